What follows belongs to an exercise in optimizing a design on an open flow for small area and few clock cycles; a production flow would make more cautious choices. At most, simulation tests tie the RTL to the original design; equivalence was not proved. Order is by start time. A run may have started before the one above it ended, and the first run may already hold edits. Not every run is shown, and edits may drop behaviour that the tests do not exercise. Function not checked in run 3: the RTL went through the layout flow alone. The clock cells of runs 7 to 17 come from the design's own scripts or RTL, not from TritonCTS. No driver is modelled on the clock port, so clock power and skew are understated where the tree is cut down; a real chip needs a root buffer or a tree. Power figures rest on the tool's default switching activity, not on a simulated workload.

==> design.v <==
module gxc16 (
    input  wire         clk,
    input  wire         rst,             
    input  wire         cmd_valid,
    output wire         cmd_ready,
    input  wire [127:0] cmd_word,
    output wire         rsp_valid,
    output wire [1:0]   rsp_status,
    output wire [15:0]  rsp_data,
    output wire [7:0]   rsp_errp,
    output wire         bus_req_valid,
    output wire [1:0]   bus_req_op,      
    output wire [7:0]   bus_req_reg,
    output wire [1:0]   bus_req_len,     
    output wire [15:0]  bus_req_wdata,   
    input  wire         bus_cpl_valid,
    input  wire         bus_cpl_err,
    input  wire [7:0]   bus_cpl_rdata,
    input  wire [7:0]   bus_cpl_errp
);
    localparam [1:0] ST_OK      = 2'd0,
                     ST_ERR_DIR = 2'd1,
                     ST_ERR_ILL = 2'd2,
                     ST_ERR_BUS = 2'd3;
    localparam [1:0] OP_W = 2'd0,
                     OP_S = 2'd1,
                     OP_R = 2'd2;
    localparam [3:0] OPC_CFG   = 4'h1,
                     OPC_RD    = 4'h2,
                     OPC_RDPIN = 4'h3,
                     OPC_WR    = 4'h4,
                     OPC_WRPIN = 4'h5;
    localparam [2:0] S_IDLE   = 3'd0,
                     S_DECODE = 3'd1,
                     S_NEXT   = 3'd2,
                     S_BUS    = 3'd3,
                     S_RESP   = 3'd4;
    reg [15:0] input_mask;
    reg [15:0] output_mask;
    reg [15:0] direction_mask;
    reg [15:0] active_low_mask;
    reg [15:0] output_cache;
    reg [2:0]   state;
    reg [127:0] cmd_q;
    reg [2:0]   step;         
    reg [15:0]  pu_acc;
    reg [15:0]  inten_acc;
    reg [15:0]  defval_acc;
    reg [15:0]  cmp_acc;
    reg [15:0]  new_val;      
    reg [15:0]  result;
    reg [1:0]   status_q;
    reg [7:0]   errp_q;
    wire [3:0]  opc   = cmd_q[127:124];
    wire        var_b = cmd_q[123];
    wire        apply = cmd_q[96];
    wire [3:0]  pin   = cmd_q[3:0];
    wire        vbit  = cmd_q[8];
    reg legal;
    always @(*) begin
        legal = 1'b0;
        if (!var_b) begin
            case (opc)
                OPC_CFG:   legal = (cmd_q[122:97] == 26'd0);
                OPC_RD:    legal = (cmd_q[122:16] == 107'd0);
                OPC_RDPIN: legal = (cmd_q[122:4]  == 119'd0);
                OPC_WR:    legal = (cmd_q[122:32] == 91'd0);
                OPC_WRPIN: legal = (cmd_q[122:9]  == 114'd0) && (cmd_q[7:4] == 4'd0);
                default:   legal = 1'b0;
            endcase
        end
    end
    reg [15:0] f_in, f_out, f_pu, f_al, f_rise, f_fall;
    integer p;
    always @(*) begin
        for (p = 0; p < 16; p = p + 1) begin
            f_in[p]   = cmd_q[6*p + 0];
            f_out[p]  = cmd_q[6*p + 1];
            f_pu[p]   = cmd_q[6*p + 2];
            f_al[p]   = cmd_q[6*p + 3];
            f_rise[p] = cmd_q[6*p + 4];
            f_fall[p] = cmd_q[6*p + 5];
        end
    end
    wire [15:0] pin_bit = 16'd1 << pin;
    wire dir_err = (opc == OPC_RDPIN && !direction_mask[pin]) ||
                   (opc == OPC_WRPIN && !output_mask[pin]);
    wire [15:0] rd_mask = cmd_q[15:0];
    wire [15:0] wr_mask = cmd_q[31:16] & output_mask;
    wire [15:0] wr_val  = cmd_q[15:0];
    reg        tr_needed;
    reg        tr_last;
    reg [1:0]  tr_op;
    reg [7:0]  tr_reg;
    reg [1:0]  tr_len;
    reg [15:0] tr_wdata;
    always @(*) begin
        tr_needed = 1'b0;
        tr_last   = 1'b1;
        tr_op     = OP_W;
        tr_reg    = 8'h00;
        tr_len    = 2'd0;
        tr_wdata  = 16'h0000;
        case (opc)
            OPC_CFG: begin
                tr_needed = 1'b1;
                tr_last   = (step == 3'd4);
                tr_op     = OP_W;
                tr_len    = 2'd2;
                case (step)
                    3'd0: begin tr_reg = 8'h00; tr_wdata = direction_mask; end
                    3'd1: begin tr_reg = 8'h04; tr_wdata = inten_acc;      end
                    3'd2: begin tr_reg = 8'h06; tr_wdata = defval_acc;     end
                    3'd3: begin tr_reg = 8'h08; tr_wdata = cmp_acc;        end
                    default: begin tr_reg = 8'h0C; tr_wdata = pu_acc;     end
                endcase
            end
            OPC_RD: begin
                tr_last = (step == 3'd3);
                case (step)
                    3'd0: begin tr_needed = (rd_mask[7:0]  != 8'd0); tr_op = OP_S; tr_reg = 8'h12; end
                    3'd1: begin tr_needed = (rd_mask[7:0]  != 8'd0); tr_op = OP_R; end
                    3'd2: begin tr_needed = (rd_mask[15:8] != 8'd0); tr_op = OP_S; tr_reg = 8'h13; end
                    default: begin tr_needed = (rd_mask[15:8] != 8'd0); tr_op = OP_R; end
                endcase
            end
            OPC_RDPIN: begin
                tr_needed = 1'b1;
                tr_last   = (step == 3'd1);
                if (step == 3'd0) begin
                    tr_op  = OP_S;
                    tr_reg = pin[3] ? 8'h13 : 8'h12;
                end else begin
                    tr_op  = OP_R;
                end
            end
            OPC_WR: begin
                tr_last = (step == 3'd1);
                tr_op   = OP_W;
                tr_len  = 2'd1;
                if (step == 3'd0) begin
                    tr_needed = (wr_mask[7:0] != 8'd0);
                    tr_reg    = 8'h12;
                    tr_wdata  = {8'h00, new_val[7:0] ^ active_low_mask[7:0]};
                end else begin
                    tr_needed = (wr_mask[15:8] != 8'd0);
                    tr_reg    = 8'h13;
                    tr_wdata  = {8'h00, new_val[15:8] ^ active_low_mask[15:8]};
                end
            end
            OPC_WRPIN: begin
                tr_needed = 1'b1;
                tr_last   = 1'b1;
                tr_op     = OP_W;
                tr_len    = 2'd1;
                if (pin[3]) begin
                    tr_reg   = 8'h13;
                    tr_wdata = {8'h00, new_val[15:8] ^ active_low_mask[15:8]};
                end else begin
                    tr_reg   = 8'h12;
                    tr_wdata = {8'h00, new_val[7:0] ^ active_low_mask[7:0]};
                end
            end
            default: ;
        endcase
    end
    wire [7:0] rd_byte_a = bus_cpl_rdata ^ active_low_mask[7:0];
    wire [7:0] rd_byte_b = bus_cpl_rdata ^ active_low_mask[15:8];
    always @(posedge clk) begin
        if (rst) begin
            state           <= S_IDLE;
            input_mask      <= 16'h0000;
            output_mask     <= 16'h0000;
            direction_mask  <= 16'hFFFF;
            active_low_mask <= 16'h0000;
            output_cache    <= 16'h0000;
            cmd_q           <= 128'd0;
            step            <= 3'd0;
            pu_acc          <= 16'h0000;
            inten_acc       <= 16'h0000;
            defval_acc      <= 16'h0000;
            cmp_acc         <= 16'h0000;
            new_val         <= 16'h0000;
            result          <= 16'h0000;
            status_q        <= ST_OK;
            errp_q          <= 8'h00;
        end else begin
            case (state)
                S_IDLE: begin
                    if (cmd_valid) begin
                        cmd_q <= cmd_word;
                        state <= S_DECODE;
                    end
                end
                S_DECODE: begin
                    step     <= 3'd0;
                    result   <= 16'h0000;
                    status_q <= ST_OK;
                    errp_q   <= 8'h00;
                    if (!legal) begin
                        status_q <= ST_ERR_ILL;
                    end else if (dir_err) begin
                        status_q <= ST_ERR_DIR;
                        result   <= 16'hFFFF;
                    end else begin
                        case (opc)
                            OPC_CFG: begin
                                active_low_mask <= active_low_mask | f_al;
                                input_mask      <= input_mask | f_in;
                                output_mask     <= output_mask | (f_out & ~f_in);
                                direction_mask  <= direction_mask & ~(f_out & ~f_in);
                                pu_acc     <= f_in & f_pu;
                                inten_acc  <= f_in & (f_rise | f_fall);
                                cmp_acc    <= f_in & (f_rise ^ f_fall);
                                defval_acc <= f_in & f_fall & ~f_rise;
                            end
                            OPC_WR:
                                new_val <= (output_cache & ~wr_mask) | (wr_val & wr_mask);
                            OPC_WRPIN:
                                new_val <= (output_cache & ~pin_bit) | ({16{vbit}} & pin_bit);
                            default: ;
                        endcase
                    end
                    if (!legal || dir_err || (opc == OPC_CFG && !apply))
                        state <= S_RESP;
                    else
                        state <= S_NEXT;
                end
                S_NEXT: begin
                    if (tr_needed) begin
                        state <= S_BUS;
                    end else if (tr_last) begin
                        state <= S_RESP;
                        if (opc == OPC_WR)
                            output_cache <= new_val;
                    end else begin
                        step <= step + 3'd1;
                    end
                end
                S_BUS: begin
                    if (bus_cpl_valid) begin
                        if (bus_cpl_err) begin
                            status_q <= ST_ERR_BUS;
                            errp_q   <= bus_cpl_errp;
                            result   <= 16'h0000;
                            state    <= S_RESP;
                        end else begin
                            if (tr_op == OP_R) begin
                                case (opc)
                                    OPC_RD: begin
                                        if (step == 3'd1)
                                            result[7:0]  <= rd_byte_a & rd_mask[7:0] & input_mask[7:0];
                                        else
                                            result[15:8] <= rd_byte_b & rd_mask[15:8] & input_mask[15:8];
                                    end
                                    default: begin  
                                        result <= {15'd0, pin[3] ? rd_byte_b[pin[2:0]]
                                                                 : rd_byte_a[pin[2:0]]};
                                    end
                                endcase
                            end
                            if (tr_last) begin
                                state <= S_RESP;
                                if (opc == OPC_WR || opc == OPC_WRPIN)
                                    output_cache <= new_val;
                            end else begin
                                step  <= step + 3'd1;
                                state <= S_NEXT;
                            end
                        end
                    end
                end
                default: begin  
                    state <= S_IDLE;
                end
            endcase
        end
    end
    assign cmd_ready     = (state == S_IDLE);
    assign rsp_valid     = (state == S_RESP);
    assign rsp_status    = status_q;
    assign rsp_data      = result;
    assign rsp_errp      = errp_q;
    assign bus_req_valid = (state == S_BUS);
    assign bus_req_op    = tr_op;
    assign bus_req_reg   = tr_reg;
    assign bus_req_len   = tr_len;
    assign bus_req_wdata = tr_wdata;
endmodule
==> run.sh <==
#!/bin/bash
# synth_recipe.tcl (not shown) runs the flow's synth.tcl, then flattens the netlist and writes it again
# the make line also repeats each setting of config.mk as NAME=value (left out here)
make -C /OpenROAD-flow-scripts/flow DESIGN_CONFIG=/design/flow/config.mk WORK_HOME=/design/flow/orfs CLKGATE_MAP_FILE= SYNTH_SCRIPT=/design/flow/synth_recipe.tcl finish
==> config.mk <==
export PLATFORM = sky130hd
export DESIGN_NAME = gxc16
export DESIGN_NICKNAME = gxc16
export VERILOG_FILES = /design/flow/design.v
export SDC_FILE = /design/flow/constraint.sdc
export NUM_CORES = 4
export LEC_CHECK = 0
export CAP_MARGIN = 20
export CORE_MARGIN = 2
export CORE_UTILIZATION = 40
export SLEW_MARGIN = 20
==> constraint.sdc <==
create_clock -name core_clock -period 10.0 [get_ports {clk}]
set_input_delay 2.0000 -clock core_clock [delete_from_list [all_inputs] [get_ports {clk}]]
set_output_delay 2.0000 -clock core_clock [all_outputs]
set_load 0.01 [all_outputs]
==> metrics.cfg, run 1 <==
[timing]
setup_ws_ps = 4479
fmax_mhz = 181.1
timing_hold_violations_final = 0
min_period_over_period = 0.5521
rsz0062_at_grt = no
slew_violations = 0
setup_tns_ps = 0
tightest_slew_ps = 1134
setup_viol = 0
relSlewSlack = 0.2405
post-route-min-period_ps = 5521
finClkSkew_ps = 18.95

[cells_and_area]
utilization = 0.5054
final_common_cell = nand2_1
instances_no_fill = 2464
antenna_cells = 0
layout-area-overhead-vs-synth_pct = 23.69
nFillCells = 3570
layout_common_cells = nand2_1 (391), dfxtp_1 (320), a21oi_1 (273), clkdlybuf4s50_1 (201), nor2_1 (100)
fin_nets = 2146
seq_area_sq_um = 6406
multi_input_comb_area_sq_um = 7303
final_layout_size_suffix_gt1_frac = 0.05691

[job]
drv_cap = 0

[placement]
place_inst = 2396
place.gp.congestion = 0.9778
port_buffers = 202
post-place-ws_ps = 5102
dp_hpwl_um = 37360

[drt]
first_pass_iters = 5
drt_iter0_drc = 1213
via_count = 14040
wl_per_cell_um = 20.87
drtAntennaViolNets = 0
drc = 0
viasPerCell = 5.697
drt_wl_total_um = 51440

[status]
status = complete, no violations

[global_routing]
antenna_found_initial = 0
track_usage = 0.2626
grt_max_degree = 179
grt.overflow.total = 0
grt_pass1_wl_um = 77810
first_global_vias = 13010

[floorplan]
die_h_um = 195.1
die-area_sq_um = 38050
core_area_sq_um = 35740
die_w_um = 195.1
initial_core_util = 0.4086
rows = 69
pin_count = 206

[pwr]
p_leak_nw = 6.080
p_per_area_nw_per_um2 = 169.3
ir_drop_mv = 0.1047

[critical_path]
rrSetupSlack_ps = 6070
endpoint_kind = output port
cp-start-kind = register
crit_required_ps = 8000
crit_type = register to output port
cp_max_fo = 17
arrival_ps = 3520

[synthesis]
synth_edf_count = 0
ys_seq_elements = 320
yosysWarnings = 1
synth_seq_area_share = 0.4387
synthCells = 1850
ys_async_sr_fraction = 0
syn_area_sq_um = 14600
ys_types = 68
syn_avg_cell_area_sq_um = 7.894
synth_top_flop_cell = dfxtp_1

[clocking]
clock_sinks = 320
clk_pin_slew_worst_paths_ps = 60
cts_tree = built
ctsResizeCount = 0
cts_hold_buffers = 0
clock_latency_ps = 530
clockBufferDepth = 3
root_buffer = clkbuf_16
numCtsBuffers = 38
htreeDepth = 2
postCtsSetupBuffers = 0

[worst_hold_path]
hold_path_class = register to register

-- layer usage --
metal,GRT usage,part of all wire,vias to the layer above
met3,0.05268,0.081,113
met5,0,0,-
met4,0.1077,0.043,0
li1,-,-,6674
met2,0.4065,0.44,595
met1,0.3578,0.43,6655
-- synth_stat cells, types with 32 or more instances --
master    count  area share
inv_1        86       0.022
dfxtp_1     320        0.44
mux2i_1      36       0.025
nor4_1       33       0.014
nand4_1      32       0.014
clkbuf_1    106       0.027
nand2_1     392        0.10
nor3_1       58       0.020
nand3_1      60       0.021
a21oi_1     273       0.094
nor2_1      100       0.026
xnor2_1      33       0.020
o21ai_0      48       0.016
-- critical path, stage by stage, from the launching register on --
cell             delay [ps]
dfxtp_1                 350
inv_1                   110
ha_1                    240
nor2b_2                 940
a221oi_1                220
o21ai_0                 500
clkdlybuf4s50_1         640
-- report_power, final --
part | internal, mW | switching (mW) | total, mW
registers | 1.31 | 0.0476 | 1.36
logic | 0.139 | 0.174 | 0.313
clock network | 0.834 | 0.549 | 1.38
total | 2.29 | 0.771 | 3.06
-- layout make-up --
class	instances	share of cell area
inverters	87	0.01808
clock buffers	53	0.06192
flip-flops and latches	320	0.3546
well taps	461	0.03193
repair buffers	223	0.1216
clock inverters	14	0.007481
multi-input cells	1306	0.4043
-- logic make-up after synthesis --
logic type	count (synthesis)	synth area share
muxes	47	0.04267
xor gates and xnor gates	34	0.02039
and+or+nand+nor	752	0.2324
DFF	320	0.4387
buffers and inverters	226	0.06348
other	1	0.0002568
adders and majority gates	21	0.01799
AOI/OAI and AO/OA	449	0.1841
-- through the flow --
| step | power [mW] | cell area (sq um) | hold WS, ps |
|---|---|---|---|
| global route | 3.159 | 18060 | 467.5 |
| global placement | 1.699 | 16790 | 436.2 |
| CTS | 3.077 | 18060 | 450.6 |
| floorplan | 1.541 | 14610 | 425.5 |
| detailed placement | 1.702 | 16800 | 442.7 |
| finish | 3.057 | 18060 | 451.7 |
-- final timing paths --
| kind | from | end | cells after the start |
|---|---|---|---|
| max | step[1]$_SDFFE_PP0P_ | bus_req_wdata[4] | 6 |
| min | input_mask[2]$_SDFFE_PP0P_ | input_mask[2]$_SDFFE_PP0P_ | 2 |
| max reg2reg | cmd_q[36]$_SDFFE_PP0P_ | direction_mask[0]$_SDFFE_PP1P_ | 8 |
| min reg2reg | input_mask[2]$_SDFFE_PP0P_ | input_mask[2]$_SDFFE_PP0P_ | 2 |
-- state kept, by name, summed over array words and instances, names as in the netlist --
| name | flops |
|---|---|
| errp_q | 8 |
| step | 3 |
| new_val | 16 |
| output_cache | 16 |
| state | 3 |
| pu_acc | 16 |
| output_mask | 16 |
| cmp_acc | 16 |
| direction_mask | 16 |
| defval_acc | 16 |
| cmd_q | 128 |
| result | 16 |
| inten_acc | 16 |
| active_low_mask | 16 |
| input_mask | 16 |
| status_q | 2 |
Testbench counts, summed over its fixed seeds: cycles 36,103.
==> inputs of run 2 (changes only) <==
==> design.v (replaced) <==
module gxc16 (
    input  wire         clk,
    input  wire         rst,             
    input  wire         cmd_valid,
    output wire         cmd_ready,
    input  wire [127:0] cmd_word,
    output wire         rsp_valid,
    output wire [1:0]   rsp_status,
    output wire [15:0]  rsp_data,
    output wire [7:0]   rsp_errp,
    output wire         bus_req_valid,
    output wire [1:0]   bus_req_op,      
    output wire [7:0]   bus_req_reg,
    output wire [1:0]   bus_req_len,     
    output wire [15:0]  bus_req_wdata,   
    input  wire         bus_cpl_valid,
    input  wire         bus_cpl_err,
    input  wire [7:0]   bus_cpl_rdata,
    input  wire [7:0]   bus_cpl_errp
);
    localparam [1:0] ST_OK      = 2'd0,
                     ST_ERR_DIR = 2'd1,
                     ST_ERR_ILL = 2'd2,
                     ST_ERR_BUS = 2'd3;
    localparam [3:0] OPC_CFG   = 4'h1,
                     OPC_RD    = 4'h2,
                     OPC_RDPIN = 4'h3,
                     OPC_WR    = 4'h4,
                     OPC_WRPIN = 4'h5;
    reg [15:0] input_mask;
    reg [15:0] output_mask;
    reg [15:0] active_low_mask;
    reg [15:0] output_cache;
    wire [15:0] direction_mask = ~output_mask;
    reg         req;         
    reg         rsp;         
    reg         m_cfg;       
    reg         m_rd;        
    reg         m_pin;       
    reg  [2:0]  cnt;         
    reg         half;        
    reg         phase;       
    reg         cont;        
    reg  [1:0]  status_q;
    reg  [47:0] dq;
    wire [127:0] w   = cmd_word;
    wire [3:0]   opc = w[127:124];
    wire z_res = ~|w[122:97];
    wire z_a   = ~|w[96:32];
    wire z_b   = ~|w[31:16];
    wire z_c   = ~|w[15:9];
    wire z_d   = ~w[8];
    wire z_e   = ~|w[7:4];
    wire is_cfg   = (opc == OPC_CFG);
    wire is_rd    = (opc == OPC_RD);
    wire is_rdpin = (opc == OPC_RDPIN);
    wire is_wr    = (opc == OPC_WR);
    wire is_wrpin = (opc == OPC_WRPIN);
    wire legal = ~w[123] & z_res &
                 (is_cfg |
                  (is_rd    & z_a & z_b) |
                  (is_rdpin & z_a & z_b & z_c & z_d & z_e) |
                  (is_wr    & z_a) |
                  (is_wrpin & z_a & z_b & z_c & z_e));
    reg [15:0] f_in, f_out, f_pu, f_al, f_rise, f_fall;
    integer p;
    always @(*) begin
        for (p = 0; p < 16; p = p + 1) begin
            f_in[p]   = w[6*p + 0];
            f_out[p]  = w[6*p + 1];
            f_pu[p]   = w[6*p + 2];
            f_al[p]   = w[6*p + 3];
            f_rise[p] = w[6*p + 4];
            f_fall[p] = w[6*p + 5];
        end
    end
    wire        is_pin  = is_rdpin | is_wrpin;
    wire        is_rdc  = is_rd | is_rdpin;
    wire [15:0] pin_bit = 16'd1 << w[3:0];
    wire [15:0] mask    = is_pin ? pin_bit : (is_wr ? w[31:16] : w[15:0]);
    wire [15:0] val     = is_wrpin ? {16{w[8]}} : w[15:0];
    wire [15:0] mo      = mask & output_mask;
    wire        pin_out = |mo;                        
    wire        dir_err = (is_rdpin & pin_out) | (is_wrpin & ~pin_out);
    wire [15:0] tmask   = is_rdc ? mask : mo;         
    wire        t_a     = |tmask[7:0];
    wire        t_b     = |tmask[15:8];
    wire [15:0] new_val = (output_cache & ~mo) | (val & mo);
    wire cfg_upd  = legal & is_cfg;
    wire no_txn   = ~legal | dir_err | (is_cfg ? ~w[96] : ~(t_a | t_b));
    wire [15:0] d_ir = dq[15:0];
    wire [15:0] d_if = dq[31:16];
    wire [15:0] d_ip = dq[47:32];
    reg  [15:0] cfg_wd;
    always @(*) begin
        case (cnt)
            3'b000:  cfg_wd = direction_mask;
            3'b010:  cfg_wd = d_ir | d_if;
            3'b011:  cfg_wd = d_if & ~d_ir;
            3'b100:  cfg_wd = d_ir ^ d_if;
            default: cfg_wd = d_ip;
        endcase
    end
    wire [7:0] wr_byte = half ? (dq[15:8] ^ active_low_mask[15:8])
                              : (dq[7:0]  ^ active_low_mask[7:0]);
    wire [7:0] rd_x   = bus_cpl_rdata ^ (half ? active_low_mask[15:8] : active_low_mask[7:0]);
    wire [7:0] rd_y   = rd_x & (half ? dq[15:8] : dq[7:0]);
    wire       rd_bit = |rd_y;
    wire cpl  = req & bus_cpl_valid;
    wire acc  = cmd_valid & ~req;
    wire last = m_cfg ? (cnt == 3'b110) : ((~m_rd | phase) & ~cont);
    always @(posedge clk) begin
        if (rst) begin
            req             <= 1'b0;
            rsp             <= 1'b0;
            input_mask      <= 16'h0000;
            output_mask     <= 16'h0000;
            active_low_mask <= 16'h0000;
            output_cache    <= 16'h0000;
        end else begin
            rsp <= 1'b0;
            if (acc) begin
                m_cfg    <= is_cfg;
                m_rd     <= is_rdc;
                m_pin    <= is_rdpin;
                cnt      <= 3'b000;
                phase    <= 1'b0;
                half     <= ~t_a;
                cont     <= t_a & t_b;
                status_q <= ~legal ? ST_ERR_ILL : (dir_err ? ST_ERR_DIR : ST_OK);
                req      <= ~no_txn;
                rsp      <= no_txn;
                if (cfg_upd) begin
                    active_low_mask <= active_low_mask | f_al;
                    input_mask      <= input_mask | f_in;
                    output_mask     <= output_mask | (f_out & ~f_in);
                end
                if (is_cfg)
                    dq <= {f_in & f_pu, f_in & f_fall, f_in & f_rise};
                else if (is_rd)
                    dq[15:0] <= mask & input_mask;
                else if (is_rdpin)
                    dq[15:0] <= mask;
                else
                    dq[15:0] <= new_val;
            end else if (cpl) begin
                if (bus_cpl_err) begin
                    req        <= 1'b0;
                    rsp        <= 1'b1;
                    status_q   <= ST_ERR_BUS;
                    dq[23:16]  <= bus_cpl_errp;
                end else begin
                    if (m_rd & phase) begin
                        if (m_pin)
                            dq[15:0] <= {15'd0, rd_bit};
                        else if (half)
                            dq[15:8] <= rd_y;
                        else
                            dq[7:0]  <= rd_y;
                    end
                    if (last) begin
                        req <= 1'b0;
                        rsp <= 1'b1;
                        if (~m_cfg & ~m_rd)
                            output_cache <= dq[15:0];
                    end else if (m_cfg) begin
                        case (cnt)
                            3'b000:  cnt <= 3'b010;
                            3'b010:  cnt <= 3'b011;
                            3'b011:  cnt <= 3'b100;
                            default: cnt <= 3'b110;
                        endcase
                    end else if (m_rd & ~phase) begin
                        phase <= 1'b1;
                    end else begin
                        half  <= 1'b1;
                        phase <= 1'b0;
                        cont  <= 1'b0;
                    end
                end
            end
        end
    end
    assign cmd_ready     = ~req;
    assign rsp_valid     = rsp;
    assign rsp_status    = status_q;
    assign rsp_data      = ({16{m_rd & (status_q == ST_OK)}} & dq[15:0]) |
                           {16{status_q == ST_ERR_DIR}};
    assign rsp_errp      = dq[23:16];
    assign bus_req_valid = req;
    assign bus_req_op    = {m_rd & phase, m_rd & ~phase};
    assign bus_req_reg   = m_cfg ? {4'h0, cnt, 1'b0} : {7'b0001001, half};
    assign bus_req_len   = {m_cfg, ~m_cfg};
    assign bus_req_wdata = {cfg_wd[15:8], m_cfg ? cfg_wd[7:0] : wr_byte};
endmodule
--- a/config.mk
+++ b/config.mk
@@ -5,6 +5,7 @@
 export SDC_FILE = /design/flow/constraint.sdc
 export NUM_CORES = 4
 export LEC_CHECK = 0
+export ABC_AREA = 1
 export CAP_MARGIN = 20
 export CORE_MARGIN = 2
 export CORE_UTILIZATION = 40
==> run 2 against run 1 <==
Still clean on timing, DRC and antenna. Sequential power shrank about 60%. Final area is 38% lower. Power decreased by 56%. Synthesized cell count fell by 36%. Maximum frequency rose by 5.9%. Register-to-register slack gained 660 ps. Count of clock-buffer cells in the layout is 36 lower. Via count is 34% lower. Cell count decreased by 33%. Critical endpoint is now bus_req_wdata[13]. Largest cell class unchanged.
==> metrics.cfg, run 2 <==
[status]
status = complete, no violations  ; unchanged

[clocking]
cts_tree = built  ; unchanged
clockBufferDepth = 2  ; was 3
clock_sinks = 125  ; was 320
numCtsBuffers = 17  ; was 38
cts_hold_buffers = 0  ; unchanged
clock_latency_ps = 420  ; was 530 ps
htreeDepth = 4  ; was 2
ctsResizeCount = 0  ; unchanged
postCtsSetupBuffers = 0  ; unchanged
root_buffer = clkbuf_16  ; unchanged
clk_pin_slew_worst_paths_ps = 70  ; was 60 ps

[pwr]
finalPower_mw = 1.352  ; was 3.057 mW
ir_drop_mv = 0.1162  ; was 0.1047 mV
p_per_area_nw_per_um2 = 121.3  ; was 169.3 nW/um^2
p_leak_nw = 4.649  ; was 6.080 nW

[global_routing]
grt.overflow.total = 0  ; unchanged
grt_pass1_wl_um = 53960  ; was 77810 um
grt_max_degree = 54  ; was 179
first_global_vias = 8867  ; was 13010
track_usage = 0.3269  ; was 0.2626
met2_usage = 0.5170  ; was 0.4065
grt_busiest_layer = met2  ; unchanged
antenna_found_initial = 1  ; was 0
met1_usage = 0.4541  ; was 0.3578
met3_usage = 0.06159  ; was 0.05268

[critical_path]
crit_required_ps = 8000  ; about the same
crit_buf_inv = 3  ; was 2
cp_max_fo = 9  ; was 17
worstRegToRegCells = 8  ; unchanged
slowest_delay_ps = 690  ; was 940 ps
endpoint_kind = output port  ; unchanged
crit_type = register to output port  ; unchanged
arrival_ps = 3210  ; was 3520 ps
cp_slowest_cell = nor2_1  ; was nor2b_2
cp-start-kind = register  ; unchanged
path_delay_family = buffers and inverters  ; was simple AND/OR/NAND/NOR gates
cp.depth = 8  ; was 6
crit_chain = nor2_1, inv_1, nor2_1, inv_1, o22ai_1, a221oi_1, nand2_1, clkdlybuf4s50_1  ; was inv_1, ha_1, nor2b_2, a221oi_1, o21ai_0, clkdlybuf4s50_1

[cells_and_area]
final_layout_size_suffix_gt1_frac = 0.05921  ; was 0.05691
final_common_cell = nand2_1  ; unchanged
fin_nets = 1536  ; was 2146
top_register = dq  ; was cmd_q
instances_no_fill = 1644  ; was 2464
multi_input_comb_area_sq_um = 4420  ; was 7303 sq um
layout_common_cells = nand2_1 (268), clkdlybuf4s50_1 (201), inv_1 (169), a21oi_1 (102), o21ai_0 (86)  ; was nand2_1 (391), dfxtp_1 (320), a21oi_1 (273), clkdlybuf4s50_1 (201), nor2_1 (100)
utilization = 0.5321  ; was 0.5054
layout-area-overhead-vs-synth_pct = 31.24  ; was 23.69%
design_area_sq_um = 11150  ; was 18060 sq um
seq_area_sq_um = 3093  ; was 6406 sq um
largest_reg_flops = 48  ; was 128
nFillCells = 2171  ; was 3570

[drt]
viasPerCell = 5.627  ; was 5.697
drt_iter0_drc = 814  ; was 1213
drc = 0  ; unchanged
drt_wl_total_um = 36350  ; was 51440 um
via_count = 9251  ; was 14040
wl_per_cell_um = 22.11  ; was 20.87 um
first_pass_iters = 5  ; unchanged
drtAntennaViolNets = 0  ; unchanged

[placement]
dp_hpwl_um = 28620  ; was 37360 um
place_inst = 1611  ; was 2396
post-place-ws_ps = 4607  ; was 5102 ps
port_buffers = 202  ; unchanged
place.gp.congestion = 1.001  ; was 0.9778
placed_area_sq_um = 10610  ; was 16800 sq um

[synthesis]
synth_edf_count = 59  ; was 0
synth_seq_area_share = 0.3641  ; was 0.4387
syn_avg_cell_area_sq_um = 7.188  ; was 7.894 sq um
ys_types = 45  ; was 68
syn_area_sq_um = 8496  ; was 14600 sq um
yosysTopAreaCell = edfxtp_1  ; was dfxtp_1
netlist_top_cells_count = nand2_1 (268), inv_1 (169), a21oi_1 (102)  ; was nand2_1 (392), dfxtp_1 (320), a21oi_1 (273)
synthCells = 1182  ; was 1850
ys_seq_elements = 125  ; was 320
yosysWarnings = 1  ; unchanged
synth_top_flop_cell = dfxtp_1  ; unchanged
synth_top_area_frac = 0.2085  ; was 0.4387
ys_top_cells_by_area = edfxtp_1 (21%), dfxtp_1 (16%), nand2_1 (12%)  ; was dfxtp_1 (44%), nand2_1 (10%), a21oi_1 (9.4%)
ys_async_sr_fraction = 0  ; unchanged
yosysMostFrequentCell = nand2_1  ; unchanged

[timing]
hold_slack_ps = 454.0  ; was 451.7 ps
rsz0062_at_grt = no  ; unchanged
relSlewSlack = 0.3377  ; was 0.2405
min_period_over_period = 0.5214  ; was 0.5521
finClkSkew_ps = 12.77  ; was 18.95 ps
post-route-min-period_ps = 5214  ; was 5521 ps
setup_viol = 0  ; unchanged
tightest_slew_ps = 992.4  ; was 1134 ps
slew_violations = 0  ; unchanged
setup_ws_ps = 4786  ; was 4479 ps
setup_tns_ps = 0  ; unchanged
fmax_mhz = 191.8  ; was 181.1 MHz
timing_hold_violations_final = 0  ; unchanged

[worst_hold_path]
hold_depth = 2  ; unchanged
hold_path_class = register to register  ; unchanged

[job]
drv_cap = 0  ; unchanged

[floorplan]
die-area_sq_um = 22420  ; was 38050 sq um
rows = 53  ; was 69
die_h_um = 149.7  ; was 195.1 um
die_w_um = 149.7  ; was 195.1 um
pin_count = 206  ; unchanged
core_area_sq_um = 20960  ; was 35740 sq um
initial_core_util = 0.4054  ; was 0.4086

==> run 2: cell count changes in the layout (fill, tap and decap cells not counted), moves of 20 or more <==
cell and change:
a21oi_1 -171, a22oi_1 -20, clkbuf_16 -22, dfxtp_1 -254, edfxtp_1 +59, inv_1 +83
mux2i_1 -36, nand2_1 -123, nor2_1 -45, nor3_1 -45, o211ai_1 +31, o21ai_0 +38
xnor2_1 -32
==> run 2: final cells by class <==
type	count	share of cell area
multi-input combinational	821	0.3965
clock buffer	17	0.03816
inverter	181	0.06094
clock inverter	15	0.01032
timing repair buffer	209	0.1856
tap	275	0.03086
sequential	125	0.2774
antenna	1	0.0002244
==> run 2: worst paths after layout <==
kind | from | to | slack [ps]
max reg2reg | req$_SDFFE_PP0P_ | output_mask[12]$_SDFFE_PP0P_ | 6730
min | input_mask[0]$_SDFFE_PP0P_ | input_mask[0]$_SDFFE_PP0P_ | 450
min reg2reg | input_mask[0]$_SDFFE_PP0P_ | input_mask[0]$_SDFFE_PP0P_ | 450
max | cnt[1]$_SDFFCE_PP0P_ | bus_req_wdata[13] | 4790
==> run 2: cell families (layout without fill, tap and decap cells) <==
| family | Yosys count | after routing | share of synthesized area |
|---|---|---|---|
| adder cells (fa/ha/maj) | 32 | 32 | 0.04713 |
| buffers and inverters | 238 | 422 | 0.1177 |
| other | 1 | 4 | 0.0004414 |
| XOR/XNOR | 2 | 2 | 0.002062 |
| AND/OR/NAND/NOR | 496 | 496 | 0.2692 |
| flip-flops | 125 | 125 | 0.3641 |
| AO/OA/AOI/OAI | 288 | 288 | 0.1994 |
==> run 2: report_power, final <==
group          internal (mW)  total [mW]  switching [mW]  leakage, nW
logic                 0.0975       0.224           0.126         3.30
clock network          0.320       0.584           0.265        0.253
registers              0.541       0.544         0.00346         1.10
total                  0.958        1.35           0.394         4.65
==> run 2: worst min-delay path, cell delays in order (launching register included) <==
cell and delay [ps]:
dfxtp_1 310, inv_1 50, a21oi_1 50
==> run 2: layer usage <==
layer  share of wire  up-vias
met1            0.43     4344
li1                -     4367
met4           0.027        0
met3           0.090       64
met2            0.45      476
met5               0        -
Testbench counts for the RTL of run 2, summed over its fixed seeds: cycles 22,997.
==> inputs of run 3 (changes only) <==
--- a/design.v
+++ b/design.v
@@ -77,15 +77,13 @@
     wire        is_pin  = is_rdpin | is_wrpin;
     wire        is_rdc  = is_rd | is_rdpin;
     wire [15:0] pin_bit = 16'd1 << w[3:0];
-    wire [15:0] mask    = is_pin ? pin_bit : (is_wr ? w[31:16] : w[15:0]);
-    wire [15:0] val     = is_wrpin ? {16{w[8]}} : w[15:0];
-    wire [15:0] mo      = mask & output_mask;
-    wire        pin_out = |mo;                        
+    wire        pin_out = output_mask[w[3:0]];
     wire        dir_err = (is_rdpin & pin_out) | (is_wrpin & ~pin_out);
-    wire [15:0] tmask   = is_rdc ? mask : mo;         
-    wire        t_a     = |tmask[7:0];
-    wire        t_b     = |tmask[15:8];
-    wire [15:0] new_val = (output_cache & ~mo) | (val & mo);
+    wire [15:0] wsel    = is_wrpin ? pin_bit : (w[31:16] & output_mask);
+    wire [15:0] wval    = is_wrpin ? {16{w[8]}} : w[15:0];
+    wire [15:0] new_val = (output_cache & ~wsel) | (wval & wsel);
+    wire        t_a     = is_pin ? ~w[3] : (is_rd ? |w[7:0]  : |(w[23:16] & output_mask[7:0]));
+    wire        t_b     = is_pin ?  w[3] : (is_rd ? |w[15:8] : |(w[31:24] & output_mask[15:8]));
     wire cfg_upd  = legal & is_cfg;
     wire no_txn   = ~legal | dir_err | (is_cfg ? ~w[96] : ~(t_a | t_b));
     wire [15:0] d_ir = dq[15:0];
@@ -101,11 +99,11 @@
             default: cfg_wd = d_ip;
         endcase
     end
-    wire [7:0] wr_byte = half ? (dq[15:8] ^ active_low_mask[15:8])
-                              : (dq[7:0]  ^ active_low_mask[7:0]);
+    wire [7:0] wr_byte = half ? (dq[31:24] ^ active_low_mask[15:8])
+                              : (dq[23:16] ^ active_low_mask[7:0]);
     wire [7:0] rd_x   = bus_cpl_rdata ^ (half ? active_low_mask[15:8] : active_low_mask[7:0]);
     wire [7:0] rd_y   = rd_x & (half ? dq[15:8] : dq[7:0]);
-    wire       rd_bit = |rd_y;
+    wire       rd_bit = rd_x[dq[2:0]];
     wire cpl  = req & bus_cpl_valid;
     wire acc  = cmd_valid & ~req;
     wire last = m_cfg ? (cnt == 3'b110) : ((~m_rd | phase) & ~cont);
@@ -137,12 +135,10 @@
                 end
                 if (is_cfg)
                     dq <= {f_in & f_pu, f_in & f_fall, f_in & f_rise};
-                else if (is_rd)
-                    dq[15:0] <= mask & input_mask;
-                else if (is_rdpin)
-                    dq[15:0] <= mask;
-                else
-                    dq[15:0] <= new_val;
+                else begin
+                    dq[15:0]  <= w[15:0] & (input_mask | {16{is_rdpin}});
+                    dq[31:16] <= new_val;
+                end
             end else if (cpl) begin
                 if (bus_cpl_err) begin
                     req        <= 1'b0;
@@ -152,7 +148,7 @@
                 end else begin
                     if (m_rd & phase) begin
                         if (m_pin)
-                            dq[15:0] <= {15'd0, rd_bit};
+                            dq[0] <= rd_bit;
                         else if (half)
                             dq[15:8] <= rd_y;
                         else
@@ -162,7 +158,7 @@
                         req <= 1'b0;
                         rsp <= 1'b1;
                         if (~m_cfg & ~m_rd)
-                            output_cache <= dq[15:0];
+                            output_cache <= dq[31:16];
                     end else if (m_cfg) begin
                         case (cnt)
                             3'b000:  cnt <= 3'b010;
@@ -184,7 +180,8 @@
     assign cmd_ready     = ~req;
     assign rsp_valid     = rsp;
     assign rsp_status    = status_q;
-    assign rsp_data      = ({16{m_rd & (status_q == ST_OK)}} & dq[15:0]) |
+    wire show = m_rd & (status_q == ST_OK);
+    assign rsp_data      = {({15{show & ~m_pin}} & dq[15:1]), show & dq[0]} |
                            {16{status_q == ST_ERR_DIR}};
     assign rsp_errp      = dq[23:16];
     assign bus_req_valid = req;
==> flow/run.sh (new file) <==
#!/bin/bash
# Standard ORFS layout (standard.sh), with the port buffers made from
# the smallest buffer cell instead of the default choice.
set -euo pipefail
export BUFFER_PORTS_ARGS="-buffer_cell sky130_fd_sc_hd__buf_1"
bash standard.sh > standard.log 2>&1
==> standard.sh (new file) <==
#!/bin/bash
# synth_recipe.tcl (not shown) runs the flow's synth.tcl, then flattens the netlist and writes it again
# the make line also repeats each setting of config.mk as NAME=value (left out here)
make -C /OpenROAD-flow-scripts/flow DESIGN_CONFIG=/design/flow/config.mk WORK_HOME=/design/flow/orfs CLKGATE_MAP_FILE= SYNTH_SCRIPT=/design/flow/synth_recipe.tcl "${@:-finish}"
removed: run.sh
==> run 3 against run 2 <==
Maximum frequency up 13%. Power up 1.3%. Count of clock-buffer cells in the layout up 1. First-iteration DRC count up 13%. Highest routed layer unchanged.
==> metrics.cfg, run 3 <==
[cells_and_area]
layout_common_cells = nand2_1 (212), buf_1 (201), inv_1 (154), nor2_1 (143), o21ai_0 (95)  ; was nand2_1 (268), clkdlybuf4s50_1 (201), inv_1 (169), a21oi_1 (102), o21ai_0 (86)
design_area_sq_um = 9590  ; was 11150 sq um
antenna_cells = 0  ; was 1
utilization = 0.4770  ; was 0.5321
final_layout_size_suffix_gt1_frac = 0.04819  ; was 0.05921
final_common_cell = nand2_1  ; unchanged
top_register = dq  ; unchanged
fin_nets = 1496  ; was 1536
layout-area-overhead-vs-synth_pct = 17.87  ; was 31.24%
largest_reg_flops = 48  ; unchanged

[drt]
via_count = 8835  ; was 9251
drtAntennaViolNets = 0  ; unchanged
drc = 0  ; unchanged
first_pass_iters = 6  ; was 5
drt_wl_total_um = 34120  ; was 36350 um
wl_per_cell_um = 21.35  ; was 22.11 um
viasPerCell = 5.529  ; was 5.627
drt_iter0_drc = 917  ; was 814

[timing]
slew_violations = 0  ; unchanged
rsz0062_at_grt = no  ; unchanged
post-route-min-period_ps = 4613  ; was 5214 ps
timing_hold_violations_final = 0  ; unchanged
min_period_over_period = 0.4613  ; was 0.5214
tightest_slew_ps = 1013  ; was 992.4 ps
setup_tns_ps = 0  ; unchanged
fmax_mhz = 216.8  ; was 191.8 MHz
setup_viol = 0  ; unchanged
finClkSkew_ps = 8.452  ; was 12.77 ps
relSlewSlack = 0.3246  ; was 0.3377

[clocking]
htreeDepth = 4  ; unchanged
clk_pin_slew_worst_paths_ps = 70  ; about the same
clock_sinks = 125  ; unchanged
root_buffer = clkbuf_16  ; unchanged
postCtsSetupBuffers = 0  ; unchanged
cts_hold_buffers = 0  ; unchanged
numCtsBuffers = 17  ; unchanged
cts_tree = built  ; unchanged
ctsResizeCount = 0  ; unchanged
clockBufferDepth = 2  ; unchanged
clock_latency_ps = 440  ; was 420 ps

[critical_path]
endpoint_kind = output port  ; unchanged
worstSetupStartpoint = half$_SDFFCE_PN1P_  ; was cnt[1]$_SDFFCE_PP0P_
slowest_delay_ps = 810  ; was 690 ps
crit_top_cell = inv_1
crit_buf_inv = 3  ; unchanged
rrSetupSlack_ps = 7350  ; was 6730 ps
r2r_start = req$_SDFFE_PP0P_  ; unchanged
crit_required_ps = 8000  ; about the same
arrival_ps = 2610  ; was 3210 ps
worstRegToRegCells = 5  ; was 8
cp_slowest_cell = edfxtp_1  ; was nor2_1
r2r_end = dq[7]$_DFFE_PP_  ; was output_mask[12]$_SDFFE_PP0P_
cp-start-kind = register  ; unchanged
path_delay_family = flip-flops  ; was buffers and inverters
crit_type = register to output port  ; unchanged
crit_chain = inv_1, nor2_1, inv_1, a21oi_1, o21ai_0, o221ai_1, buf_1  ; was nor2_1, inv_1, nor2_1, inv_1, o22ai_1, a221oi_1, nand2_1, clkdlybuf4s50_1
cp_max_fo = 21  ; was 9

[synthesis]
syn_area_sq_um = 8137  ; was 8496 sq um
synth_seq_area_share = 0.3801  ; was 0.3641
synth_top_flop_cell = dfxtp_1  ; unchanged
ys_async_sr_fraction = 0  ; unchanged
yosysWarnings = 1  ; unchanged
ys_seq_elements = 125  ; unchanged
synth_edf_count = 59  ; unchanged
syn_avg_cell_area_sq_um = 7.125  ; was 7.188 sq um
ys_top_cells_by_area = edfxtp_1 (22%), dfxtp_1 (16%), nand2_1 (9.8%)  ; was edfxtp_1 (21%), dfxtp_1 (16%), nand2_1 (12%)
ys_types = 42  ; was 45
synth_top_area_frac = 0.2177  ; was 0.2085
netlist_top_cells_count = nand2_1 (212), inv_1 (155), nor2_1 (143)  ; was nand2_1 (268), inv_1 (169), a21oi_1 (102)
yosysMostFrequentCell = nand2_1  ; unchanged
yosysTopAreaCell = edfxtp_1  ; unchanged
synthCells = 1142  ; was 1182

[global_routing]
grt_max_degree = 44  ; was 54
grt_pass1_wl_um = 49580  ; was 53960 um
grt.overflow.total = 0  ; unchanged
antenna_found_initial = 0  ; was 1
first_global_vias = 8007  ; was 8867
track_usage = 0.3145  ; was 0.3269

[worst_hold_path]
hold_path_startpoint = input_mask[0]$_SDFFE_PP0P_  ; unchanged
hold_depth = 2  ; unchanged
hold_path_class = register to register  ; unchanged
hold_end = input_mask[0]$_SDFFE_PP0P_  ; unchanged

[floorplan]
initial_core_util = 0.4047  ; was 0.4054
die_h_um = 146.6  ; was 149.7 um
core_area_sq_um = 20100  ; was 20960 sq um
die_w_um = 146.6  ; was 149.7 um
die-area_sq_um = 21500  ; was 22420 sq um
pin_count = 206  ; unchanged
rows = 52  ; was 53

[placement]
dp_hpwl_um = 27340  ; was 28620 um
placed_area_sq_um = 8990  ; was 10610 sq um
place.gp.congestion = 0.9727  ; was 1.001
port_buffers = 202  ; unchanged

[pwr]
ir_drop_mv = 0.1192  ; was 0.1162 mV
p_per_area_nw_per_um2 = 142.8  ; was 121.3 nW/um^2
p_leak_nw = 3.950  ; was 4.649 nW

[job]
drv_cap = 0  ; unchanged

[status]
status = complete, no violations  ; unchanged

run 3: power by group:
group	switching [mW]	internal, mW
Sequential	0.00881	0.546
Combinational	0.121	0.0472
Clock	0.268	0.379
run 3: cells by family after synthesis:
logic type                 share of synthesized area
AOI/OAI and AO/OA                             0.2036
xor gates and xnor gates                    0.009688
adders and majority gates                    0.04921
buffers and inverters                         0.1147
DFF                                           0.3801
other                                      0.0004609
and+or+nand+nor                               0.2422
run 3: worst max path at each step:
stage	end	slack [ps]	cells after the start
floorplan	dq[32]$_DFFE_PP_	5770	6
global placement	dq[14]$_DFFE_PP_	5380	5
detailed placement	dq[23]$_DFFE_PP_	5320	7
CTS	bus_req_wdata[3]	5420	7
global route	bus_req_wdata[5]	5280	8
finish	bus_req_wdata[3]	5390	7
run 3: per-layer routing:
| metal | global-route usage | routed length (um) |
|---|---|---|
| met1 | 0.4517 | 14710 |
| met2 | 0.4577 | 14320 |
| met3 | 0.06500 | 3784 |
| met4 | 0.1330 | 1302 |
| met5 | 0 | 0 |
run 3: per-stage QoR:
step	power [mW]	hold WS [ps]	worst slack, ps	std cells
after floorplan	0.6499	429.2	5768	1144
after global placement	0.7296	442.1	5380	1566
after detailed placement	0.7302	447.5	5324	1566
after CTS	1.364	461.8	5425	1598
after global routing	1.407	483.7	5280	1598
final	1.370	458.9	5387	1598
run 3: layout make-up:
class	instances	area, sq um
Clock buffer	18	439.2
Clock inverter	14	156.4
Fill cell	2143	10510
Inverter	166	624.3
Multi-Input combinational cell	796	4128
Sequential cell	125	3093
Tap cell	270	337.8
Timing Repair Buffer	209	812.0
run 3: worst min-delay path: cells and delay by family (launching register included):
| family | cells | cell delay (ps) |
|---|---|---|
| flip-flops | 1 | 300 |
| buffers and inverters | 1 | 60 |
| AO/OA/AOI/OAI | 1 | 60 |
==> inputs of run 4 (changes only) <==
--- a/design.v
+++ b/design.v
@@ -28,10 +28,10 @@
                      OPC_WR    = 4'h4,
                      OPC_WRPIN = 4'h5;
     reg [15:0] input_mask;
-    reg [15:0] output_mask;
+    reg [15:0] direction_mask;
     reg [15:0] active_low_mask;
     reg [15:0] output_cache;
-    wire [15:0] direction_mask = ~output_mask;
+    wire [15:0] output_mask = ~direction_mask;
     reg         req;         
     reg         rsp;         
     reg         m_cfg;       
@@ -86,19 +86,17 @@
     wire        t_b     = is_pin ?  w[3] : (is_rd ? |w[15:8] : |(w[31:24] & output_mask[15:8]));
     wire cfg_upd  = legal & is_cfg;
     wire no_txn   = ~legal | dir_err | (is_cfg ? ~w[96] : ~(t_a | t_b));
-    wire [15:0] d_ir = dq[15:0];
-    wire [15:0] d_if = dq[31:16];
-    wire [15:0] d_ip = dq[47:32];
-    reg  [15:0] cfg_wd;
-    always @(*) begin
-        case (cnt)
-            3'b000:  cfg_wd = direction_mask;
-            3'b010:  cfg_wd = d_ir | d_if;
-            3'b011:  cfg_wd = d_if & ~d_ir;
-            3'b100:  cfg_wd = d_ir ^ d_if;
-            default: cfg_wd = d_ip;
-        endcase
-    end
+    wire [15:0] d_a = dq[15:0];
+    wire [15:0] d_b = dq[31:16];
+    wire [15:0] d_p = dq[47:32];
+    wire s_dir = (cnt == 3'b000);
+    wire s_ie  = (cnt == 3'b010);
+    wire s_dv  = (cnt == 3'b011);
+    wire s_cm  = (cnt == 3'b100);
+    wire s_pu  = (cnt == 3'b110);
+    wire [15:0] cfg_wd = ({16{s_ie | s_cm}} & d_a) | ({16{s_ie}} & d_b) |
+                         ({16{s_dv}} & d_a & d_b) |
+                         ({16{s_dir}} & direction_mask) | ({16{s_pu}} & d_p);
     wire [7:0] wr_byte = half ? (dq[31:24] ^ active_low_mask[15:8])
                               : (dq[23:16] ^ active_low_mask[7:0]);
     wire [7:0] rd_x   = bus_cpl_rdata ^ (half ? active_low_mask[15:8] : active_low_mask[7:0]);
@@ -112,7 +110,7 @@
             req             <= 1'b0;
             rsp             <= 1'b0;
             input_mask      <= 16'h0000;
-            output_mask     <= 16'h0000;
+            direction_mask  <= 16'hFFFF;
             active_low_mask <= 16'h0000;
             output_cache    <= 16'h0000;
         end else begin
@@ -131,10 +129,10 @@
                 if (cfg_upd) begin
                     active_low_mask <= active_low_mask | f_al;
                     input_mask      <= input_mask | f_in;
-                    output_mask     <= output_mask | (f_out & ~f_in);
+                    direction_mask  <= direction_mask & ~(f_out & ~f_in);
                 end
                 if (is_cfg)
-                    dq <= {f_in & f_pu, f_in & f_fall, f_in & f_rise};
+                    dq <= {f_in & f_pu, f_in & f_fall, f_in & (f_rise ^ f_fall)};
                 else begin
                     dq[15:0]  <= w[15:0] & (input_mask | {16{is_rdpin}});
                     dq[31:16] <= new_val;
==> flow/run.sh (replaced) <==
#!/bin/bash
# The standard ORFS layout (standard.sh) with two changes:
#  - synthesis maps the logic with an area-only ABC script (flow/abc_area.script,
#    used through ABC_AREA=1); registers are mapped before ABC as usual;
#  - the port buffers use the smallest buffer cell.
set -euo pipefail
here=$(pwd)
rm -rf "$here/scripts_mod"
cp -r "$FLOW_HOME/scripts" "$here/scripts_mod"
cp "$here/flow/abc_area.script" "$here/scripts_mod/abc_area.script"
export BUFFER_PORTS_ARGS="-buffer_cell sky130_fd_sc_hd__buf_1"
bash standard.sh SCRIPTS_DIR="$here/scripts_mod" finish > standard.log 2>&1
==> flow/abc_area.script (new file) <==
&get -n
&st
&dc2
&dch -f
&nf -a
&put
strash
&get -n
&dc2
&dch -f
&nf -a
&put
topo
--- a/config.mk
+++ b/config.mk
@@ -6,7 +6,8 @@
 export NUM_CORES = 4
 export LEC_CHECK = 0
 export ABC_AREA = 1
-export CAP_MARGIN = 20
+export CAP_MARGIN = 0
 export CORE_MARGIN = 2
 export CORE_UTILIZATION = 40
-export SLEW_MARGIN = 20
+export CTS_BUF_LIST = sky130_fd_sc_hd__clkbuf_4 sky130_fd_sc_hd__clkbuf_8
+export SLEW_MARGIN = 0
==> run 4 against run 3 <==
Still clean on timing, DRC and antenna. Area after synthesis down 10%. Setup slack got worse by 490 ps. Combinational power is 2% lower. Sequential power barely moved. Cell count down 17%. Die area decreased by 9.8%. Global-route usage shrank 0.45 points. Utilization grew 1.8 points. Synthesized cell count shrank 24%. Sequential cell count did not move. Routed wire length is 9.6% lower. Count of clock-buffer cells in the layout down 1.
==> metrics.cfg, run 4 <==
[drt]
drt_iter0_drc = 1091  ; was 917
drtAntennaViolNets = 0  ; unchanged
drc = 0  ; unchanged
wl_per_cell_um = 23.13  ; was 21.35 um
viasPerCell = 6.029  ; was 5.529
drt_wl_total_um = 30830  ; was 34120 um
via_count = 8037  ; was 8835
first_pass_iters = 6  ; unchanged

[pwr]
ir_drop_mv = 0.08799  ; was 0.1192 mV
p_leak_nw = 3.218  ; was 3.950 nW
finalPower_mw = 1.244  ; was 1.370 mW
p_per_area_nw_per_um2 = 140.0  ; was 142.8 nW/um^2

[floorplan]
pin_count = 206  ; unchanged
die_h_um = 139.3  ; was 146.6 um
die-area_sq_um = 19400  ; was 21500 sq um
rows = 49  ; was 52
die_w_um = 139.3  ; was 146.6 um
initial_core_util = 0.4075  ; was 0.4047
core_area_sq_um = 17960  ; was 20100 sq um

[critical_path]
endpoint_kind = output port  ; unchanged
arrival_ps = 3110  ; was 2610 ps
crit_required_ps = 8000  ; about the same
cp_max_fo = 23  ; was 21
cp-start-kind = register  ; unchanged
crit_type = register to output port  ; unchanged

[status]
status = complete, no violations  ; unchanged

[synthesis]
syn_area_sq_um = 7320  ; was 8137 sq um
muxShareOfSynthArea = 0.02085  ; was 0
synth_compound_area_frac = 0.2244  ; was 0.2036
ys_seq_elements = 125  ; unchanged
synth_seq_area_share = 0.4226  ; was 0.3801
netlist_top_cells_count = nand2_1 (148), a21oi_1 (86), nor2_1 (67)  ; was nand2_1 (212), inv_1 (155), nor2_1 (143)
synth_top_area_frac = 0.2421  ; was 0.2177
yosysTopAreaCell = edfxtp_1  ; unchanged
synthXorXnorAreaFrac = 0.01077  ; was 0.009688
synth_adder_area_share = 0.02735  ; was 0.04921
ys_types = 55  ; was 42
synthCells = 867  ; was 1142
synth_top_flop_cell = dfxtp_1  ; unchanged
ys_top_cells_by_area = edfxtp_1 (24%), dfxtp_1 (18%), nand2_1 (7.6%)  ; was edfxtp_1 (22%), dfxtp_1 (16%), nand2_1 (9.8%)
yosysWarnings = 1  ; unchanged
synth_edf_count = 59  ; unchanged
syn_avg_cell_area_sq_um = 8.442  ; was 7.125 sq um
yosysMostFrequentCell = nand2_1  ; unchanged
ys_async_sr_fraction = 0  ; unchanged
synth_comb_area_leader = simple AND/OR/NAND/NOR gates  ; unchanged
yosys.area_share.simple = 0.2556  ; was 0.2422

[cells_and_area]
fin_nets = 1256  ; was 1496
layout_common_cells = buf_1 (201), nand2_1 (148), a21oi_1 (86), nor2_1 (67), dfxtp_1 (66)  ; was nand2_1 (212), buf_1 (201), inv_1 (154), nor2_1 (143), o21ai_0 (95)
antenna_cells = 0  ; unchanged
final_common_cell = buf_1  ; was nand2_1
top_register = dq  ; unchanged
utilization = 0.4946  ; was 0.4770
final_layout_size_suffix_gt1_frac = 0.04982  ; was 0.04819
layout-area-overhead-vs-synth_pct = 21.38  ; was 17.87%
largest_reg_flops = 48  ; unchanged

[clocking]
numCtsBuffers = 17  ; unchanged
clock_latency_ps = 470  ; was 440 ps
ctsResizeCount = 0  ; unchanged
clockBufferDepth = 2  ; unchanged
clk_pin_slew_worst_paths_ps = 80  ; was 70 ps
root_buffer = clkbuf_8  ; was clkbuf_16
cts_tree = built  ; unchanged
htreeDepth = 4  ; unchanged
clock_sinks = 125  ; unchanged
postCtsSetupBuffers = 0  ; unchanged
cts_hold_buffers = 0  ; unchanged

[global_routing]
first_global_vias = 7463  ; was 8007
grt_max_degree = 53  ; was 44
grt.overflow.total = 0  ; unchanged
antenna_found_initial = 1  ; was 0
grt_pass1_wl_um = 45150  ; was 49580 um
track_usage = 0.3100  ; was 0.3145

[placement]
place.gp.congestion = 0.9839  ; was 0.9727
post-place-ws_ps = 4683  ; was 5324 ps
port_buffers = 202  ; unchanged
dp_hpwl_um = 22910  ; was 27340 um

[timing]
rsz0062_at_grt = no  ; unchanged
setup_ws_ps = 4894  ; was 5387 ps
tightest_slew_ps = 1276  ; was 1013 ps
timing_hold_violations_final = 0  ; unchanged
setup_viol = 0  ; unchanged
slew_violations = 0  ; unchanged
setup_tns_ps = 0  ; unchanged
post-route-min-period_ps = 5106  ; was 4613 ps
hold_slack_ps = 455.0  ; was 458.9 ps
min_period_over_period = 0.5106  ; was 0.4613
finClkSkew_ps = 14.21  ; was 8.452 ps
relSlewSlack = 0.1461  ; was 0.3246
fmax_mhz = 195.9  ; was 216.8 MHz

[worst_hold_path]
hold_path_class = register to register  ; unchanged

[job]
drv_cap = 0  ; unchanged

-- run 4: cell count changes after synthesis, moves of 17 or more --
cell / change
and2_0: +24
o21ai_0: -55
a31oi_1: +23
buf_2: -18
clkinv_1: +47
nand2_1: -64
nand3_1: -37
clkbuf_1: -17
inv_1: -155
nand2b_1: +29
nor2_1: -76
-- run 4: worst paths after layout --
path | from | to | slack [ps] | cells after the start
hold / removal | output_cache[2]$_SDFFE_PP0P_ | output_cache[2]$_SDFFE_PP0P_ | 460 | 2
setup / recovery | cnt[0]$_SDFFCE_PP0P_ | bus_req_wdata[0] | 4890 | 6
hold reg to reg | output_cache[2]$_SDFFE_PP0P_ | output_cache[2]$_SDFFE_PP0P_ | 460 | 2
setup reg to reg | m_cfg$_DFFE_PP_ | output_cache[14]$_SDFFE_PP0P_ | 7100 | 7
-- run 4: cells by family after synthesis --
group           after synthesis
flops                       125
fa+ha+maj                    16
compound gates              257
mux                          14
xor+xnor                      9
simple gates                384
other cells                   1
buf+inv                      61
-- run 4: per-stage QoR --
step                      area [sq um]  cells
final                             8885   1333
after global routing              8885   1333
after CTS                         8885   1333
after detailed placement          8429   1301
after global placement            8429   1301
after floorplan                   7327    869
-- run 4: layer usage --
layer,vias up,wire [um],track usage,share of wire
met2,510,13790,0.4732,0.45
met1,3759,12510,0.4192,0.41
met3,69,3573,0.08706,0.12
li1,3699,-,-,-
met4,0,953,0.1175,0.031
met5,-,0,0,0
-- run 4: cell type report --
class,count,area [sq um]
Inverter,48,180.2
Clock buffer,17,234.0
Clock inverter,15,221.5
Timing Repair Buffer,216,864.6
Fill cell,1805,9079
Sequential cell,125,3093
Multi-Input combinational cell,683,4005
Tap cell,229,286.5
-- run 4: power breakdown --
part           switching [mW]  internal, mW
Clock                   0.226         0.296
Sequential             0.0137         0.544
Combinational           0.110        0.0547
-- run 4: worst max-delay path: stages, from the launching register on --
cell      delay, ps
edfxtp_1        740
nor2_1         1100
a222oi_1        320
nand2_1         150
nand2_1          60
nand3_1         100
buf_1           160
Testbench counts for the RTL of run 4, summed over its fixed seeds: cycles 22,997.
==> inputs of run 5 (changes only) <==
==> config.mk (replaced) <==
export PLATFORM = sky130hd
export DESIGN_NAME = gxc16
export DESIGN_NICKNAME = gxc16
export VERILOG_FILES = /design/flow/design.v
export SDC_FILE = /design/flow/constraint.sdc
export NUM_CORES = 4
export LEC_CHECK = 0
export ABC_AREA = 1
export CAP_MARGIN = 20
export CORE_MARGIN = 2
export CORE_UTILIZATION = 40
export CTS_BUF_LIST = sky130_fd_sc_hd__clkbuf_8
export SLEW_MARGIN = 20
==> run 5 against run 4 <==
Still clean on timing, DRC and antenna. Count of clock-buffer cells in the layout stayed put. Sequential share of layout area is 0.064 points higher. Global-route usage decreased by 0.22 points. Power shrank 2.4%. Utilization decreased by 0.091 points. Combinational power about the same. Cell count stayed put. Final area down 0.18%. Non-clock buffer count is the same. Via count decreased by 0.11%. Critical path type is now primary input to register. Critical endpoint is now dq[10]$_DFFE_PP_. Largest cell class unchanged.
==> metrics.cfg, run 5 <==
[synthesis]
synth_top_flop_cell = dfxtp_1  ; unchanged
ys_async_sr_fraction = 0  ; unchanged
yosysTopAreaCell = edfxtp_1  ; unchanged
synth_seq_area_share = 0.4226  ; unchanged
syn_area_sq_um = 7320  ; unchanged
netlist_top_cells_count = nand2_1 (148), a21oi_1 (86), nor2_1 (67)  ; unchanged
syn_avg_cell_area_sq_um = 8.442  ; unchanged
synth_edf_count = 59  ; unchanged
yosysWarnings = 1  ; unchanged
synthCells = 867  ; unchanged
ys_seq_elements = 125  ; unchanged
synth_top_area_frac = 0.2421  ; unchanged
ys_top_cells_by_area = edfxtp_1 (24%), dfxtp_1 (18%), nand2_1 (7.6%)  ; unchanged
yosysMostFrequentCell = nand2_1  ; unchanged
ys_types = 55  ; unchanged

[placement]
place.gp.congestion = 0.9839  ; unchanged
post-place-ws_ps = 4744  ; was 4683 ps
place_inst = 1301  ; unchanged
dp_hpwl_um = 22860  ; was 22910 um
port_buffers = 202  ; unchanged

[floorplan]
pin_count = 206  ; unchanged
rows = 49  ; unchanged
initial_core_util = 0.4075  ; unchanged
die_w_um = 139.3  ; unchanged
die_h_um = 139.3  ; unchanged
die-area_sq_um = 19400  ; unchanged
core_area_sq_um = 17960  ; unchanged

[cells_and_area]
top_register = dq  ; unchanged
layout_common_cells = buf_1 (201), nand2_1 (148), a21oi_1 (86), nor2_1 (66), dfxtp_1 (66)  ; was buf_1 (201), nand2_1 (148), a21oi_1 (86), nor2_1 (67), dfxtp_1 (66)
instances_no_fill = 1333  ; unchanged
final_common_cell = buf_1  ; unchanged
layout-area-overhead-vs-synth_pct = 21.16  ; was 21.38%
nFillCells = 1841  ; was 1805
final_layout_size_suffix_gt1_frac = 0.04982  ; unchanged
antenna_cells = 0  ; unchanged
largest_reg_flops = 48  ; unchanged
fin_nets = 1256  ; unchanged

[global_routing]
track_usage = 0.3078  ; was 0.3100
antenna_found_initial = 0  ; was 1
grt_max_degree = 53  ; unchanged
first_global_vias = 7274  ; was 7463
grt_pass1_wl_um = 44750  ; was 45150 um
grt.overflow.total = 0  ; unchanged

[job]
drv_cap = 0  ; unchanged

[pwr]
internal_power_mw = 0.8698  ; was 0.8947 mW
p_comb_frac = 0.135  ; was 0.132
pwr-share-clk = 0.405  ; was 0.419
p_leak_nw = 3.212  ; was 3.218 nW
p_switching_mw = 0.3448  ; was 0.3494 mW
switching_share = 0.2839  ; was 0.2808
seq_power_share = 0.460  ; was 0.449
p_per_area_nw_per_um2 = 137.0  ; was 140.0 nW/um^2
ir_drop_mv = 0.09912  ; was 0.08799 mV

[clocking]
numCtsBuffers = 17  ; unchanged
postCtsSetupBuffers = 0  ; unchanged
ctsResizeCount = 0  ; unchanged
htreeDepth = 4  ; unchanged
root_buffer = clkbuf_8  ; unchanged
clock_latency_ps = 460  ; was 470 ps
cts_tree = built  ; unchanged
clock_sinks = 125  ; unchanged
cts_hold_buffers = 0  ; unchanged
clk_pin_slew_worst_paths_ps = 80  ; about the same
clockBufferDepth = 2  ; unchanged

[drt]
via_count = 8028  ; was 8037
drt_iter0_drc = 1121  ; was 1091
first_pass_iters = 6  ; unchanged
wl_per_cell_um = 23.01  ; was 23.13 um
viasPerCell = 6.023  ; was 6.029
drtAntennaViolNets = 0  ; unchanged
drc = 0  ; unchanged
drt_wl_total_um = 30670  ; was 30830 um

[timing]
rsz0062_at_grt = no  ; unchanged
setup_tns_ps = 0  ; unchanged
relSlewSlack = 0.3020  ; was 0.1461
setup_ws_ps = 5127  ; was 4894 ps
slew_violations = 0  ; unchanged
tightest_slew_ps = 1042  ; was 1276 ps
hold_slack_ps = 450.4  ; was 455.0 ps
fmax_mhz = 205.2  ; was 195.9 MHz
min_period_over_period = 0.4873  ; was 0.5106
setup_viol = 0  ; unchanged
finClkSkew_ps = 15.04  ; was 14.21 ps
post-route-min-period_ps = 4873  ; was 5106 ps
timing_hold_violations_final = 0  ; unchanged

[critical_path]
endpoint_kind = register  ; was output port
arrival_ps = 5060  ; was 3110 ps
cp-start-kind = primary input  ; was register
crit_required_ps = 10190  ; was 8000 ps
crit_type = primary input to register  ; was register to output port
cp_max_fo = 44  ; was 23

[worst_hold_path]
hold_path_class = register to register  ; unchanged

[status]
status = complete, no violations  ; unchanged

[run 5: cell counts after synthesis]
No cell type changed its count.
[run 5: worst paths after layout]
path,endpoint,slack [ps],depth (start not counted),from
worst min-delay path,output_cache[2]$_SDFFE_PP0P_,450,2,output_cache[2]$_SDFFE_PP0P_
worst max-delay path,dq[10]$_DFFE_PP_,5130,8,cmd_word[124]
worst max register to register,output_cache[4]$_SDFFE_PP0P_,7120,7,m_cfg$_DFFE_PP_
worst min register to register,output_cache[2]$_SDFFE_PP0P_,450,2,output_cache[2]$_SDFFE_PP0P_
[run 5: cell families after synthesis]
group / share of synthesized area
other cells: 0.0005123
flops: 0.4226
compound gates: 0.2244
fa+ha+maj: 0.02735
simple gates: 0.2556
mux: 0.02085
buf+inv: 0.03795
xor+xnor: 0.01077
[run 5: metrics by stage]
stage                     area [sq um]  power, mW    util
final                             8869      1.215  0.4937
after global routing              8869      1.249  0.4937
after CTS                         8869      1.211  0.4937
after detailed placement          8438     0.7295  0.4697
after global placement            8429     0.7290  0.4692
after floorplan                   7327     0.6395       -
[run 5: cell type report]
| cell class | instances | area [sq um] | share of cell area |
|---|---|---|---|
| Clock buffer | 17 | 234.0 | 0.02638 |
| Clock inverter | 15 | 196.4 | 0.02215 |
| Inverter | 48 | 180.2 | 0.02032 |
| Multi-Input combinational cell | 683 | 4014 | 0.4526 |
| Sequential cell | 125 | 3093 | 0.3488 |
| Tap cell | 229 | 286.5 | 0.03231 |
| Timing Repair Buffer | 216 | 864.6 | 0.09749 |
[run 5: critical path, cell delays in order]
cell      delay, ps
buf_1           180
nor3b_2         880
nand2b_1        800
clkinv_1        150
buf_4           460
nor3_1          100
a31oi_1         320
o22ai_1         150
[run 5: layer usage]
metal	routed length, um	vias up	part of all wire	track usage
li1	-	3696	-	-
met1	12560	3764	0.41	0.4242
met2	13570	496	0.44	0.4714
met3	3556	72	0.12	0.08121
met4	981	0	0.032	0.1021
met5	0	-	0	0
[run 5: power by group through the flow]
stage	registers, mW	logic [mW]	clock network, mW
final	0.558	0.164	0.492
after global routing	0.559	0.177	0.513
after floorplan	0.563	0.0766	0
after CTS	0.558	0.161	0.492
after detailed placement	0.569	0.160	0
after global placement	0.569	0.160	0
==> inputs of run 6 (changes only) <==
==> flow/run.sh (replaced) <==
#!/bin/bash
# The standard ORFS layout (standard.sh) with two changes:
#  - synthesis maps the logic with an area-only ABC script (flow/abc_area.script,
#    used through ABC_AREA=1); registers are mapped before ABC as usual;
#  - the port buffers use the smallest buffer cell;
#  - clock tree synthesis inserts no dummy loads.
set -euo pipefail
here=$(pwd)
rm -rf "$here/scripts_mod"
cp -r "$FLOW_HOME/scripts" "$here/scripts_mod"
cp "$here/flow/abc_area.script" "$here/scripts_mod/abc_area.script"
export BUFFER_PORTS_ARGS="-buffer_cell sky130_fd_sc_hd__buf_1"
export CTS_ARGS="-sink_clustering_enable -repair_clock_nets -dont_use_dummy_load -buf_list sky130_fd_sc_hd__clkbuf_8"
bash standard.sh SCRIPTS_DIR="$here/scripts_mod" finish > standard.log 2>&1
==> run 6 against run 5 <==
First-iteration DRC count down 8.6%. Maximum frequency grew 0.18%. Count of clock-buffer cells in the layout unchanged. Global-route usage shrank 0.18 points. Sequential power is essentially flat. Die area unchanged. Clock skew is 18 ps higher. Sequential share of layout area up 0.79 points. Largest cell class unchanged. Synthesized cell count unchanged. Largest power group unchanged. Power is 14% lower. Combinational power about the same. Worst hold slack worse by 2.4 ps.
==> metrics.cfg, run 6 <==
[clocking]
clk_pin_slew_worst_paths_ps = 60  ; was 80 ps
htreeDepth = 4  ; unchanged
clockBufferDepth = 2  ; unchanged
root_buffer = clkbuf_8  ; unchanged
clock_sinks = 125  ; unchanged
clock_latency_ps = 460  ; about the same
cts_hold_buffers = 0  ; unchanged
cts_tree = built  ; unchanged
ctsResizeCount = 0  ; unchanged
numCtsBuffers = 17  ; unchanged
postCtsSetupBuffers = 0  ; unchanged

[synthesis]
syn_avg_cell_area_sq_um = 8.442  ; unchanged
synth_seq_area_share = 0.4226  ; unchanged
netlist_top_cells_count = nand2_1 (148), a21oi_1 (86), nor2_1 (67)  ; unchanged
ys_types = 55  ; unchanged
synthCells = 867  ; unchanged
yosysWarnings = 1  ; unchanged
ys_seq_elements = 125  ; unchanged
syn_area_sq_um = 7320  ; unchanged
synth_top_flop_cell = dfxtp_1  ; unchanged
yosysMostFrequentCell = nand2_1  ; unchanged
ys_async_sr_fraction = 0  ; unchanged
yosysTopAreaCell = edfxtp_1  ; unchanged
synth_top_area_frac = 0.2421  ; unchanged
synth_edf_count = 59  ; unchanged
ys_top_cells_by_area = edfxtp_1 (24%), dfxtp_1 (18%), nand2_1 (7.6%)  ; unchanged

[timing]
relSlewSlack = 0.3081  ; was 0.3020
tightest_slew_ps = 1033  ; was 1042 ps
fmax_mhz = 205.6  ; was 205.2 MHz
rsz0062_at_grt = no  ; unchanged
slew_violations = 0  ; unchanged
setup_tns_ps = 0  ; unchanged
post-route-min-period_ps = 4864  ; was 4873 ps
timing_hold_violations_final = 0  ; unchanged
setup_viol = 0  ; unchanged
finClkSkew_ps = 32.85  ; was 15.04 ps
min_period_over_period = 0.4864  ; was 0.4873

[placement]
place_inst = 1301  ; unchanged
port_buffers = 202  ; unchanged
dp_hpwl_um = 22860  ; unchanged
place.gp.congestion = 0.9839  ; unchanged

[drt]
wl_per_cell_um = 23.13  ; was 23.01 um
via_count = 7969  ; was 8028
drt_iter0_drc = 1025  ; was 1121
viasPerCell = 6.046  ; was 6.023
drt_wl_total_um = 30490  ; was 30670 um
drc = 0  ; unchanged
drtAntennaViolNets = 0  ; unchanged
first_pass_iters = 8  ; was 6

[critical_path]
cp_max_fo = 44  ; unchanged
endpoint_kind = register  ; unchanged
crit_chain = buf_1, nor3b_2, nand2b_1, clkinv_1, buf_4, nor3_1, a31oi_1, o22ai_1  ; unchanged
slowest_delay_ps = 870  ; was 880 ps
cp_slowest_cell = nor3b_2  ; unchanged
crit_buf_inv = 3  ; unchanged
crit_type = primary input to register  ; unchanged
cp-start-kind = primary input  ; unchanged
crit_required_ps = 10180  ; was 10190 ps
arrival_ps = 5040  ; was 5060 ps
path_delay_family = simple AND/OR/NAND/NOR gates  ; unchanged

[floorplan]
die_w_um = 139.3  ; unchanged
rows = 49  ; unchanged
core_area_sq_um = 17960  ; unchanged
die-area_sq_um = 19400  ; unchanged
pin_count = 206  ; unchanged
initial_core_util = 0.4075  ; unchanged
die_h_um = 139.3  ; unchanged

[cells_and_area]
final_common_cell = buf_1  ; unchanged
instances_no_fill = 1318  ; was 1333
top_register = dq  ; unchanged
fin_nets = 1256  ; unchanged
final_layout_size_suffix_gt1_frac = 0.03765  ; was 0.04982
layout-area-overhead-vs-synth_pct = 18.48  ; was 21.16%
antenna_cells = 0  ; unchanged
layout_common_cells = buf_1 (201), nand2_1 (148), a21oi_1 (86), nor2_1 (66), dfxtp_1 (66)  ; unchanged
utilization = 0.4828  ; was 0.4937
largest_reg_flops = 48  ; unchanged

[global_routing]
grt_max_degree = 53  ; unchanged
grt_pass1_wl_um = 44610  ; was 44750 um
grt.overflow.total = 0  ; unchanged
track_usage = 0.3060  ; was 0.3078
first_global_vias = 7259  ; was 7274
antenna_found_initial = 0  ; unchanged

[pwr]
ir_drop_mv = 0.08420  ; was 0.09912 mV
p_per_area_nw_per_um2 = 121.1  ; was 137.0 nW/um^2
p_leak_nw = 3.125  ; was 3.212 nW

[worst_hold_path]
hold_path_class = register to register  ; unchanged

[job]
drv_cap = 0  ; unchanged

[status]
status = complete, no violations  ; unchanged

[run 6: cell types whose count changed in the layout (fill, tap and decap cells not counted), sizes merged]
cell      previous run  this run
clkinv              55        48
bufinv               4         0
clkinvlp             3         0
inv                  1         0
[run 6: kinds of logic after synthesis]
kind of cell | count (synthesis) | share of synthesized area
DFF | 125 | 0.4226
xor gates and xnor gates | 9 | 0.01077
other | 1 | 0.0005123
adders and majority gates | 16 | 0.02735
AOI/OAI and AO/OA | 257 | 0.2244
and+or+nand+nor | 384 | 0.2556
buffers and inverters | 61 | 0.03795
muxes | 14 | 0.02085
[run 6: worst reg2reg max path: stages, from the launching register on]
cell,delay (ps)
edfxtp_1,710
clkinv_1,370
o21ai_0,150
and2_0,220
nand2_1,100
or4_1,880
nand2_1,200
a21oi_1,90
[run 6: area by class of cell]
cell class / instances / area, sq um
Fill cell: 1864 / 9291
Multi-Input combinational cell: 683 / 4014
Sequential cell: 125 / 3093
Tap cell: 229 / 286.5
Clock buffer: 17 / 234.0
Inverter: 48 / 180.2
Timing Repair Buffer: 216 / 864.6
[run 6: power by group]
group | switching [mW] | leakage (nW) | internal [mW] | total (mW)
Sequential | 0.0140 | 1.09 | 0.545 | 0.559
Clock | 0.178 | 0.122 | 0.149 | 0.327
Combinational | 0.109 | 1.92 | 0.0547 | 0.164
Total | 0.301 | 3.13 | 0.749 | 1.05
[run 6: per-stage QoR]
stage                     area (sq um)  hold WS, ps  power (mW)  worst slack (ps)
after global routing              8672        466.7       1.081              4935
after CTS                         8672        450.5       1.046              5206
after global placement            8429        437.7      0.7290              4884
after floorplan                   7327        422.7      0.6395              2594
after detailed placement          8438        442.7      0.7295              4744
final                             8672        448.1       1.050              5136
[run 6: final timing paths]
path                           startpoint                             to  slack, ps  cells past startpoint
max                         cmd_word[124]               dq[10]$_DFFE_PP_       5140                      8
max reg2reg               m_cfg$_DFFE_PP_  output_cache[12]$_SDFFE_PP0P_       7130                      7
min          output_cache[7]$_SDFFE_PP0P_   output_cache[7]$_SDFFE_PP0P_        450                      2
min reg2reg  output_cache[7]$_SDFFE_PP0P_   output_cache[7]$_SDFFE_PP0P_        450                      2
[run 6: metal layers]
layer	up-vias	GRT usage	wire length [um]
li1	3677	-	-
met5	-	0	0
met1	3725	0.4227	12310
met4	0	0.09942	843
met3	67	0.08087	3665
met2	500	0.4685	13670
==> inputs of run 7 (changes only) <==
==> flow/run.sh (replaced) <==
#!/bin/bash
# The standard ORFS layout (standard.sh), run with a copy of the ORFS
# scripts that differs in three ways:
#  - synthesis maps the logic with an area-only ABC script (flow/abc_area.script,
#    used through ABC_AREA=1); registers are mapped before ABC as usual;
#  - the port buffers use the smallest buffer cell (buf_1);
#  - the clock tree is built by flow/manual_cts.tcl instead of TritonCTS: one
#    root buffer at the clock port's net, one leaf buffer per group of about 12
#    nearby flip-flops, the same two buffer levels to every register.
# Everything else, including timing repair after CTS, is ORFS's own step.
# Each tool's output is in standard.log and orfs/logs/.
set -euo pipefail
here=$(pwd)
rm -rf "$here/scripts_mod"
cp -r "$FLOW_HOME/scripts" "$here/scripts_mod"
cp "$here/flow/abc_area.script" "$here/scripts_mod/abc_area.script"
python3 - "$here/scripts_mod/cts.tcl" "$here/flow/manual_cts.tcl" <<'PY'
import sys
p, m = sys.argv[1], sys.argv[2]
s = open(p).read()
old = "log_cmd clock_tree_synthesis {*}$cts_args\n"
assert s.count(old) == 1
s = s.replace(old, "source {%s}\nmcts_build clk sky130_fd_sc_hd__clkbuf_8 sky130_fd_sc_hd__clkbuf_8 12\nset_propagated_clock [all_clocks]\n" % m)
open(p, "w").write(s)
PY
export BUFFER_PORTS_ARGS="-buffer_cell sky130_fd_sc_hd__buf_1"
bash standard.sh SCRIPTS_DIR="$here/scripts_mod" finish > standard.log 2>&1
==> flow/manual_cts.tcl (new file) <==
# Clock tree built directly: the flip-flops are split into groups of nearby
# cells (k-means on their placed locations); each group gets one leaf clock
# buffer at its centre, and one root buffer next to the clock port drives
# all leaf buffers.  Every register sees the same two buffer levels.
proc mcts_build { clk_port leaf_cell root_cell group_size } {
  set block [ord::get_db_block]
  set clk_net [[$block findBTerm $clk_port] getNet]
  set sinks {}
  foreach it [$clk_net getITerms] {
    lappend sinks $it
  }
  set n [llength $sinks]
  set k [expr {int(ceil(double($n) / $group_size))}]
  if {$k < 1} { set k 1 }
  # sink locations (cell centres)
  set xs {}; set ys {}
  foreach it $sinks {
    set bb [[$it getInst] getBBox]
    lappend xs [expr {([$bb xMin] + [$bb xMax]) / 2.0}]
    lappend ys [expr {([$bb yMin] + [$bb yMax]) / 2.0}]
  }
  # k-means, seeded with sinks spread along the sorted x order
  set order [lsort -integer -indices [lmap x $xs {expr {int($x)}}]]
  set cx {}; set cy {}
  for {set j 0} {$j < $k} {incr j} {
    set i [lindex $order [expr {int(($j + 0.5) * $n / $k)}]]
    lappend cx [lindex $xs $i]; lappend cy [lindex $ys $i]
  }
  set cap [expr {int(ceil(double($n) / $k)) + 2}]
  for {set iter 0} {$iter < 30} {incr iter} {
    # balanced assignment: nearest centre with room left, farthest sinks first
    set cnt [lrepeat $k 0]
    set asg [lrepeat $n -1]
    set pairs {}
    for {set i 0} {$i < $n} {incr i} {
      set best 1e30
      for {set j 0} {$j < $k} {incr j} {
        set d [expr {abs([lindex $xs $i] - [lindex $cx $j]) + abs([lindex $ys $i] - [lindex $cy $j])}]
        if {$d < $best} { set best $d }
      }
      lappend pairs [list $i $best]
    }
    foreach p [lsort -real -decreasing -index 1 $pairs] {
      set i [lindex $p 0]
      set best 1e30; set bj -1
      for {set j 0} {$j < $k} {incr j} {
        if {[lindex $cnt $j] >= $cap} { continue }
        set d [expr {abs([lindex $xs $i] - [lindex $cx $j]) + abs([lindex $ys $i] - [lindex $cy $j])}]
        if {$d < $best} { set best $d; set bj $j }
      }
      lset asg $i $bj
      lset cnt $bj [expr {[lindex $cnt $bj] + 1}]
    }
    set sx [lrepeat $k 0.0]; set sy [lrepeat $k 0.0]
    for {set i 0} {$i < $n} {incr i} {
      set j [lindex $asg $i]
      lset sx $j [expr {[lindex $sx $j] + [lindex $xs $i]}]
      lset sy $j [expr {[lindex $sy $j] + [lindex $ys $i]}]
    }
    for {set j 0} {$j < $k} {incr j} {
      if {[lindex $cnt $j] > 0} {
        lset cx $j [expr {[lindex $sx $j] / [lindex $cnt $j]}]
        lset cy $j [expr {[lindex $sy $j] / [lindex $cnt $j]}]
      }
    }
  }
  # root buffer between the clock port and the leaf buffers, at the centre
  # of the leaf buffers
  set rx 0.0; set ry 0.0
  for {set j 0} {$j < $k} {incr j} {
    set rx [expr {$rx + [lindex $cx $j] / $k}]
    set ry [expr {$ry + [lindex $cy $j] / $k}]
  }
  set root_master [[ord::get_db] findMaster $root_cell]
  set leaf_master [[ord::get_db] findMaster $leaf_cell]
  set root [odb::dbInst_create $block $root_master "clkbuf_root"]
  set root_net [odb::dbNet_create $block "clknet_root"]
  $root_net setSigType CLOCK
  [$root findITerm A] connect $clk_net
  [$root findITerm X] connect $root_net
  $root setLocation [expr {int($rx)}] [expr {int($ry)}]
  $root setPlacementStatus PLACED
  for {set j 0} {$j < $k} {incr j} {
    set b [odb::dbInst_create $block $leaf_master "clkbuf_leaf_$j"]
    set net [odb::dbNet_create $block "clknet_leaf_$j"]
    $net setSigType CLOCK
    [$b findITerm A] connect $root_net
    [$b findITerm X] connect $net
    $b setLocation [expr {int([lindex $cx $j])}] [expr {int([lindex $cy $j])}]
    $b setPlacementStatus PLACED
  }
  for {set i 0} {$i < $n} {incr i} {
    set it [lindex $sinks $i]
    $it disconnect
    $it connect [$block findNet "clknet_leaf_[lindex $asg $i]"]
  }
  $clk_net setSigType CLOCK
  puts "manual CTS: $n sinks, $k leaf buffers ($leaf_cell), sizes [lsort -integer $cnt]"
}
==> run 7 against run 6 <==
Register-to-register slack gained 20 ps. Utilization shrank 0.38 points. Combinational power barely moved. Routed wire length fell by 0.56%. Area after synthesis unchanged. Power fell by 4.7%. Final area fell by 0.79%. Synthesized cell count stayed put. Worst hold slack better by 0.75 ps. First-iteration DRC count is 6.1% higher.
==> metrics.cfg, run 7 <==
[status]
status = complete, no violations  ; unchanged

[floorplan]
die-area_sq_um = 19400  ; unchanged
die_w_um = 139.3  ; unchanged
core_area_sq_um = 17960  ; unchanged
initial_core_util = 0.4075  ; unchanged
rows = 49  ; unchanged
die_h_um = 139.3  ; unchanged
pin_count = 206  ; unchanged

[placement]
post-place-ws_ps = 4744  ; unchanged
place.gp.congestion = 0.9839  ; unchanged
place_inst = 1301  ; unchanged
dp_hpwl_um = 22860  ; unchanged
placed_area_sq_um = 8438  ; unchanged
port_buffers = 202  ; unchanged

[synthesis]
ys_async_sr_fraction = 0  ; unchanged
netlist_top_cells_count = nand2_1 (148), a21oi_1 (86), nor2_1 (67)  ; unchanged
synth_comb_area_leader = simple AND/OR/NAND/NOR gates  ; unchanged
ys_types = 55  ; unchanged
syn_avg_cell_area_sq_um = 8.442  ; unchanged
yosys.area_share.simple = 0.2556  ; unchanged
synthXorXnorAreaFrac = 0.01077  ; unchanged
muxShareOfSynthArea = 0.02085  ; unchanged
syn_area_sq_um = 7320  ; unchanged
synth_top_area_frac = 0.2421  ; unchanged
synth_seq_area_share = 0.4226  ; unchanged
yosysMostFrequentCell = nand2_1  ; unchanged
synth_top_flop_cell = dfxtp_1  ; unchanged
synth_adder_area_share = 0.02735  ; unchanged
synth_edf_count = 59  ; unchanged
yosysTopAreaCell = edfxtp_1  ; unchanged
ys_top_cells_by_area = edfxtp_1 (24%), dfxtp_1 (18%), nand2_1 (7.6%)  ; unchanged
ys_seq_elements = 125  ; unchanged
synthCells = 867  ; unchanged
synth_compound_area_frac = 0.2244  ; unchanged
yosysWarnings = 1  ; unchanged

[critical_path]
crit_required_ps = 10190  ; was 10180 ps
endpoint_kind = register  ; unchanged
cp-start-kind = primary input  ; unchanged
arrival_ps = 5070  ; was 5040 ps
r2r_end = output_cache[4]$_SDFFE_PP0P_  ; was output_cache[12]$_SDFFE_PP0P_
cp_max_fo = 44  ; unchanged
rrSetupSlack_ps = 7150  ; was 7130 ps
crit_type = primary input to register  ; unchanged
worstRegToRegCells = 7  ; unchanged
r2r_start = m_cfg$_DFFE_PP_  ; unchanged

[drt]
wl_per_cell_um = 23.09  ; was 23.13 um
drc = 0  ; unchanged
drtAntennaViolNets = 0  ; unchanged
via_count = 7866  ; was 7969
first_pass_iters = 5  ; was 8
drt_wl_total_um = 30320  ; was 30490 um
drt_iter0_drc = 1088  ; was 1025
viasPerCell = 5.991  ; was 6.046

[timing]
timing_hold_violations_final = 0  ; unchanged
hold_slack_ps = 448.8  ; was 448.1 ps
tightest_slew_ps = 1058  ; was 1033 ps
setup_viol = 0  ; unchanged
setup_tns_ps = 0  ; unchanged
finClkSkew_ps = 19.65  ; was 32.85 ps
relSlewSlack = 0.2914  ; was 0.3081
rsz0062_at_grt = no  ; unchanged
fmax_mhz = 204.9  ; was 205.6 MHz
setup_ws_ps = 5119  ; was 5136 ps
post-route-min-period_ps = 4881  ; was 4864 ps
min_period_over_period = 0.4881  ; was 0.4864
slew_violations = 0  ; unchanged

[cells_and_area]
top_register = dq  ; unchanged
fin_nets = 1251  ; was 1256
design_area_sq_um = 8603  ; was 8672 sq um
layout_common_cells = buf_1 (201), nand2_1 (148), a21oi_1 (86), nor2_1 (66), dfxtp_1 (66)  ; unchanged
antenna_cells = 0  ; unchanged
final_layout_size_suffix_gt1_frac = 0.03321  ; was 0.03765
layout-area-overhead-vs-synth_pct = 17.54  ; was 18.48%
instances_no_fill = 1313  ; was 1318
final_common_cell = buf_1  ; unchanged
utilization = 0.4789  ; was 0.4828
largest_reg_flops = 48  ; unchanged

[clocking]
clock_latency_ps = 460  ; about the same
cts_hold_buffers = 0  ; unchanged
clk_pin_slew_worst_paths_ps = 80  ; was 60 ps
ctsResizeCount = 0  ; unchanged
postCtsSetupBuffers = 0  ; unchanged

[global_routing]
first_global_vias = 7281  ; was 7259
grt_pass1_wl_um = 44530  ; was 44610 um
grt.overflow.total = 0  ; unchanged
grt_max_degree = 53  ; unchanged
antenna_found_initial = 1  ; was 0
track_usage = 0.2979  ; was 0.3060

[job]
drv_cap = 0  ; unchanged

[worst_hold_path]
hold_path_startpoint = output_cache[2]$_SDFFE_PP0P_  ; was output_cache[7]$_SDFFE_PP0P_
hold_end = output_cache[2]$_SDFFE_PP0P_  ; was output_cache[7]$_SDFFE_PP0P_
hold_depth = 2  ; unchanged
hold_path_class = register to register  ; unchanged

[pwr]
p_leak_nw = 3.089  ; was 3.125 nW
p_per_area_nw_per_um2 = 116.3  ; was 121.1 nW/um^2
ir_drop_mv = 0.08166  ; was 0.08420 mV
finalPower_mw = 1.001  ; was 1.050 mW

[run 7: changes by cell type in the layout (fill, tap and decap cells not counted), sizes merged]
| cell | before | now |
|---|---|---|
| clkbuf | 18 | 13 |
[run 7: area by class of cell]
type                    count  area (sq um)
fillers                  1874          9360
repair buffers            216         864.6
well taps                 229         286.5
plain buffers              12         165.2
flip-flops and latches    125          3093
inverters                  48         180.2
multi-input cells         683          4014
[run 7: worst max-delay path, cell delays in order]
cell and delay (ps):
buf_1 180, nor3b_2 890, nand2b_1 800, clkinv_1 150, buf_4 440, nor3_1 110, a31oi_1 330, o22ai_1 140
[run 7: layer usage]
metal  track usage  wire (um)  up-vias
met5             0         13        -
met4       0.08453        970        2
met3       0.07364       4066       63
met2        0.4659      13420      484
met1        0.4114      11850     3651
li1              -          -     3666
[run 7: power breakdown]
part / total [mW] / internal (mW) / leakage (nW) / switching (mW)
sequential: 0.558 / 0.544 / 1.09 / 0.0138
combinational: 0.163 / 0.0547 / 1.92 / 0.108
clock: 0.280 / 0.107 / 0.0863 / 0.173
total: 1.00 / 0.706 / 3.09 / 0.295
[run 7: worst max-delay path by stage]
| stage | start | to | slack [ps] | depth (start not counted) |
|---|---|---|---|---|
| finish | cmd_word[124] | dq[11]$_DFFE_PP_ | 5120 | 8 |
| global route | cmd_word[124] | direction_mask[9]$_SDFFE_PP1P_ | 4950 | 8 |
| CTS | cmd_word[124] | dq[11]$_DFFE_PP_ | 5220 | 8 |
| detailed placement | cmd_word[124] | direction_mask[15]$_SDFFE_PP1P_ | 4740 | 8 |
| global placement | cmd_word[124] | dq[10]$_DFFE_PP_ | 4880 | 8 |
| floorplan | cmd_word[126] | direction_mask[4]$_SDFFE_PP1P_ | 2590 | 6 |
[run 7: cells by family (layout without fill, tap and decap cells)]
| family | Yosys count | in the layout |
|---|---|---|
| simple gates | 384 | 384 |
| fa+ha+maj | 16 | 16 |
| buf+inv | 61 | 276 |
| compound gates | 257 | 257 |
| mux | 14 | 14 |
| xor+xnor | 9 | 9 |
| flops | 125 | 125 |
| other cells | 1 | 3 |
==> inputs of run 8 (changes only) <==
--- a/design.v
+++ b/design.v
@@ -34,11 +34,11 @@
     wire [15:0] output_mask = ~direction_mask;
     reg         req;         
     reg         rsp;         
-    reg         m_cfg;       
     reg         m_rd;        
     reg         m_pin;       
-    reg  [2:0]  cnt;         
-    reg         half;        
+    reg  [2:0]  cnt;
+    wire        m_cfg = ~(cnt[0] & ~cnt[1]);
+    wire        half  = cnt[2];
     reg         phase;       
     reg         cont;        
     reg  [1:0]  status_q;
@@ -116,12 +116,10 @@
         end else begin
             rsp <= 1'b0;
             if (acc) begin
-                m_cfg    <= is_cfg;
                 m_rd     <= is_rdc;
                 m_pin    <= is_rdpin;
-                cnt      <= 3'b000;
+                cnt      <= is_cfg ? 3'b000 : {~t_a, 2'b01};
                 phase    <= 1'b0;
-                half     <= ~t_a;
                 cont     <= t_a & t_b;
                 status_q <= ~legal ? ST_ERR_ILL : (dir_err ? ST_ERR_DIR : ST_OK);
                 req      <= ~no_txn;
@@ -167,7 +165,7 @@
                     end else if (m_rd & ~phase) begin
                         phase <= 1'b1;
                     end else begin
-                        half  <= 1'b1;
+                        cnt[2] <= 1'b1;
                         phase <= 1'b0;
                         cont  <= 1'b0;
                     end
--- a/config.mk
+++ b/config.mk
@@ -9,5 +9,4 @@
 export CAP_MARGIN = 20
 export CORE_MARGIN = 2
 export CORE_UTILIZATION = 40
-export CTS_BUF_LIST = sky130_fd_sc_hd__clkbuf_8
 export SLEW_MARGIN = 20
==> run 8 against run 7 <==
Clock skew is essentially flat. Cell count shrank 2.9%. Maximum frequency shrank 9.8%. Via count shrank 0.97%. Setup slack lost 530 ps. Final area shrank 1.4%. Utilization grew 0.81 points. Largest cell class unchanged.
==> metrics.cfg, run 8 <==
[status]
status = complete, no violations  ; unchanged

[cells_and_area]
instances_no_fill = 1275  ; was 1313
design_area_sq_um = 8483  ; was 8603 sq um
layout-area-overhead-vs-synth_pct = 18.24  ; was 17.54%
final_common_cell = buf_1  ; unchanged
nFillCells = 1823  ; was 1874
seq_area_sq_um = 3033  ; was 3093 sq um
final_layout_size_suffix_gt1_frac = 0.03714  ; was 0.03321
largest_reg_flops = 48  ; unchanged
top_register = dq  ; unchanged
fin_nets = 1217  ; was 1251
layout_common_cells = buf_1 (201), nand2_1 (96), a21oi_1 (92), dfxtp_1 (66), o21ai_0 (65)  ; was buf_1 (201), nand2_1 (148), a21oi_1 (86), nor2_1 (66), dfxtp_1 (66)
multi_input_comb_area_sq_um = 3921  ; was 4014 sq um
antenna_cells = 0  ; unchanged

[timing]
setup_tns_ps = 0  ; unchanged
finClkSkew_ps = 19.46  ; was 19.65 ps
relSlewSlack = 0.2152  ; was 0.2914
min_period_over_period = 0.5412  ; was 0.4881
post-route-min-period_ps = 5412  ; was 4881 ps
slew_violations = 0  ; unchanged
rsz0062_at_grt = no  ; unchanged
setup_viol = 0  ; unchanged
timing_hold_violations_final = 0  ; unchanged
tightest_slew_ps = 1176  ; was 1058 ps
fmax_mhz = 184.8  ; was 204.9 MHz

[drt]
drt_iter0_drc = 902  ; was 1088
drt_wl_total_um = 31330  ; was 30320 um
wl_per_cell_um = 24.57  ; was 23.09 um
drtAntennaViolNets = 0  ; unchanged
first_pass_iters = 5  ; unchanged
via_count = 7790  ; was 7866
viasPerCell = 6.110  ; was 5.991
drc = 0  ; unchanged

[pwr]
switching_share = 0.2943  ; was 0.2950
p_leak_nw = 2.778  ; was 3.089 nW
ir_drop_mv = 0.07670  ; was 0.08166 mV
p_comb_frac = 0.163  ; about the same
finalPower_mw = 0.9824  ; was 1.001 mW
seq_power_share = 0.554  ; was 0.558
p_per_area_nw_per_um2 = 115.8  ; was 116.3 nW/um^2
pwr-share-clk = 0.283  ; was 0.279
p_switching_mw = 0.2891  ; was 0.2953 mW
internal_power_mw = 0.6933  ; was 0.7056 mW

[synthesis]
ys_types = 53  ; was 55
yosysWarnings = 1  ; unchanged
netlist_top_cells_count = nand2_1 (96), a21oi_1 (92), dfxtp_1 (66), o21ai_0 (66), clkinv_1 (58)  ; was nand2_1 (148), a21oi_1 (86), nor2_1 (67)
ys_async_sr_fraction = 0  ; unchanged
ys_top_cells_by_area = edfxtp_1 (24%), dfxtp_1 (18%), a21oi_1 (6.4%)  ; was edfxtp_1 (24%), dfxtp_1 (18%), nand2_1 (7.6%)
syn_area_sq_um = 7174  ; was 7320 sq um
yosysMostFrequentCell = nand2_1  ; unchanged
synth_top_flop_cell = dfxtp_1  ; unchanged
synth_edf_count = 57  ; was 59
syn_avg_cell_area_sq_um = 8.592  ; was 8.442 sq um
ys_seq_elements = 123  ; was 125
synth_top_area_frac = 0.2386  ; was 0.2421
synth_seq_area_share = 0.4227  ; was 0.4226
synthCells = 835  ; was 867
yosysTopAreaCell = edfxtp_1  ; unchanged

[floorplan]
die_h_um = 137.9  ; was 139.3 um
pin_count = 206  ; unchanged
die_w_um = 137.9  ; was 139.3 um
initial_core_util = 0.4119  ; was 0.4075
die-area_sq_um = 19020  ; was 19400 sq um
core_area_sq_um = 17420  ; was 17960 sq um
rows = 48  ; was 49

[critical_path]
crit_required_ps = 8000  ; was 10190 ps
endpoint_kind = output port  ; was register
cp_max_fo = 18  ; was 44
crit_type = register to output port  ; was primary input to register
arrival_ps = 3410  ; was 5070 ps
cp-start-kind = register  ; was primary input
slowest_delay_ps = 1090  ; was 890 ps
crit_buf_inv = 1  ; was 3
cp_slowest_cell = edfxtp_1  ; was nor3b_2
crit_chain = nand2b_1, o21ai_2, a222oi_1, o21ai_0, buf_1  ; was buf_1, nor3b_2, nand2b_1, clkinv_1, buf_4, nor3_1, a31oi_1, o22ai_1
path_delay_family = compound AO/OA/AOI/OAI gates  ; was simple AND/OR/NAND/NOR gates

[global_routing]
track_usage = 0.3229  ; was 0.2979
antenna_found_initial = 0  ; was 1
grt_max_degree = 36  ; was 53
grt_pass1_wl_um = 44850  ; was 44530 um
first_global_vias = 7041  ; was 7281
grt.overflow.total = 0  ; unchanged

[clocking]
clock_latency_ps = 470  ; was 460 ps
postCtsSetupBuffers = 0  ; unchanged
clk_pin_slew_worst_paths_ps = 80  ; about the same
ctsResizeCount = 0  ; unchanged
cts_hold_buffers = 0  ; unchanged

[placement]
dp_hpwl_um = 23160  ; was 22860 um
place.gp.congestion = 0.9828  ; was 0.9839
placed_area_sq_um = 8313  ; was 8438 sq um
port_buffers = 202  ; unchanged
place_inst = 1263  ; was 1301

[job]
drv_cap = 0  ; unchanged

[worst_hold_path]
hold_path_class = register to register  ; unchanged

run 8: path summary, 6_finish.rpt:
| path | start | end | slack, ps | cells after the start |
|---|---|---|---|---|
| max | cnt[2]$_DFFE_PP_ | bus_req_wdata[11] | 4590 | 5 |
| min | output_cache[1]$_SDFFE_PP0P_ | output_cache[1]$_SDFFE_PP0P_ | 450 | 2 |
| max reg2reg | cnt[2]$_DFFE_PP_ | output_cache[5]$_SDFFE_PP0P_ | 6540 | 6 |
| min reg2reg | output_cache[1]$_SDFFE_PP0P_ | output_cache[1]$_SDFFE_PP0P_ | 450 | 2 |
run 8: power groups by stage:
stage | Clock [mW] | Sequential, mW | Combinational (mW)
detailed placement | 0 | 0.555 | 0.156
floorplan | 0 | 0.550 | 0.0721
finish | 0.278 | 0.544 | 0.160
global placement | 0 | 0.555 | 0.156
global route | 0.297 | 0.544 | 0.173
CTS | 0.280 | 0.544 | 0.157
run 8: cell families (layout without fill, tap and decap cells):
family / Yosys count / after routing / synth area share
fa+ha+maj: 16 / 16 / 0.02790
simple gates: 311 / 311 / 0.2192
xor+xnor: 24 / 24 / 0.02930
buf+inv: 73 / 286 / 0.04499
compound gates: 276 / 276 / 0.2400
other cells: 1 / 3 / 0.0005227
mux: 11 / 11 / 0.01535
flops: 123 / 123 / 0.4227
run 8: area by class of cell:
class | count | area share
flip-flops and latches | 123 | 0.3575
repair buffers | 216 | 0.1019
well taps | 225 | 0.03319
multi-input cells | 641 | 0.4622
plain buffers | 12 | 0.01947
inverters | 58 | 0.02566
run 8: metal layers:
layer | wire (um) | global-route usage | share of wire
met4 | 896 | 0.07540 | 0.029
met3 | 2828 | 0.03947 | 0.090
met1 | 13370 | 0.4612 | 0.43
met5 | 0 | 0 | 0
met2 | 14240 | 0.5223 | 0.45
run 8: worst reg2reg max path, stage by stage, from the launching register on:
cell and delay [ps]:
edfxtp_1 1090, nand2b_1 280, nor2_4 650, nor2_1 240, or4_1 820, nand2_1 170, a21oi_1 80
run 8: stage by stage:
| stage | setup WS, ps | hold slack [ps] | utilization |
|---|---|---|---|
| 3_5_place_dp | 5175 | 443.0 | 0.4773 |
| 2_1_floorplan | 4529 | 422.7 | - |
| 5_1_grt | 4519 | 471.8 | 0.4871 |
| 3_3_place_gp | 5268 | 436.5 | 0.4773 |
| 4_1_cts | 4678 | 455.0 | 0.4868 |
| 6_report | 4588 | 451.2 | 0.4871 |
Testbench counts for the RTL of run 8, summed over its fixed seeds: cycles 22,997.
==> inputs of run 9 (changes only) <==
--- a/design.v
+++ b/design.v
@@ -100,7 +100,7 @@
     wire [7:0] wr_byte = half ? (dq[31:24] ^ active_low_mask[15:8])
                               : (dq[23:16] ^ active_low_mask[7:0]);
     wire [7:0] rd_x   = bus_cpl_rdata ^ (half ? active_low_mask[15:8] : active_low_mask[7:0]);
-    wire [7:0] rd_y   = rd_x & (half ? dq[15:8] : dq[7:0]);
+    wire [7:0] rd_y   = rd_x & (half ? dq[15:8] & input_mask[15:8] : dq[7:0] & input_mask[7:0]);
     wire       rd_bit = rd_x[dq[2:0]];
     wire cpl  = req & bus_cpl_valid;
     wire acc  = cmd_valid & ~req;
@@ -132,7 +132,7 @@
                 if (is_cfg)
                     dq <= {f_in & f_pu, f_in & f_fall, f_in & (f_rise ^ f_fall)};
                 else begin
-                    dq[15:0]  <= w[15:0] & (input_mask | {16{is_rdpin}});
+                    dq[15:0]  <= w[15:0];
                     dq[31:16] <= new_val;
                 end
             end else if (cpl) begin
==> flow/abc_area.script (replaced) <==
&get -n
&st
&dc2
&dch -f
&nf -a -F 20 -A 20 -R 1000
&put
strash
&get -n
&dc2
&dch -f
&nf -a -F 20 -A 20 -R 1000
&put
topo
==> run 9 against run 8 <==
Still clean. Routed wire length shrank 3.5%. Final area shrank 1.2%. Cell count shrank 0.71%. Die area shrank 1.1%. Utilization shrank 0.26 points. Maximum frequency grew 6.0%. Area after synthesis shrank 1.2%.
==> metrics.cfg, run 9 <==
[clocking]
clock_latency_ps = 460  ; was 470 ps
clk_pin_slew_worst_paths_ps = 100  ; was 80 ps
postCtsSetupBuffers = 0  ; unchanged
cts_hold_buffers = 0  ; unchanged
ctsResizeCount = 0  ; unchanged

[floorplan]
initial_core_util = 0.4099  ; was 0.4119
die_w_um = 137.1  ; was 137.9 um
rows = 48  ; unchanged
die_h_um = 137.1  ; was 137.9 um
pin_count = 206  ; unchanged
die-area_sq_um = 18800  ; was 19020 sq um
core_area_sq_um = 17300  ; was 17420 sq um

[global_routing]
first_global_vias = 7129  ; was 7041
antenna_found_initial = 0  ; unchanged
track_usage = 0.3125  ; was 0.3229
grt.overflow.total = 0  ; unchanged
grt_max_degree = 71  ; was 36
grt_pass1_wl_um = 43530  ; was 44850 um

[cells_and_area]
layout_common_cells = buf_1 (201), nand2_1 (98), a21oi_1 (77), nor2_1 (67), dfxtp_1 (66)  ; was buf_1 (201), nand2_1 (96), a21oi_1 (92), dfxtp_1 (66), o21ai_0 (65)
final_common_cell = buf_1  ; unchanged
fin_nets = 1208  ; was 1217
antenna_cells = 0  ; unchanged
largest_reg_flops = 48  ; unchanged
layout-area-overhead-vs-synth_pct = 18.20  ; was 18.24%
final_layout_size_suffix_gt1_frac = 0.03842  ; was 0.03714
top_register = dq  ; unchanged

[critical_path]
cp.depth = 9  ; was 5
crit_buf_inv = 3  ; was 1
crit_chain = clkinv_1, nand2_1, clkinv_1, nand2b_1, o22ai_1, a221o_1, a21oi_1, o21ai_0, buf_1  ; was nand2b_1, o21ai_2, a222oi_1, o21ai_0, buf_1
slowest_delay_ps = 590  ; was 1090 ps
crit_type = register to output port  ; unchanged
crit_top_cell = clkinv_1
cp_slowest_cell = nand2b_1  ; was edfxtp_1
crit_required_ps = 8000  ; about the same
path_delay_family = simple AND/OR/NAND/NOR gates  ; was compound AO/OA/AOI/OAI gates
cp_max_fo = 9  ; was 18
endpoint_kind = output port  ; unchanged
arrival_ps = 3110  ; was 3410 ps
rrSetupSlack_ps = 7300  ; was 6540 ps
worstRegToRegCells = 8  ; was 6
cp-start-kind = register  ; unchanged

[placement]
dp_hpwl_um = 22190  ; was 23160 um
place.gp.congestion = 0.9753  ; was 0.9828
port_buffers = 202  ; unchanged

[synthesis]
synth_top_area_frac = 0.2414  ; was 0.2386
yosysTopAreaCell = edfxtp_1  ; unchanged
ys_seq_elements = 123  ; unchanged
netlist_top_cells_count = nand2_1 (98), a21oi_1 (77), nor2_1 (71)  ; was nand2_1 (96), a21oi_1 (92), dfxtp_1 (66), o21ai_0 (66), clkinv_1 (58)
synth_top_flop_cell = dfxtp_1  ; unchanged
yosysWarnings = 1  ; unchanged
synthCells = 824  ; was 835
yosysMostFrequentCell = nand2_1  ; unchanged
syn_avg_cell_area_sq_um = 8.604  ; was 8.592 sq um
synth_edf_count = 57  ; unchanged
syn_area_sq_um = 7089  ; was 7174 sq um
ys_top_cells_by_area = edfxtp_1 (24%), dfxtp_1 (19%), a21oi_1 (5.4%)  ; was edfxtp_1 (24%), dfxtp_1 (18%), a21oi_1 (6.4%)
ys_async_sr_fraction = 0  ; unchanged
synth_seq_area_share = 0.4278  ; was 0.4227
ys_types = 47  ; was 53

[drt]
drc = 0  ; unchanged
drtAntennaViolNets = 0  ; unchanged
wl_per_cell_um = 23.87  ; was 24.57 um
drt_iter0_drc = 852  ; was 902
drt_wl_total_um = 30230  ; was 31330 um
first_pass_iters = 8  ; was 5
viasPerCell = 6.107  ; was 6.110
via_count = 7731  ; was 7790

[timing]
setup_viol = 0  ; unchanged
hold_slack_ps = 476.4  ; was 451.2 ps
setup_tns_ps = 0  ; unchanged
slew_violations = 0  ; unchanged
relSlewSlack = 0.2280  ; was 0.2152
fmax_mhz = 195.8  ; was 184.8 MHz
min_period_over_period = 0.5107  ; was 0.5412
post-route-min-period_ps = 5107  ; was 5412 ps
finClkSkew_ps = 36.79  ; was 19.46 ps
tightest_slew_ps = 1157  ; was 1176 ps
rsz0062_at_grt = no  ; unchanged
timing_hold_violations_final = 0  ; unchanged

[pwr]
p_per_area_nw_per_um2 = 116.3  ; was 115.8 nW/um^2
p_leak_nw = 2.721  ; was 2.778 nW
ir_drop_mv = 0.07551  ; was 0.07670 mV

[status]
status = complete, no violations  ; unchanged

[job]
drv_cap = 0  ; unchanged

[worst_hold_path]
hold_path_class = register to register  ; unchanged
hold_depth = 2  ; unchanged

-- run 9: cell count changes after synthesis, sizes merged, moves of 4 or more --
cell | before | now
a211oi | 1 | 17
a21oi | 92 | 77
a22oi | 6 | 2
a31oi | 14 | 5
a32oi | 9 | 24
nand3 | 32 | 28
nor2 | 55 | 71
nor3 | 9 | 13
o211ai | 11 | 3
o21ai | 66 | 61
xnor2 | 18 | 23
xor2 | 6 | 1
-- run 9: stage by stage --
stage               std cells  setup slack, ps  area, sq um  total power, mW  utilization
floorplan                 826             3442         7097           0.6168            -
global placement         1254             5465         8209           0.7011       0.4746
detailed placement       1254             5433         8209           0.7009       0.4746
CTS                      1266             4945         8374           0.9693       0.4842
global route             1266             4690         8379            1.002       0.4844
finish                   1266             4893         8379           0.9746       0.4844
-- run 9: final timing paths --
path	end	from
worst min register to register	input_mask[5]$_SDFFE_PP0P_	input_mask[5]$_SDFFE_PP0P_
worst min-delay path	input_mask[5]$_SDFFE_PP0P_	input_mask[5]$_SDFFE_PP0P_
worst max register to register	dq[7]$_DFFE_PP_	req$_SDFFE_PP0P_
worst max-delay path	bus_req_wdata[0]	cnt[1]$_SDFFCE_PP0P_
-- run 9: area by class of cell --
cell class / instances / area [sq um]
multi-input combinational: 632 / 3810
timing repair buffer: 218 / 879.6
inverter: 56 / 210.2
buffer: 12 / 165.2
tap: 225 / 281.5
fill: 1814 / 8917
sequential: 123 / 3033
-- run 9: tightest hold or removal path, stage by stage, from the launching register on --
cell and delay (ps):
dfxtp_1 340, a21oi_1 40, nor2_1 70
-- run 9: report_power, final --
part / total, mW / switching (mW) / leakage [nW] / internal (mW)
logic: 0.152 / 0.102 / 1.57 / 0.0495
clock network: 0.281 / 0.175 / 0.0863 / 0.107
registers: 0.541 / 0.00791 / 1.07 / 0.534
total: 0.975 / 0.285 / 2.72 / 0.690
-- run 9: logic make-up (layout without fill, tap and decap cells) --
kind of cell | after synthesis | in the layout | share of synthesized area
other | 1 | 3 | 0.0005290
adder cells (fa/ha/maj) | 16 | 16 | 0.02824
AO/OA/AOI/OAI | 257 | 257 | 0.2314
XOR/XNOR | 24 | 24 | 0.02965
flip-flops | 123 | 123 | 0.4278
buffers and inverters | 71 | 286 | 0.04448
multiplexers | 10 | 10 | 0.01588
AND/OR/NAND/NOR | 322 | 322 | 0.2220
-- run 9: metal layers --
metal / up-vias / GRT usage / routed length (um)
li1: 3520 / - / -
met1: 3666 / 0.4272 / 12420
met2: 469 / 0.5122 / 13730
met3: 76 / 0.05370 / 3131
met4: 0 / 0.08018 / 952
met5: - / 0 / 0
Testbench counts for the RTL of run 9, summed over its fixed seeds: cycles 22,997.
==> inputs of run 10 (changes only) <==
--- a/config.mk
+++ b/config.mk
@@ -6,7 +6,7 @@
 export NUM_CORES = 4
 export LEC_CHECK = 0
 export ABC_AREA = 1
-export CAP_MARGIN = 20
+export CAP_MARGIN = 0
 export CORE_MARGIN = 2
 export CORE_UTILIZATION = 40
-export SLEW_MARGIN = 20
+export SLEW_MARGIN = 0
==> run 10 against run 9 <==
Still clean on timing, DRC and antenna. Combinational power is essentially flat. Critical endpoint unchanged. Sequential power is essentially flat. Via count shrank 0.32%. Global-route usage is the same. Power is essentially flat.
==> metrics.cfg, run 10 <==
[status]
status = complete, no violations  ; unchanged

[cells_and_area]
antenna_cells = 0  ; unchanged
nFillCells = 1814  ; unchanged
design_area_sq_um = 8374  ; was 8379 sq um
layout-area-overhead-vs-synth_pct = 18.13  ; was 18.20%
largest_reg_flops = 48  ; unchanged
final_layout_size_suffix_gt1_frac = 0.03842  ; unchanged
top_register = dq  ; unchanged
final_common_cell = buf_1  ; unchanged
fin_nets = 1208  ; unchanged
layout_common_cells = buf_1 (201), nand2_1 (98), a21oi_1 (77), nor2_1 (67), dfxtp_1 (66)  ; unchanged

[critical_path]
cp-start-kind = register  ; unchanged
crit_buf_inv = 3  ; unchanged
endpoint_kind = output port  ; unchanged
slowest_delay_ps = 580  ; was 590 ps
path_delay_family = simple AND/OR/NAND/NOR gates  ; unchanged
cp_slowest_cell = nand2b_1  ; unchanged
crit_type = register to output port  ; unchanged
crit_top_cell = clkinv_1  ; unchanged
cp_max_fo = 9  ; unchanged
arrival_ps = 3070  ; was 3110 ps
crit_required_ps = 8000  ; about the same
crit_chain = clkinv_1, nand2_1, clkinv_1, nand2b_1, o22ai_1, a221o_1, a21oi_1, o21ai_0, buf_1  ; unchanged

[placement]
place.gp.congestion = 0.9753  ; unchanged
post-place-ws_ps = 5433  ; unchanged
dp_hpwl_um = 22190  ; unchanged
placed_area_sq_um = 8209  ; unchanged
port_buffers = 202  ; unchanged

[global_routing]
track_usage = 0.3125  ; unchanged
grt.overflow.total = 0  ; unchanged
antenna_found_initial = 0  ; unchanged
grt_max_degree = 71  ; unchanged
grt_pass1_wl_um = 43530  ; unchanged
first_global_vias = 7129  ; unchanged

[synthesis]
ys_top_cells_by_area = edfxtp_1 (24%), dfxtp_1 (19%), a21oi_1 (5.4%)  ; unchanged
ys_types = 47  ; unchanged
yosysWarnings = 1  ; unchanged
yosysMostFrequentCell = nand2_1  ; unchanged
ys_async_sr_fraction = 0  ; unchanged
syn_avg_cell_area_sq_um = 8.604  ; unchanged
synth_top_flop_cell = dfxtp_1  ; unchanged
synthCells = 824  ; unchanged
synth_edf_count = 57  ; unchanged
ys_seq_elements = 123  ; unchanged
netlist_top_cells_count = nand2_1 (98), a21oi_1 (77), nor2_1 (71)  ; unchanged
syn_area_sq_um = 7089  ; unchanged
synth_top_area_frac = 0.2414  ; unchanged
yosysTopAreaCell = edfxtp_1  ; unchanged
synth_seq_area_share = 0.4278  ; unchanged

[timing]
setup_ws_ps = 4929  ; was 4893 ps
setup_tns_ps = 0  ; unchanged
slew_violations = 0  ; unchanged
post-route-min-period_ps = 5071  ; was 5107 ps
timing_hold_violations_final = 0  ; unchanged
tightest_slew_ps = 1232  ; was 1157 ps
setup_viol = 0  ; unchanged
finClkSkew_ps = 37.62  ; was 36.79 ps
relSlewSlack = 0.1778  ; was 0.2280
min_period_over_period = 0.5071  ; was 0.5107
rsz0062_at_grt = no  ; unchanged
fmax_mhz = 197.2  ; was 195.8 MHz
hold_slack_ps = 474.7  ; was 476.4 ps

[drt]
drtAntennaViolNets = 0  ; unchanged
drt_iter0_drc = 846  ; was 852
drc = 0  ; unchanged
viasPerCell = 6.087  ; was 6.107
via_count = 7706  ; was 7731
wl_per_cell_um = 23.90  ; was 23.87 um
first_pass_iters = 8  ; unchanged
drt_wl_total_um = 30260  ; was 30230 um

[floorplan]
die_w_um = 137.1  ; unchanged
initial_core_util = 0.4099  ; unchanged
die-area_sq_um = 18800  ; unchanged
die_h_um = 137.1  ; unchanged
rows = 48  ; unchanged
core_area_sq_um = 17300  ; unchanged
pin_count = 206  ; unchanged

[pwr]
p_leak_nw = 2.721  ; about the same
ir_drop_mv = 0.07569  ; was 0.07551 mV
finalPower_mw = 0.9742  ; was 0.9746 mW
p_per_area_nw_per_um2 = 116.3  ; about the same

[clocking]
clock_latency_ps = 460  ; about the same
cts_hold_buffers = 0  ; unchanged
postCtsSetupBuffers = 0  ; unchanged
clk_pin_slew_worst_paths_ps = 90  ; was 100 ps
ctsResizeCount = 0  ; unchanged

[job]
drv_cap = 0  ; unchanged

[worst_hold_path]
hold_path_class = register to register  ; unchanged

## run 10: cell count changes in the layout (fill, tap and decap cells not counted)
cell    delta
nor2_2     +1
nor2_4     -1
## run 10: final cells by class
class / count / area, sq um / area share
inverters: 56 / 210.2 / 0.02510
repair buffers: 218 / 879.6 / 0.1050
multi-input cells: 632 / 3805 / 0.4544
plain buffers: 12 / 165.2 / 0.01972
flip-flops and latches: 123 / 3033 / 0.3622
well taps: 225 / 281.5 / 0.03362
## run 10: metal layers
layer	share of wire	wire length, um	vias to the layer above	global-route usage
met2	0.45	13750	463	0.5122
li1	-	-	3522	-
met1	0.41	12320	3653	0.4272
met3	0.11	3265	68	0.05370
met5	0	0	-	0
met4	0.030	920	0	0.08018
## run 10: metrics by stage
step | instances | util
global route | 1266 | 0.4842
global placement | 1254 | 0.4746
floorplan | 826 | -
finish | 1266 | 0.4842
CTS | 1266 | 0.4842
detailed placement | 1254 | 0.4746
## run 10: worst paths after layout
| kind | start | to | slack [ps] | cells past startpoint |
|---|---|---|---|---|
| worst min-delay path | input_mask[5]$_SDFFE_PP0P_ | input_mask[5]$_SDFFE_PP0P_ | 470 | 2 |
| worst max register to register | cnt[0]$_DFFE_PP_ | output_cache[6]$_SDFFE_PP0P_ | 7090 | 7 |
| worst max-delay path | cnt[1]$_SDFFCE_PP0P_ | bus_req_wdata[0] | 4930 | 9 |
| worst min register to register | input_mask[5]$_SDFFE_PP0P_ | input_mask[5]$_SDFFE_PP0P_ | 470 | 2 |
## run 10: cells by family (layout without fill, tap and decap cells)
logic type	count (synthesis)	in the layout	share of synthesized area
other cells	1	3	0.0005290
mux	10	10	0.01588
xor+xnor	24	24	0.02965
buf+inv	71	286	0.04448
compound gates	257	257	0.2314
simple gates	322	322	0.2220
flops	123	123	0.4278
fa+ha+maj	16	16	0.02824
## run 10: worst min-delay path: cells and delay by family, from the launching register on
kind | cells | cell delay, ps
flops | 1 | 340
simple gates | 1 | 70
compound gates | 1 | 40
## run 10: where the power goes
part	leakage, nW	internal, mW	switching, mW
clock	0.0863	0.106	0.174
combinational	1.57	0.0494	0.102
sequential	1.07	0.534	0.00790
total	2.72	0.689	0.285
==> inputs of run 11 (changes only) <==
--- a/config.mk
+++ b/config.mk
@@ -6,7 +6,8 @@
 export NUM_CORES = 4
 export LEC_CHECK = 0
 export ABC_AREA = 1
-export CAP_MARGIN = 0
+export CAP_MARGIN = 20
 export CORE_MARGIN = 2
-export CORE_UTILIZATION = 40
-export SLEW_MARGIN = 0
+export CORE_UTILIZATION = 65
+export PLACE_DENSITY = 0.75
+export SLEW_MARGIN = 20
==> run 11 against run 10 <==
Still clean on timing, DRC and antenna. Clock skew fell by 5.5 ps. First-iteration DRC count rose by 60%. Combinational power decreased by 3%. Cell count down 6.6%. Synthesized cell count unchanged. Clock power decreased by 4%. Setup slack worse by 300 ps. Area after synthesis did not move. Final area is 1.4% lower. Critical path type unchanged.
==> metrics.cfg, run 11 <==
[timing]
setup_tns_ps = 0  ; unchanged
fmax_mhz = 186.3  ; was 197.2 MHz
hold_slack_ps = 471.0  ; was 474.7 ps
timing_hold_violations_final = 0  ; unchanged
slew_violations = 0  ; unchanged
rsz0062_at_grt = no  ; unchanged
finClkSkew_ps = 32.08  ; was 37.62 ps
relSlewSlack = 0.1953  ; was 0.1778
setup_viol = 0  ; unchanged
post-route-min-period_ps = 5367  ; was 5071 ps
tightest_slew_ps = 1206  ; was 1232 ps
setup_ws_ps = 4633  ; was 4929 ps
min_period_over_period = 0.5367  ; was 0.5071

[drt]
drc = 0  ; unchanged
wl_per_cell_um = 23.19  ; was 23.90 um
viasPerCell = 6.794  ; was 6.087
via_count = 8030  ; was 7706
drtAntennaViolNets = 0  ; unchanged
drt_wl_total_um = 27420  ; was 30260 um
drt_iter0_drc = 1351  ; was 846
first_pass_iters = 7  ; was 8

[synthesis]
syn_avg_cell_area_sq_um = 8.604  ; unchanged
netlist_top_cells_count = nand2_1 (98), a21oi_1 (77), nor2_1 (71)  ; unchanged
synthCells = 824  ; unchanged
ys_types = 47  ; unchanged
ys_seq_elements = 123  ; unchanged
synth_edf_count = 57  ; unchanged
syn_area_sq_um = 7089  ; unchanged
synth_top_area_frac = 0.2414  ; unchanged
synth_top_flop_cell = dfxtp_1  ; unchanged
ys_async_sr_fraction = 0  ; unchanged
synth_seq_area_share = 0.4278  ; unchanged
yosysMostFrequentCell = nand2_1  ; unchanged
ys_top_cells_by_area = edfxtp_1 (24%), dfxtp_1 (19%), a21oi_1 (5.4%)  ; unchanged
yosysWarnings = 1  ; unchanged
yosysTopAreaCell = edfxtp_1  ; unchanged

[clocking]
clock_latency_ps = 440  ; was 460 ps
postCtsSetupBuffers = 0  ; unchanged
cts_hold_buffers = 0  ; unchanged
ctsResizeCount = 0  ; unchanged
clk_pin_slew_worst_paths_ps = 70  ; was 90 ps

[global_routing]
grt.overflow.total = 0  ; unchanged
grt_pass1_wl_um = 40030  ; was 43530 um
grt_max_degree = 71  ; unchanged
first_global_vias = 7156  ; was 7129
track_usage = 0.4540  ; was 0.3125
antenna_found_initial = 0  ; unchanged

[pwr]
internal_power_mw = 0.6890  ; was 0.6894 mW
ir_drop_mv = 0.1224  ; was 0.07569 mV
p_switching_mw = 0.2691  ; was 0.2848 mW
pwr-share-clk = 0.280  ; was 0.288
p_comb_frac = 0.153  ; was 0.156
p_leak_nw = 2.717  ; was 2.721 nW
p_per_area_nw_per_um2 = 116.1  ; was 116.3 nW/um^2
switching_share = 0.2809  ; was 0.2923
seq_power_share = 0.566  ; was 0.556

[status]
status = complete, no violations  ; unchanged

[placement]
place.gp.congestion = 1.031  ; was 0.9753
dp_hpwl_um = 19810  ; was 22190 um
port_buffers = 202  ; unchanged
post-place-ws_ps = 5284  ; was 5433 ps

[floorplan]
die_w_um = 108.4  ; was 137.1 um
die_h_um = 108.4  ; was 137.1 um
rows = 38  ; was 48
die-area_sq_um = 11760  ; was 18800 sq um
pin_count = 206  ; unchanged
core_area_sq_um = 10750  ; was 17300 sq um
initial_core_util = 0.6598  ; was 0.4099

[worst_hold_path]
hold_path_startpoint = input_mask[1]$_SDFFE_PP0P_  ; was input_mask[5]$_SDFFE_PP0P_
hold_depth = 2  ; unchanged
hold_end = input_mask[1]$_SDFFE_PP0P_  ; was input_mask[5]$_SDFFE_PP0P_
hold_path_class = register to register  ; unchanged

[cells_and_area]
utilization = 0.7683  ; was 0.4842
nFillCells = 851  ; was 1814
fin_nets = 1208  ; unchanged
final_common_cell = buf_1  ; unchanged
top_register = dq  ; unchanged
layout-area-overhead-vs-synth_pct = 16.45  ; was 18.13%
final_layout_size_suffix_gt1_frac = 0.03842  ; unchanged
largest_reg_flops = 48  ; unchanged
layout_common_cells = buf_1 (201), nand2_1 (98), a21oi_1 (77), nor2_1 (67), dfxtp_1 (66)  ; unchanged

[critical_path]
rrSetupSlack_ps = 5880  ; was 7090 ps
crit_type = register to output port  ; unchanged
crit_required_ps = 8000  ; about the same
arrival_ps = 3370  ; was 3070 ps
cp_max_fo = 20  ; was 9
r2r_end = output_cache[0]$_SDFFE_PP0P_  ; was output_cache[6]$_SDFFE_PP0P_
endpoint_kind = output port  ; unchanged
cp-start-kind = register  ; unchanged
worstRegToRegCells = 7  ; unchanged
r2r_start = cnt[2]$_DFFE_PP_  ; was cnt[0]$_DFFE_PP_

[job]
drv_cap = 0  ; unchanged

## run 11: cell counts after synthesis
Identical to the previous run, type by type.
## run 11: metrics by stage
| stage | power (mW) | instance area [sq um] | std cells |
|---|---|---|---|
| 5_1_grt | 0.9834 | 8253 | 1181 |
| 4_1_cts | 0.9497 | 8253 | 1181 |
| 6_report | 0.9581 | 8255 | 1182 |
| 3_3_place_gp | 0.6912 | 8080 | 1168 |
| 2_1_floorplan | 0.6168 | 7097 | 826 |
| 3_5_place_dp | 0.6938 | 8088 | 1169 |
## run 11: final cells by class
type | instances | area, sq um | area share
inverters | 56 | 210.2 | 0.02546
well taps | 140 | 175.2 | 0.02122
diodes | 1 | 2.502 | 0.0003031
multi-input cells | 632 | 3790 | 0.4591
plain buffers | 12 | 165.2 | 0.02001
repair buffers | 218 | 879.6 | 0.1065
flip-flops and latches | 123 | 3033 | 0.3674
## run 11: per-layer routing
layer  wire, um  part of all wire  track usage
met5          0                 0            0
met4       1611             0.059       0.2326
met3       3978              0.15      0.09042
met2      12050              0.44       0.6960
met1       9773              0.36       0.6109
## run 11: cells by family (layout without fill, tap and decap cells)
family          after synthesis  after routing  share of synthesized area
mux                          10             10                    0.01588
compound gates              257            257                     0.2314
fa+ha+maj                    16             16                    0.02824
simple gates                322            322                     0.2220
other cells                   1              4                  0.0005290
flops                       123            123                     0.4278
xor+xnor                     24             24                    0.02965
buf+inv                      71            286                    0.04448
## run 11: power by group through the flow
| stage | clock [mW] | combinational (mW) | sequential (mW) |
|---|---|---|---|
| floorplan | 0 | 0.0665 | 0.550 |
| global placement | 0 | 0.138 | 0.553 |
| detailed placement | 0 | 0.140 | 0.554 |
| CTS | 0.266 | 0.141 | 0.542 |
| global route | 0.284 | 0.156 | 0.543 |
| finish | 0.269 | 0.147 | 0.543 |
## run 11: critical path, cell delays in order, from the launching register on
cell      delay (ps)
edfxtp_1        1070
nand2b_1         230
nor2_2           960
a221o_1          310
a21oi_1           40
o21ai_0          140
buf_1            180
## run 11: worst max path at each step
| stage | startpoint | endpoint | slack, ps |
|---|---|---|---|
| 2_1_floorplan | cmd_word[125] | direction_mask[4]$_SDFFE_PP1P_ | 3440 |
| 3_3_place_gp | cmd_word[125] | req$_SDFFE_PP0P_ | 5190 |
| 3_5_place_dp | cnt[2]$_DFFE_PP_ | bus_req_wdata[5] | 5280 |
| 4_1_cts | cnt[2]$_DFFE_PP_ | bus_req_wdata[5] | 4820 |
| 5_1_grt | cnt[2]$_DFFE_PP_ | bus_req_wdata[2] | 4620 |
| 6_report | cnt[2]$_DFFE_PP_ | bus_req_wdata[5] | 4630 |
==> inputs of run 12 (changes only) <==
--- a/config.mk
+++ b/config.mk
@@ -8,6 +8,6 @@
 export ABC_AREA = 1
 export CAP_MARGIN = 20
 export CORE_MARGIN = 2
-export CORE_UTILIZATION = 65
-export PLACE_DENSITY = 0.75
+export CORE_UTILIZATION = 50
+export GPL_TIMING_DRIVEN = 0
 export SLEW_MARGIN = 20
==> run 12 against run 11 <==
Still clean. Setup slack improved by 74 ps. Die area increased by 29%. Via count decreased by 1.8%. Maximum frequency increased by 1.4%. Critical endpoint is now bus_req_wdata[2]. Largest cell class unchanged. Largest power group unchanged.
==> metrics.cfg, run 12 <==
[timing]
min_period_over_period = 0.5292  ; was 0.5367
timing_hold_violations_final = 0  ; unchanged
relSlewSlack = 0.2344  ; was 0.1953
setup_ws_ps = 4708  ; was 4633 ps
slew_violations = 0  ; unchanged
rsz0062_at_grt = no  ; unchanged
post-route-min-period_ps = 5292  ; was 5367 ps
setup_tns_ps = 0  ; unchanged
finClkSkew_ps = 29.56  ; was 32.08 ps
setup_viol = 0  ; unchanged
fmax_mhz = 189.0  ; was 186.3 MHz
hold_slack_ps = 476.6  ; was 471.0 ps
tightest_slew_ps = 1148  ; was 1206 ps

[placement]
place.gp.congestion = 0.9574  ; was 1.031
place_inst = 1234  ; was 1169
dp_hpwl_um = 22240  ; was 19810 um
port_buffers = 202  ; unchanged
post-place-ws_ps = 4911  ; was 5284 ps

[floorplan]
die-area_sq_um = 15150  ; was 11760 sq um
die_h_um = 123.1  ; was 108.4 um
pin_count = 206  ; unchanged
die_w_um = 123.1  ; was 108.4 um
core_area_sq_um = 13880  ; was 10750 sq um
initial_core_util = 0.5107  ; was 0.6598
rows = 43  ; was 38

[drt]
drt_wl_total_um = 29250  ; was 27420 um
via_count = 7882  ; was 8030
first_pass_iters = 6  ; was 7
drt_iter0_drc = 1039  ; was 1351
drc = 0  ; unchanged
drtAntennaViolNets = 0  ; unchanged
viasPerCell = 6.321  ; was 6.794
wl_per_cell_um = 23.45  ; was 23.19 um

[synthesis]
syn_area_sq_um = 7089  ; unchanged
ys_types = 47  ; unchanged
ys_top_cells_by_area = edfxtp_1 (24%), dfxtp_1 (19%), a21oi_1 (5.4%)  ; unchanged
synth_top_flop_cell = dfxtp_1  ; unchanged
netlist_top_cells_count = nand2_1 (98), a21oi_1 (77), nor2_1 (71)  ; unchanged
yosysTopAreaCell = edfxtp_1  ; unchanged
syn_avg_cell_area_sq_um = 8.604  ; unchanged
ys_seq_elements = 123  ; unchanged
synthCells = 824  ; unchanged
ys_async_sr_fraction = 0  ; unchanged
synth_edf_count = 57  ; unchanged
yosysWarnings = 1  ; unchanged
synth_seq_area_share = 0.4278  ; unchanged
synth_top_area_frac = 0.2414  ; unchanged
yosysMostFrequentCell = nand2_1  ; unchanged

[critical_path]
rrSetupSlack_ps = 6780  ; was 5880 ps
cp-start-kind = register  ; unchanged
r2r_start = cnt[2]$_DFFE_PP_  ; unchanged
path_delay_family = flip-flops  ; was simple AND/OR/NAND/NOR gates
r2r_end = output_cache[1]$_SDFFE_PP0P_  ; was output_cache[0]$_SDFFE_PP0P_
worstRegToRegCells = 7  ; unchanged
slowest_delay_ps = 1120  ; was 1070 ps
cp_slowest_cell = edfxtp_1  ; unchanged
cp_max_fo = 20  ; unchanged
arrival_ps = 3290  ; was 3370 ps
crit_buf_inv = 1  ; unchanged
endpoint_kind = output port  ; unchanged
crit_required_ps = 8000  ; about the same
crit_type = register to output port  ; unchanged
crit_chain = nand2_1, o22ai_1, a221o_1, a21oi_1, o21ai_0, buf_1  ; was nand2b_1, nor2_2, a221o_1, a21oi_1, o21ai_0, buf_1

[pwr]
ir_drop_mv = 0.1023  ; was 0.1224 mV
p_per_area_nw_per_um2 = 113.9  ; was 116.1 nW/um^2
p_leak_nw = 2.880  ; was 2.717 nW

[cells_and_area]
final_layout_size_suffix_gt1_frac = 0.06467  ; was 0.03842
antenna_cells = 0  ; was 1
largest_reg_flops = 48  ; unchanged
final_common_cell = buf_1  ; unchanged
layout_common_cells = buf_1 (203), nand2_1 (98), a21oi_1 (76), dfxtp_1 (66), nor2_1 (65)  ; was buf_1 (201), nand2_1 (98), a21oi_1 (77), nor2_1 (67), dfxtp_1 (66)
fin_nets = 1234  ; was 1208
top_register = dq  ; unchanged
nFillCells = 1356  ; was 851
utilization = 0.6201  ; was 0.7683
layout-area-overhead-vs-synth_pct = 21.41  ; was 16.45%
instances_no_fill = 1247  ; was 1182

[global_routing]
grt_max_degree = 34  ; was 71
track_usage = 0.3783  ; was 0.4540
first_global_vias = 7256  ; was 7156
antenna_found_initial = 0  ; unchanged
grt.overflow.total = 0  ; unchanged
grt_pass1_wl_um = 42300  ; was 40030 um

[job]
drv_cap = 0  ; unchanged

[worst_hold_path]
hold_path_class = register to register  ; unchanged
hold_end = input_mask[7]$_SDFFE_PP0P_  ; was input_mask[1]$_SDFFE_PP0P_
hold_depth = 2  ; unchanged
hold_path_startpoint = input_mask[7]$_SDFFE_PP0P_  ; was input_mask[1]$_SDFFE_PP0P_

[clocking]
clock_latency_ps = 450  ; was 440 ps
cts_hold_buffers = 0  ; unchanged
ctsResizeCount = 0  ; unchanged
clk_pin_slew_worst_paths_ps = 90  ; was 70 ps
postCtsSetupBuffers = 0  ; unchanged

[status]
status = complete, no violations  ; unchanged

==> run 12: cell types whose count changed in the layout (fill, tap and decap cells not counted), sizes merged <==
cell / delta
clkbuf: -1
diode: -1
buf: +27
==> run 12: worst max-delay path by stage <==
stage	slack, ps	cells after the start	startpoint	end
floorplan	3440	5	cmd_word[125]	direction_mask[4]$_SDFFE_PP1P_
global placement	-70	6	cmd_word[125]	direction_mask[13]$_SDFFE_PP1P_
detailed placement	4910	9	cmd_word[75]	req$_SDFFE_PP0P_
CTS	4910	6	cnt[2]$_DFFE_PP_	bus_req_wdata[2]
global route	4690	6	cnt[2]$_DFFE_PP_	bus_req_wdata[2]
finish	4710	6	cnt[2]$_DFFE_PP_	bus_req_wdata[2]
==> run 12: logic make-up (layout without fill, tap and decap cells) <==
group | count (synthesis) | in the layout | synth area share
mux | 10 | 10 | 0.01588
other cells | 1 | 3 | 0.0005290
simple gates | 322 | 322 | 0.2220
flops | 123 | 123 | 0.4278
compound gates | 257 | 257 | 0.2314
fa+ha+maj | 16 | 16 | 0.02824
xor+xnor | 24 | 24 | 0.02965
buf+inv | 71 | 312 | 0.04448
==> run 12: tightest hold or removal path: stages (launching register included) <==
cell and delay (ps):
dfxtp_1 330, a21oi_1 40, nor2_1 70
==> run 12: metal layers <==
layer,vias up,share of wire,wire length (um),global-route usage
li1,3563,-,-,-
met1,3696,0.39,11440,0.5108
met2,539,0.44,12880,0.6039
met3,84,0.13,3695,0.08210
met4,0,0.042,1232,0.1286
met5,-,0,0,0
==> run 12: area by class of cell <==
class	count	area, sq um	area share
Inverter	56	210.2	0.02442
Tap cell	180	225.2	0.02617
Sequential cell	123	3033	0.3524
Multi-Input combinational cell	632	3820	0.4438
Timing Repair Buffer	229	1049	0.1218
Buffer	27	270.3	0.03140
==> run 12: report_power, final <==
group	switching (mW)	internal (mW)
clock network	0.173	0.107
registers	0.00908	0.533
logic	0.102	0.0565
==> run 12: stage by stage <==
step           power [mW]  instance area, sq um
2_1_floorplan      0.6168                  7097
3_3_place_gp       0.6975                  8080
3_5_place_dp       0.7054                  8411
4_1_cts            0.9733                  8576
5_1_grt             1.009                  8607
6_report           0.9805                  8607
==> inputs of run 13 (changes only) <==
--- a/flow/run.sh
+++ b/flow/run.sh
@@ -5,7 +5,7 @@
 #    used through ABC_AREA=1); registers are mapped before ABC as usual;
 #  - the port buffers use the smallest buffer cell (buf_1);
 #  - the clock tree is built by flow/manual_cts.tcl instead of TritonCTS: one
-#    root buffer at the clock port's net, one leaf buffer per group of about 12
+#    root buffer at the clock port's net, one leaf buffer per group of about 14
 #    nearby flip-flops, the same two buffer levels to every register.
 # Everything else, including timing repair after CTS, is ORFS's own step.
 # Each tool's output is in standard.log and orfs/logs/.
@@ -20,7 +20,7 @@
 s = open(p).read()
 old = "log_cmd clock_tree_synthesis {*}$cts_args\n"
 assert s.count(old) == 1
-s = s.replace(old, "source {%s}\nmcts_build clk sky130_fd_sc_hd__clkbuf_8 sky130_fd_sc_hd__clkbuf_8 12\nset_propagated_clock [all_clocks]\n" % m)
+s = s.replace(old, "source {%s}\nmcts_build clk sky130_fd_sc_hd__clkbuf_8 sky130_fd_sc_hd__clkbuf_8 14\nset_propagated_clock [all_clocks]\n" % m)
 open(p, "w").write(s)
 PY
 export BUFFER_PORTS_ARGS="-buffer_cell sky130_fd_sc_hd__buf_1"
--- a/config.mk
+++ b/config.mk
@@ -8,6 +8,6 @@
 export ABC_AREA = 1
 export CAP_MARGIN = 20
 export CORE_MARGIN = 2
-export CORE_UTILIZATION = 50
-export GPL_TIMING_DRIVEN = 0
+export CORE_UTILIZATION = 65
+export PLACE_DENSITY = 0.75
 export SLEW_MARGIN = 20
==> run 13 against run 12 <==
Area after synthesis unchanged. Critical path type unchanged. Clock skew down 6.3 ps. Register-to-register slack worse by 840 ps. Sequential cell count unchanged. Setup slack worse by 40 ps. First-iteration DRC count up 17%. Still clean on timing, DRC and antenna. Critical path depth unchanged. Die area down 22%. Sequential share of layout area up 1.6 points. Combinational power down 8%. Utilization up 15 points.
==> metrics.cfg, run 13 <==
[status]
status = complete, no violations  ; unchanged

[timing]
rsz0062_at_grt = no  ; unchanged
setup_tns_ps = 0  ; unchanged
setup_ws_ps = 4668  ; was 4708 ps
timing_hold_violations_final = 0  ; unchanged
fmax_mhz = 187.5  ; was 189.0 MHz
post-route-min-period_ps = 5332  ; was 5292 ps
relSlewSlack = 0.1986  ; was 0.2344
tightest_slew_ps = 1201  ; was 1148 ps
setup_viol = 0  ; unchanged
finClkSkew_ps = 23.27  ; was 29.56 ps
min_period_over_period = 0.5332  ; was 0.5292
slew_violations = 0  ; unchanged

[cells_and_area]
layout-area-overhead-vs-synth_pct = 16.06  ; was 21.41%
final_common_cell = buf_1  ; unchanged
largest_reg_flops = 48  ; unchanged
seq_area_sq_um = 3033  ; unchanged
multi_input_comb_area_sq_um = 3790  ; was 3820 sq um
top_register = dq  ; unchanged
design_area_sq_um = 8228  ; was 8607 sq um
layout_common_cells = buf_1 (201), nand2_1 (98), a21oi_1 (77), nor2_1 (67), dfxtp_1 (66)  ; was buf_1 (203), nand2_1 (98), a21oi_1 (76), dfxtp_1 (66), nor2_1 (65)
fin_nets = 1206  ; was 1234
nFillCells = 861  ; was 1356
final_layout_size_suffix_gt1_frac = 0.03657  ; was 0.06467

[placement]
dp_hpwl_um = 19810  ; was 22240 um
place.gp.congestion = 1.031  ; was 0.9574
port_buffers = 202  ; unchanged
post-place-ws_ps = 5284  ; was 4911 ps
placed_area_sq_um = 8088  ; was 8411 sq um

[critical_path]
worstSetupStartpoint = cnt[2]$_DFFE_PP_  ; unchanged
r2r_start = cnt[2]$_DFFE_PP_  ; unchanged
r2r_end = output_cache[0]$_SDFFE_PP0P_  ; was output_cache[1]$_SDFFE_PP0P_
worstRegToRegCells = 7  ; unchanged
crit_type = register to output port  ; unchanged
cp-start-kind = register  ; unchanged
path_delay_family = simple AND/OR/NAND/NOR gates  ; was flip-flops
arrival_ps = 3330  ; was 3290 ps
cp_max_fo = 20  ; unchanged
crit_chain = nand2b_1, nor2_2, a221o_1, a21oi_1, o21ai_0, buf_1  ; was nand2_1, o22ai_1, a221o_1, a21oi_1, o21ai_0, buf_1
crit_required_ps = 8000  ; about the same
rrSetupSlack_ps = 5940  ; was 6780 ps
slowest_delay_ps = 1050  ; was 1120 ps
endpoint = bus_req_wdata[5]  ; was bus_req_wdata[2]
cp.depth = 6  ; unchanged
crit_buf_inv = 1  ; unchanged
endpoint_kind = output port  ; unchanged
cp_slowest_cell = edfxtp_1  ; unchanged

[synthesis]
ys_top_cells_by_area = edfxtp_1 (24%), dfxtp_1 (19%), a21oi_1 (5.4%)  ; unchanged
syn_area_sq_um = 7089  ; unchanged
synth_top_area_frac = 0.2414  ; unchanged
netlist_top_cells_count = nand2_1 (98), a21oi_1 (77), nor2_1 (71)  ; unchanged
yosysMostFrequentCell = nand2_1  ; unchanged
synth_edf_count = 57  ; unchanged
syn_avg_cell_area_sq_um = 8.604  ; unchanged
yosysTopAreaCell = edfxtp_1  ; unchanged
ys_seq_elements = 123  ; unchanged
synth_top_flop_cell = dfxtp_1  ; unchanged
synthCells = 824  ; unchanged
ys_types = 47  ; unchanged
ys_async_sr_fraction = 0  ; unchanged
synth_seq_area_share = 0.4278  ; unchanged
yosysWarnings = 1  ; unchanged

[floorplan]
die-area_sq_um = 11760  ; was 15150 sq um
die_h_um = 108.4  ; was 123.1 um
core_area_sq_um = 10750  ; was 13880 sq um
initial_core_util = 0.6598  ; was 0.5107
pin_count = 206  ; unchanged
rows = 38  ; was 43
die_w_um = 108.4  ; was 123.1 um

[global_routing]
first_global_vias = 7124  ; was 7256
antenna_found_initial = 0  ; unchanged
track_usage = 0.4508  ; was 0.3783
grt_max_degree = 71  ; was 34
grt_pass1_wl_um = 39750  ; was 42300 um
grt.overflow.total = 0  ; unchanged

[clocking]
clock_latency_ps = 410  ; was 450 ps
cts_hold_buffers = 0  ; unchanged
postCtsSetupBuffers = 0  ; unchanged
ctsResizeCount = 0  ; unchanged
clk_pin_slew_worst_paths_ps = 100  ; was 90 ps

[drt]
drc = 0  ; unchanged
wl_met3_um = 3892  ; was 3695 um
via_count = 7995  ; was 7882
drt_iter0_drc = 1218  ; was 1039
met1_length_um = 9727  ; was 11440 um
highest_layer = met4  ; unchanged
first_pass_iters = 8  ; was 6
wl_met2_um = 12030  ; was 12880 um
viasPerCell = 6.775  ; was 6.321
drt_wl_total_um = 27300  ; was 29250 um
wl_per_cell_um = 23.13  ; was 23.45 um
drtAntennaViolNets = 0  ; unchanged

[pwr]
p_per_area_nw_per_um2 = 113.9  ; about the same
pwr-share-clk = 0.265  ; was 0.285
switching_share = 0.2827  ; was 0.2895
p_leak_nw = 2.703  ; was 2.880 nW
seq_power_share = 0.579  ; was 0.553
ir_drop_mv = 0.1250  ; was 0.1023 mV
p_comb_frac = 0.156  ; was 0.161
internal_power_mw = 0.6724  ; was 0.6966 mW
p_switching_mw = 0.2649  ; was 0.2839 mW

[worst_hold_path]
hold_path_class = register to register  ; unchanged

[job]
drv_cap = 0  ; unchanged

## run 13: cell counts after synthesis
Identical to the previous run, type by type.
## run 13: worst min-delay path: stages (launching register included)
cell     delay [ps]
dfxtp_1         340
a21oi_1          40
nor2_1           70
## run 13: worst min-delay path by stage
stage / endpoint / slack, ps / start / cells after the start
floorplan: input_mask[0]$_SDFFE_PP0P_ / 440 / input_mask[0]$_SDFFE_PP0P_ / 2
global placement: input_mask[5]$_SDFFE_PP0P_ / 450 / input_mask[5]$_SDFFE_PP0P_ / 2
detailed placement: input_mask[1]$_SDFFE_PP0P_ / 460 / input_mask[1]$_SDFFE_PP0P_ / 2
CTS: input_mask[12]$_SDFFE_PP0P_ / 480 / input_mask[12]$_SDFFE_PP0P_ / 2
global route: input_mask[11]$_SDFFE_PP0P_ / 510 / input_mask[11]$_SDFFE_PP0P_ / 2
finish: input_mask[13]$_SDFFE_PP0P_ / 480 / input_mask[13]$_SDFFE_PP0P_ / 2
## run 13: metrics by stage
stage | total power, mW | util | hold slack, ps | instances
after floorplan | 0.6168 | - | 436.4 | 826
after global placement | 0.6912 | 0.7520 | 446.5 | 1168
after detailed placement | 0.6938 | 0.7527 | 459.3 | 1169
after CTS | 0.9262 | 0.7655 | 480.0 | 1179
after global routing | 0.9596 | 0.7655 | 508.2 | 1179
final | 0.9373 | 0.7657 | 478.4 | 1180
## run 13: power by group through the flow
stage                     logic, mW  registers [mW]  clock network, mW
after detailed placement      0.140           0.554                  0
after floorplan              0.0665           0.550                  0
after global routing          0.156           0.543              0.260
after global placement        0.138           0.553                  0
final                         0.146           0.543              0.248
after CTS                     0.141           0.542              0.243
## run 13: logic make-up after synthesis
| kind of cell | share of synthesized area |
|---|---|
| buf+inv | 0.04448 |
| flops | 0.4278 |
| simple gates | 0.2220 |
| mux | 0.01588 |
| xor+xnor | 0.02965 |
| other cells | 0.0005290 |
| compound gates | 0.2314 |
| fa+ha+maj | 0.02824 |
## run 13: cell type report
class,count,area share
multi-input combinational,632,0.4606
buffer,10,0.01673
sequential,123,0.3686
antenna,1,0.0003041
tap,140,0.02129
timing repair buffer,218,0.1069
inverter,56,0.02555
## run 13: routing by layer
layer	global-route usage	up-vias
met1	0.6125	3646
met3	0.07836	129
li1	-	3507
met2	0.6902	713
met4	0.2363	0
met5	0	-
==> inputs of run 14 (changes only) <==
--- a/flow/run.sh
+++ b/flow/run.sh
@@ -20,7 +20,7 @@
 s = open(p).read()
 old = "log_cmd clock_tree_synthesis {*}$cts_args\n"
 assert s.count(old) == 1
-s = s.replace(old, "source {%s}\nmcts_build clk sky130_fd_sc_hd__clkbuf_8 sky130_fd_sc_hd__clkbuf_8 14\nset_propagated_clock [all_clocks]\n" % m)
+s = s.replace(old, "source {%s}\nmcts_build clk sky130_fd_sc_hd__clkbuf_4 sky130_fd_sc_hd__clkbuf_8 9\nset_propagated_clock [all_clocks]\n" % m)
 open(p, "w").write(s)
 PY
 export BUFFER_PORTS_ARGS="-buffer_cell sky130_fd_sc_hd__buf_1"
==> run 14 against run 13 <==
Still clean on timing, DRC and antenna. Register-to-register slack improved by 100 ps. Cell count is 0.34% higher. Sequential cell count unchanged. Clock power fell by 6%. Maximum frequency rose by 0.80%. Critical endpoint unchanged. Largest cell class unchanged.
==> metrics.cfg, run 14 <==
[critical_path]
crit_required_ps = 8000  ; about the same
crit_type = register to output port  ; unchanged
endpoint_kind = output port  ; unchanged
arrival_ps = 3290  ; was 3330 ps
rrSetupSlack_ps = 6040  ; was 5940 ps
cp_max_fo = 20  ; unchanged
cp-start-kind = register  ; unchanged

[worst_hold_path]
hold_path_class = register to register  ; unchanged

[floorplan]
pin_count = 206  ; unchanged
die_w_um = 108.4  ; unchanged
initial_core_util = 0.6598  ; unchanged
die_h_um = 108.4  ; unchanged
core_area_sq_um = 10750  ; unchanged
rows = 38  ; unchanged
die-area_sq_um = 11760  ; unchanged

[clocking]
cts_hold_buffers = 0  ; unchanged
ctsResizeCount = 0  ; unchanged
clk_pin_slew_worst_paths_ps = 90  ; was 100 ps
postCtsSetupBuffers = 0  ; unchanged
clock_latency_ps = 450  ; was 410 ps

[pwr]
p_switching_mw = 0.2671  ; was 0.2649 mW
p_leak_nw = 2.702  ; was 2.703 nW
ir_drop_mv = 0.1138  ; was 0.1250 mV
seq_power_share = 0.588  ; was 0.579
internal_power_mw = 0.6564  ; was 0.6724 mW
p_per_area_nw_per_um2 = 112.5  ; was 113.9 nW/um^2
p_comb_frac = 0.159  ; was 0.156
switching_share = 0.2892  ; was 0.2827
pwr-share-clk = 0.254  ; was 0.265

[cells_and_area]
utilization = 0.7637  ; was 0.7657
largest_reg_flops = 48  ; unchanged
antenna_cells = 0  ; was 1
final_layout_size_suffix_gt1_frac = 0.04119  ; was 0.03657
layout-area-overhead-vs-synth_pct = 15.76  ; was 16.06%
multi_input_comb_area_sq_um = 3790  ; unchanged
top_register = dq  ; unchanged
fin_nets = 1211  ; was 1206
final_common_cell = buf_1  ; unchanged
seq_area_sq_um = 3033  ; unchanged
nFillCells = 865  ; was 861
layout_common_cells = buf_1 (201), nand2_1 (98), a21oi_1 (77), nor2_1 (67), dfxtp_1 (66)  ; unchanged

[placement]
dp_hpwl_um = 19810  ; unchanged
place.gp.congestion = 1.031  ; unchanged
port_buffers = 202  ; unchanged
post-place-ws_ps = 5284  ; unchanged

[synthesis]
synth_top_flop_cell = dfxtp_1  ; unchanged
synthCells = 824  ; unchanged
syn_avg_cell_area_sq_um = 8.604  ; unchanged
syn_area_sq_um = 7089  ; unchanged
yosysTopAreaCell = edfxtp_1  ; unchanged
netlist_top_cells_count = nand2_1 (98), a21oi_1 (77), nor2_1 (71)  ; unchanged
yosysMostFrequentCell = nand2_1  ; unchanged
synth_seq_area_share = 0.4278  ; unchanged
yosysWarnings = 1  ; unchanged
synth_edf_count = 57  ; unchanged
synth_top_area_frac = 0.2414  ; unchanged
ys_top_cells_by_area = edfxtp_1 (24%), dfxtp_1 (19%), a21oi_1 (5.4%)  ; unchanged
ys_seq_elements = 123  ; unchanged
ys_types = 47  ; unchanged
ys_async_sr_fraction = 0  ; unchanged

[drt]
drc = 0  ; unchanged
first_pass_iters = 8  ; unchanged
drtAntennaViolNets = 0  ; unchanged
drt_wl_total_um = 27350  ; was 27300 um
drt_iter0_drc = 1238  ; was 1218
wl_per_cell_um = 23.10  ; was 23.13 um
via_count = 7998  ; was 7995
viasPerCell = 6.755  ; was 6.775

[timing]
tightest_slew_ps = 1173  ; was 1201 ps
relSlewSlack = 0.2170  ; was 0.1986
post-route-min-period_ps = 5289  ; was 5332 ps
timing_hold_violations_final = 0  ; unchanged
finClkSkew_ps = 24.78  ; was 23.27 ps
setup_ws_ps = 4711  ; was 4668 ps
fmax_mhz = 189.1  ; was 187.5 MHz
setup_viol = 0  ; unchanged
rsz0062_at_grt = no  ; unchanged
min_period_over_period = 0.5289  ; was 0.5332
slew_violations = 0  ; unchanged
setup_tns_ps = 0  ; unchanged

[global_routing]
first_global_vias = 7191  ; was 7124
grt_max_degree = 71  ; unchanged
grt_busiest_layer = met2  ; unchanged
antenna_found_initial = 0  ; unchanged
grt.overflow.total = 0  ; unchanged
met1_usage = 0.6032  ; was 0.6125
met3_usage = 0.09283  ; was 0.07836
met2_usage = 0.6920  ; was 0.6902
track_usage = 0.4516  ; was 0.4508
grt_pass1_wl_um = 39940  ; was 39750 um

[job]
drv_cap = 0  ; unchanged

[status]
status = complete, no violations  ; unchanged

## run 14: logic make-up after synthesis
family,synth area share
xor gates and xnor gates,0.02965
other,0.0005290
buffers and inverters,0.04448
and+or+nand+nor,0.2220
DFF,0.4278
adders and majority gates,0.02824
muxes,0.01588
AOI/OAI and AO/OA,0.2314
## run 14: power groups by stage
stage	clock network, mW	logic, mW	registers [mW]
after global placement	0	0.138	0.553
after CTS	0.230	0.141	0.542
after detailed placement	0	0.140	0.554
after floorplan	0	0.0665	0.550
after global routing	0.249	0.156	0.543
final	0.234	0.147	0.543
## run 14: worst max-delay path, cell delays in order, from the launching register on
cell	delay [ps]
edfxtp_1	1060
nand2b_1	230
nor2_2	900
a221o_1	310
a21oi_1	40
o21ai_0	140
buf_1	180
## run 14: final cells by class
cell class | instances | area share
Timing Repair Buffer | 218 | 0.1072
Tap cell | 140 | 0.02134
Multi-Input combinational cell | 632 | 0.4618
Buffer | 15 | 0.01448
Sequential cell | 123 | 0.3696
Inverter | 56 | 0.02561
## run 14: through the flow
step | power (mW) | instance area (sq um) | instances | hold WS [ps]
3_5_place_dp | 0.6938 | 8088 | 1169 | 459.3
3_3_place_gp | 0.6912 | 8080 | 1168 | 446.5
2_1_floorplan | 0.6168 | 7097 | 826 | 436.4
6_report | 0.9235 | 8207 | 1184 | 478.6
5_1_grt | 0.9482 | 8207 | 1184 | 512.0
4_1_cts | 0.9136 | 8207 | 1184 | 485.1
## run 14: worst paths after layout
check                             start                           end  depth (start not counted)
min reg2reg  input_mask[1]$_SDFFE_PP0P_    input_mask[1]$_SDFFE_PP0P_                          2
max                    cnt[2]$_DFFE_PP_              bus_req_wdata[5]                          6
min          input_mask[1]$_SDFFE_PP0P_    input_mask[1]$_SDFFE_PP0P_                          2
max reg2reg            cnt[2]$_DFFE_PP_  output_cache[0]$_SDFFE_PP0P_                          7
## run 14: routing by layer
metal	vias to the layer above	share of wire
li1	3515	-
met1	3644	0.35
met2	708	0.44
met3	131	0.15
met4	0	0.061
met5	-	0
==> inputs of run 15 (changes only) <==
--- a/design.v
+++ b/design.v
@@ -28,10 +28,10 @@
                      OPC_WR    = 4'h4,
                      OPC_WRPIN = 4'h5;
     reg [15:0] input_mask;
-    reg [15:0] direction_mask;
+    reg [15:0] output_mask;
     reg [15:0] active_low_mask;
     reg [15:0] output_cache;
-    wire [15:0] output_mask = ~direction_mask;
+    wire [15:0] direction_mask = ~output_mask;
     reg         req;         
     reg         rsp;         
     reg         m_rd;        
@@ -94,82 +94,80 @@
     wire s_dv  = (cnt == 3'b011);
     wire s_cm  = (cnt == 3'b100);
     wire s_pu  = (cnt == 3'b110);
-    wire [15:0] cfg_wd = ({16{s_ie | s_cm}} & d_a) | ({16{s_ie}} & d_b) |
-                         ({16{s_dv}} & d_a & d_b) |
+    wire [15:0] cfg_wd = ({16{s_ie}} & (d_a | d_b)) | ({16{s_cm}} & (d_a ^ d_b)) |
+                         ({16{s_dv}} & ~d_a & d_b) |
                          ({16{s_dir}} & direction_mask) | ({16{s_pu}} & d_p);
     wire [7:0] wr_byte = half ? (dq[31:24] ^ active_low_mask[15:8])
                               : (dq[23:16] ^ active_low_mask[7:0]);
     wire [7:0] rd_x   = bus_cpl_rdata ^ (half ? active_low_mask[15:8] : active_low_mask[7:0]);
     wire [7:0] rd_y   = rd_x & (half ? dq[15:8] & input_mask[15:8] : dq[7:0] & input_mask[7:0]);
     wire       rd_bit = rd_x[dq[2:0]];
-    wire cpl  = req & bus_cpl_valid;
-    wire acc  = cmd_valid & ~req;
+    wire cpl  = req & bus_cpl_valid;                   
+    wire ferr = cpl & bus_cpl_err;                     
+    wire acc  = cmd_valid & ~req;                      
     wire last = m_cfg ? (cnt == 3'b110) : ((~m_rd | phase) & ~cont);
+    wire more = cpl & ~bus_cpl_err & ~last;           
+    wire st_c = more & m_cfg;                          
+    wire st_r = more & ~m_cfg & m_rd & ~phase;         
+    wire st_b = more & ~m_cfg & ~(m_rd & ~phase);      
+    wire [2:0] cnt_acc = is_cfg ? 3'b000 : {~t_a, 2'b01};
+    wire [2:0] cnt_nxt = {cnt[2] | (cnt[1] & cnt[0]), ~cnt[0], cnt[1] & ~cnt[0]};
+    wire [1:0] st_acc  = ~legal ? ST_ERR_ILL : (dir_err ? ST_ERR_DIR : ST_OK);
+    always @(posedge clk)
+        if (acc) begin
+            m_rd  <= is_rdc;
+            m_pin <= is_rdpin;
+        end
+    always @(posedge clk) begin
+        cnt[1:0] <= ({2{acc}} & cnt_acc[1:0]) | ({2{st_c}} & cnt_nxt[1:0]) |
+                    ({2{~acc & ~st_c}} & cnt[1:0]);
+        cnt[2]   <= (acc & cnt_acc[2]) | (st_c & cnt_nxt[2]) | st_b |
+                    (~acc & ~st_c & ~st_b & cnt[2]);
+        phase    <= st_r | (~acc & ~st_b & phase);
+        cont     <= (acc & t_a & t_b) | (~acc & ~st_b & cont);
+        status_q <= ({2{acc}} & st_acc) | ({2{ferr}} & ST_ERR_BUS) |
+                    ({2{~acc & ~ferr}} & status_q);
+    end
+    wire rdw = cpl & ~bus_cpl_err & m_rd & phase;      
+    wire wa  = rdw & ~m_pin & ~half;
+    wire wb  = rdw & ~m_pin & half;
+    wire w0  = rdw & m_pin;
+    wire ld_c = acc & is_cfg;
+    wire ld_o = acc & ~is_cfg;
+    wire [15:0] lo_ld   = ({16{ld_c}} & f_in & f_rise) | ({16{ld_o}} & w[15:0]);
+    wire [15:0] lo_rd   = {({8{wb}} & rd_y), ({7{wa}} & rd_y[7:1]), (wa & rd_y[0]) | (w0 & rd_bit)};
+    wire [15:0] lo_keep = ~({16{acc}} | {{8{wb}}, {7{wa}}, wa | w0});
+    wire [15:0] hi_ld   = ({16{ld_c}} & f_in & f_fall) | ({16{ld_o}} & new_val);
+    wire [15:0] hi_err  = {8'd0, {8{ferr}} & bus_cpl_errp};
+    wire [15:0] hi_keep = ~({16{acc}} | {8'd0, {8{ferr}}});
+    wire [15:0] p_ld    = {16{ld_c}} & f_in & f_pu;
+    always @(posedge clk)
+        dq <= {p_ld | ({16{~ld_c}} & dq[47:32]),
+               hi_ld | hi_err | (hi_keep & dq[31:16]),
+               lo_ld | lo_rd | (lo_keep & dq[15:0])};
     always @(posedge clk) begin
         if (rst) begin
             req             <= 1'b0;
             rsp             <= 1'b0;
             input_mask      <= 16'h0000;
-            direction_mask  <= 16'hFFFF;
+            output_mask     <= 16'h0000;
             active_low_mask <= 16'h0000;
             output_cache    <= 16'h0000;
         end else begin
             rsp <= 1'b0;
             if (acc) begin
-                m_rd     <= is_rdc;
-                m_pin    <= is_rdpin;
-                cnt      <= is_cfg ? 3'b000 : {~t_a, 2'b01};
-                phase    <= 1'b0;
-                cont     <= t_a & t_b;
-                status_q <= ~legal ? ST_ERR_ILL : (dir_err ? ST_ERR_DIR : ST_OK);
-                req      <= ~no_txn;
-                rsp      <= no_txn;
+                req <= ~no_txn;
+                rsp <= no_txn;
                 if (cfg_upd) begin
                     active_low_mask <= active_low_mask | f_al;
                     input_mask      <= input_mask | f_in;
-                    direction_mask  <= direction_mask & ~(f_out & ~f_in);
+                    output_mask     <= output_mask | (f_out & ~f_in);
                 end
-                if (is_cfg)
-                    dq <= {f_in & f_pu, f_in & f_fall, f_in & (f_rise ^ f_fall)};
-                else begin
-                    dq[15:0]  <= w[15:0];
-                    dq[31:16] <= new_val;
-                end
-            end else if (cpl) begin
-                if (bus_cpl_err) begin
-                    req        <= 1'b0;
-                    rsp        <= 1'b1;
-                    status_q   <= ST_ERR_BUS;
-                    dq[23:16]  <= bus_cpl_errp;
-                end else begin
-                    if (m_rd & phase) begin
-                        if (m_pin)
-                            dq[0] <= rd_bit;
-                        else if (half)
-                            dq[15:8] <= rd_y;
-                        else
-                            dq[7:0]  <= rd_y;
-                    end
-                    if (last) begin
-                        req <= 1'b0;
-                        rsp <= 1'b1;
-                        if (~m_cfg & ~m_rd)
-                            output_cache <= dq[31:16];
-                    end else if (m_cfg) begin
-                        case (cnt)
-                            3'b000:  cnt <= 3'b010;
-                            3'b010:  cnt <= 3'b011;
-                            3'b011:  cnt <= 3'b100;
-                            default: cnt <= 3'b110;
-                        endcase
-                    end else if (m_rd & ~phase) begin
-                        phase <= 1'b1;
-                    end else begin
-                        cnt[2] <= 1'b1;
-                        phase <= 1'b0;
-                        cont  <= 1'b0;
-                    end
-                end
+            end else if (cpl & (bus_cpl_err | last)) begin
+                req <= 1'b0;
+                rsp <= 1'b1;
+                if (~bus_cpl_err & ~m_cfg & ~m_rd)
+                    output_cache <= dq[31:16];
             end
         end
     end
--- a/flow/run.sh
+++ b/flow/run.sh
@@ -1,8 +1,10 @@
 #!/bin/bash
 # The standard ORFS layout (standard.sh), run with a copy of the ORFS
-# scripts that differs in three ways:
+# scripts, differing from it in these ways:
 #  - synthesis maps the logic with an area-only ABC script (flow/abc_area.script,
-#    used through ABC_AREA=1); registers are mapped before ABC as usual;
+#    used through ABC_AREA=1) and leaves adder extraction out (ADDER_MAP_FILE
+#    empty), so that all logic goes through ABC; registers are mapped before
+#    ABC as usual, with the same cells and names;
 #  - the port buffers use the smallest buffer cell (buf_1);
 #  - the clock tree is built by flow/manual_cts.tcl instead of TritonCTS: one
 #    root buffer at the clock port's net, one leaf buffer per group of about 14
@@ -20,8 +22,8 @@
 s = open(p).read()
 old = "log_cmd clock_tree_synthesis {*}$cts_args\n"
 assert s.count(old) == 1
-s = s.replace(old, "source {%s}\nmcts_build clk sky130_fd_sc_hd__clkbuf_4 sky130_fd_sc_hd__clkbuf_8 9\nset_propagated_clock [all_clocks]\n" % m)
+s = s.replace(old, "source {%s}\nmcts_build clk sky130_fd_sc_hd__clkbuf_8 sky130_fd_sc_hd__clkbuf_8 14\nset_propagated_clock [all_clocks]\n" % m)
 open(p, "w").write(s)
 PY
 export BUFFER_PORTS_ARGS="-buffer_cell sky130_fd_sc_hd__buf_1"
-bash standard.sh SCRIPTS_DIR="$here/scripts_mod" finish > standard.log 2>&1
+bash standard.sh SCRIPTS_DIR="$here/scripts_mod" ADDER_MAP_FILE= finish > standard.log 2>&1
==> run 15 against run 14 <==
Still clean on timing, DRC and antenna. Synthesized cell count is 4.1% higher. Utilization is 1.6 points higher. Combinational power is 8% higher. Cell count is 1.5% higher. Area after synthesis is 8.3% lower. Clock power is 8% higher. Clock skew is 14 ps higher. First-iteration DRC count is 11% lower. Largest cell class unchanged.
==> metrics.cfg, run 15 <==
[critical_path]
r2r_end = output_cache[0]$_SDFFE_PP0P_  ; unchanged
crit_required_ps = 8000  ; about the same
slowest_delay_ps = 910  ; was 1060 ps
path_delay_family = buffers and inverters  ; was simple AND/OR/NAND/NOR gates
endpoint_kind = output port  ; unchanged
crit_chain = buf_4, clkinv_1, nor2_1, buf_4, a221oi_1, o221ai_1, buf_1  ; was nand2b_1, nor2_2, a221o_1, a21oi_1, o21ai_0, buf_1
crit_buf_inv = 4  ; was 1
r2r_start = cnt[2]$_DFF_P_  ; was cnt[2]$_DFFE_PP_
worstSetupStartpoint = cnt[2]$_DFF_P_  ; was cnt[2]$_DFFE_PP_
worstRegToRegCells = 7  ; unchanged
cp_slowest_cell = nor2_1  ; was edfxtp_1
crit_type = register to output port  ; unchanged
rrSetupSlack_ps = 6280  ; was 6040 ps
crit_top_cell = buf_4
cp-start-kind = register  ; unchanged
cp_max_fo = 24  ; was 20
arrival_ps = 3430  ; was 3290 ps

[synthesis]
synth_seq_area_share = 0.3820  ; was 0.4278
ys_async_sr_fraction = 0  ; unchanged
synthCells = 858  ; was 824
synth_top_flop_cell = dfxtp_1  ; unchanged
yosysTopAreaCell = dfxtp_1  ; was edfxtp_1
ys_types = 48  ; was 47
syn_area_sq_um = 6499  ; was 7089 sq um
syn_avg_cell_area_sq_um = 7.574  ; was 8.604 sq um
yosysMostFrequentCell = nand2_1  ; unchanged
synth_edf_count = 2  ; was 57
netlist_top_cells_count = nand2_1 (173), dfxtp_1 (121), a21oi_1 (117)  ; was nand2_1 (98), a21oi_1 (77), nor2_1 (71)
ys_seq_elements = 123  ; unchanged
yosysWarnings = 1  ; unchanged
synth_top_area_frac = 0.3727  ; was 0.2414
ys_top_cells_by_area = dfxtp_1 (37%), nand2_1 (10%), a21oi_1 (9.0%)  ; was edfxtp_1 (24%), dfxtp_1 (19%), a21oi_1 (5.4%)

[drt]
drtAntennaViolNets = 0  ; unchanged
via_count = 8299  ; was 7998
drc = 0  ; unchanged
drt_wl_total_um = 27530  ; was 27350 um
wl_per_cell_um = 22.91  ; was 23.10 um
first_pass_iters = 9  ; was 8
drt_iter0_drc = 1098  ; was 1238
viasPerCell = 6.904  ; was 6.755

[global_routing]
track_usage = 0.4861  ; was 0.4516
antenna_found_initial = 1  ; was 0
grt.overflow.total = 0  ; unchanged
grt_pass1_wl_um = 41620  ; was 39940 um
first_global_vias = 7626  ; was 7191
grt_max_degree = 67  ; was 71

[floorplan]
rows = 36  ; was 38
initial_core_util = 0.6680  ; was 0.6598
core_area_sq_um = 9729  ; was 10750 sq um
die_h_um = 104.0  ; was 108.4 um
pin_count = 206  ; unchanged
die_w_um = 104.0  ; was 108.4 um
die-area_sq_um = 10810  ; was 11760 sq um

[pwr]
p_comb_frac = 0.169  ; was 0.159
p_switching_mw = 0.2897  ; was 0.2671 mW
seq_power_share = 0.563  ; was 0.588
internal_power_mw = 0.6513  ; was 0.6564 mW
switching_share = 0.3078  ; was 0.2892
ir_drop_mv = 0.1057  ; was 0.1138 mV
p_per_area_nw_per_um2 = 124.0  ; was 112.5 nW/um^2
pwr-share-clk = 0.268  ; was 0.254
p_leak_nw = 2.667  ; was 2.702 nW
finalPower_mw = 0.9410  ; was 0.9235 mW

[status]
status = complete, no violations  ; unchanged

[placement]
place_inst = 1192  ; was 1169
dp_hpwl_um = 19240  ; was 19810 um
port_buffers = 202  ; unchanged
place.gp.congestion = 1.052  ; was 1.031
post-place-ws_ps = 4904  ; was 5284 ps
placed_area_sq_um = 7448  ; was 8088 sq um

[worst_hold_path]
hold_path_startpoint = dq[32]$_DFF_P_  ; was input_mask[1]$_SDFFE_PP0P_
hold_end = dq[32]$_DFF_P_  ; was input_mask[1]$_SDFFE_PP0P_
hold_path_class = register to register  ; unchanged
hold_depth = 2  ; unchanged

[cells_and_area]
design_area_sq_um = 7591  ; was 8207 sq um
final_layout_size_suffix_gt1_frac = 0.03087  ; was 0.04119
antenna_cells = 0  ; unchanged
multi_input_comb_area_sq_um = 3869  ; was 3790 sq um
largest_reg_flops = 48  ; unchanged
seq_area_sq_um = 2482  ; was 3033 sq um
layout-area-overhead-vs-synth_pct = 16.81  ; was 15.76%
layout_common_cells = buf_1 (201), nand2_1 (173), dfxtp_1 (121), a21oi_1 (116), nor2_1 (89)  ; was buf_1 (201), nand2_1 (98), a21oi_1 (77), nor2_1 (67), dfxtp_1 (66)
final_common_cell = buf_1  ; unchanged
instances_no_fill = 1202  ; was 1184
nFillCells = 758  ; was 865
fin_nets = 1220  ; was 1211
top_register = dq  ; unchanged
utilization = 0.7802  ; was 0.7637

[clocking]
clock_latency_ps = 430  ; was 450 ps
cts_hold_buffers = 0  ; unchanged
ctsResizeCount = 0  ; unchanged
postCtsSetupBuffers = 0  ; unchanged
clk_pin_slew_worst_paths_ps = 100  ; was 90 ps

[timing]
setup_tns_ps = 0  ; unchanged
slew_violations = 0  ; unchanged
setup_ws_ps = 4572  ; was 4711 ps
tightest_slew_ps = 1310  ; was 1173 ps
timing_hold_violations_final = 0  ; unchanged
fmax_mhz = 184.2  ; was 189.1 MHz
hold_slack_ps = 449.0  ; was 478.6 ps
relSlewSlack = 0.1245  ; was 0.2170
post-route-min-period_ps = 5428  ; was 5289 ps
min_period_over_period = 0.5428  ; was 0.5289
rsz0062_at_grt = no  ; unchanged
finClkSkew_ps = 39.24  ; was 24.78 ps
setup_viol = 0  ; unchanged

[job]
drv_cap = 0  ; unchanged

-- run 15: changes by cell type after synthesis, sizes merged, moves of 22 or more --
cell,previous run,this run
dfxtp,66,121
clkinv,56,23
nor2,71,93
a21oi,77,117
edfxtp,57,2
nand2,98,173
-- run 15: power groups by stage --
stage	combinational (mW)	sequential, mW	clock (mW)
2_1_floorplan	0.0705	0.538	0
3_3_place_gp	0.147	0.540	0
3_5_place_dp	0.149	0.541	0
4_1_cts	0.150	0.529	0.246
5_1_grt	0.166	0.533	0.259
6_report	0.159	0.530	0.252
-- run 15: cell type report --
| cell class | count | area share |
|---|---|---|
| tap | 133 | 0.02192 |
| inverter | 23 | 0.01137 |
| sequential | 123 | 0.3270 |
| multi-input combinational | 699 | 0.5096 |
| timing repair buffer | 214 | 0.1119 |
| buffer | 10 | 0.01813 |
-- run 15: worst max-delay path by stage --
stage	to	slack, ps	cells after the start
floorplan	output_mask[10]$_SDFFE_PP0P_	4300	6
global placement	req$_SDFFE_PP0P_	5030	12
detailed placement	req$_SDFFE_PP0P_	4900	12
CTS	bus_req_wdata[2]	4740	7
global route	bus_req_wdata[2]	4660	7
finish	bus_req_wdata[2]	4570	7
-- run 15: worst reg2reg max path, stage by stage (launching register included) --
cell and delay [ps]:
dfxtp_1 560, buf_4 430, clkinv_1 220, nor2_1 910, nor3_1 260, or4_1 870
nand2_1 210, a21oi_1 80
-- run 15: cells by family (layout without fill, tap and decap cells) --
kind of cell | count (synthesis) | in the layout | share of synthesized area
xor+xnor | 24 | 24 | 0.03234
other cells | 1 | 3 | 0.0005770
simple gates | 379 | 379 | 0.2557
mux | 11 | 11 | 0.02099
buf+inv | 38 | 247 | 0.02946
compound gates | 282 | 282 | 0.2790
flops | 123 | 123 | 0.3820
-- run 15: metal layers --
layer,GRT usage,wire [um]
met4,0.2664,1988
met3,0.1510,4741
met2,0.7486,11590
met5,0,0
met1,0.6071,9214
Testbench counts for the RTL of run 15, summed over its fixed seeds: cycles 22,997.
==> inputs of run 16 (changes only) <==
--- a/design.v
+++ b/design.v
@@ -132,11 +132,15 @@
     wire wa  = rdw & ~m_pin & ~half;
     wire wb  = rdw & ~m_pin & half;
     wire w0  = rdw & m_pin;
-    wire ld_c = acc & is_cfg;
-    wire ld_o = acc & ~is_cfg;
-    wire [15:0] lo_ld   = ({16{ld_c}} & f_in & f_rise) | ({16{ld_o}} & w[15:0]);
+    wire ld_c  = acc & is_cfg;
+    wire ld_o  = acc & ~is_cfg;
+    wire ld_ca = ld_c & w[96] & legal;                 
+    wire ld_r  = acc & is_rdc & legal & ~dir_err;      
+    wire ld_d  = acc & legal & dir_err;                
+    wire clr   = ferr | (cpl & m_cfg & last);          
+    wire [15:0] lo_ld   = ({16{ld_ca}} & f_in & f_rise) | ({16{ld_r}} & w[15:0]) | {16{ld_d}};
     wire [15:0] lo_rd   = {({8{wb}} & rd_y), ({7{wa}} & rd_y[7:1]), (wa & rd_y[0]) | (w0 & rd_bit)};
-    wire [15:0] lo_keep = ~({16{acc}} | {{8{wb}}, {7{wa}}, wa | w0});
+    wire [15:0] lo_keep = ~({16{acc | clr}} | {{8{wb | w0}}, {7{wa | w0}}, wa | w0});
     wire [15:0] hi_ld   = ({16{ld_c}} & f_in & f_fall) | ({16{ld_o}} & new_val);
     wire [15:0] hi_err  = {8'd0, {8{ferr}} & bus_cpl_errp};
     wire [15:0] hi_keep = ~({16{acc}} | {8'd0, {8{ferr}}});
@@ -174,9 +178,7 @@
     assign cmd_ready     = ~req;
     assign rsp_valid     = rsp;
     assign rsp_status    = status_q;
-    wire show = m_rd & (status_q == ST_OK);
-    assign rsp_data      = {({15{show & ~m_pin}} & dq[15:1]), show & dq[0]} |
-                           {16{status_q == ST_ERR_DIR}};
+    assign rsp_data      = dq[15:0];
     assign rsp_errp      = dq[23:16];
     assign bus_req_valid = req;
     assign bus_req_op    = {m_rd & phase, m_rd & ~phase};
==> run 16 against run 15 <==
Utilization fell by 0.23 points. Still clean. Sequential power decreased by 2%. Sequential cell count stayed put. Largest cell class unchanged. Power down 1.7%. Area after synthesis shrank 0.44%. Synthesized cell count shrank 2.0%. Largest power group unchanged. Highest routed layer unchanged.
==> metrics.cfg, run 16 <==
[synthesis]
synthCells = 841  ; was 858
ys_seq_elements = 123  ; unchanged
syn_avg_cell_area_sq_um = 7.693  ; was 7.574 sq um
ys_types = 49  ; was 48
syn_area_sq_um = 6470  ; was 6499 sq um
synth_top_flop_cell = dfxtp_1  ; unchanged
yosysMostFrequentCell = nand2_1  ; unchanged
synth_top_area_frac = 0.3744  ; was 0.3727
synth_edf_count = 2  ; unchanged
yosysWarnings = 1  ; unchanged
ys_top_cells_by_area = dfxtp_1 (37%), a21oi_1 (8.7%), nand2_1 (7.7%)  ; was dfxtp_1 (37%), nand2_1 (10%), a21oi_1 (9.0%)
synth_seq_area_share = 0.3837  ; was 0.3820
yosysTopAreaCell = dfxtp_1  ; unchanged
ys_async_sr_fraction = 0  ; unchanged
netlist_top_cells_count = nand2_1 (133), dfxtp_1 (121), a21oi_1 (113)  ; was nand2_1 (173), dfxtp_1 (121), a21oi_1 (117)

[pwr]
p_comb_frac = 0.162  ; was 0.169
internal_power_mw = 0.6456  ; was 0.6513 mW
p_switching_mw = 0.2797  ; was 0.2897 mW
p_per_area_nw_per_um2 = 122.3  ; was 124.0 nW/um^2
seq_power_share = 0.563  ; about the same
pwr-share-clk = 0.275  ; was 0.268
ir_drop_mv = 0.09982  ; was 0.1057 mV
p_leak_nw = 2.684  ; was 2.667 nW
switching_share = 0.3022  ; was 0.3078

[critical_path]
worstRegToRegCells = 8  ; was 7
cp_max_fo = 20  ; was 24
crit_top_cell = or2_0  ; was buf_4
rrSetupSlack_ps = 6460  ; was 6280 ps
crit_chain = buf_1, nand2b_1, or2_0, buf_4, nand2_1, nor4bb_1, nor2_1, o32ai_1, a31oi_1, or3_1, or2_0, nor3_2, a21oi_1, o221ai_1  ; was buf_4, clkinv_1, nor2_1, buf_4, a221oi_1, o221ai_1, buf_1
cp_slowest_cell = nor3_2  ; was nor2_1
endpoint_kind = register  ; was output port
slowest_delay_ps = 910  ; about the same
r2r_end = dq[8]$_DFF_P_  ; was output_cache[0]$_SDFFE_PP0P_
crit_buf_inv = 2  ; was 4
crit_type = primary input to register  ; was register to output port
path_delay_family = simple AND/OR/NAND/NOR gates  ; was buffers and inverters
arrival_ps = 5550  ; was 3430 ps
r2r_start = req$_SDFFE_PP0P_  ; was cnt[2]$_DFF_P_
cp-start-kind = primary input  ; was register
crit_required_ps = 10310  ; was 8000 ps

[placement]
placed_area_sq_um = 7411  ; was 7448 sq um
place_inst = 1174  ; was 1192
port_buffers = 202  ; unchanged
dp_hpwl_um = 19340  ; was 19240 um
place.gp.congestion = 1.024  ; was 1.052

[timing]
setup_tns_ps = 0  ; unchanged
finClkSkew_ps = 31.09  ; was 39.24 ps
setup_viol = 0  ; unchanged
rsz0062_at_grt = no  ; unchanged
slew_violations = 0  ; unchanged
tightest_slew_ps = 1203  ; was 1310 ps
relSlewSlack = 0.1952  ; was 0.1245
post-route-min-period_ps = 5234  ; was 5428 ps
hold_slack_ps = 457.4  ; was 449.0 ps
fmax_mhz = 191.1  ; was 184.2 MHz
timing_hold_violations_final = 0  ; unchanged
min_period_over_period = 0.5234  ; was 0.5428

[global_routing]
grt_pass1_wl_um = 41350  ; was 41620 um
grt_max_degree = 67  ; unchanged
track_usage = 0.4836  ; was 0.4861
antenna_found_initial = 0  ; was 1
first_global_vias = 7551  ; was 7626
grt.overflow.total = 0  ; unchanged

[drt]
drt_iter0_drc = 1289  ; was 1098
drtAntennaViolNets = 0  ; unchanged
viasPerCell = 7.023  ; was 6.904
drt_wl_total_um = 27260  ; was 27530 um
via_count = 8322  ; was 8299
wl_per_cell_um = 23.01  ; was 22.91 um
first_pass_iters = 6  ; was 9
drc = 0  ; unchanged

[cells_and_area]
design_area_sq_um = 7569  ; was 7591 sq um
top_register = dq  ; unchanged
final_common_cell = buf_1  ; unchanged
layout-area-overhead-vs-synth_pct = 16.98  ; was 16.81%
final_layout_size_suffix_gt1_frac = 0.02757  ; was 0.03087
fin_nets = 1203  ; was 1220
layout_common_cells = buf_1 (201), nand2_1 (133), dfxtp_1 (121), a21oi_1 (113), nor2_1 (94)  ; was buf_1 (201), nand2_1 (173), dfxtp_1 (121), a21oi_1 (116), nor2_1 (89)
antenna_cells = 0  ; unchanged
largest_reg_flops = 48  ; unchanged
instances_no_fill = 1185  ; was 1202

[floorplan]
initial_core_util = 0.6650  ; was 0.6680
die_w_um = 103.8  ; was 104.0 um
rows = 36  ; unchanged
pin_count = 206  ; unchanged
die_h_um = 103.8  ; was 104.0 um
die-area_sq_um = 10770  ; was 10810 sq um
core_area_sq_um = 9729  ; unchanged

[clocking]
clock_latency_ps = 410  ; was 430 ps
ctsResizeCount = 0  ; unchanged
postCtsSetupBuffers = 0  ; unchanged
cts_hold_buffers = 0  ; unchanged
clk_pin_slew_worst_paths_ps = 80  ; was 100 ps

[worst_hold_path]
hold_end = output_cache[3]$_SDFFE_PP0P_  ; was dq[32]$_DFF_P_
hold_path_startpoint = output_cache[3]$_SDFFE_PP0P_  ; was dq[32]$_DFF_P_
hold_path_class = register to register  ; unchanged
hold_depth = 2  ; unchanged

[job]
drv_cap = 0  ; unchanged

[status]
status = complete, no violations  ; unchanged

run 16: cell count changes after synthesis, sizes merged, moves of 9 or more:
cell	change
o22ai	+13
a222oi	-9
a32oi	+9
o221ai	-11
a211o	+16
nand2	-40
nand3	-16
run 16: cell type report:
cell class              instances  area, sq um
plain buffers                  10        137.6
fillers                       742         2161
well taps                     133        166.4
repair buffers                214        862.1
flip-flops and latches        123         2482
multi-input cells             681         3830
inverters                      24        90.09
run 16: kinds of logic after synthesis:
family	share of synthesized area
XOR/XNOR	0.03249
multiplexers	0.01586
buffers and inverters	0.03017
flip-flops	0.3837
AND/OR/NAND/NOR	0.2288
AO/OA/AOI/OAI	0.3085
other	0.0005796
run 16: layer usage:
metal	up-vias	track usage	part of all wire
met5	-	0	0
met4	0	0.2539	0.076
met3	183	0.1322	0.17
met2	888	0.7337	0.41
met1	3663	0.6310	0.34
li1	3588	-	-
run 16: tightest hold or removal path, cell delays in order, from the launching register on:
cell and delay (ps):
dfxtp_1 310, nand2_1 50, a21oi_1 50
run 16: power by group through the flow:
stage | Combinational, mW | Clock (mW) | Sequential [mW]
3_5_place_dp | 0.142 | 0 | 0.532
3_3_place_gp | 0.139 | 0 | 0.531
6_report | 0.150 | 0.254 | 0.521
5_1_grt | 0.159 | 0.265 | 0.523
2_1_floorplan | 0.0635 | 0 | 0.532
4_1_cts | 0.143 | 0.247 | 0.521
run 16: through the flow:
| stage | setup WS [ps] | utilization | power, mW |
|---|---|---|---|
| 6_report | 4766 | 0.7779 | 0.9253 |
| 5_1_grt | 4662 | 0.7779 | 0.9466 |
| 4_1_cts | 4865 | 0.7758 | 0.9105 |
| 3_5_place_dp | 4456 | 0.7617 | 0.6736 |
| 3_3_place_gp | 4547 | 0.7617 | 0.6704 |
| 2_1_floorplan | 2939 | - | 0.5956 |
run 16: worst max path at each step:
stage	slack, ps	to	depth (start not counted)	start
finish	4770	dq[0]$_DFF_P_	14	cmd_word[125]
global route	4660	dq[0]$_DFF_P_	14	cmd_word[125]
detailed placement	4460	dq[0]$_DFF_P_	14	cmd_word[125]
global placement	4550	dq[0]$_DFF_P_	14	cmd_word[125]
floorplan	2940	dq[10]$_DFF_P_	7	cmd_word[125]
CTS	4870	dq[0]$_DFF_P_	14	cmd_word[125]
Testbench counts for the RTL of run 16, summed over its fixed seeds: cycles 22,997.
==> inputs of run 17 (changes only) <==
--- a/config.mk
+++ b/config.mk
@@ -8,6 +8,6 @@
 export ABC_AREA = 1
 export CAP_MARGIN = 20
 export CORE_MARGIN = 2
-export CORE_UTILIZATION = 65
-export PLACE_DENSITY = 0.75
+export CORE_UTILIZATION = 50
+export PLACE_DENSITY = 0.65
 export SLEW_MARGIN = 20
==> run 17 against run 16 <==
Critical path depth decreased by 5. Sequential share of layout area decreased by 0.19 points. Clock skew decreased by 4.1 ps. Worst hold slack about the same. Sequential power about the same. Maximum frequency decreased by 0.64%. Still clean. Largest power group unchanged. Highest routed layer unchanged. Utilization decreased by 17 points. Setup slack got worse by 34 ps.
==> metrics.cfg, run 17 <==
[status]
status = complete, no violations  ; unchanged

[synthesis]
ys_top_cells_by_area = dfxtp_1 (37%), a21oi_1 (8.7%), nand2_1 (7.7%)  ; unchanged
netlist_top_cells_count = nand2_1 (133), dfxtp_1 (121), a21oi_1 (113)  ; unchanged
yosysWarnings = 1  ; unchanged
synth_top_flop_cell = dfxtp_1  ; unchanged
yosysMostFrequentCell = nand2_1  ; unchanged
syn_avg_cell_area_sq_um = 7.693  ; unchanged
syn_area_sq_um = 6470  ; unchanged
synthCells = 841  ; unchanged
ys_seq_elements = 123  ; unchanged
ys_async_sr_fraction = 0  ; unchanged
synth_edf_count = 2  ; unchanged
yosysTopAreaCell = dfxtp_1  ; unchanged
ys_types = 49  ; unchanged
synth_seq_area_share = 0.3837  ; unchanged
synth_top_area_frac = 0.3744  ; unchanged

[worst_hold_path]
hold_path_class = register to register  ; unchanged
hold_depth = 2  ; unchanged
hold_path_startpoint = output_cache[9]$_SDFFE_PP0P_  ; was output_cache[3]$_SDFFE_PP0P_

[drt]
drtAntennaViolNets = 0  ; unchanged
viasPerCell = 6.551  ; was 7.023
first_pass_iters = 8  ; was 6
via_count = 8019  ; was 8322
drt_wl_total_um = 28720  ; was 27260 um
drc = 0  ; unchanged
drt_iter0_drc = 1171  ; was 1289
wl_per_cell_um = 23.47  ; was 23.01 um

[timing]
setup_viol = 0  ; unchanged
relSlewSlack = 0.1334  ; was 0.1952
tightest_slew_ps = 1295  ; was 1203 ps
finClkSkew_ps = 26.95  ; was 31.09 ps
post-route-min-period_ps = 5268  ; was 5234 ps
timing_hold_violations_final = 0  ; unchanged
hold_slack_ps = 457.5  ; was 457.4 ps
slew_violations = 0  ; unchanged
setup_tns_ps = 0  ; unchanged
fmax_mhz = 189.8  ; was 191.1 MHz
min_period_over_period = 0.5268  ; was 0.5234
rsz0062_at_grt = no  ; unchanged

[cells_and_area]
utilization = 0.6033  ; was 0.7779
top_register = dq  ; unchanged
fin_nets = 1203  ; unchanged
seq_area_sq_um = 2482  ; unchanged
nFillCells = 1264  ; was 742
final_common_cell = buf_1  ; unchanged
final_layout_size_suffix_gt1_frac = 0.02852  ; was 0.02757
largest_reg_flops = 48  ; unchanged
layout-area-overhead-vs-synth_pct = 17.68  ; was 16.98%
multi_input_comb_area_sq_um = 3839  ; was 3830 sq um
layout_common_cells = buf_1 (201), nand2_1 (133), dfxtp_1 (121), a21oi_1 (113), nor2_1 (94)  ; unchanged
antenna_cells = 0  ; unchanged

[critical_path]
endpoint_kind = output port  ; was register
r2r_start = cnt[2]$_DFF_P_  ; was req$_SDFFE_PP0P_
cp-start-kind = register  ; was primary input
crit_type = register to output port  ; was primary input to register
arrival_ps = 3270  ; was 5550 ps
worstSetupStartpoint = cnt[2]$_DFF_P_  ; was cmd_word[125]
crit_required_ps = 8000  ; was 10310 ps
cp_max_fo = 35  ; was 20
worstRegToRegCells = 10  ; was 8

[placement]
port_buffers = 202  ; unchanged
place.gp.congestion = 1.057  ; was 1.024
dp_hpwl_um = 21040  ; was 19340 um

[clocking]
cts_hold_buffers = 0  ; unchanged
clk_pin_slew_worst_paths_ps = 90  ; was 80 ps
ctsResizeCount = 0  ; unchanged
postCtsSetupBuffers = 0  ; unchanged
clock_latency_ps = 440  ; was 410 ps

[global_routing]
track_usage = 0.3972  ; was 0.4836
grt.overflow.total = 0  ; unchanged
antenna_found_initial = 0  ; unchanged
grt_pass1_wl_um = 43240  ; was 41350 um
grt_max_degree = 67  ; unchanged
first_global_vias = 7229  ; was 7551

[floorplan]
die_h_um = 117.8  ; was 103.8 um
die-area_sq_um = 13870  ; was 10770 sq um
pin_count = 206  ; unchanged
initial_core_util = 0.5127  ; was 0.6650
die_w_um = 117.8  ; was 103.8 um
core_area_sq_um = 12620  ; was 9729 sq um
rows = 41  ; was 36

[pwr]
ir_drop_mv = 0.09662  ; was 0.09982 mV
p_leak_nw = 2.686  ; was 2.684 nW
pwr-share-clk = 0.276  ; was 0.275
internal_power_mw = 0.6451  ; was 0.6456 mW
p_per_area_nw_per_um2 = 121.7  ; was 122.3 nW/um^2
seq_power_share = 0.562  ; was 0.563
p_comb_frac = 0.162  ; about the same
switching_share = 0.3036  ; was 0.3022
p_switching_mw = 0.2813  ; was 0.2797 mW

[job]
drv_cap = 0  ; unchanged

-- run 17: cells by family (layout without fill, tap and decap cells) --
family                    count (synthesis)  count (layout)  synth area share
xor gates and xnor gates                 24              24           0.03249
buffers and inverters                    39             248           0.03017
and+or+nand+nor                         331             331            0.2288
AOI/OAI and AO/OA                       314             314            0.3085
other                                     1               3         0.0005796
DFF                                     123             123            0.3837
muxes                                     9               9           0.01586
-- run 17: worst paths after layout --
path | endpoint | slack [ps]
setup / recovery | bus_req_wdata[10] | 4730
hold / removal | output_cache[9]$_SDFFE_PP0P_ | 460
setup reg to reg | dq[10]$_DFF_P_ | 6140
hold reg to reg | output_cache[9]$_SDFFE_PP0P_ | 460
-- run 17: critical path, cell delays in order, from the launching register on --
cell and delay (ps):
dfxtp_1 320, buf_4 400, clkinv_1 370, or3_1 390, buf_4 220, o21a_1 370
a21oi_1 230, o22ai_1 190, o211ai_1 150, buf_1 170
-- run 17: layout make-up --
cell class / instances / share of cell area
inverters: 24 / 0.01183
repair buffers: 214 / 0.1116
plain buffers: 10 / 0.01808
flip-flops and latches: 123 / 0.3260
well taps: 172 / 0.02827
multi-input cells: 681 / 0.5042
-- run 17: metal layers --
metal / vias to the layer above / part of all wire / track usage / routed length, um
li1: 3586 / - / - / -
met3: 87 / 0.11 / 0.04748 / 3299
met5: - / 0 / 0 / 0
met4: 0 / 0.043 / 0.1446 / 1244
met1: 3759 / 0.41 / 0.5695 / 11640
met2: 587 / 0.44 / 0.6145 / 12530
-- run 17: through the flow --
stage / instances / setup slack, ps / cell area [sq um] / power (mW)
final: 1224 / 4732 / 7614 / 0.9264
after global routing: 1224 / 4593 / 7614 / 0.9510
after CTS: 1224 / 4775 / 7611 / 0.9180
after detailed placement: 1214 / 4580 / 7473 / 0.6758
after global placement: 1214 / 4655 / 7473 / 0.6755
after floorplan: 843 / 2939 / 6477 / 0.5956
-- run 17: power by group through the flow --
| stage | combinational (mW) | sequential, mW | clock, mW |
|---|---|---|---|
| 5_1_grt | 0.162 | 0.523 | 0.266 |
| 3_5_place_dp | 0.144 | 0.532 | 0 |
| 2_1_floorplan | 0.0635 | 0.532 | 0 |
| 4_1_cts | 0.145 | 0.521 | 0.253 |
| 3_3_place_gp | 0.144 | 0.532 | 0 |
| 6_report | 0.150 | 0.521 | 0.256 |

separate check: timing with driven ports:
How much do the figures lean on ideal ports? The routed layouts below were timed once more, with nothing changed but the port constraints.
Step 1 (the two cells are an assumption about what drives the block):
set clk [get_ports {clk}]
set_driving_cell -lib_cell sky130_fd_sc_hd__clkbuf_16 $clk
set_driving_cell -lib_cell sky130_fd_sc_hd__buf_2 [delete_from_list [all_inputs] $clk]
Step 2 adds t to the input delays and takes it off the output delays; t is the mean of the earliest and latest rising clock arrival at the registers after step 1. Input paths then give back, and output paths get back, about the clock's delay inside the block.
Three values: no drivers, after step 1, after step 2; two values: the first two.
run	t (ns)	slack for setup (ns)	worst hold slack (ns)
run 1	0.577	4.479 / 4.425 / 5.002	0.452 / 0.452 / 0.452
run 2	0.464	4.786 / 4.740 / 4.627	0.454 / 0.454 / 0.454
run 3	0.481	5.387 / 5.341 / 5.410	0.459 / 0.459 / 0.459
run 4	0.504	4.894 / 4.854 / 4.582	0.455 / 0.455 / 0.455
run 5	0.495	5.127 / 5.140 / 4.644	0.450 / 0.450 / 0.450
run 6	0.485	5.136 / 5.150 / 4.664	0.448 / 0.448 / 0.448
run 7	0.491	5.119 / 5.133 / 4.642	0.449 / 0.449 / 0.449
run 8	0.496	4.588 / 4.548 / 5.044	0.451 / 0.451 / 0.451
run 9	0.485	4.893 / 4.851 / 5.336	0.476 / 0.476 / 0.476
run 10	0.487	4.929 / 4.888 / 5.374	0.475 / 0.475 / 0.475
run 11	0.463	4.633 / 4.593 / 5.056	0.471 / 0.471 / 0.471
run 12	0.475	4.708 / 4.669 / 4.604	0.477 / 0.477 / 0.477
run 13	0.441	4.668 / 4.629 / 5.070	0.478 / 0.478 / 0.478
run 14	0.475	4.711 / 4.672 / 5.146	0.479 / 0.479 / 0.479
run 15	0.447	4.572 / 4.531 / 4.929	0.449 / 0.449 / 0.449
run 16	0.436	4.766 / 4.782 / 4.346	0.457 / 0.457 / 0.457
run 17	0.468	4.732 / 4.694 / 4.495	0.457 / 0.457 / 0.457
After both steps setup and hold are still met in every run listed. For run 5, which loses most, drivers alone change the setup slack by +0.013 ns; drivers and shift together by -0.483 ns.
